This design comes from an exercise in tuning for small area on the open sky130 flow, not from production work.
At most, simulation tests tie the RTL to the original design; equivalence was not proved.
Runs are listed by start time; runs that overlapped did not see each other's results, and the first one shown may already differ from the original design.
Some runs may be left out. An edit can pass the tests and still lose a function that they never use.
Function not checked in runs 4 to 7 and 15: the RTL went through the layout flow alone.

**flow/config.mk**
```make
export PLATFORM = sky130hd
export DESIGN_NAME = esfp_rx
export DESIGN_NICKNAME = esfp_rx
export VERILOG_FILES = /design/flow/design.v
export SDC_FILE = /design/flow/constraint.sdc
export NUM_CORES = 4
export LEC_CHECK = 0
export CAP_MARGIN = 20
export CORE_MARGIN = 2
export CORE_UTILIZATION = 40
export SLEW_MARGIN = 20
```
**flow/constraint.sdc**
```tcl
create_clock -name core_clock -period 10.0 [get_ports {clk}]
set_input_delay 2.0000 -clock core_clock [delete_from_list [all_inputs] [get_ports {clk}]]
set_output_delay 2.0000 -clock core_clock [all_outputs]
set_load 0.01 [all_outputs]
```
**flow/design.v**
```verilog
module esfp_rx #(
    parameter BUF_SIZE = 1514
) (
    input  wire         clk,
    input  wire         rst,         
    input  wire [127:0] lip,         
    input  wire         rx_valid,
    input  wire [7:0]   rx_data,
    input  wire         rx_last,
    output reg          done,
    output reg  [4:0]   disp,
    output reg          ck_done,
    output reg          ckok,
    output reg  [31:0]  ckacc,
    output reg  [15:0]  ckres
);
    localparam [4:0] DROP_OVERSIZE = 5'd1,  DROP_SHORT    = 5'd2,  DROP_ETHERTYPE = 5'd3,
                     DROP_VERSION  = 5'd4,  DROP_LENGTH   = 5'd5,  DROP_UL_SHORT  = 5'd6,
                     DROP_UDP_LEN  = 5'd7,  DROP_CKSUM    = 5'd8,  IGN_NH         = 5'd9,
                     IGN_ICMP_TYPE = 5'd10, IGN_NS_TARGET = 5'd11, REPLIED_NA     = 5'd12,
                     REPLIED_ECHO  = 5'd13, DELIVERED_NA  = 5'd14, DELIVERED_UDP  = 5'd15;
    localparam [7:0] NH_ICMPV6 = 8'd58, NH_UDP = 8'd17;
    localparam [7:0] T_ECHO_REQ = 8'd128, T_NS = 8'd135, T_NA = 8'd136;
    reg  [15:0] cnt;         
    reg         finish;      
    reg  [15:0] flen;        
    reg  [15:0] etype;       
    reg  [7:0]  ver_byte;    
    reg  [15:0] plen;        
    reg  [7:0]  nh;          
    reg  [7:0]  icmp_type;   
    reg  [15:0] icmp_ck;     
    reg  [15:0] udp_len;     
    reg  [15:0] udp_ck;      
    reg         tgt_eq;      
    reg  [31:0] acc;         
    wire [15:0] pos = cnt;
    wire        in_addr    = (pos >= 16'd22) && (pos < 16'd54);
    wire [16:0] seg_end    = 17'd54 + {1'b0, plen};
    wire        in_seg     = (pos >= 16'd54) && ({1'b0, pos} < seg_end);
    wire        is_ck_icmp = (nh == NH_ICMPV6) && (pos == 16'd56 || pos == 16'd57);
    wire        is_ck_udp  = (nh == NH_UDP)    && (pos == 16'd60 || pos == 16'd61);
    wire        summed     = in_addr || (in_seg && !is_ck_icmp && !is_ck_udp);
    wire [31:0] weighted   = pos[0] ? {24'd0, rx_data} : {16'd0, rx_data, 8'd0};
    wire [31:0] acc_base   = (pos == 16'd0) ? 32'd0 : acc;
    wire [3:0]  tgt_idx    = pos[3:0] - 4'd14;
    wire [7:0]  lip_byte   = lip[8*(15 - tgt_idx) +: 8];
    wire        in_tgt     = (pos >= 16'd62) && (pos < 16'd78);
    always @(posedge clk) begin
        if (rst) begin
            cnt    <= 16'd0;
            finish <= 1'b0;
            flen   <= 16'd0;
            acc    <= 32'd0;
            tgt_eq <= 1'b1;
            etype <= 16'd0; ver_byte <= 8'd0; plen <= 16'd0; nh <= 8'd0;
            icmp_type <= 8'd0; icmp_ck <= 16'd0; udp_len <= 16'd0; udp_ck <= 16'd0;
        end else begin
            finish <= rx_valid && rx_last;
            if (rx_valid) begin
                if (rx_last) begin
                    cnt  <= 16'd0;
                    flen <= (cnt == 16'hFFFF) ? 16'hFFFF : cnt + 16'd1;
                end else if (cnt != 16'hFFFF) begin
                    cnt <= cnt + 16'd1;
                end
                acc <= acc_base + (summed ? weighted : 32'd0);
                if (pos == 16'd0)
                    tgt_eq <= 1'b1;
                else if (in_tgt && rx_data != lip_byte)
                    tgt_eq <= 1'b0;
                case (pos)
                    16'd12: etype[15:8]   <= rx_data;
                    16'd13: etype[7:0]    <= rx_data;
                    16'd14: ver_byte      <= rx_data;
                    16'd18: plen[15:8]    <= rx_data;
                    16'd19: plen[7:0]     <= rx_data;
                    16'd20: nh            <= rx_data;
                    16'd54: icmp_type     <= rx_data;
                    16'd56: icmp_ck[15:8] <= rx_data;
                    16'd57: icmp_ck[7:0]  <= rx_data;
                    16'd58: udp_len[15:8] <= rx_data;
                    16'd59: udp_len[7:0]  <= rx_data;
                    16'd60: udp_ck[15:8]  <= rx_data;
                    16'd61: udp_ck[7:0]   <= rx_data;
                    default: ;
                endcase
            end
        end
    end
    wire [31:0] sum_total = acc + {16'd0, plen} + {24'd0, nh};
    wire [16:0] fold1     = {1'b0, sum_total[15:0]} + {1'b0, sum_total[31:16]};
    wire [16:0] fold2     = {1'b0, fold1[15:0]} + {16'd0, fold1[16]};
    wire [15:0] folded    = fold2[15:0];
    wire [15:0] ck_calc   = (~folded == 16'd0) ? 16'hFFFF : ~folded;
    wire [15:0] ck_field  = (nh == NH_UDP) ? udp_ck : icmp_ck;
    wire        ck_match  = (ck_calc == ck_field);
    reg  [4:0]  r_disp;
    reg         r_ck_done;
    always @(*) begin
        r_disp    = 5'd0;
        r_ck_done = 1'b0;
        if (flen > BUF_SIZE)
            r_disp = DROP_OVERSIZE;
        else if (flen < 16'd54)
            r_disp = DROP_SHORT;
        else if (etype != 16'h86DD)
            r_disp = DROP_ETHERTYPE;
        else if (ver_byte[7:4] != 4'd6)
            r_disp = DROP_VERSION;
        else if (seg_end > {1'b0, flen})
            r_disp = DROP_LENGTH;
        else if (nh == NH_ICMPV6) begin
            if (plen < 16'd4)
                r_disp = DROP_UL_SHORT;
            else begin
                r_ck_done = 1'b1;
                if (!ck_match)
                    r_disp = DROP_CKSUM;
                else if (icmp_type == T_NS) begin
                    if (plen < 16'd24)
                        r_disp = DROP_UL_SHORT;
                    else if (!tgt_eq)
                        r_disp = IGN_NS_TARGET;
                    else
                        r_disp = REPLIED_NA;
                end else if (icmp_type == T_NA) begin
                    if (plen < 16'd24)
                        r_disp = DROP_UL_SHORT;
                    else
                        r_disp = DELIVERED_NA;
                end else if (icmp_type == T_ECHO_REQ)
                    r_disp = REPLIED_ECHO;
                else
                    r_disp = IGN_ICMP_TYPE;
            end
        end else if (nh == NH_UDP) begin
            if (plen < 16'd8)
                r_disp = DROP_UL_SHORT;
            else if (udp_len != plen)
                r_disp = DROP_UDP_LEN;
            else begin
                r_ck_done = 1'b1;
                r_disp    = ck_match ? DELIVERED_UDP : DROP_CKSUM;
            end
        end else
            r_disp = IGN_NH;
    end
    always @(posedge clk) begin
        if (rst) begin
            done    <= 1'b0;
            disp    <= 5'd0;
            ck_done <= 1'b0;
            ckok    <= 1'b0;
            ckacc   <= 32'd0;
            ckres   <= 16'd0;
        end else begin
            done <= finish;
            if (finish) begin
                disp    <= r_disp;
                ck_done <= r_ck_done;
                ckok    <= ck_match;
                ckacc   <= sum_total;
                ckres   <= ck_calc;
            end
        end
    end
endmodule
```
**flow/run.sh**
```bash
#!/bin/bash
# synth_recipe.tcl (not shown) runs the flow's synth.tcl, then flattens the netlist and writes it again
# the make line also repeats each setting of config.mk as NAME=value (left out here)
make -C /OpenROAD-flow-scripts/flow DESIGN_CONFIG=/design/flow/config.mk WORK_HOME=/design/flow/orfs CLKGATE_MAP_FILE= SYNTH_SCRIPT=/design/flow/synth_recipe.tcl finish
```
==> run summary, run 1 <==
most frequent cells in the layout=238 x nor2_1, 231 x nand2_1, 216 x dfxtp_1, 193 x clkdlybuf4s50_1, 144 x a21oi_1; CP endpoint kind=register; Worst Hold Depth=2; core area=38400 sq um; TNS Setup=0 ns; largest registers=acc: 32 flops, ckacc: 32 flops; setup slack at placement=0.0818 ns; Starting DRT DRC Count=901; largest net degree at the start of global routing=99; htree depth=1; vias per cell=5.59; post-synthesis cell area=15500 sq um; YS warnings=1; fin nets=2262; hold buffers post-CTS=0; post-route clock period utilization=0.931; wire per inst=18.7 um; starting density of the core=0.403; Worst Tran Pin Value=1.09 ns; number of synthesized flops with an enable pin=0; first-pass GRT wire length=75.9 mm; Hold WC Path Type=reg2reg; Die ar.=40300 sq um; met2 usage=0.405; FF-to-FF path depth=42; CTS sink cnt=221; share of layout cells above drive strength 1=0.0864; outcome=no timing/DRC/antenna violations; CP max stage cell=fa_1; top cells by area, synth=dfxtp_1 29%, ha_1 7.7%, mux4_2 5.8%, nor2_1 5.8%, nand2_1 5.6%; worst hold slack=0.448 ns; post-synth top area share=0.286; Req. time, crit path=10.46 ns; input/output buffers=194; slowest stage delay, CP=0.44 ns; total wire length=47.7 mm; number of CTS-inserted buffers=26; GRT Total Usage=0.234; critical path class=reg2reg; final hold vios=0; CTS max path bufs=3; met3 Resource Use GR=0.0294; CTS tree=built; Cell Rows=72; antenna violations before repair=0; FMAX=107 MHz; flops & latches, synth=221; synth-to-layout area growth=21.5%; syn avg cell area=8.22 sq um; Worst-Skew Late Latency=0.56 ns; gr ovfl total=0; grt met1 use=0.296; diodes inserted=0; final setup violation count=0; crit-path max FO=8; register area share after synthesis=0.286; Chip Height=201 um; via count=14300; crit start category=register; io pins=196; RSZ-0062 raised after global routing=no; Synth area leader=dfxtp_1; CP arrival=9.76 ns; cell count after synthesis=1882; Async S/R FF share, synth=0; clock transition at the registers of the reported paths=0.06 ns; placed wire-length estimate=36.0 mm; clk root buf=clkbuf_16; Slew Viols, Final=0; Synth Flop Type=dfxtp_1; drt drc=0; worst setup margin=0.691 ns; drt first pass iters=5; minimum clock period=9.31 ns; post-synthesis cell type count=94; Routed Antenna Nets=0; max-cap violations=0; Routability Congestion=0.922; vias in the first global route=13800; Slew headroom=0.263; Top Usage Layer GRT=met2; chip width=201 um; skew final=0.0183 ns; most common cell after layout, fill and taps aside=nor2_1
==> cell usage after synthesis, drive strengths merged, types with 10 or more instances <==
master / count
a2111oi: 10
a211oi: 19
a21o: 29
a21oi: 147
a221oi: 18
a311oi: 15
and2: 44
and3: 12
buf: 16
clkbuf: 98
dfxtp: 221
fa: 11
ha: 95
inv: 74
mux2i: 72
mux4: 40
nand2: 232
nand3: 51
nand4: 23
nor2: 238
nor3: 39
nor4: 13
o211ai: 14
o21a: 25
o21ai: 43
o21bai: 11
or2: 14
or3: 11
xnor2: 87
xor2: 41
==> path summary, 6_finish.rpt <==
| check | endpoint | from | slack (ns) |
|---|---|---|---|
| min | ver_byte[6] | ver_byte[6] | 0.45 |
| min reg2reg | ver_byte[6] | ver_byte[6] | 0.45 |
| max reg2reg | disp[1] | nh[1] | 0.69 |
| max | disp[1] | nh[1] | 0.69 |
==> critical path, delay by kind of cell (launching register included) <==
kind / cells / cell delay (ns)
AOI/OAI and AO/OA: 25 / 4.98
xor gates and xnor gates: 1 / 0.19
adders and majority gates: 6 / 1.90
buffers and inverters: 3 / 0.47
DFF: 1 / 0.40
and+or+nand+nor: 7 / 1.27
==> layer usage <==
metal / vias up / wire [um]
li1: 6947 / -
met1: 6763 / 20500
met2: 494 / 22700
met3: 83 / 2800
met4: 0 / 1720
met5: - / 0
==> area by class of cell <==
type                    instances  area (sq um)
fillers                      3753         19600
multi-input cells            1473         10400
flip-flops and latches        221          4430
repair buffers                220          2160
clock buffers                  38           787
well taps                     518           648
inverters                      74           278
clock inverters                10           130
==> through the flow <==
step                area (sq um)  instances  utilization
finish                     18800       2554        0.490
global route               18800       2554        0.490
CTS                        18700       2548        0.486
detailed placement         17700       2500        0.462
global placement           17700       2500        0.462
floorplan                  15500       1882            -
==> cell families (layout without fill, tap and decap cells) <==
logic type,count (synthesis),in the layout,share of synthesized area
simple gates,734,734,0.220
compound gates,388,388,0.172
flops,221,221,0.286
buf+inv,188,342,0.0492
xor+xnor,130,130,0.0753
mux,114,114,0.106
fa+ha+maj,106,106,0.0910
other cells,1,1,0.000242
==> repair_timing <==
action	CTS	global route
setup buffers	0	5
endpoints found under the setup margin	0	5
resized for setup	0	22
Power of run 1 is not shown: the default activity estimate is doubtful for this run.
==> inputs of run 2 (changes only) <==
==> flow/design.v (replaced) <==
module esfp_rx #(
    parameter BUF_SIZE = 1514
) (
    input  wire         clk,
    input  wire         rst,         
    input  wire [127:0] lip,         
    input  wire         rx_valid,
    input  wire [7:0]   rx_data,
    input  wire         rx_last,
    output reg          done,
    output reg  [4:0]   disp,
    output reg          ck_done,
    output wire         ckok,
    output wire [31:0]  ckacc,
    output wire [15:0]  ckres
);
    localparam [4:0] DROP_OVERSIZE = 5'd1,  DROP_SHORT    = 5'd2,  DROP_ETHERTYPE = 5'd3,
                     DROP_VERSION  = 5'd4,  DROP_LENGTH   = 5'd5,  DROP_UL_SHORT  = 5'd6,
                     DROP_UDP_LEN  = 5'd7,  DROP_CKSUM    = 5'd8,  IGN_NH         = 5'd9,
                     IGN_ICMP_TYPE = 5'd10, IGN_NS_TARGET = 5'd11, REPLIED_NA     = 5'd12,
                     REPLIED_ECHO  = 5'd13, DELIVERED_NA  = 5'd14, DELIVERED_UDP  = 5'd15;
    localparam [10:0] Q0   = 11'd1994;           
    localparam [10:0] QSAT = 11'd1461;           
    reg  [10:0] q;
    reg  [10:0] plen;        
    reg         pbig;        
    reg         eth_bad;     
    reg         ver_bad;     
    reg         nh_icmp;     
    reg         nh_udp;      
    reg  [1:0]  ty;          
    reg         tgt_eq;      
    reg         ulen_ok;     
    reg  [15:0] fld;         
    reg  [25:0] acc;         
    wire        neg     = q > 11'd1993;              
    wire        in_addr = &q[10:5];                  
    wire        in_seg  = q < plen;                  
    wire        is_fld  = (nh_icmp && q[10:1] == 10'd1) || (nh_udp && q[10:1] == 10'd3);
    wire        p18     = q == Q0 + 11'd18;
    wire        p19     = q == Q0 + 11'd19;
    wire        p20     = q == Q0 + 11'd20;
    wire        summed  = in_addr || p18 || p19 || p20 || (in_seg && !is_fld);
    wire        lowb    = q[0] || p20;               
    wire [7:0]  addb    = (rx_valid && summed) ? rx_data : 8'd0;
    wire [25:0] acc_b   = p18 ? 26'd0 : acc;
    wire [3:0]  tk      = {~q[3], q[2:0]};
    wire [7:0]  lip_b   = lip[8*(15 - tk) +: 8];
    wire        in_tgt  = q[10:3] == 8'd1 || q[10:3] == 8'd2;
    wire [7:0]  plen_b  = q[0] ? plen[7:0] : {5'd0, plen[10:8]};
    always @(posedge clk) begin
        if (rst) begin
            q    <= Q0;
            done <= 1'b0;
        end else begin
            done <= rx_valid && rx_last;
            if (done)
                q <= Q0;
            else if (rx_valid && q != QSAT)
                q <= q + 11'd1;
        end
        acc <= acc_b + (lowb ? {18'd0, addb} : {10'd0, addb, 8'd0});
        if (rx_valid) begin
            if (q == Q0 + 11'd12) eth_bad <= rx_data != 8'h86;
            if (q == Q0 + 11'd13 && rx_data != 8'hDD) eth_bad <= 1'b1;
            if (q == Q0 + 11'd14) ver_bad <= rx_data[7:4] != 4'd6;
            if (p18) begin
                pbig       <= |rx_data[7:3];
                plen[10:8] <= rx_data[2:0];
            end
            if (p19) plen[7:0] <= rx_data;
            if (p20) begin
                nh_icmp <= rx_data == 8'd58;
                nh_udp  <= rx_data == 8'd17;
            end
            if (q == 11'd0)
                ty <= (rx_data == 8'd128) ? 2'd1 : (rx_data == 8'd135) ? 2'd2 :
                      (rx_data == 8'd136) ? 2'd3 : 2'd0;
            if (q == 11'd4) ulen_ok <= rx_data == plen_b;
            if (q == 11'd5 && rx_data != plen_b) ulen_ok <= 1'b0;
            if (in_tgt) tgt_eq <= (tgt_eq || q == 11'd8) && rx_data == lip_b;
            if (is_fld) fld <= {fld[7:0], rx_data};
        end
    end
    wire [16:0] fold1   = {1'b0, acc[15:0]} + {7'd0, acc[25:16]};
    wire [15:0] folded  = fold1[15:0] + {15'd0, fold1[16]};
    assign ckres  = (&folded) ? 16'hFFFF : ~folded;
    assign ckok   = ckres == fld;
    assign ckacc  = {6'd0, acc};
    wire lt4  = plen < 11'd4;
    wire lt8  = plen < 11'd8;
    wire lt24 = plen < 11'd24;
    always @(*) begin
        ck_done = 1'b0;
        if (q == QSAT)
            disp = DROP_OVERSIZE;
        else if (neg)
            disp = DROP_SHORT;
        else if (eth_bad)
            disp = DROP_ETHERTYPE;
        else if (ver_bad)
            disp = DROP_VERSION;
        else if (pbig || in_seg)
            disp = DROP_LENGTH;
        else if (nh_icmp) begin
            if (lt4)
                disp = DROP_UL_SHORT;
            else begin
                ck_done = 1'b1;
                if (!ckok)
                    disp = DROP_CKSUM;
                else if (ty[1] && lt24)
                    disp = DROP_UL_SHORT;
                else if (ty == 2'd2)
                    disp = tgt_eq ? REPLIED_NA : IGN_NS_TARGET;
                else if (ty == 2'd3)
                    disp = DELIVERED_NA;
                else if (ty == 2'd1)
                    disp = REPLIED_ECHO;
                else
                    disp = IGN_ICMP_TYPE;
            end
        end else if (nh_udp) begin
            if (lt8)
                disp = DROP_UL_SHORT;
            else if (!ulen_ok)
                disp = DROP_UDP_LEN;
            else begin
                ck_done = 1'b1;
                disp    = ckok ? DELIVERED_UDP : DROP_CKSUM;
            end
        end else
            disp = IGN_NH;
    end
endmodule
==> run 2 against run 1 <==
Against the previous run: still clean on timing, DRC and antenna; clock skew is 0.011 ns lower; register-to-register slack better by 2.2 ns; critical path depth is 19 lower; synthesized cell count is 56% lower; final cell count is 52% lower; hold slack better by 0.061 ns; die area is 51% lower; global-route usage is 0.10 points higher; sequential cell count is 147 lower; cell area is 48% lower; largest cell class unchanged.
==> run summary, run 2 <==
htree depth=3 (+2); crit-path max FO=16 (+8); Synth Flop Type=dfxtp_1; drt first pass iters=5 (unchanged); register area share after synthesis=0.250 (-0.0363); via count=7088 (-50%); post-synthesis cell type count=83 (-12%); FF-to-FF path depth=26 (-38%); post-synth top area share=0.146 (-0.139); YS warnings=1 (unchanged); CP max stage cell=or4_4; Starting DRT DRC Count=430 (-52%); Slew headroom=0.367 (+0.104); WL met1=10.0 mm (-51%); flops & latches, synth=74 (-67%); Routed Antenna Nets=0 (unchanged); Slew Viols, Final=0 (unchanged); post-route clock period utilization=0.929 (-0.00146); largest net degree at the start of global routing=48 (-52%); worst setup margin=0.706 ns (+0.0146 ns); syn avg cell area=8.89 sq um (+8.1%); CP arrival=7.29 ns (-2.47 ns); outcome=no timing/DRC/antenna violations; core area=18000 sq um (-53%); clock transition at the registers of the reported paths=0.06 ns (about the same); number of CTS-inserted buffers=9 (-65%); Req. time, crit path=8.00 ns (-2.46 ns); wire per inst=19.0 um (+1.6%); CTS tree=built; crit-path cells=ha_1 > inv_1 > fa_1 > nor2b_1 > o2111ai_1 > a211oi_1 > o21ai_1 > nor3_1 > ha_1 > nor2b_1 > and2_1 > nand3_1 > or3_1 > o2bb2ai_1 > o2111ai_1 > a211oi_4 > nor2_1 > nand2_1 > a21boi_1 > or4_4 > nor4_4 > a31oi_1 > clkdlybuf4s50_1; vias in the first global route=6920 (-50%); vias per cell=5.75 (+2.8%); post_cts resized=0 (unchanged); io pins=196 (unchanged); skew final=0.00739 ns (-0.0109 ns); clk root buf=clkbuf_16; final setup violation count=0 (unchanged); total wire length=23.4 mm (-51%); TNS Setup=0 ns (unchanged); Hold Path End=fld[11]; met3 WL post-DR=1.26 mm (-55%); Chip Height=140 um (-30%); Worst Tran Pin Value=0.948 ns (-0.144 ns); starting density of the core=0.409 (+0.00622); fin nets=1182 (-48%); placed wire-length estimate=18.9 mm (-48%); routed wl met2=11.8 mm (-48%); Cell Rows=49 (-32%); critical path class=reg2out; diodes inserted=0 (unchanged); slowest stage delay, CP=0.55 ns (+0.11 ns); number of synthesized flops with an enable pin=36 (+36); minimum clock period=9.29 ns (-0.0146 ns); reg2reg start=q[2]; input/output buffers=188 (-3.1%); FMAX=108 MHz (+0.16%); share of layout cells above drive strength 1=0.0877 (+0.00129); crit start category=register; cell count after synthesis=830 (-56%); most frequent cells in the layout=188 x clkdlybuf4s50_1, 70 x nor2_1, 68 x nand2_1, 57 x xnor2_1, 42 x ha_1; Post-CTS Setup Bufs=0 (unchanged); final hold vios=0 (unchanged); max layer used=met4; chip width=140 um (-30%); first-pass GRT wire length=36.5 mm (-52%); most common cell after layout, fill and taps aside=clkdlybuf4s50_1; critical path buffer and inverter count=2 (-1); RSZ-0062 raised after global routing=no; CTS sink cnt=74 (-67%); fillers=1692 (-55%); Routability Congestion=0.885 (-4.1%); Worst Hold Depth=0 (-2); Async S/R FF share, synth=0 (unchanged); cell with the most instances after synthesis=nor2_1; CTS max path bufs=2 (-1); CP endpoint kind=output port; top cells by area, synth=edfxtp_1 15%, mux4_2 12%, dfxtp_1 10%, ha_1 7.1%, xnor2_1 6.8%; GRT Total Usage=0.235 (+0.000996); RR Endpoint=acc[19]; Die ar.=19600 sq um (-51%); number of flip-flops under the largest register name=26; Reg2Reg Setup Slack=2.88 ns (+2.19 ns); largest register by flop count=acc; Synth area leader=edfxtp_1; Hold WC Path Type=reg2reg; post-synthesis cell area=7380 sq um (-52%); drt drc=0 (unchanged); hold buffers post-CTS=0 (unchanged); Post-synth top cells=70 x nor2_1, 68 x nand2_1, 57 x xnor2_1, 42 x ha_1, 40 x mux4_2; worst hold path startpoint=fld[3]; synth-to-layout area growth=32.1%; largest registers=acc: 26 flops, fld: 16 flops; setup slack at placement=0.989 ns (+0.908 ns); antenna violations before repair=0 (unchanged); gr ovfl total=0 (unchanged); Worst-Skew Late Latency=0.34 ns (-0.22 ns); max-cap violations=0 (unchanged); CP top delay family=simple AND/OR/NAND/NOR gates
## run 2: metrics by stage
| stage | hold slack, ns | instances | util | instance area (sq um) |
|---|---|---|---|---|
| finish | 0.509 | 1232 | 0.541 | 9750 |
| detailed placement | 0.497 | 1216 | 0.523 | 9440 |
| global placement | 0.491 | 1216 | 0.523 | 9430 |
| global route | 0.517 | 1232 | 0.541 | 9750 |
| CTS | 0.513 | 1232 | 0.540 | 9740 |
| floorplan | 0.472 | 836 | - | 7400 |
## run 2: per-layer routing
layer,up-vias,track usage
met5,-,0
met2,233,0.423
met3,26,0.0344
met1,3391,0.296
met4,0,0.0532
li1,3438,-
## run 2: kinds of logic after synthesis
group	share of synthesized area
flip-flops	0.250
buffers and inverters	0.0425
AO/OA/AOI/OAI	0.152
AND/OR/NAND/NOR	0.258
other	0.000508
XOR/XNOR	0.0912
adder cells (fa/ha/maj)	0.0766
multiplexers	0.129
## run 2: layout make-up
type | count | area [sq um] | area share
clock buffers | 9 | 225 | 0.0231
repair buffers | 195 | 1930 | 0.198
flip-flops and latches | 74 | 1840 | 0.189
clock inverters | 7 | 76.3 | 0.00783
well taps | 229 | 287 | 0.0294
multi-input cells | 687 | 5270 | 0.540
inverters | 31 | 116 | 0.0119
## run 2: worst max-delay path by stage
stage                  from       to  slack (ns)  cells past startpoint
global route        acc[16]  disp[3]       0.005                     23
detailed placement  acc[16]  disp[3]        0.99                     23
global placement    acc[16]  disp[3]        1.15                     23
finish              acc[16]  disp[3]        0.71                     23
CTS                 acc[16]  disp[3]        0.59                     23
floorplan           acc[16]  disp[3]        2.31                     23
Power of run 2 is not shown: the default activity estimate is doubtful for this run.
==> inputs of run 3 (changes only) <==
--- a/flow/config.mk
+++ b/flow/config.mk
@@ -5,6 +5,7 @@
 export SDC_FILE = /design/flow/constraint.sdc
 export NUM_CORES = 4
 export LEC_CHECK = 0
+export ABC_AREA = 1
 export CAP_MARGIN = 20
 export CORE_MARGIN = 2
 export CORE_UTILIZATION = 40
==> run 3 against run 2 <==
Against the previous run: global-route usage is 2.3 points higher; still clean; critical path type unchanged; synthesized area decreased by 0.12%; fmax grew 17%; utilization shrank 0.37 points; critical endpoint is now disp[0]; first-iteration DRC count rose by 14%; critical path depth is 20 higher.
==> run summary, run 3 <==
Routed Antenna Nets=0 (unchanged); CP arrival=5.93 ns (-1.36 ns); minimum clock period=7.93 ns (-1.36 ns); syn avg cell area=6.24 sq um (-30%); top cells by area, synth=nand2_1 15%, edfxtp_1 15%, dfxtp_1 10%, nor2_1 8.2%, inv_1 7.7%; final hold vios=0 (unchanged); drt first pass iters=5 (unchanged); post-route clock period utilization=0.793 (-0.136); Async S/R FF share, synth=0 (unchanged); met2 usage=0.434 (+0.0105); Post-synth top cells=298 x nand2_1, 161 x nor2_1, 152 x inv_1, 93 x o21ai_0, 85 x nand3_1; CP max stage cell=clkdlybuf4s50_1; flops & latches, synth=74 (unchanged); Worst-Skew Late Latency=0.34 ns (about the same); synth-to-layout area growth=31.4%; crit-path max FO=31 (+15); via count=8129 (+15%); CP top delay family=simple AND/OR/NAND/NOR gates; critical path buffer and inverter count=6 (+4); Chip Height=140 um (about the same); Req. time, crit path=8.00 ns (about the same); vias in the first global route=7712 (+11%); FMAX=126 MHz (+17%); outcome=no timing/DRC/antenna violations; met3 Resource Use GR=0.0299 (-0.00447); chip width=140 um (about the same); antenna violations before repair=0 (unchanged); largest net degree at the start of global routing=81 (+69%); share of layout cells above drive strength 1=0.0436 (-0.0442); hold buffers post-CTS=0 (unchanged); register area share after synthesis=0.250 (+0.000296); total wire length=25.7 mm (+10%); Slew Viols, Final=0 (unchanged); clk root buf=clkbuf_16; skew final=0.00868 ns (+0.00129 ns); number of CTS-inserted buffers=9 (unchanged); Starting DRT DRC Count=491 (+14%); number of synthesized flops with an enable pin=36 (unchanged); htree depth=3 (unchanged); Slew headroom=0.397 (+0.0296); critical path class=reg2out; Die ar.=19500 sq um (-0.12%); drt drc=0 (unchanged); TNS Setup=0 ns (unchanged); largest register by flop count=acc; CTS tree=built; number of flip-flops under the largest register name=26 (unchanged); clock transition at the registers of the reported paths=0.06 ns (about the same); GRT Total Usage=0.258 (+0.0230); placed wire-length estimate=20.8 mm (+10%); Synth Flop Type=dfxtp_1; max-cap violations=0 (unchanged); most common cell after layout, fill and taps aside=nand2_1; Cell Rows=49 (unchanged); cell with the most instances after synthesis=nand2_1; first-pass GRT wire length=40.2 mm (+10%); cell count after synthesis=1182 (+42%); core area=18000 sq um (unchanged); RSZ-0062 raised after global routing=no; cell repeated most along the worst path=nand2_1; wire per inst=16.3 um (-14%); Hold WC Path Type=reg2reg; fin nets=1534 (+30%); Synth area leader=nand2_1; post_cts resized=0 (unchanged); CP endpoint kind=output port; io pins=196 (unchanged); gr ovfl total=0 (unchanged); Routability Congestion=0.868 (-1.8%); final setup violation count=0 (unchanged); starting density of the core=0.409 (-0.000486); YS warnings=1 (unchanged); CTS sink cnt=74 (unchanged); Top Usage Layer GRT=met2; CTS max path bufs=2 (unchanged); Post-CTS Setup Bufs=0 (unchanged); Worst Tran Pin Value=0.901 ns (-0.0464 ns); fillers=1867 (+10%); grt met1 use=0.347 (+0.0507); post-synthesis cell type count=48 (-42%); input/output buffers=188 (unchanged); most frequent cells in the layout=298 x nand2_1, 188 x clkdlybuf4s50_1, 161 x nor2_1, 152 x inv_1, 93 x o21ai_0; vias per cell=5.14 (-11%); diodes inserted=0 (unchanged); largest registers=acc: 26 flops, fld: 16 flops; crit start category=register; slowest stage delay, CP=0.54 ns (about the same); post-synthesis cell area=7370 sq um (-0.12%); post-synth top area share=0.152 (+0.00527)
[run 3: cell types whose count changed in the layout (fill, tap and decap cells not counted), moves of 14 or more]
cell,before,now
and2_1,35,2
nand2_1,68,298
o22ai_1,0,34
nor2b_1,14,0
nor2_1,70,161
nand3_1,31,85
nor3_1,37,10
mux4_2,40,0
o21ai_0,22,93
inv_1,31,152
xnor2_1,57,4
[run 3: kinds of logic after synthesis]
| group | synth area share |
|---|---|
| AO/OA/AOI/OAI | 0.154 |
| XOR/XNOR | 0.0392 |
| adder cells (fa/ha/maj) | 0.0767 |
| buffers and inverters | 0.111 |
| flip-flops | 0.250 |
| other | 0.000509 |
| AND/OR/NAND/NOR | 0.369 |
[run 3: worst reg2reg max path, cell delays in order, from the launching register on]
cell and delay, ns:
dfxtp_2 0.31, buf_4 0.34, clkinv_1 0.11, buf_4 0.56
ha_1 0.39, nand3_1 0.10, buf_4 0.27, nand2_1 0.10
a21oi_1 0.04, a31oi_1 0.53, nand2_1 0.18, nor2_1 0.14
ha_1 0.20, fa_1 0.22, a31oi_1 0.13, o21ai_0 0.41
a21o_1 0.21, a21oi_1 0.07, o21bai_1 0.20, nand2_1 0.08
nand2_1 0.09, a21oi_1 0.10, o31ai_1 0.40, nand3_1 0.20
nor3_1 0.27, nand3_1 0.13, xor2_1 0.16
[run 3: layout make-up]
| cell class | count | area, sq um | share of cell area |
|---|---|---|---|
| well taps | 229 | 287 | 0.0296 |
| clock buffers | 12 | 268 | 0.0276 |
| repair buffers | 194 | 1930 | 0.199 |
| clock inverters | 3 | 20.0 | 0.00207 |
| multi-input cells | 910 | 4740 | 0.489 |
| inverters | 161 | 604 | 0.0624 |
| flip-flops and latches | 74 | 1840 | 0.190 |
[run 3: worst paths after layout]
kind / startpoint / to / slack, ns / cells after the start
worst max register to register: q[0] / acc[24] / 3.94 / 26
worst min-delay path: fld[5] / fld[13] / 0.48 / 0
worst min register to register: fld[5] / fld[13] / 0.48 / 0
worst max-delay path: acc[0] / disp[0] / 2.07 / 43
[run 3: metrics by stage]
| stage | setup WS [ns] | hold slack [ns] | instances | util | instance area, sq um |
|---|---|---|---|---|---|
| after floorplan | 3.78 | 0.441 | 1188 | - | 7390 |
| after global placement | 2.59 | 0.464 | 1568 | 0.521 | 9400 |
| after detailed placement | 2.41 | 0.465 | 1568 | 0.521 | 9400 |
| after CTS | 2.05 | 0.478 | 1583 | 0.537 | 9680 |
| after global routing | 1.37 | 0.496 | 1583 | 0.537 | 9680 |
| final | 2.07 | 0.476 | 1583 | 0.537 | 9680 |
[run 3: layer usage]
| layer | up-vias | share of wire |
|---|---|---|
| li1 | 4250 | - |
| met1 | 3599 | 0.45 |
| met2 | 234 | 0.47 |
| met3 | 46 | 0.052 |
| met4 | 0 | 0.026 |
| met5 | - | 0 |
Power of run 3 is not shown: the default activity estimate is doubtful for this run.
==> inputs of run 4 (changes only) <==
--- a/flow/design.v
+++ b/flow/design.v
@@ -19,11 +19,37 @@
                      DROP_UDP_LEN  = 5'd7,  DROP_CKSUM    = 5'd8,  IGN_NH         = 5'd9,
                      IGN_ICMP_TYPE = 5'd10, IGN_NS_TARGET = 5'd11, REPLIED_NA     = 5'd12,
                      REPLIED_ECHO  = 5'd13, DELIVERED_NA  = 5'd14, DELIVERED_UDP  = 5'd15;
+    function [26:0] radd;
+        input [25:0] a;
+        input [25:0] b;
+        input        c;
+        integer i;
+        reg cy;
+        begin
+            cy = c;
+            for (i = 0; i < 26; i = i + 1) begin
+                radd[i] = a[i] ^ b[i] ^ cy;
+                cy = (a[i] & b[i]) | (cy & (a[i] ^ b[i]));
+            end
+            radd[26] = cy;
+        end
+    endfunction
+    function rlt11;
+        input [10:0] a;
+        input [10:0] b;
+        integer i;
+        reg lt;
+        begin
+            lt = 1'b0;
+            for (i = 0; i < 11; i = i + 1)
+                lt = (~a[i] & b[i]) | (~(a[i] ^ b[i]) & lt);
+            rlt11 = lt;
+        end
+    endfunction
     localparam [10:0] Q0   = 11'd1994;           
     localparam [10:0] QSAT = 11'd1461;           
     reg  [10:0] q;
     reg  [10:0] plen;        
-    reg         pbig;        
     reg         eth_bad;     
     reg         ver_bad;     
     reg         nh_icmp;     
@@ -33,9 +59,9 @@
     reg         ulen_ok;     
     reg  [15:0] fld;         
     reg  [25:0] acc;         
-    wire        neg     = q > 11'd1993;              
+    wire        neg     = (&q[10:6]) && (q[5] || q[4] || (q[3] && (q[2] || q[1])));
     wire        in_addr = &q[10:5];                  
-    wire        in_seg  = q < plen;                  
+    wire        in_seg  = rlt11(q, plen);            
     wire        is_fld  = (nh_icmp && q[10:1] == 10'd1) || (nh_udp && q[10:1] == 10'd3);
     wire        p18     = q == Q0 + 11'd18;
     wire        p19     = q == Q0 + 11'd19;
@@ -44,8 +70,17 @@
     wire        lowb    = q[0] || p20;               
     wire [7:0]  addb    = (rx_valid && summed) ? rx_data : 8'd0;
     wire [25:0] acc_b   = p18 ? 26'd0 : acc;
+    wire [26:0] acc_n   = radd(acc_b, lowb ? {18'd0, addb} : {10'd0, addb, 8'd0}, 1'b0);
+    wire        qsat    = q == QSAT;
+    wire [26:0] q_n     = radd({15'd0, q}, 26'd0, rx_valid && !qsat);
     wire [3:0]  tk      = {~q[3], q[2:0]};
-    wire [7:0]  lip_b   = lip[8*(15 - tk) +: 8];
+    reg  [7:0]  lip_b;
+    integer k;
+    always @(*) begin
+        lip_b = 8'd0;
+        for (k = 0; k < 16; k = k + 1)
+            lip_b = lip_b | (lip[8*(15 - k) +: 8] & {8{tk == k}});
+    end
     wire        in_tgt  = q[10:3] == 8'd1 || q[10:3] == 8'd2;
     wire [7:0]  plen_b  = q[0] ? plen[7:0] : {5'd0, plen[10:8]};
     always @(posedge clk) begin
@@ -56,17 +91,16 @@
             done <= rx_valid && rx_last;
             if (done)
                 q <= Q0;
-            else if (rx_valid && q != QSAT)
-                q <= q + 11'd1;
+            else
+                q <= q_n[10:0];
         end
-        acc <= acc_b + (lowb ? {18'd0, addb} : {10'd0, addb, 8'd0});
+        acc <= acc_n[25:0];
         if (rx_valid) begin
             if (q == Q0 + 11'd12) eth_bad <= rx_data != 8'h86;
             if (q == Q0 + 11'd13 && rx_data != 8'hDD) eth_bad <= 1'b1;
             if (q == Q0 + 11'd14) ver_bad <= rx_data[7:4] != 4'd6;
             if (p18) begin
-                pbig       <= |rx_data[7:3];
-                plen[10:8] <= rx_data[2:0];
+                plen[10:8] <= (|rx_data[7:3]) ? 3'b111 : rx_data[2:0];
             end
             if (p19) plen[7:0] <= rx_data;
             if (p20) begin
@@ -82,17 +116,18 @@
             if (is_fld) fld <= {fld[7:0], rx_data};
         end
     end
-    wire [16:0] fold1   = {1'b0, acc[15:0]} + {7'd0, acc[25:16]};
-    wire [15:0] folded  = fold1[15:0] + {15'd0, fold1[16]};
+    wire [26:0] fold1   = radd({10'd0, acc[15:0]}, {16'd0, acc[25:16]}, 1'b0);
+    wire [26:0] fold2   = radd({10'd0, fold1[15:0]}, 26'd0, fold1[16]);
+    wire [15:0] folded  = fold2[15:0];
     assign ckres  = (&folded) ? 16'hFFFF : ~folded;
     assign ckok   = ckres == fld;
     assign ckacc  = {6'd0, acc};
-    wire lt4  = plen < 11'd4;
-    wire lt8  = plen < 11'd8;
-    wire lt24 = plen < 11'd24;
+    wire lt4  = plen[10:2] == 9'd0;
+    wire lt8  = plen[10:3] == 8'd0;
+    wire lt24 = plen[10:5] == 6'd0 && !(plen[4] && plen[3]);
     always @(*) begin
         ck_done = 1'b0;
-        if (q == QSAT)
+        if (qsat)
             disp = DROP_OVERSIZE;
         else if (neg)
             disp = DROP_SHORT;
@@ -100,7 +135,7 @@
             disp = DROP_ETHERTYPE;
         else if (ver_bad)
             disp = DROP_VERSION;
-        else if (pbig || in_seg)
+        else if (in_seg)
             disp = DROP_LENGTH;
         else if (nh_icmp) begin
             if (lt4)
==> flow/flow/run.sh (new file) <==
#!/bin/bash
# Own layout flow: the standard flow with two changes.
#  - synthesis: the standard flow's script, with ABC's default mapping script and without
#    the full-adder extraction (smaller logic; registers are unchanged);
#  - port buffers: the smallest buffer cell instead of the default choice.
set -euo pipefail
HERE=$(pwd)
sed "1a source $HERE/flow/synth_override.tcl" synth_recipe.tcl > own_synth.tcl
sed "s#SYNTH_SCRIPT=[^ ]*#SYNTH_SCRIPT=$HERE/own_synth.tcl#" standard.sh > own_standard.sh
export BUFFER_PORTS_ARGS="-buffer_cell sky130_fd_sc_hd__buf_1"
bash own_standard.sh > own_flow.log 2>&1
==> flow/flow/abc.script (new file) <==
strash
&get -n
&fraig -x
&put
scorr
dc2
strash
&get -n
&dch -f
&nf -R 1000
&put
==> flow/flow/synth_override.tcl (new file) <==
# Read by the synthesis script before ORFS's synth.tcl: map the logic with
# this flow's ABC script (an area-oriented one), keep full adders out of the
# adder mapping, and buffer pass-through wires with the smallest buffer.
if { [info exists ::env(ADDER_MAP_FILE)] } { unset ::env(ADDER_MAP_FILE) }
set ::env(MIN_BUF_CELL_AND_PORTS) "sky130_fd_sc_hd__buf_1 A X"
set own_abc_script [file join [file dirname [info script]] abc.script]
proc abc {args} {
  global own_abc_script
  set i [lsearch -exact $args -script]
  if { $i >= 0 } { set args [lreplace $args [expr {$i + 1}] [expr {$i + 1}] $own_abc_script] }
  puts "abc (own flow): $args"
  yosys abc {*}$args
}
==> flow/standard.sh (new file) <==
#!/bin/bash
# synth_recipe.tcl (not shown) runs the flow's synth.tcl, then flattens the netlist and writes it again
# the make line also repeats each setting of config.mk as NAME=value (left out here)
make -C /OpenROAD-flow-scripts/flow DESIGN_CONFIG=/design/flow/config.mk WORK_HOME=/design/flow/orfs CLKGATE_MAP_FILE= SYNTH_SCRIPT=/design/flow/synth_recipe.tcl "${@:-finish}"
--- a/flow/config.mk
+++ b/flow/config.mk
@@ -5,8 +5,9 @@
 export SDC_FILE = /design/flow/constraint.sdc
 export NUM_CORES = 4
 export LEC_CHECK = 0
-export ABC_AREA = 1
+export ABC_CLOCK_PERIOD_IN_PS = 10000
 export CAP_MARGIN = 20
 export CORE_MARGIN = 2
 export CORE_UTILIZATION = 40
+export CTS_BUF_LIST = sky130_fd_sc_hd__clkbuf_4
 export SLEW_MARGIN = 20
removed: flow/run.sh
==> run 4 against run 3 <==
Against the previous run: fmax is 18% lower; non-clock buffer count is 76 higher; synthesized area is 29% lower; hold slack better by 0.025 ns; cell area is 26% lower; still clean; largest cell class unchanged.
==> run summary, run 4 <==
met3 Resource Use GR=0.0594 (+0.0294); largest net degree at the start of global routing=30 (-63%); post-route clock period utilization=0.967 (+0.174); CP arrival=7.67 ns (+1.74 ns); skew final=0.0162 ns (+0.00753 ns); io pins=196 (unchanged); post-synthesis cell area=5250 sq um (-29%); synth-to-layout area growth=36.0%; post-synthesis cell type count=48 (unchanged); CTS sink cnt=73 (-1.4%); Post-synth top cells=86 x nand2_1, 60 x nor2_1, 48 x xnor2_1, 44 x xor2_1, 38 x dfxtp_1; worst hold slack=0.501 ns (+0.0249 ns); drt drc=0 (unchanged); total wire length=19.6 mm (-24%); critical path class=reg2out; vias in the first global route=5951 (-23%); syn avg cell area=8.39 sq um (+34%); final hold vios=0 (unchanged); crit-path max FO=4 (-87%); clock transition at the registers of the reported paths=0.12 ns (+0.06 ns); YS warnings=1 (unchanged); most frequent cells in the layout=186 x buf_1, 81 x buf_4, 79 x nand2_1, 55 x nor2_1, 48 x xnor2_1; starting density of the core=0.413 (+0.00377); flops & latches, synth=73 (-1.4%); Post-Layout Cell Count=1084 (-32%); Die ar.=14100 sq um (-28%); vias per cell=5.66 (+10%); largest register by flop count=acc; met2 usage=0.438 (+0.00397); Worst Tran Pin Value=1.15 ns (+0.250 ns); Starting DRT DRC Count=749 (+53%); number of flip-flops under the largest register name=26 (unchanged); fillers=1250 (-33%); wire per inst=18.1 um (+11%); register area share after synthesis=0.345 (+0.0952); htree depth=3 (unchanged); Slew headroom=0.227 (-0.170); number of synthesized flops with an enable pin=35 (-2.8%); minimum clock period=9.67 ns (+1.74 ns); Hold WC Path Type=reg2reg; Area after DPL=6650 sq um (-29%); GRT Total Usage=0.274 (+0.0169); CP top delay family=adder cells; worst setup margin=0.330 ns (-1.74 ns); Slew Viols, Final=0 (unchanged); CTS max path bufs=2 (unchanged); share of layout cells above drive strength 1=0.171 (+0.128); CTS tree=built; Req. time, crit path=8.00 ns (about the same); largest registers=acc: 26 flops, fld: 16 flops; hold buffers post-CTS=0 (unchanged); Synth area leader=edfxtp_1; core area=12700 sq um (-29%); Top Usage Layer GRT=met2; final setup violation count=0 (unchanged); crit start category=register; gr ovfl total=0 (unchanged); max-cap violations=0 (unchanged); most common cell after layout, fill and taps aside=buf_1; Routed Antenna Nets=0 (unchanged); input/output buffers=188 (unchanged); Chip Height=119 um (-15%); FMAX=103 MHz (-18%); outcome=no timing/DRC/antenna violations; drt first pass iters=10 (+5); CP max stage cell=or4_4; Async S/R FF share, synth=0 (unchanged); top cells by area, synth=edfxtp_1 20%, dfxtp_1 14%, xnor2_1 8.0%, xor2_1 7.3%, nand2_1 6.1%; Synth Flop Type=dfxtp_1; slowest stage delay, CP=0.44 ns (-0.10 ns); number of CTS-inserted buffers=9 (unchanged); clk root buf=clkbuf_4; dpl cells=1047 (-33%); CP endpoint kind=output port; setup slack at placement=-0.192 ns (-2.60 ns); chip width=119 um (-15%); post-route cell area=7140 sq um (-26%); cell count after synthesis=626 (-47%); cell with the most instances after synthesis=nand2_1; grt met1 use=0.372 (+0.0257); Cell Rows=41 (-16%); post-synth top area share=0.200 (+0.0484); placed wire-length estimate=15.2 mm (-27%); via count=6137 (-25%); fin nets=1046 (-32%); antenna violations before repair=1 (+1); critical path buffer and inverter count=11 (+5); Routability Congestion=0.939 (+8.1%); Worst-Skew Late Latency=0.46 ns (+0.12 ns); first-pass GRT wire length=30.6 mm (-24%)
run 4: changes by cell type after synthesis, sizes merged, moves of 30 or more:
cell    change
clkbuf     -30
nand3      -57
o21ai      -78
inv       -159
a222oi     +32
nor2      -113
ha         -42
nand2     -220
xnor2      +44
run 4: cell families after synthesis:
family | Yosys count | synth area share
AO/OA/AOI/OAI | 126 | 0.179
XOR/XNOR | 92 | 0.153
adder cells (fa/ha/maj) | 24 | 0.0457
buffers and inverters | 34 | 0.0243
flip-flops | 73 | 0.345
multiplexers | 3 | 0.00572
other | 1 | 0.000714
AND/OR/NAND/NOR | 273 | 0.246
run 4: final cells by class:
type / count / area, sq um / area share
multi-input combinational: 525 / 3540 / 0.496
sequential: 73 / 1820 / 0.255
timing repair buffer: 270 / 1330 / 0.186
tap: 172 / 215 / 0.0301
inverter: 27 / 101 / 0.0142
clock buffer: 11 / 82.6 / 0.0116
clock inverter: 5 / 56.3 / 0.00788
antenna: 1 / 2.50 / 0.000350
run 4: stage by stage:
step / setup TNS [ns] / utilization
2_1_floorplan: -0.0173 / -
3_3_place_gp: -0.0273 / 0.522
3_5_place_dp: -0.352 / 0.522
4_1_cts: 0 / 0.546
5_1_grt: -0.00389 / 0.561
6_report: 0 / 0.561
run 4: worst paths after layout:
kind                            startpoint      end  slack, ns  cells after the start
worst max-delay path                acc[1]  disp[0]       0.33                     39
worst min register to register        done     q[0]       0.50                      1
worst min-delay path                  done     q[0]       0.50                      1
worst max register to register     plen[0]  acc[25]       0.58                     40
run 4: what timing repair did:
action | CTS | global route
pin swaps | 6 | 18
hold endpoints to repair | 0 | 0
endpoints found under the setup margin | 7 | 9
resized for setup | 25 | 42
setup buffers | 11 | 9
run 4: per-layer routing:
metal	up-vias	wire length (um)
met5	-	0
met4	0	343
met3	31	1600
met2	271	9280
met1	2919	8420
li1	2916	-
Power of run 4 is not shown: the default activity estimate is doubtful for this run.
==> inputs of run 5 (changes only) <==
--- a/flow/config.mk
+++ b/flow/config.mk
@@ -9,5 +9,5 @@
 export CAP_MARGIN = 20
 export CORE_MARGIN = 2
 export CORE_UTILIZATION = 40
-export CTS_BUF_LIST = sky130_fd_sc_hd__clkbuf_4
+export CTS_BUF_LIST = sky130_fd_sc_hd__clkbuf_8
 export SLEW_MARGIN = 20
==> run 5 against run 4 <==
Against the previous run: cell area rose by 0.44%; hold slack lost 0.0050 ns; final cell count is essentially flat; clock-buffer cell count fell by 2; sequential share of layout area shrank 0.11 points; synthesized cell count is the same; sequential cell count unchanged; setup slack improved by 0.0027 ns; register-to-register slack got worse by 0.03 ns; wire length up 0.18%; clock skew shrank 0.0013 ns; critical endpoint unchanged; highest routed layer unchanged.
==> run summary, run 5 <==
first-pass GRT wire length=30.7 mm (+0.34%); Worst Tran Pin Value=1.26 ns (+0.105 ns); Routability Congestion=0.939 (unchanged); Worst-Skew Late Latency=0.37 ns (-0.09 ns); input/output buffers=188 (unchanged); Chip Height=119 um (unchanged); post-route clock period utilization=0.967 (about the same); YS warnings=1 (unchanged); Worst Hold Depth=1 (unchanged); fillers=1241 (-0.72%); Hold WC Path Type=reg2reg; final hold vios=0 (unchanged); Area after DPL=6650 sq um (unchanged); Cell Rows=41 (unchanged); skew final=0.0149 ns (-0.00134 ns); FMAX=103 MHz (about the same); xor and xnor area share after synthesis=0.153 (unchanged); top cells by area, synth=edfxtp_1 20%, dfxtp_1 14%, xnor2_1 8.0%, xor2_1 7.3%, nand2_1 6.1%; Seq. cell area=1820 sq um (unchanged); vias in the first global route=5968 (+0.29%); diodes inserted=0 (-1); CTS sink cnt=73 (unchanged); Req. time, crit path=8.00 ns (about the same); slowest stage delay, CP=0.44 ns (about the same); Post-Layout Cell Count=1083 (-0.092%); largest register by flop count=acc; Routed Antenna Nets=0 (unchanged); crit start category=register; outcome=no timing/DRC/antenna violations; cell count after synthesis=626 (unchanged); fin nets=1046 (unchanged); drt first pass iters=7 (-3); cell repeated most along the worst path=buf_4; RR Endpoint=acc[25]; Die ar.=14100 sq um (unchanged); final setup violation count=0 (unchanged); worst hold path startpoint=done; CP endpoint kind=output port; post-synth top area share=0.200 (unchanged); syn avg cell area=8.39 sq um (unchanged); Post-synth top cells=86 x nand2_1, 60 x nor2_1, 48 x xnor2_1, 44 x xor2_1, 38 x dfxtp_1; GRT Total Usage=0.274 (about the same); Slew headroom=0.156 (-0.0706); Slew Viols, Final=0 (unchanged); chip width=119 um (unchanged); number of synthesized flops with an enable pin=35 (unchanged); antenna violations before repair=0 (-1); vias per cell=5.66 (about the same); via count=6133 (-0.065%); multiplexer share of the synthesized area=0.00572 (unchanged); area share of fa/ha/maj cells after synthesis=0.0457 (unchanged); minimum clock period=9.67 ns (-0.00267 ns); htree depth=3 (unchanged); wire per inst=18.2 um (+0.28%); multi-input logic area=3520 sq um (-0.42%); crit-path max FO=4 (unchanged); post-route cell area=7170 sq um (+0.44%); post-synthesis cell area=5250 sq um (unchanged); most common cell after layout, fill and taps aside=buf_1; FF-to-FF path depth=40 (unchanged); clock transition at the registers of the reported paths=0.08 ns (-0.04 ns); CP arrival=7.67 ns (about the same); reg2reg start=plen[0]; CTS tree=built; critical path class=reg2out; share of layout cells above drive strength 1=0.166 (-0.00549); CTS max path bufs=2 (unchanged); io pins=196 (unchanged); number of CTS-inserted buffers=9 (unchanged); post-synthesis simple-gate area fraction=0.246 (unchanged); largest net degree at the start of global routing=30 (unchanged); CP max stage cell=or4_4; most frequent cells in the layout=186 x buf_1, 81 x buf_4, 79 x nand2_1, 55 x nor2_1, 48 x xnor2_1; dpl cells=1047 (unchanged); flops & latches, synth=73 (unchanged); Synth area leader=edfxtp_1; Hold Path End=q[0]; largest registers=acc: 26 flops, fld: 16 flops; core area=12700 sq um (unchanged); register area share after synthesis=0.345 (unchanged); TNS Setup=0 ns (unchanged); Reg2Reg Setup Slack=0.55 ns (-0.03 ns); cell with the most instances after synthesis=nand2_1; Starting DRT DRC Count=732 (-2.3%); largest family of logic cells by synthesized area=simple AND/OR/NAND/NOR gates; Compound-Gate Fraction of Synth Area=0.179 (unchanged); Synth Flop Type=dfxtp_1; total wire length=19.7 mm (+0.18%); clk root buf=clkbuf_8; Async S/R FF share, synth=0 (unchanged); starting density of the core=0.413 (unchanged); placed wire-length estimate=15.2 mm (unchanged); drt drc=0 (unchanged); synth-to-layout area growth=36.6%; max-cap violations=0 (unchanged); post-synthesis cell type count=48 (unchanged); number of flip-flops under the largest register name=26 (unchanged); gr ovfl total=0 (unchanged)
-- run 5: layout make-up --
cell class	count	share of cell area
multi-input cells	525	0.491
clock inverters	7	0.00889
clock buffers	9	0.0173
inverters	27	0.0141
well taps	172	0.0300
repair buffers	270	0.185
flip-flops and latches	73	0.253
-- run 5: kinds of logic after synthesis --
| logic type | Yosys count |
|---|---|
| AO/OA/AOI/OAI | 126 |
| XOR/XNOR | 92 |
| adder cells (fa/ha/maj) | 24 |
| buffers and inverters | 34 |
| flip-flops | 73 |
| multiplexers | 3 |
| other | 1 |
| AND/OR/NAND/NOR | 273 |
-- run 5: metrics by stage --
stage | hold WS [ns] | worst slack [ns] | utilization
floorplan | 0.435 | -0.0173 | -
global placement | 0.477 | -0.0273 | 0.522
detailed placement | 0.477 | -0.192 | 0.522
CTS | 0.497 | 0.0403 | 0.549
global route | 0.503 | -0.0525 | 0.564
finish | 0.496 | 0.333 | 0.564
-- run 5: how the worst max path moves through the flow --
stage,endpoint,start
final,disp[0],acc[17]
after global routing,disp[0],acc[17]
after CTS,disp[0],acc[17]
after detailed placement,disp[0],acc[17]
after global placement,acc[25],plen[0]
after floorplan,acc[25],q[0]
-- run 5: critical path, delay by kind of cell (launching register included) --
family	cells	cell delay (ns)
adder cells (fa/ha/maj)	8	2.70
XOR/XNOR	1	0.16
flip-flops	1	0.34
AO/OA/AOI/OAI	4	0.66
buffers and inverters	11	1.29
AND/OR/NAND/NOR	15	2.17
-- run 5: layer usage --
layer	track usage	up-vias	part of all wire
met2	0.439	274	0.47
li1	-	2905	-
met5	0	-	0
met1	0.374	2918	0.44
met3	0.0550	36	0.072
met4	0.0818	0	0.019
-- run 5: what timing repair did --
item	4_1_cts	5_1_grt
gates resized for setup	22	40
pin swaps	5	19
setup buffers	11	9
endpoints found under the hold margin	0	0
hold buffers	0	0
setup endpoints to repair	6	8
Power of run 5 is not shown: the default activity estimate is doubtful for this run.
==> inputs of run 6 (changes only) <==
--- a/flow/design.v
+++ b/flow/design.v
@@ -59,20 +59,25 @@
     reg         ulen_ok;     
     reg  [15:0] fld;         
     reg  [25:0] acc;         
+    reg         c16;         
+    reg         seg;         
+    reg         eac;         
+    reg         fin1, fin2;  
     wire        neg     = (&q[10:6]) && (q[5] || q[4] || (q[3] && (q[2] || q[1])));
     wire        in_addr = &q[10:5];                  
-    wire        in_seg  = rlt11(q, plen);            
     wire        is_fld  = (nh_icmp && q[10:1] == 10'd1) || (nh_udp && q[10:1] == 10'd3);
     wire        p18     = q == Q0 + 11'd18;
     wire        p19     = q == Q0 + 11'd19;
     wire        p20     = q == Q0 + 11'd20;
-    wire        summed  = in_addr || p18 || p19 || p20 || (in_seg && !is_fld);
+    wire        summed  = in_addr || p18 || p19 || p20 || (seg && !is_fld);
     wire        lowb    = q[0] || p20;               
     wire [7:0]  addb    = (rx_valid && summed) ? rx_data : 8'd0;
-    wire [25:0] acc_b   = p18 ? 26'd0 : acc;
-    wire [26:0] acc_n   = radd(acc_b, lowb ? {18'd0, addb} : {10'd0, addb, 8'd0}, 1'b0);
+    wire [15:0] acc_b   = p18 ? 16'd0 : acc[15:0];
+    wire [26:0] lo_n    = radd({10'd0, acc_b}, lowb ? {18'd0, addb} : {10'd0, addb, 8'd0}, 1'b0);
+    wire [26:0] hi_n    = radd({16'd0, acc[25:16]}, 26'd0, c16);
     wire        qsat    = q == QSAT;
     wire [26:0] q_n     = radd({15'd0, q}, 26'd0, rx_valid && !qsat);
+    wire [10:0] q_nx    = done ? Q0 : q_n[10:0];
     wire [3:0]  tk      = {~q[3], q[2:0]};
     reg  [7:0]  lip_b;
     integer k;
@@ -82,19 +87,25 @@
             lip_b = lip_b | (lip[8*(15 - k) +: 8] & {8{tk == k}});
     end
     wire        in_tgt  = q[10:3] == 8'd1 || q[10:3] == 8'd2;
+    wire [26:0] fold0   = radd({10'd0, acc[15:0]}, {16'd0, acc[25:16]}, 1'b0);
     wire [7:0]  plen_b  = q[0] ? plen[7:0] : {5'd0, plen[10:8]};
     always @(posedge clk) begin
         if (rst) begin
             q    <= Q0;
+            fin1 <= 1'b0;
+            fin2 <= 1'b0;
             done <= 1'b0;
         end else begin
-            done <= rx_valid && rx_last;
-            if (done)
-                q <= Q0;
-            else
-                q <= q_n[10:0];
+            fin1 <= rx_valid && rx_last;
+            fin2 <= fin1;
+            done <= fin2;
+            q    <= q_nx;
         end
-        acc <= acc_n[25:0];
+        seg         <= rlt11(q_nx, plen);
+        acc[15:0]   <= lo_n[15:0];
+        c16         <= lo_n[16];
+        acc[25:16]  <= p18 ? 10'd0 : hi_n[9:0];
+        eac         <= fold0[16];
         if (rx_valid) begin
             if (q == Q0 + 11'd12) eth_bad <= rx_data != 8'h86;
             if (q == Q0 + 11'd13 && rx_data != 8'hDD) eth_bad <= 1'b1;
@@ -116,8 +127,7 @@
             if (is_fld) fld <= {fld[7:0], rx_data};
         end
     end
-    wire [26:0] fold1   = radd({10'd0, acc[15:0]}, {16'd0, acc[25:16]}, 1'b0);
-    wire [26:0] fold2   = radd({10'd0, fold1[15:0]}, 26'd0, fold1[16]);
+    wire [26:0] fold2   = radd({10'd0, acc[15:0]}, {16'd0, acc[25:16]}, eac);
     wire [15:0] folded  = fold2[15:0];
     assign ckres  = (&folded) ? 16'hFFFF : ~folded;
     assign ckok   = ckres == fld;
@@ -135,7 +145,7 @@
             disp = DROP_ETHERTYPE;
         else if (ver_bad)
             disp = DROP_VERSION;
-        else if (in_seg)
+        else if (seg)
             disp = DROP_LENGTH;
         else if (nh_icmp) begin
             if (lt4)
==> flow/flow/synth_override.tcl (replaced) <==
# Read by the synthesis script before ORFS's synth.tcl: map the logic with
# ABC's default script (no -script), keep full adders out of the adder
# mapping, and buffer pass-through wires with the smallest buffer.
if { [info exists ::env(ADDER_MAP_FILE)] } { unset ::env(ADDER_MAP_FILE) }
set ::env(MIN_BUF_CELL_AND_PORTS) "sky130_fd_sc_hd__buf_1 A X"
proc abc {args} {
  set i [lsearch -exact $args -script]
  if { $i >= 0 } { set args [lreplace $args $i [expr {$i + 1}]] }
  puts "abc (own flow): $args"
  yosys abc {*}$args
}
removed: flow/flow/abc.script
==> run 6 against run 5 <==
Against the previous run: still clean on timing, DRC and antenna; setup slack better by 0.35 ns; synthesized area grew 3.8%; register-to-register slack improved by 3.5 ns; non-clock buffer count shrank 64; wire length grew 3.0%; clock-buffer cell count stayed put; final cell count is 3.0% lower; via count down 1.3%; critical path type unchanged; largest cell class unchanged.
==> run summary, run 6 <==
antenna violations before repair=0 (unchanged); worst hold path startpoint=fin1; Post-CTS Setup Bufs=0 (-11); input/output buffers=188 (unchanged); critical path class=reg2out; total wire length=20.3 mm (+3.0%); placed wire-length estimate=15.7 mm (+3.4%); drt drc=0 (unchanged); Seq. cell area=1910 sq um (+5.2%); FF-to-FF path depth=21 (-48%); core area=13300 sq um (+4.5%); synth-to-layout area growth=21.9%; share of layout cells above drive strength 1=0.0446 (-0.121); CP endpoint kind=output port; Die ar.=14600 sq um (+3.7%); Starting DRT DRC Count=741 (+1.2%); drt first pass iters=8 (+1); fillers=1332 (+7.3%); Worst Tran Pin Value=1.03 ns (-0.231 ns); Slew headroom=0.314 (+0.158); Slew Viols, Final=0 (unchanged); post-synthesis cell type count=51 (+6.3%); most common cell after layout, fill and taps aside=buf_1; crit-path max FO=16 (+12); number of CTS-inserted buffers=9 (unchanged); GRT Total Usage=0.275 (+0.000774); cell repeated most along the worst path=maj3_1; post_cts resized=0 (-100%); minimum clock period=9.32 ns (-0.352 ns); CP max stage cell=maj3_1; outcome=no timing/DRC/antenna violations; critical path buffer and inverter count=2 (-9); final setup violation count=0 (unchanged); first-pass GRT wire length=31.3 mm (+1.8%); Worst-Skew Late Latency=0.37 ns (about the same); largest net degree at the start of global routing=23 (-23%); RR Endpoint=c16; gr ovfl total=0 (unchanged); flops & latches, synth=78 (+6.8%); register area share after synthesis=0.351 (+0.00577); worst hold slack=0.442 ns (-0.0539 ns); Worst Hold Depth=1 (unchanged); Cell Rows=42 (+2.4%); clock transition at the registers of the reported paths=0.08 ns (about the same); via count=6052 (-1.3%); Routed Antenna Nets=0 (unchanged); htree depth=3 (unchanged); TNS Setup=0 ns (unchanged); CP arrival=7.32 ns (-0.35 ns); slowest stage delay, CP=0.49 ns (+0.05 ns); Req. time, crit path=8.00 ns (about the same); syn avg cell area=8.02 sq um (-4.5%); FMAX=107 MHz (+3.8%); worst setup path endpoint=disp[1]; CTS max path bufs=2 (unchanged); Synth Flop Type=dfxtp_1; vias per cell=5.76 (+1.8%); cell with the most instances after synthesis=nor2_1; top cells by area, synth=edfxtp_1 19%, dfxtp_1 16%, xnor2_1 5.8%, nor2_1 5.4%, a222oi_1 5.0%; Routability Congestion=0.979 (+4.3%); clk root buf=clkbuf_8; Chip Height=121 um (+1.8%); cell count after synthesis=680 (+8.6%); hold buffers post-CTS=0 (unchanged); number of flip-flops under the largest register name=26 (unchanged); Hold WC Path Type=reg2reg; crit-path cells=maj3_1 > a21oi_1 > o21ai_0 > maj3_1 > maj3_1 > maj3_1 > maj3_1 > maj3_1 > maj3_1 > maj3_1 > and3_1 > nor4_1 > buf_4 > a21boi_0 > a22o_1 > nor4_1 > nand4_1 > nor2_1 > a22o_1 > a211oi_1 > o31ai_1 > and2_1 > buf_1; multi-input logic area=3350 sq um (-5.0%); final hold vios=0 (unchanged); Post-synth top cells=79 x nor2_1, 64 x nand2_1, 44 x nor3_1, 43 x dfxtp_1, 38 x a21oi_1; starting density of the core=0.410 (-0.00283); largest registers=acc: 26 flops, fld: 16 flops; most frequent cells in the layout=188 x buf_1, 79 x nor2_1, 64 x nand2_1, 43 x nor3_1, 43 x dfxtp_1; diodes inserted=0 (unchanged); CTS sink cnt=78 (+6.8%); CP Depth=23 (-41%); Async S/R FF share, synth=0 (unchanged); crit path launch=acc[16]; CP top delay family=adder cells; post-route clock period utilization=0.932 (-0.0352); CTS tree=built; RSZ-0062 raised after global routing=no; post-synth top area share=0.193 (-0.00731); reg2reg start=q[2]; vias in the first global route=5693 (-4.6%); YS warnings=1 (unchanged); max-cap violations=0 (unchanged); post-synthesis cell area=5450 sq um (+3.8%); crit start category=register; io pins=196 (unchanged); skew final=0.0126 ns (-0.00223 ns); fin nets=1009 (-3.5%); wire per inst=19.3 um (+6.2%); Reg2Reg Setup Slack=4.05 ns (+3.50 ns); Synth area leader=edfxtp_1; largest register by flop count=acc; number of synthesized flops with an enable pin=35 (unchanged); chip width=121 um (+1.8%)
[run 6: changes by cell type after synthesis, moves of 22 or more]
| cell | change |
|---|---|
| clkbuf_1 | +27 |
| clkinv_1 | -27 |
| inv_1 | +24 |
| nand2_1 | -22 |
| nor3_1 | +24 |
| xor2_1 | -22 |
[run 6: worst min-delay path by stage]
| stage | to | slack (ns) |
|---|---|---|
| floorplan | done | 0.41 |
| global placement | fin2 | 0.42 |
| detailed placement | done | 0.42 |
| CTS | done | 0.45 |
| global route | done | 0.47 |
| finish | fin2 | 0.44 |
[run 6: logic make-up (layout without fill, tap and decap cells)]
kind of cell / Yosys count / in the layout / synth area share
buffers and inverters: 58 / 246 / 0.0399
AO/OA/AOI/OAI: 175 / 175 / 0.226
other: 1 / 7 / 0.000688
AND/OR/NAND/NOR: 296 / 296 / 0.264
XOR/XNOR: 58 / 58 / 0.0932
flip-flops: 78 / 78 / 0.351
multiplexers: 4 / 4 / 0.00735
adder cells (fa/ha/maj): 10 / 10 / 0.0184
[run 6: layer usage]
layer	wire length, um	track usage
met5	0	0
met4	308	0.0712
met3	1520	0.0443
met2	9250	0.429
met1	9180	0.396
[run 6: final cells by class]
cell class / instances / area share
flip-flops and latches: 78 / 0.288
inverters: 24 / 0.0136
well taps: 176 / 0.0331
clock buffers: 9 / 0.0186
repair buffers: 206 / 0.126
clock inverters: 7 / 0.0171
multi-input cells: 550 / 0.504
[run 6: metrics by stage]
step                area (sq um)  utilization  cells  setup WS (ns)
detailed placement          6400        0.482   1033           1.07
CTS                         6640        0.500   1049          0.646
finish                      6650        0.500   1050          0.684
global route                6650        0.500   1050          0.247
floorplan                   5470            -    686           1.47
global placement            6400        0.481   1033           1.26
Power of run 6 is not shown: the default activity estimate is doubtful for this run.
==> inputs of run 7 (changes only) <==
--- a/flow/design.v
+++ b/flow/design.v
@@ -10,7 +10,7 @@
     output reg          done,
     output reg  [4:0]   disp,
     output reg          ck_done,
-    output wire         ckok,
+    output reg          ckok,
     output wire [31:0]  ckacc,
     output wire [15:0]  ckres
 );
@@ -62,7 +62,7 @@
     reg         c16;         
     reg         seg;         
     reg         eac;         
-    reg         fin1, fin2;  
+    reg         fin1, fin2, fin3;  
     wire        neg     = (&q[10:6]) && (q[5] || q[4] || (q[3] && (q[2] || q[1])));
     wire        in_addr = &q[10:5];                  
     wire        is_fld  = (nh_icmp && q[10:1] == 10'd1) || (nh_udp && q[10:1] == 10'd3);
@@ -94,11 +94,13 @@
             q    <= Q0;
             fin1 <= 1'b0;
             fin2 <= 1'b0;
+            fin3 <= 1'b0;
             done <= 1'b0;
         end else begin
             fin1 <= rx_valid && rx_last;
             fin2 <= fin1;
-            done <= fin2;
+            fin3 <= fin2;
+            done <= fin3;
             q    <= q_nx;
         end
         seg         <= rlt11(q_nx, plen);
@@ -106,6 +108,7 @@
         c16         <= lo_n[16];
         acc[25:16]  <= p18 ? 10'd0 : hi_n[9:0];
         eac         <= fold0[16];
+        ckok        <= ckres == fld;
         if (rx_valid) begin
             if (q == Q0 + 11'd12) eth_bad <= rx_data != 8'h86;
             if (q == Q0 + 11'd13 && rx_data != 8'hDD) eth_bad <= 1'b1;
@@ -130,7 +133,6 @@
     wire [26:0] fold2   = radd({10'd0, acc[15:0]}, {16'd0, acc[25:16]}, eac);
     wire [15:0] folded  = fold2[15:0];
     assign ckres  = (&folded) ? 16'hFFFF : ~folded;
-    assign ckok   = ckres == fld;
     assign ckacc  = {6'd0, acc};
     wire lt4  = plen[10:2] == 9'd0;
     wire lt8  = plen[10:3] == 8'd0;
==> flow/flow/abc.script (new file) <==
strash
&get -n
&fraig -x
&put
scorr
dc2
strash
&get -n
&dch -f
&nf -R 1000
&put
==> flow/flow/synth_override.tcl (replaced) <==
# Read by the synthesis script before ORFS's synth.tcl: map the logic with
# this flow's ABC script (an area-oriented one), keep full adders out of the
# adder mapping, and buffer pass-through wires with the smallest buffer.
if { [info exists ::env(ADDER_MAP_FILE)] } { unset ::env(ADDER_MAP_FILE) }
set ::env(MIN_BUF_CELL_AND_PORTS) "sky130_fd_sc_hd__buf_1 A X"
set own_abc_script [file join [file dirname [info script]] abc.script]
proc abc {args} {
  global own_abc_script
  set i [lsearch -exact $args -script]
  if { $i >= 0 } { set args [lreplace $args [expr {$i + 1}] [expr {$i + 1}] $own_abc_script] }
  puts "abc (own flow): $args"
  yosys abc {*}$args
}
==> run 7 against run 6 <==
Against the previous run: largest cell class unchanged; still clean on timing, DRC and antenna; sequential cell count rose by 2; cell area fell by 3.3%; register-to-register slack got worse by 2.2 ns; hold slack barely moved.
==> run summary, run 7 <==
fillers=1338 (+0.45%); critical path class=in2reg; diodes inserted=0 (unchanged); drt first pass iters=6 (-2); outcome=no timing/DRC/antenna violations; slowest stage delay, CP=0.41 ns (-0.08 ns); placed wire-length estimate=14.5 mm (-7.9%); met2 usage=0.472 (+0.0430); Seq. cell area=1950 sq um (+2.1%); clock transition at the registers of the reported paths=0.08 ns (about the same); multi-input logic area=3250 sq um (-3.1%); FF-to-FF path depth=25 (+19%); number of flip-flops under the largest register name=26 (unchanged); CTS max path bufs=2 (unchanged); largest register by flop count=acc; reg2reg start=q[0]; wire per inst=18.1 um (-6.2%); drt drc=0 (unchanged); worst setup path endpoint=acc[15]; worst hold slack=0.442 ns (-0.0000380 ns); CP max stage cell=maj3_1; Starting DRT DRC Count=477 (-36%); Synth Flop Type=dfxtp_1; crit path launch=rx_valid; CP arrival=8.50 ns (+1.18 ns); first-pass GRT wire length=28.7 mm (-8.3%); vias in the first global route=5549 (-2.5%); CP endpoint kind=register; max-cap violations=0 (unchanged); Post-synth top cells=79 x nor2_1, 70 x nand2_1, 45 x dfxtp_1, 40 x a21oi_1, 38 x xnor2_1; Reg2Reg Setup Slack=1.84 ns (-2.21 ns); register area share after synthesis=0.371 (+0.0202); Slew headroom=0.213 (-0.101); number of synthesized flops with an enable pin=35 (unchanged); grt met1 use=0.297 (-0.0991); cell with the most instances after synthesis=nor2_1; met3 Resource Use GR=0.0347 (-0.00959); fin nets=975 (-3.4%); antenna violations before repair=0 (unchanged); hold buffers post-CTS=0 (unchanged); vias per cell=5.71 (-0.87%); largest net degree at the start of global routing=22 (-4.3%); post_cts resized=0 (unchanged); post-route clock period utilization=0.826 (-0.105); most common cell after layout, fill and taps aside=buf_1; final setup violation count=0 (unchanged); input/output buffers=188 (unchanged); Hold WC Path Type=reg2reg; Cell Rows=41 (-2.4%); syn avg cell area=8.36 sq um (+4.4%); largest registers=acc: 26 flops, fld: 16 flops; post-synthesis cell type count=47 (-7.8%); most frequent cells in the layout=188 x buf_1, 79 x nor2_1, 70 x nand2_1, 45 x dfxtp_1, 40 x a21oi_1; chip width=119 um (-1.7%); crit start category=primary input; cell count after synthesis=629 (-7.5%); Post-Layout Cell Count=1012 (-3.6%); Worst-Skew Late Latency=0.36 ns (about the same); top cells by area, synth=edfxtp_1 20%, dfxtp_1 17%, xnor2_1 6.3%, a222oi_1 5.7%, nor2_1 5.6%; starting density of the core=0.414 (+0.00361); total wire length=18.3 mm (-9.6%); post-synthesis cell area=5260 sq um (-3.5%); number of CTS-inserted buffers=9 (unchanged); CTS tree=built; minimum clock period=8.26 ns (-1.05 ns); YS warnings=1 (unchanged); cell repeated most along the worst path=maj3_1; RSZ-0062 raised after global routing=no; post-synth top area share=0.200 (+0.00692); Routability Congestion=0.968 (-1.1%); RR Endpoint=acc[15]; crit-path cells=buf_1 > clkinv_1 > a21oi_1 > buf_4 > nand2_1 > nor3_1 > nand2_1 > o21ai_0 > a21oi_1 > maj3_1 > maj3_1 > maj3_1 > maj3_1 > maj3_1 > maj3_1 > maj3_1 > maj3_1 > maj3_1 > maj3_1 > maj3_1 > nor2_1 > nor2_1 > xnor2_1; Req. time, crit path=10.24 ns (+2.24 ns); CTS sink cnt=80 (+2.6%); TNS Setup=0 ns (unchanged); flops & latches, synth=80 (+2.6%); gr ovfl total=0 (unchanged); Top Usage Layer GRT=met2; core area=12700 sq um (-4.3%); dpl cells=996 (-3.6%); Slew Viols, Final=0 (unchanged); Synth area leader=edfxtp_1; crit-path max FO=16 (unchanged); Worst Tran Pin Value=1.17 ns (+0.146 ns); Post-CTS Setup Bufs=0 (unchanged); io pins=196 (unchanged); synth-to-layout area growth=22.1%; FMAX=121 MHz (+13%); via count=5782 (-4.5%); share of layout cells above drive strength 1=0.0286 (-0.0161); htree depth=3 (unchanged); Die ar.=14100 sq um (-3.4%); GRT Total Usage=0.258 (-0.0171); clk root buf=clkbuf_8; Async S/R FF share, synth=0 (unchanged); Routed Antenna Nets=0 (unchanged); Chip Height=119 um (-1.7%); final hold vios=0 (unchanged); skew final=0.00983 ns (-0.00281 ns)
==> run 7: kinds of logic (layout without fill, tap and decap cells) <==
| group | Yosys count | after routing | synth area share |
|---|---|---|---|
| other | 1 | 7 | 0.000713 |
| multiplexers | 3 | 3 | 0.00571 |
| AO/OA/AOI/OAI | 149 | 149 | 0.200 |
| XOR/XNOR | 68 | 68 | 0.113 |
| buffers and inverters | 27 | 232 | 0.0193 |
| flip-flops | 80 | 80 | 0.371 |
| adder cells (fa/ha/maj) | 19 | 19 | 0.0361 |
| AND/OR/NAND/NOR | 282 | 282 | 0.254 |
==> run 7: how the worst min path moves through the flow <==
| stage | end | cells past startpoint | startpoint |
|---|---|---|---|
| floorplan | done | 1 | fin3 |
| global placement | fin2 | 1 | fin1 |
| detailed placement | fin3 | 1 | fin2 |
| CTS | fin3 | 1 | fin2 |
| global route | fin2 | 1 | fin1 |
| finish | fin3 | 1 | fin2 |
==> run 7: critical path, delay by kind of cell <==
kind	cells	cell delay (ns)
AO/OA/AOI/OAI	3	0.47
buffers and inverters	3	0.76
adder cells (fa/ha/maj)	11	4.40
AND/OR/NAND/NOR	5	0.72
XOR/XNOR	1	0.13
==> run 7: area by class of cell <==
class / instances / area share
multi-input combinational: 528 / 0.505
sequential: 80 / 0.304
timing repair buffer: 196 / 0.119
tap: 172 / 0.0335
clock buffer: 9 / 0.0193
inverter: 20 / 0.0117
clock inverter: 7 / 0.00759
==> run 7: per-stage QoR <==
stage / instance area [sq um] / worst slack, ns / utilization
after CTS: 6420 / 1.82 / 0.504
after detailed placement: 6240 / 1.46 / 0.491
after global placement: 6240 / 1.57 / 0.491
final: 6430 / 1.74 / 0.505
after floorplan: 5280 / 1.81 / -
after global routing: 6430 / 1.45 / 0.505
==> run 7: per-layer routing <==
layer,share of wire,up-vias
met2,0.51,256
met5,0,-
met4,0.032,0
li1,-,2785
met1,0.40,2701
met3,0.061,40
Power of run 7 is not shown: the default activity estimate is doubtful for this run.
==> inputs of run 8 (changes only) <==
--- a/flow/design.v
+++ b/flow/design.v
@@ -87,7 +87,9 @@
             lip_b = lip_b | (lip[8*(15 - k) +: 8] & {8{tk == k}});
     end
     wire        in_tgt  = q[10:3] == 8'd1 || q[10:3] == 8'd2;
-    wire [26:0] fold0   = radd({10'd0, acc[15:0]}, {16'd0, acc[25:16]}, 1'b0);
+    wire [15:0] nlo     = ~acc[15:0];
+    wire [15:0] nhi     = {6'h3F, ~acc[25:16]};
+    wire [26:0] fold0   = radd({10'd0, nlo}, {10'd0, nhi}, 1'b0);
     wire [7:0]  plen_b  = q[0] ? plen[7:0] : {5'd0, plen[10:8]};
     always @(posedge clk) begin
         if (rst) begin
@@ -130,9 +132,8 @@
             if (is_fld) fld <= {fld[7:0], rx_data};
         end
     end
-    wire [26:0] fold2   = radd({10'd0, acc[15:0]}, {16'd0, acc[25:16]}, eac);
-    wire [15:0] folded  = fold2[15:0];
-    assign ckres  = (&folded) ? 16'hFFFF : ~folded;
+    wire [26:0] fold2   = radd({10'd0, nlo}, {10'd0, nhi}, eac);
+    assign ckres  = fold2[15:0];
     assign ckacc  = {6'd0, acc};
     wire lt4  = plen[10:2] == 9'd0;
     wire lt8  = plen[10:3] == 8'd0;
--- a/flow/config.mk
+++ b/flow/config.mk
@@ -8,6 +8,6 @@
 export ABC_CLOCK_PERIOD_IN_PS = 10000
 export CAP_MARGIN = 20
 export CORE_MARGIN = 2
-export CORE_UTILIZATION = 40
+export CORE_UTILIZATION = 65
 export CTS_BUF_LIST = sky130_fd_sc_hd__clkbuf_8
 export SLEW_MARGIN = 20
==> run 8 against run 7 <==
Against the previous run: still clean; hold slack improved by 0.018 ns; global-route usage rose by 17 points; sequential cell count did not move; critical path depth fell by 3; register-to-register slack got worse by 0.62 ns; sequential share of layout area rose by 0.95 points; setup slack got worse by 0.57 ns; fmax fell by 6.5%; synthesized area fell by 2.3%; critical endpoint unchanged; highest routed layer unchanged.
==> run summary, run 8 <==
wire per inst=20.6 um (+14%); diodes inserted=0 (unchanged); post-synth top area share=0.204 (+0.00462); RSZ-0062 raised after global routing=no; CP endpoint kind=register; crit-path cells=buf_1 > o31a_1 > nand2_1 > nor3_1 > a21oi_1 > maj3_1 > maj3_1 > maj3_1 > maj3_1 > maj3_1 > maj3_1 > maj3_1 > maj3_1 > maj3_1 > maj3_1 > maj3_1 > maj3_1 > nor2_1 > nor2_1 > xnor2_1; starting density of the core=0.669 (+0.255); Starting DRT DRC Count=865 (+81%); cell count after synthesis=594 (-5.6%); Cell Rows=32 (-22%); crit-path max FO=16 (unchanged); Synth Flop Type=dfxtp_1; critical path buffer and inverter count=1 (-2); Async S/R FF share, synth=0 (unchanged); Slew Viols, Final=0 (unchanged); CP Depth=20 (-13%); antenna violations before repair=0 (unchanged); number of synthesized flops with an enable pin=35 (unchanged); slowest stage delay, CP=0.61 ns (+0.20 ns); synth-to-layout area growth=21.2%; CP arrival=9.11 ns (+0.61 ns); htree depth=3 (unchanged); CTS sink cnt=80 (unchanged); post-synthesis cell type count=46 (-2.1%); YS warnings=1 (unchanged); number of CTS-inserted buffers=9 (unchanged); input/output buffers=188 (unchanged); placed wire-length estimate=14.0 mm (-3.5%); Synth area leader=edfxtp_1; clock transition at the registers of the reported paths=0.08 ns (about the same); Routed Antenna Nets=0 (unchanged); CTS max path bufs=2 (unchanged); minimum clock period=8.84 ns (+0.572 ns); Worst Hold Depth=1 (unchanged); most frequent cells in the layout=188 x buf_1, 71 x nor2_1, 56 x nand2_1, 45 x dfxtp_1, 37 x xor2_1; hold buffers post-CTS=0 (unchanged); register area share after synthesis=0.380 (+0.00858); most common cell after layout, fill and taps aside=buf_1; top cells by area, synth=edfxtp_1 20%, dfxtp_1 18%, xor2_1 6.3%, xnor2_1 6.0%, a222oi_1 5.5%; clk root buf=clkbuf_8; final setup violation count=0 (unchanged); crit start category=primary input; core area=7690 sq um (-40%); Seq. cell area=1950 sq um (unchanged); drt first pass iters=9 (+3); largest register by flop count=acc; Post-synth top cells=71 x nor2_1, 56 x nand2_1, 45 x dfxtp_1, 37 x xor2_1; critical path class=in2reg; flops & latches, synth=80 (unchanged); vias in the first global route=5909 (+6.5%); syn avg cell area=8.66 sq um (+3.5%); post-route clock period utilization=0.884 (+0.0572); drt drc=0 (unchanged); first-pass GRT wire length=28.5 mm (-0.51%); share of layout cells above drive strength 1=0.0262 (-0.00239); cell with the most instances after synthesis=nor2_1; GRT Total Usage=0.425 (+0.167); skew final=0.0142 ns (+0.00436 ns); FMAX=113 MHz (-6.5%); worst hold slack=0.460 ns (+0.0178 ns); final hold vios=0 (unchanged); Util after Layout=0.811 (+0.306); post-synthesis cell area=5140 sq um (-2.3%); fillers=476 (-64%); Worst-Skew Late Latency=0.37 ns (about the same); TNS Setup=0 ns (unchanged); post-route cell area=6230 sq um (-3.0%); FF-to-FF path depth=23 (-8.0%); fin nets=937 (-3.9%); CP max stage cell=o31a_1; gr ovfl total=0 (unchanged); Worst Tran Pin Value=1.13 ns (-0.0429 ns); vias per cell=6.77 (+19%); Slew headroom=0.242 (+0.0288); Die ar.=8640 sq um (-39%); largest net degree at the start of global routing=22 (unchanged); Req. time, crit path=10.28 ns (+0.04 ns); Routability Congestion=0.991 (+2.4%); max-cap violations=0 (unchanged); post_cts resized=0 (unchanged); multi-input logic area=3150 sq um (-2.9%); Area after DPL=6010 sq um (-3.8%); Hold WC Path Type=reg2reg; largest registers=acc: 26 flops, fld: 16 flops; via count=6121 (+5.9%); chip width=92.9 um (-22%); CTS tree=built; outcome=no timing/DRC/antenna violations; Chip Height=92.9 um (-22%); io pins=196 (unchanged); Post-CTS Setup Bufs=0 (unchanged); total wire length=18.6 mm (+1.7%); number of flip-flops under the largest register name=26 (unchanged); CP top delay family=adder cells; cell repeated most along the worst path=maj3_1
run 8: kinds of logic (layout without fill, tap and decap cells):
kind of cell / Yosys count / in the layout / share of synthesized area
other cells: 1 / 7 / 0.000729
simple gates: 259 / 259 / 0.245
mux: 3 / 3 / 0.00584
flops: 80 / 80 / 0.380
compound gates: 141 / 141 / 0.194
xor+xnor: 72 / 72 / 0.123
buf+inv: 18 / 220 / 0.0131
fa+ha+maj: 20 / 20 / 0.0389
run 8: worst paths after layout:
kind                            startpoint  endpoint  slack (ns)
worst min-delay path                  fin1      fin2        0.46
worst min register to register        fin1      fin2        0.46
worst max-delay path              rx_valid   acc[15]        1.16
worst max register to register        q[0]   acc[15]        1.22
run 8: cell type report:
cell class | count | share of cell area
multi-input cells | 502 | 0.506
flip-flops and latches | 80 | 0.313
repair buffers | 193 | 0.119
well taps | 102 | 0.0205
clock buffers | 9 | 0.0199
clock inverters | 7 | 0.0151
inverters | 11 | 0.00663
run 8: routing by layer:
layer | GRT usage | vias to the layer above | routed length, um
met5 | 0 | - | 0
li1 | - | 2684 | -
met2 | 0.736 | 531 | 9030
met4 | 0.227 | 0 | 1060
met1 | 0.487 | 2789 | 6530
met3 | 0.0952 | 117 | 2000
run 8: per-stage QoR:
stage | std cells | setup slack (ns)
2_1_floorplan | 600 | 1.95
3_3_place_gp | 888 | 1.29
3_5_place_dp | 888 | 1.01
4_1_cts | 904 | 1.28
5_1_grt | 904 | 0.879
6_report | 904 | 1.16
Power of run 8 is not shown: the default activity estimate is doubtful for this run.
==> inputs of run 9 (changes only) <==
--- a/flow/config.mk
+++ b/flow/config.mk
@@ -8,6 +8,6 @@
 export ABC_CLOCK_PERIOD_IN_PS = 10000
 export CAP_MARGIN = 20
 export CORE_MARGIN = 2
-export CORE_UTILIZATION = 65
+export CORE_UTILIZATION = 40
 export CTS_BUF_LIST = sky130_fd_sc_hd__clkbuf_8
 export SLEW_MARGIN = 20
==> run 9 against run 8 <==
Against the previous run: still clean; clock skew increased by 0.0013 ns; sequential cell count unchanged; non-clock buffer count is 5 higher; synthesized area is the same; cell area grew 2.6%; die area increased by 60%; clock-buffer cell count stayed put; synthesized cell count stayed put; wire length is 4.3% lower; final cell count up 8.3%.
==> run summary, run 9 <==
cell with the most instances after synthesis=nor2_1; largest register by flop count=acc; crit-path cells=nand2b_1 > nor2_1 > a21oi_1 > o22ai_1 > o31a_1 > nand2_1 > nor3_1 > a21oi_1 > maj3_1 > maj3_1 > maj3_1 > maj3_1 > maj3_1 > maj3_1 > maj3_1 > maj3_1 > maj3_1 > maj3_1 > maj3_1 > maj3_1 > nor2_1 > nor2_1 > xnor2_1; Post-CTS Setup Bufs=0 (unchanged); synth-to-layout area growth=24.3%; Slew headroom=0.206 (-0.0359); Worst Tran Pin Value=1.18 ns (+0.0535 ns); share of layout cells above drive strength 1=0.0347 (+0.00851); io pins=196 (unchanged); crit-path max FO=20 (+4); input/output buffers=188 (unchanged); crit start category=register; cell repeated most along the worst path=maj3_1; total wire length=17.8 mm (-4.3%); CP max stage cell=dfxtp_1; minimum clock period=8.66 ns (-0.174 ns); vias in the first global route=5309 (-10%); final hold vios=0 (unchanged); Worst Hold Depth=1 (unchanged); largest net degree at the start of global routing=22 (unchanged); most common cell after layout, fill and taps aside=buf_1; CTS tree=built; Starting DRT DRC Count=552 (-36%); Chip Height=117 um (+26%); Hold Path End=fin3; register area share after synthesis=0.380 (unchanged); GRT Total Usage=0.253 (-0.172); FMAX=115 MHz (+2.0%); worst setup margin=1.34 ns (+0.174 ns); outcome=no timing/DRC/antenna violations; Synth Flop Type=dfxtp_1; starting density of the core=0.409 (-0.260); CP arrival=8.92 ns (-0.19 ns); diodes inserted=0 (unchanged); YS warnings=1 (unchanged); hold buffers post-CTS=0 (unchanged); drt first pass iters=7 (-2); post-synth top area share=0.204 (unchanged); Routed Antenna Nets=0 (unchanged); Req. time, crit path=10.26 ns (-0.02 ns); CTS max path bufs=2 (unchanged); fin nets=942 (+0.53%); FF-to-FF path depth=23 (unchanged); slowest stage delay, CP=0.82 ns (+0.21 ns); Routability Congestion=0.916 (-7.6%); gr ovfl total=0 (unchanged); most frequent cells in the layout=188 x buf_1, 71 x nor2_1, 56 x nand2_1, 45 x dfxtp_1, 37 x xor2_1; Post-synth top cells=71 x nor2_1, 56 x nand2_1, 45 x dfxtp_1, 37 x xor2_1; Async S/R FF share, synth=0 (unchanged); number of flip-flops under the largest register name=26 (unchanged); clock transition at the registers of the reported paths=0.09 ns (about the same); RR Endpoint=acc[15]; first-pass GRT wire length=27.6 mm (-3.2%); htree depth=3 (unchanged); TNS Setup=0 ns (unchanged); worst hold path startpoint=fin2; via count=5677 (-7.3%); reg2reg start=q[0]; CP endpoint kind=register; fillers=1237 (+160%); clk root buf=clkbuf_8; setup slack at placement=1.01 ns (+0.000680 ns); largest registers=acc: 26 flops, fld: 16 flops; antenna violations before repair=0 (unchanged); syn avg cell area=8.66 sq um (unchanged); cell count after synthesis=594 (unchanged); Cell Rows=41 (+28%); post-synthesis cell type count=46 (unchanged); critical path class=reg2reg; post-synthesis cell area=5140 sq um (unchanged); number of synthesized flops with an enable pin=35 (unchanged); CTS sink cnt=80 (unchanged); RSZ-0062 raised after global routing=no; skew final=0.0154 ns (+0.00125 ns); Die ar.=13800 sq um (+60%); placed wire-length estimate=13.9 mm (-0.33%); wire per inst=18.2 um (-12%); final setup violation count=0 (unchanged); chip width=117 um (+26%); number of CTS-inserted buffers=9 (unchanged); Hold WC Path Type=reg2reg; drt drc=0 (unchanged); Synth area leader=edfxtp_1; Reg2Reg Setup Slack=1.34 ns (+0.12 ns); top cells by area, synth=edfxtp_1 20%, dfxtp_1 18%, xor2_1 6.3%, xnor2_1 6.0%, a222oi_1 5.5%; flops & latches, synth=80 (unchanged); Slew Viols, Final=0 (unchanged); max-cap violations=0 (unchanged); vias per cell=5.80 (-14%); Worst-Skew Late Latency=0.37 ns (about the same); post_cts resized=0 (unchanged); core area=12600 sq um (+63%); post-route clock period utilization=0.866 (-0.0174)
-- run 9: changes by cell type in the layout (fill, tap and decap cells not counted), sizes merged --
cell	change
clkinvlp	-1
clkinv	-2
buf	+5
bufinv	+1
inv	+2
-- run 9: worst max-delay path: cells and delay by family (launching register included) --
| kind | cells | cell delay [ns] |
|---|---|---|
| fa+ha+maj | 12 | 4.85 |
| xor+xnor | 1 | 0.12 |
| simple gates | 6 | 1.75 |
| flops | 1 | 0.82 |
| compound gates | 4 | 1.00 |
-- run 9: worst max-delay path by stage --
stage,start,endpoint,slack [ns]
finish,q[0],acc[15],1.34
global placement,rx_valid,acc[15],1.25
global route,q[0],acc[15],0.82
floorplan,rx_valid,acc[15],1.95
CTS,rx_valid,acc[15],1.38
detailed placement,rx_valid,acc[15],1.01
-- run 9: cell type report --
class                      count  area, sq um  share of cell area
clock buffer                   9          124              0.0194
multi-input combinational    502         3160               0.495
inverter                      11         41.3             0.00646
tap                          172          215              0.0337
sequential                    80         1950               0.305
clock inverter                 7          118              0.0184
timing repair buffer         198          781               0.122
-- run 9: routing by layer --
| layer | vias up | share of wire | global-route usage | routed length, um |
|---|---|---|---|---|
| li1 | 2686 | - | - | - |
| met5 | - | 0 | 0 | 0 |
| met3 | 41 | 0.075 | 0.0486 | 1340 |
| met2 | 298 | 0.51 | 0.454 | 9030 |
| met4 | 0 | 0.034 | 0.114 | 612 |
| met1 | 2652 | 0.38 | 0.291 | 6830 |
-- run 9: cells by family (layout without fill, tap and decap cells) --
group | Yosys count | in the layout | synth area share
other cells | 1 | 7 | 0.000729
compound gates | 141 | 141 | 0.194
fa+ha+maj | 20 | 20 | 0.0389
mux | 3 | 3 | 0.00584
simple gates | 259 | 259 | 0.245
buf+inv | 18 | 225 | 0.0131
flops | 80 | 80 | 0.380
xor+xnor | 72 | 72 | 0.123
-- run 9: per-stage QoR --
step	util	cells	area, sq um	hold slack [ns]
after floorplan	-	600	5160	0.414
after global placement	0.488	962	6130	0.421
after detailed placement	0.489	963	6150	0.429
after CTS	0.508	979	6390	0.454
after global routing	0.509	979	6390	0.456
final	0.509	979	6390	0.445
Power of run 9 is not shown: the default activity estimate is doubtful for this run.
==> inputs of run 10 (changes only) <==
==> flow/flow/run.sh (replaced) <==
#!/bin/bash
# Own layout flow: the standard flow with these changes.
#  - synthesis: the standard flow's script, with an area-oriented ABC script and full
#    adders only in the adder extraction (registers are unchanged);
#  - port buffers: the smallest buffer cell instead of the default choice;
#  - clock tree: no dummy load cells.
set -euo pipefail
HERE=$(pwd)
sed "1a source $HERE/flow/synth_override.tcl" synth_recipe.tcl > own_synth.tcl
sed "s#SYNTH_SCRIPT=[^ ]*#SYNTH_SCRIPT=$HERE/own_synth.tcl#" standard.sh > own_standard.sh
export BUFFER_PORTS_ARGS="-buffer_cell sky130_fd_sc_hd__buf_1"
export CTS_ARGS="-sink_clustering_enable -repair_clock_nets -dont_use_dummy_load -sink_clustering_size 30 -sink_clustering_max_diameter 100 -buf_list sky130_fd_sc_hd__clkbuf_8"
bash own_standard.sh > own_flow.log 2>&1
==> flow/flow/synth_override.tcl (replaced) <==
# Read by the synthesis script before ORFS's synth.tcl: map the logic with
# this flow's ABC script (an area-oriented one), extract only full adders
# (no half adders) for the adder mapping, and buffer pass-through wires with
# the smallest buffer.
set ::env(MIN_BUF_CELL_AND_PORTS) "sky130_fd_sc_hd__buf_1 A X"
set own_abc_script [file join [file dirname [info script]] abc.script]
proc abc {args} {
  global own_abc_script
  set i [lsearch -exact $args -script]
  if { $i >= 0 } { set args [lreplace $args [expr {$i + 1}] [expr {$i + 1}] $own_abc_script] }
  puts "abc (own flow): $args"
  yosys abc {*}$args
}
proc extract_fa {args} {
  puts "extract_fa (own flow): -fa"
  yosys extract_fa -fa
}
--- a/flow/config.mk
+++ b/flow/config.mk
@@ -8,6 +8,5 @@
 export ABC_CLOCK_PERIOD_IN_PS = 10000
 export CAP_MARGIN = 20
 export CORE_MARGIN = 2
-export CORE_UTILIZATION = 40
-export CTS_BUF_LIST = sky130_fd_sc_hd__clkbuf_8
+export CORE_UTILIZATION = 55
 export SLEW_MARGIN = 20
==> run 10 against run 9 <==
Against the previous run: register-to-register slack improved by 0.20 ns; sequential share of layout area increased by 1.6 points; cell area decreased by 5.0%; sequential cell count unchanged; via count decreased by 2.0%; first-iteration DRC count increased by 17%; die area decreased by 28%; clock-buffer cell count unchanged; hold slack got worse by 0.00065 ns; synthesized area decreased by 1.6%; clock skew increased by 0.0060 ns.
==> run summary, run 10 <==
CTS max path bufs=2 (unchanged); total wire length=17.7 mm (-0.50%); core area=9060 sq um (-28%); Synth Flop Type=dfxtp_1; most common cell after layout, fill and taps aside=buf_1; Hold WC Path Type=reg2reg; post-route clock period utilization=0.847 (-0.0197); Seq. cell area=1950 sq um (unchanged); share of layout cells above drive strength 1=0.0198 (-0.0149); xor and xnor area share after synthesis=0.0398 (-0.0828); starting density of the core=0.558 (+0.149); CTS sink cnt=80 (unchanged); Post-synth top cells=76 x nor2_1, 50 x nand2_1, 45 x dfxtp_1, 35 x edfxtp_1, 31 x a222oi_1; drt drc=0 (unchanged); Chip Height=99.9 um (-15%); multi-input logic area=3010 sq um (-4.8%); largest register by flop count=acc; critical path class=reg2reg; post-synth top area share=0.208 (+0.00323); hold buffers post-CTS=0 (unchanged); FMAX=118 MHz (+2.3%); FF-to-FF path depth=27 (+17%); crit-path max FO=10 (-50%); cell count after synthesis=558 (-6.1%); RSZ-0062 raised after global routing=no; clk root buf=clkbuf_8; most frequent cells in the layout=188 x buf_1, 76 x nor2_1, 50 x nand2_1, 45 x dfxtp_1, 35 x edfxtp_1; largest family of logic cells by synthesized area=simple AND/OR/NAND/NOR gates; skew final=0.0215 ns (+0.00601 ns); Synth area leader=edfxtp_1; Routed Antenna Nets=0 (unchanged); TNS Setup=0 ns (unchanged); input/output buffers=188 (unchanged); Worst Tran Pin Value=1.12 ns (-0.0605 ns); YS warnings=1 (unchanged); via count=5563 (-2.0%); Routability Congestion=1.06 (+15%); outcome=no timing/DRC/antenna violations; post_cts resized=0 (unchanged); CTS tree=built; vias in the first global route=5379 (+1.3%); Post-CTS Setup Bufs=0 (unchanged); diodes inserted=0 (unchanged); Slew Viols, Final=0 (unchanged); vias per cell=6.39 (+10%); minimum clock period=8.47 ns (-0.197 ns); cell with the most instances after synthesis=nor2_1; Cell Rows=35 (-15%); largest registers=acc: 26 flops, fld: 16 flops; Async S/R FF share, synth=0 (unchanged); drt first pass iters=8 (+1); area share of fa/ha/maj cells after synthesis=0.101 (+0.0619); Slew headroom=0.247 (+0.0407); chip width=99.9 um (-15%); Worst-Skew Late Latency=0.36 ns (about the same); Util after Layout=0.670 (+0.161); largest net degree at the start of global routing=21 (-4.5%); post-synthesis simple-gate area fraction=0.245 (-0.000318); flops & latches, synth=80 (unchanged); number of flip-flops under the largest register name=26 (unchanged); max-cap violations=0 (unchanged); worst hold slack=0.444 ns (-0.000652 ns); number of CTS-inserted buffers=9 (unchanged); number of synthesized flops with an enable pin=35 (unchanged); final setup violation count=0 (unchanged); GRT Total Usage=0.359 (+0.106); htree depth=3 (unchanged); Req. time, crit path=10.31 ns (+0.05 ns); antenna violations before repair=0 (unchanged); io pins=196 (unchanged); multiplexer share of the synthesized area=0.00593 (+0.0000924); gr ovfl total=0 (unchanged); Compound-Gate Fraction of Synth Area=0.197 (+0.00306); placed wire-length estimate=13.9 mm (-0.11%); wire per inst=20.4 um (+12%); crit start category=register; synth-to-layout area growth=19.9%; first-pass GRT wire length=27.2 mm (-1.6%); CP endpoint kind=register; CP arrival=8.77 ns (-0.15 ns); top cells by area, synth=edfxtp_1 21%, dfxtp_1 18%, fa_1 9.9%, a222oi_1 6.1%, nor2_1 5.6%; Die ar.=9990 sq um (-28%); Worst Hold Depth=1 (unchanged); syn avg cell area=9.07 sq um (+4.8%); fin nets=926 (-1.7%); final hold vios=0 (unchanged); clock transition at the registers of the reported paths=0.08 ns (about the same); fillers=786 (-36%); Starting DRT DRC Count=647 (+17%); register area share after synthesis=0.386 (+0.00600); post-synthesis cell area=5060 sq um (-1.6%); post-synthesis cell type count=48 (+4.3%)
## run 10: cells by family after synthesis
| group | Yosys count |
|---|---|
| muxes | 3 |
| adders and majority gates | 26 |
| xor gates and xnor gates | 23 |
| DFF | 80 |
| buffers and inverters | 34 |
| AOI/OAI and AO/OA | 139 |
| and+or+nand+nor | 252 |
| other | 1 |
## run 10: routing by layer
layer  track usage  share of wire  wire length, um  vias up
li1              -              -                -     2504
met1         0.398           0.36             6430     2573
met2         0.615           0.48             8520      395
met3        0.0738          0.087             1540       91
met4         0.251          0.070             1240        0
met5             0              0                0        -
## run 10: final timing paths
check	startpoint	endpoint	slack [ns]
max reg2reg	q[7]	acc[15]	1.53
min reg2reg	fin1	fin2	0.44
min	fin1	fin2	0.44
max	q[7]	acc[15]	1.53
## run 10: through the flow
step	cell area (sq um)	instances	setup WS (ns)
global route	6070	870	1.14
floorplan	5080	564	1.92
finish	6070	870	1.53
detailed placement	5940	861	1.29
CTS	6060	870	1.63
global placement	5940	861	1.40
## run 10: layout make-up
cell class              count  share of cell area
clock buffers               9              0.0204
well taps                 111              0.0229
multi-input cells         450               0.496
inverters                  27              0.0167
repair buffers            193               0.122
flip-flops and latches     80               0.322
## run 10: critical path: stages (launching register included)
cell,delay [ns]
dfxtp_1,0.38
or4_1,0.56
nor4_1,0.59
nand2_1,0.11
nand2_1,0.09
o31ai_1,0.08
o31a_1,0.42
nand2_1,0.15
nor3_1,0.08
fa_1,0.41
fa_1,0.40
fa_1,0.42
fa_1,0.40
fa_1,0.40
fa_1,0.40
fa_1,0.40
fa_1,0.38
fa_1,0.40
fa_1,0.39
fa_1,0.39
fa_1,0.37
clkinv_1,0.06
fa_1,0.18
clkinv_1,0.08
fa_1,0.36
clkinv_1,0.06
fa_1,0.40
clkinv_1,0.05
Power of run 10 is not shown: the default activity estimate is doubtful for this run.
==> inputs of run 11 (changes only) <==
--- a/flow/flow/run.sh
+++ b/flow/flow/run.sh
@@ -9,5 +9,5 @@
 sed "1a source $HERE/flow/synth_override.tcl" synth_recipe.tcl > own_synth.tcl
 sed "s#SYNTH_SCRIPT=[^ ]*#SYNTH_SCRIPT=$HERE/own_synth.tcl#" standard.sh > own_standard.sh
 export BUFFER_PORTS_ARGS="-buffer_cell sky130_fd_sc_hd__buf_1"
-export CTS_ARGS="-sink_clustering_enable -repair_clock_nets -dont_use_dummy_load -sink_clustering_size 30 -sink_clustering_max_diameter 100 -buf_list sky130_fd_sc_hd__clkbuf_8"
+export CTS_ARGS="-sink_clustering_enable -repair_clock_nets -dont_use_dummy_load -buf_list sky130_fd_sc_hd__clkbuf_8"
 bash own_standard.sh > own_flow.log 2>&1
--- a/flow/config.mk
+++ b/flow/config.mk
@@ -8,5 +8,5 @@
 export ABC_CLOCK_PERIOD_IN_PS = 10000
 export CAP_MARGIN = 20
 export CORE_MARGIN = 2
-export CORE_UTILIZATION = 55
+export CORE_UTILIZATION = 65
 export SLEW_MARGIN = 20
==> run 11 against run 10 <==
Against the previous run: wire length rose by 0.29%; clock skew up 0.0017 ns; cell area shrank 0.14%; via count grew 2.8%; first-iteration DRC count rose by 37%; sequential cell count unchanged; setup slack worse by 0.15 ns; critical path depth unchanged; sequential share of layout area hardly changed; non-clock buffer count up 1; critical endpoint unchanged; largest cell class unchanged.
==> run summary, run 11 <==
clk root buf=clkbuf_8; YS warnings=1 (unchanged); Die ar.=8510 sq um (-15%); clock transition at the registers of the reported paths=0.08 ns (about the same); FMAX=116 MHz (-1.7%); drt first pass iters=9 (+1); largest registers=acc: 26 flops, fld: 16 flops; Req. time, crit path=10.30 ns (about the same); diodes inserted=0 (unchanged); Synth area leader=edfxtp_1; via count=5719 (+2.8%); post-route clock period utilization=0.862 (+0.0150); crit-path max FO=10 (unchanged); post-synthesis cell area=5060 sq um (unchanged); final hold vios=0 (unchanged); cell count after synthesis=558 (unchanged); most common cell after layout, fill and taps aside=buf_1; number of synthesized flops with an enable pin=35 (unchanged); gr ovfl total=0 (unchanged); wire per inst=20.6 um (+1.2%); minimum clock period=8.62 ns (+0.150 ns); first-pass GRT wire length=27.8 mm (+2.6%); hold buffers post-CTS=0 (unchanged); Worst-Skew Late Latency=0.36 ns (about the same); RSZ-0062 raised after global routing=no; Synth Flop Type=dfxtp_1; CTS max path bufs=2 (unchanged); core area=7650 sq um (-16%); most frequent cells in the layout=188 x buf_1, 76 x nor2_1, 50 x nand2_1, 45 x dfxtp_1, 35 x edfxtp_1; drt drc=0 (unchanged); Async S/R FF share, synth=0 (unchanged); Cell Rows=32 (-8.6%); post-synthesis cell type count=48 (unchanged); number of flip-flops under the largest register name=26 (unchanged); Post-CTS Setup Bufs=0 (unchanged); htree depth=3 (unchanged); cell with the most instances after synthesis=nor2_1; Routability Congestion=1.01 (-4.8%); chip width=92.3 um (-7.7%); CTS sink cnt=80 (unchanged); total wire length=17.8 mm (+0.29%); Worst Tran Pin Value=1.14 ns (+0.0200 ns); placed wire-length estimate=13.7 mm (-1.8%); starting density of the core=0.662 (+0.104); post_cts resized=0 (unchanged); skew final=0.0232 ns (+0.00173 ns); CTS tree=built; final setup violation count=0 (unchanged); max-cap violations=0 (unchanged); largest net degree at the start of global routing=21 (unchanged); crit start category=register; Chip Height=92.3 um (-7.7%); Post-synth top cells=76 x nor2_1, 50 x nand2_1, 45 x dfxtp_1, 35 x edfxtp_1, 31 x a222oi_1; fillers=534 (-32%); Slew Viols, Final=0 (unchanged); vias per cell=6.63 (+3.8%); post-synth top area share=0.208 (unchanged); Starting DRT DRC Count=884 (+37%); Hold WC Path Type=reg2reg; input/output buffers=188 (unchanged); CP endpoint kind=register; TNS Setup=0 ns (unchanged); vias in the first global route=5381 (+0.037%); top cells by area, synth=edfxtp_1 21%, dfxtp_1 18%, fa_1 9.9%, a222oi_1 6.1%, nor2_1 5.6%; GRT Total Usage=0.426 (+0.0678); share of layout cells above drive strength 1=0.0197 (-0.0000260); CP arrival=8.92 ns (+0.15 ns); syn avg cell area=9.07 sq um (unchanged); number of CTS-inserted buffers=9 (unchanged); antenna violations before repair=0 (unchanged); critical path class=reg2reg; fin nets=927 (+0.11%); Slew headroom=0.234 (-0.0135); register area share after synthesis=0.386 (unchanged); Routed Antenna Nets=0 (unchanged); io pins=196 (unchanged); synth-to-layout area growth=19.7%; outcome=no timing/DRC/antenna violations; largest register by flop count=acc; flops & latches, synth=80 (unchanged)
==> run 11: final timing paths <==
kind	slack [ns]	to	cells after the start	startpoint
max reg2reg	1.38	acc[15]	27	q[7]
min reg2reg	0.45	ckok	1	fld[14]
min	0.45	ckok	1	fld[14]
max	1.38	acc[15]	27	q[7]
==> run 11: area by class of cell <==
class                      count  area, sq um  share of cell area
sequential                    80         1950               0.322
multi-input combinational    450         3010               0.496
clock buffer                   9          124              0.0204
inverter                      27          101              0.0167
timing repair buffer         194          751               0.124
tap                          102          128              0.0211
==> run 11: logic make-up (layout without fill, tap and decap cells) <==
| family | count (synthesis) | in the layout | synth area share |
|---|---|---|---|
| mux | 3 | 3 | 0.00593 |
| other cells | 1 | 7 | 0.000741 |
| xor+xnor | 23 | 23 | 0.0398 |
| buf+inv | 34 | 230 | 0.0252 |
| fa+ha+maj | 26 | 26 | 0.101 |
| simple gates | 252 | 252 | 0.245 |
| flops | 80 | 80 | 0.386 |
| compound gates | 139 | 139 | 0.197 |
==> run 11: metrics by stage <==
step	util	setup WS, ns	std cells	area [sq um]	hold slack [ns]
after global routing	0.793	1.09	862	6060	0.483
after CTS	0.793	1.48	862	6060	0.452
after detailed placement	0.776	1.24	853	5940	0.429
after global placement	0.776	1.47	853	5940	0.423
final	0.793	1.38	862	6060	0.451
after floorplan	-	1.92	564	5080	0.414
==> run 11: worst max-delay path, stage by stage (launching register included) <==
cell and delay [ns]:
dfxtp_1 0.37, or4_1 0.59, nor4_1 0.60, nand2_1 0.13, nand2_1 0.09, o31ai_1 0.06, o31a_1 0.41, nand2_1 0.16
nor3_1 0.09, fa_1 0.41, fa_1 0.40, fa_1 0.42, fa_1 0.42, fa_1 0.42, fa_1 0.41, fa_1 0.39
fa_1 0.39, fa_1 0.38, fa_1 0.39, fa_1 0.42, fa_1 0.41, clkinv_1 0.07, fa_1 0.16, clkinv_1 0.07
fa_1 0.37, clkinv_1 0.07, fa_1 0.41, clkinv_1 0.05
==> run 11: per-layer routing <==
metal	global-route usage	wire, um	up-vias
li1	-	-	2516
met1	0.522	6460	2594
met2	0.714	8500	524
met3	0.0813	1850	85
met4	0.229	976	0
met5	0	0	-
Power of run 11 is not shown: the default activity estimate is doubtful for this run.
==> inputs of run 12 (changes only) <==
--- a/flow/flow/run.sh
+++ b/flow/flow/run.sh
@@ -9,5 +9,5 @@
 sed "1a source $HERE/flow/synth_override.tcl" synth_recipe.tcl > own_synth.tcl
 sed "s#SYNTH_SCRIPT=[^ ]*#SYNTH_SCRIPT=$HERE/own_synth.tcl#" standard.sh > own_standard.sh
 export BUFFER_PORTS_ARGS="-buffer_cell sky130_fd_sc_hd__buf_1"
-export CTS_ARGS="-sink_clustering_enable -repair_clock_nets -dont_use_dummy_load -buf_list sky130_fd_sc_hd__clkbuf_8"
+export CTS_ARGS="-sink_clustering_enable -repair_clock_nets -dont_use_dummy_load -root_buf sky130_fd_sc_hd__clkbuf_8 -buf_list sky130_fd_sc_hd__clkbuf_4"
 bash own_standard.sh > own_flow.log 2>&1
==> run 12 against run 11 <==
Against the previous run: final cell count stayed put; first-iteration DRC count did not move; synthesized area stayed put; critical path type unchanged; wire length did not move; register-to-register slack is essentially flat; critical path depth unchanged; non-clock buffer count unchanged.
==> run summary, run 12 <==
YS warnings=1 (unchanged); io pins=196 (unchanged); post_cts resized=0 (unchanged); Slew headroom=0.234 (unchanged); Hold WC Path Type=reg2reg; drt first pass iters=9 (unchanged); Chip Height=92.3 um (unchanged); worst setup margin=1.38 ns (unchanged); drt drc=0 (unchanged); RSZ-0062 raised after global routing=no; largest net degree at the start of global routing=21 (unchanged); post-synth top area share=0.208 (unchanged); flops & latches, synth=80 (unchanged); FMAX=116 MHz (unchanged); final hold vios=0 (unchanged); Hold Path End=ckok; Starting DRT DRC Count=884 (unchanged); FF-to-FF path depth=27 (unchanged); vias per cell=6.63 (unchanged); setup slack at placement=1.24 ns (unchanged); input/output buffers=188 (unchanged); wire per inst=20.6 um (unchanged); Reg2Reg Setup Slack=1.38 ns (about the same); largest register by flop count=acc; CTS max path bufs=2 (unchanged); Post-CTS Setup Bufs=0 (unchanged); CTS sink cnt=80 (unchanged); number of synthesized flops with an enable pin=35 (unchanged); RR Endpoint=acc[15]; first-pass GRT wire length=27.8 mm (unchanged); minimum clock period=8.62 ns (unchanged); core area=7650 sq um (unchanged); largest family of logic cells by synthesized area=simple AND/OR/NAND/NOR gates; antenna violations before repair=0 (unchanged); vias in the first global route=5381 (unchanged); CP endpoint kind=register; syn avg cell area=9.07 sq um (unchanged); post-synthesis cell area=5060 sq um (unchanged); skew final=0.0232 ns (unchanged); outcome=no timing/DRC/antenna violations; Async S/R FF share, synth=0 (unchanged); placed wire-length estimate=13.7 mm (unchanged); reg2reg start=q[7]; Routability Congestion=1.01 (unchanged); number of flip-flops under the largest register name=26 (unchanged); xor and xnor area share after synthesis=0.0398 (unchanged); area share of fa/ha/maj cells after synthesis=0.101 (unchanged); Synth Flop Type=dfxtp_1; fillers=534 (unchanged); Cell Rows=32 (unchanged); top cells by area, synth=edfxtp_1 21%, dfxtp_1 18%, fa_1 9.9%, a222oi_1 6.1%, nor2_1 5.6%; Routed Antenna Nets=0 (unchanged); crit start category=register; diodes inserted=0 (unchanged); Slew Viols, Final=0 (unchanged); CTS tree=built; most common cell after layout, fill and taps aside=buf_1; htree depth=3 (unchanged); crit path launch=q[7]; share of layout cells above drive strength 1=0.0197 (unchanged); Worst-Skew Late Latency=0.36 ns (about the same); starting density of the core=0.662 (unchanged); synth-to-layout area growth=19.7% (unchanged); Worst Tran Pin Value=1.14 ns (unchanged); CP arrival=8.92 ns (about the same); worst hold path startpoint=fld[14]; worst hold slack=0.451 ns (unchanged); crit-path max FO=10 (unchanged); GRT Total Usage=0.426 (unchanged); cell with the most instances after synthesis=nor2_1; final setup violation count=0 (unchanged); total wire length=17.8 mm (unchanged); critical path class=reg2reg; Req. time, crit path=10.30 ns (about the same); Post-synth top cells=76 x nor2_1, 50 x nand2_1, 45 x dfxtp_1, 35 x edfxtp_1, 31 x a222oi_1; TNS Setup=0 ns (unchanged); clk root buf=clkbuf_8; largest registers=acc: 26 flops, fld: 16 flops; Compound-Gate Fraction of Synth Area=0.197 (unchanged); chip width=92.3 um (unchanged); multiplexer share of the synthesized area=0.00593 (unchanged); Worst Hold Depth=1 (unchanged); via count=5719 (unchanged); clock transition at the registers of the reported paths=0.08 ns (about the same); gr ovfl total=0 (unchanged); cell count after synthesis=558 (unchanged); max-cap violations=0 (unchanged); register area share after synthesis=0.386 (unchanged); fin nets=927 (unchanged); Synth area leader=edfxtp_1; post-synthesis simple-gate area fraction=0.245 (unchanged); number of CTS-inserted buffers=9 (unchanged); post-synthesis cell type count=48 (unchanged); hold buffers post-CTS=0 (unchanged); Die ar.=8510 sq um (unchanged); most frequent cells in the layout=188 x buf_1, 76 x nor2_1, 50 x nand2_1, 45 x dfxtp_1, 35 x edfxtp_1; post-route clock period utilization=0.862 (unchanged)
run 12: cell counts after synthesis:
Identical to the previous run, type by type.
run 12: cells by family after synthesis:
group                    count (synthesis)
AO/OA/AOI/OAI                          139
XOR/XNOR                                23
adder cells (fa/ha/maj)                 26
buffers and inverters                   34
flip-flops                              80
multiplexers                             3
other                                    1
AND/OR/NAND/NOR                        252
run 12: worst max path at each step:
stage,endpoint,slack (ns)
detailed placement,acc[15],1.24
global placement,acc[15],1.47
finish,acc[15],1.38
global route,acc[15],1.09
CTS,acc[15],1.48
floorplan,acc[15],1.92
run 12: metal layers:
metal | part of all wire | global-route usage | wire length, um
met4 | 0.055 | 0.229 | 976
met1 | 0.36 | 0.522 | 6460
met5 | 0 | 0 | 0
met3 | 0.10 | 0.0813 | 1850
met2 | 0.48 | 0.714 | 8500
run 12: layout make-up:
type,instances,area (sq um),share of cell area
inverter,27,101,0.0167
tap,102,128,0.0211
clock buffer,9,124,0.0204
multi-input combinational,450,3010,0.496
timing repair buffer,194,751,0.124
sequential,80,1950,0.322
run 12: through the flow:
step | util | instances | instance area (sq um)
after global placement | 0.776 | 853 | 5940
after floorplan | - | 564 | 5080
after detailed placement | 0.776 | 853 | 5940
after CTS | 0.793 | 862 | 6060
after global routing | 0.793 | 862 | 6060
final | 0.793 | 862 | 6060
run 12: worst max-delay path, stage by stage, from the launching register on:
cell,delay [ns]
dfxtp_1,0.37
or4_1,0.59
nor4_1,0.60
nand2_1,0.13
nand2_1,0.09
o31ai_1,0.06
o31a_1,0.41
nand2_1,0.16
nor3_1,0.09
fa_1,0.41
fa_1,0.40
fa_1,0.42
fa_1,0.42
fa_1,0.42
fa_1,0.41
fa_1,0.39
fa_1,0.39
fa_1,0.38
fa_1,0.39
fa_1,0.42
fa_1,0.41
clkinv_1,0.07
fa_1,0.16
clkinv_1,0.07
fa_1,0.37
clkinv_1,0.07
fa_1,0.41
clkinv_1,0.05
Power of run 12 is not shown: the default activity estimate is doubtful for this run.
==> inputs of run 13 (changes only) <==
--- a/flow/config.mk
+++ b/flow/config.mk
@@ -6,7 +6,8 @@
 export NUM_CORES = 4
 export LEC_CHECK = 0
 export ABC_CLOCK_PERIOD_IN_PS = 10000
-export CAP_MARGIN = 20
+export CAP_MARGIN = 10
 export CORE_MARGIN = 2
 export CORE_UTILIZATION = 65
-export SLEW_MARGIN = 20
+export GPL_TIMING_DRIVEN = 0
+export SLEW_MARGIN = 10
==> run 13 against run 12 <==
Against the previous run: synthesized area did not move; still clean; via count increased by 0.26%; sequential share of layout area is essentially flat; synthesized cell count is the same; non-clock buffer count grew 2; first-iteration DRC count decreased by 4.2%; global-route usage decreased by 0.41 points; die area unchanged; setup slack better by 0.0074 ns; hold slack worse by 0.0011 ns; register-to-register slack about the same; critical path depth shrank 4; highest routed layer unchanged.
==> run summary, run 13 <==
minimum clock period=8.61 ns (-0.00735 ns); Reg2Reg Setup Slack=1.39 ns (about the same); most frequent cells in the layout=195 x buf_1, 76 x nor2_1, 50 x nand2_1, 45 x dfxtp_1, 35 x edfxtp_1; most common cell after layout, fill and taps aside=buf_1; largest family of logic cells by synthesized area=simple AND/OR/NAND/NOR gates; critical path buffer and inverter count=4 (unchanged); largest registers=acc: 26 flops, fld: 16 flops; Post-CTS Setup Bufs=0 (unchanged); outcome=no timing/DRC/antenna violations; YS warnings=1 (unchanged); post-route cell area=6070 sq um (about the same); Slew Viols, Final=0 (unchanged); CTS tree=built; wire per inst=20.5 um (-0.82%); worst setup margin=1.39 ns (+0.00735 ns); Post-synth top cells=76 x nor2_1, 50 x nand2_1, 45 x dfxtp_1, 35 x edfxtp_1, 31 x a222oi_1; drt drc=0 (unchanged); Routability Congestion=1.03 (+2.1%); clock transition at the registers of the reported paths=0.08 ns (about the same); Area after DPL=5940 sq um (unchanged); first-pass GRT wire length=27.7 mm (-0.67%); Chip Height=92.3 um (unchanged); Routed Antenna Nets=0 (unchanged); diodes inserted=0 (unchanged); Synth Flop Type=dfxtp_1; synth-to-layout area growth=19.8% (about the same); Hold WC Path Type=reg2reg; Slew headroom=0.113 (-0.121); starting density of the core=0.662 (unchanged); total wire length=17.7 mm (-0.59%); io pins=196 (unchanged); post-route clock period utilization=0.861 (about the same); antenna violations before repair=0 (unchanged); critical path class=reg2reg; Starting DRT DRC Count=847 (-4.2%); CP endpoint kind=register; via count=5734 (+0.26%); crit start category=register; CTS sink cnt=80 (unchanged); gr ovfl total=0 (unchanged); fillers=537 (+0.56%); vias in the first global route=5583 (+3.8%); post-synth top area share=0.208 (unchanged); cell with the most instances after synthesis=nor2_1; drt first pass iters=8 (-1); GRT Total Usage=0.422 (-0.00409); Req. time, crit path=10.30 ns (about the same); skew final=0.0225 ns (-0.000711 ns); CTS max path bufs=2 (unchanged); clk root buf=clkbuf_8; Compound-Gate Fraction of Synth Area=0.197 (unchanged); Worst-Skew Late Latency=0.36 ns (about the same); post-synthesis cell area=5060 sq um (unchanged); post_cts resized=0 (unchanged); Worst Tran Pin Value=1.32 ns (+0.180 ns); crit-path max FO=19 (+9); fin nets=929 (+0.22%); placed wire-length estimate=13.7 mm (about the same); FMAX=116 MHz (about the same); post-synthesis simple-gate area fraction=0.245 (unchanged); chip width=92.3 um (unchanged); post-synthesis cell type count=48 (unchanged); flops & latches, synth=80 (unchanged); number of synthesized flops with an enable pin=35 (unchanged); slowest stage delay, CP=0.75 ns (+0.15 ns); core area=7650 sq um (unchanged); TNS Setup=0 ns (unchanged); crit-path cells=nand2_1 > nor3_2 > nand2_1 > and2_0 > fa_1 > fa_1 > fa_1 > fa_1 > fa_1 > fa_1 > fa_1 > fa_1 > fa_1 > fa_1 > fa_1 > fa_1 > clkinv_1 > fa_1 > clkinv_1 > fa_1 > clkinv_1 > fa_1 > clkinv_1; Async S/R FF share, synth=0 (unchanged); xor and xnor area share after synthesis=0.0398 (unchanged); worst hold slack=0.450 ns (-0.00109 ns); RSZ-0062 raised after global routing=no; syn avg cell area=9.07 sq um (unchanged); vias per cell=6.64 (about the same); cell count after synthesis=558 (unchanged); hold buffers post-CTS=0 (unchanged); Synth area leader=edfxtp_1; htree depth=3 (unchanged); multiplexer share of the synthesized area=0.00593 (unchanged); CP arrival=8.91 ns (about the same); Die ar.=8510 sq um (unchanged); register area share after synthesis=0.386 (unchanged); CP max stage cell=nor3_2; cell repeated most along the worst path=fa_1; setup slack at placement=1.29 ns (+0.0505 ns); final hold vios=0 (unchanged); final setup violation count=0 (unchanged); input/output buffers=188 (unchanged); largest register by flop count=acc; Cell Rows=32 (unchanged); number of CTS-inserted buffers=9 (unchanged); share of layout cells above drive strength 1=0.0171 (-0.00268); area share of fa/ha/maj cells after synthesis=0.101 (unchanged); number of flip-flops under the largest register name=26 (unchanged); CP top delay family=adder cells; top cells by area, synth=edfxtp_1 21%, dfxtp_1 18%, fa_1 9.9%, a222oi_1 6.1%, nor2_1 5.6%; largest net degree at the start of global routing=21 (unchanged); max-cap violations=0 (unchanged)
[run 13: cell counts after synthesis]
No cell type changed its count.
[run 13: path summary, 6_finish.rpt]
check | start | to | cells after the start
worst min-delay path | fin3 | done | 1
worst max register to register | q[2] | acc[15] | 23
worst min register to register | fin3 | done | 1
worst max-delay path | q[2] | acc[15] | 23
[run 13: metrics by stage]
step / instances / util
2_1_floorplan: 564 / -
3_3_place_gp: 854 / 0.774
3_5_place_dp: 855 / 0.776
4_1_cts: 864 / 0.793
5_1_grt: 864 / 0.793
6_report: 864 / 0.793
[run 13: cells by family after synthesis]
group | Yosys count
AO/OA/AOI/OAI | 139
adder cells (fa/ha/maj) | 26
flip-flops | 80
other | 1
AND/OR/NAND/NOR | 252
buffers and inverters | 34
XOR/XNOR | 23
multiplexers | 3
[run 13: worst reg2reg max path, stage by stage (launching register included)]
cell      delay (ns)
dfxtp_1         0.58
nand2_1         0.24
nor3_2          0.75
nand2_1         0.61
and2_0          0.39
fa_1            0.44
fa_1            0.39
fa_1            0.40
fa_1            0.40
fa_1            0.40
fa_1            0.39
fa_1            0.39
fa_1            0.41
fa_1            0.40
fa_1            0.39
fa_1            0.39
fa_1            0.37
clkinv_1        0.06
fa_1            0.16
clkinv_1        0.07
fa_1            0.36
clkinv_1        0.07
fa_1            0.41
clkinv_1        0.06
[run 13: cell type report]
class / count / area [sq um] / share of cell area
clock buffer: 9 / 124 / 0.0204
multi-input combinational: 450 / 3020 / 0.498
tap: 102 / 128 / 0.0210
timing repair buffer: 189 / 713 / 0.118
sequential: 80 / 1950 / 0.322
inverter: 27 / 101 / 0.0167
buffer: 7 / 26.3 / 0.00433
[run 13: layer usage]
| metal | routed length, um | share of wire | vias up | GRT usage |
|---|---|---|---|---|
| li1 | - | - | 2510 | - |
| met1 | 6030 | 0.34 | 2597 | 0.501 |
| met2 | 8580 | 0.49 | 524 | 0.721 |
| met3 | 2090 | 0.12 | 103 | 0.0896 |
| met4 | 983 | 0.056 | 0 | 0.223 |
| met5 | 0 | 0 | - | 0 |
Power of run 13 is not shown: the default activity estimate is doubtful for this run.
==> inputs of run 14 (changes only) <==
--- a/flow/flow/run.sh
+++ b/flow/flow/run.sh
@@ -9,5 +9,5 @@
 sed "1a source $HERE/flow/synth_override.tcl" synth_recipe.tcl > own_synth.tcl
 sed "s#SYNTH_SCRIPT=[^ ]*#SYNTH_SCRIPT=$HERE/own_synth.tcl#" standard.sh > own_standard.sh
 export BUFFER_PORTS_ARGS="-buffer_cell sky130_fd_sc_hd__buf_1"
-export CTS_ARGS="-sink_clustering_enable -repair_clock_nets -dont_use_dummy_load -root_buf sky130_fd_sc_hd__clkbuf_8 -buf_list sky130_fd_sc_hd__clkbuf_4"
+export CTS_ARGS="-sink_clustering_enable -repair_clock_nets -dont_use_dummy_load -root_buf sky130_fd_sc_hd__clkbuf_8 -tree_buf sky130_fd_sc_hd__clkbuf_4 -buf_list sky130_fd_sc_hd__clkbuf_4"
 bash own_standard.sh > own_flow.log 2>&1
--- a/flow/config.mk
+++ b/flow/config.mk
@@ -6,8 +6,7 @@
 export NUM_CORES = 4
 export LEC_CHECK = 0
 export ABC_CLOCK_PERIOD_IN_PS = 10000
-export CAP_MARGIN = 10
+export CAP_MARGIN = 20
 export CORE_MARGIN = 2
 export CORE_UTILIZATION = 65
-export GPL_TIMING_DRIVEN = 0
-export SLEW_MARGIN = 10
+export SLEW_MARGIN = 20
==> run 14 against run 13 <==
Against the previous run: utilization fell by 0.065 points; via count fell by 0.26%; setup slack got worse by 0.0074 ns; hold slack improved by 0.0011 ns; die area did not move; largest cell class unchanged; synthesized area did not move; sequential share of layout area barely moved; synthesized cell count did not move.
==> run summary, run 14 <==
flops & latches, synth=80 (unchanged); post-synth top area share=0.208 (unchanged); vias in the first global route=5381 (-3.6%); max-cap violations=0 (unchanged); post-synthesis cell area=5060 sq um (unchanged); Worst Tran Pin Value=1.14 ns (-0.180 ns); slowest stage delay, CP=0.60 ns (-0.15 ns); final setup violation count=0 (unchanged); chip width=92.3 um (unchanged); post_cts resized=0 (unchanged); final hold vios=0 (unchanged); input/output buffers=188 (unchanged); hold buffers post-CTS=0 (unchanged); post-route cell area=6060 sq um (about the same); critical path buffer and inverter count=4 (unchanged); outcome=no timing/DRC/antenna violations; number of flip-flops under the largest register name=26 (unchanged); cell repeated most along the worst path=fa_1; gr ovfl total=0 (unchanged); TNS Setup=0 ns (unchanged); top cells by area, synth=edfxtp_1 21%, dfxtp_1 18%, fa_1 9.9%, a222oi_1 6.1%, nor2_1 5.6%; Slew Viols, Final=0 (unchanged); number of synthesized flops with an enable pin=35 (unchanged); FMAX=116 MHz (about the same); Routed Antenna Nets=0 (unchanged); wire per inst=20.6 um (+0.83%); most common cell after layout, fill and taps aside=buf_1; total wire length=17.8 mm (+0.59%); CTS tree=built; synth-to-layout area growth=19.7% (about the same); antenna violations before repair=0 (unchanged); drt first pass iters=9 (+1); YS warnings=1 (unchanged); number of CTS-inserted buffers=9 (unchanged); Routability Congestion=1.01 (-2.1%); Synth Flop Type=dfxtp_1; dpl cells=853 (-0.23%); Post-synth top cells=76 x nor2_1, 50 x nand2_1, 45 x dfxtp_1, 35 x edfxtp_1, 31 x a222oi_1; most frequent cells in the layout=188 x buf_1, 76 x nor2_1, 50 x nand2_1, 45 x dfxtp_1, 35 x edfxtp_1; RSZ-0062 raised after global routing=no; io pins=196 (unchanged); placed wire-length estimate=13.7 mm (about the same); CP arrival=8.92 ns (about the same); cell count after synthesis=558 (unchanged); CP endpoint kind=register; largest net degree at the start of global routing=21 (unchanged); GRT Total Usage=0.426 (+0.00409); CP max stage cell=nor4_1; minimum clock period=8.62 ns (+0.00735 ns); cell with the most instances after synthesis=nor2_1; skew final=0.0232 ns (+0.000711 ns); largest registers=acc: 26 flops, fld: 16 flops; CP top delay family=adder cells; worst hold slack=0.451 ns (+0.00109 ns); CTS sink cnt=80 (unchanged); largest register by flop count=acc; vias per cell=6.63 (about the same); post-synthesis cell type count=48 (unchanged); Die ar.=8510 sq um (unchanged); crit-path max FO=10 (-9); first-pass GRT wire length=27.8 mm (+0.67%); Starting DRT DRC Count=884 (+4.4%); Area after DPL=5940 sq um (unchanged); Post-Layout Cell Count=862 (-0.23%); critical path class=reg2reg; Slew headroom=0.234 (+0.121); Cell Rows=32 (unchanged); Async S/R FF share, synth=0 (unchanged); syn avg cell area=9.07 sq um (unchanged); Req. time, crit path=10.30 ns (about the same); Post-CTS Setup Bufs=0 (unchanged); clk root buf=clkbuf_8; via count=5719 (-0.26%); crit start category=register; post-route clock period utilization=0.862 (about the same); fin nets=927 (-0.22%); CTS max path bufs=2 (unchanged); core area=7650 sq um (unchanged); htree depth=3 (unchanged); diodes inserted=0 (unchanged); Chip Height=92.3 um (unchanged); register area share after synthesis=0.386 (unchanged); clock transition at the registers of the reported paths=0.08 ns (about the same); Hold WC Path Type=reg2reg; drt drc=0 (unchanged); share of layout cells above drive strength 1=0.0197 (+0.00268); Worst-Skew Late Latency=0.36 ns (about the same); starting density of the core=0.662 (unchanged); Synth area leader=edfxtp_1
## run 14: cell counts after synthesis
Identical to the previous run, type by type.
## run 14: area by class of cell
cell class | instances | area (sq um)
Inverter | 27 | 101
Fill cell | 534 | 1590
Clock buffer | 9 | 124
Multi-Input combinational cell | 450 | 3010
Timing Repair Buffer | 194 | 751
Sequential cell | 80 | 1950
Tap cell | 102 | 128
## run 14: per-layer routing
| metal | up-vias | part of all wire | track usage |
|---|---|---|---|
| met4 | 0 | 0.055 | 0.229 |
| met2 | 524 | 0.48 | 0.714 |
| met1 | 2594 | 0.36 | 0.522 |
| met5 | - | 0 | 0 |
| li1 | 2516 | - | - |
| met3 | 85 | 0.10 | 0.0813 |
## run 14: final timing paths
kind,start,endpoint,slack [ns],cells past startpoint
max,q[7],acc[15],1.38,27
min,fld[14],ckok,0.45,1
max reg2reg,q[7],acc[15],1.38,27
min reg2reg,fld[14],ckok,0.45,1
## run 14: through the flow
stage               utilization  worst slack, ns
floorplan                     -             1.92
global placement          0.776             1.47
detailed placement        0.776             1.24
CTS                       0.793             1.48
global route              0.793             1.09
finish                    0.793             1.38
## run 14: cell families (layout without fill, tap and decap cells)
kind of cell / Yosys count / count (layout) / synth area share
and+or+nand+nor: 252 / 252 / 0.245
other: 1 / 7 / 0.000741
DFF: 80 / 80 / 0.386
muxes: 3 / 3 / 0.00593
adders and majority gates: 26 / 26 / 0.101
xor gates and xnor gates: 23 / 23 / 0.0398
AOI/OAI and AO/OA: 139 / 139 / 0.197
buffers and inverters: 34 / 230 / 0.0252
## run 14: worst reg2reg max path, cell delays in order, from the launching register on
cell and delay [ns]:
dfxtp_1 0.37, or4_1 0.59, nor4_1 0.60, nand2_1 0.13, nand2_1 0.09, o31ai_1 0.06
o31a_1 0.41, nand2_1 0.16, nor3_1 0.09, fa_1 0.41, fa_1 0.40, fa_1 0.42
fa_1 0.42, fa_1 0.42, fa_1 0.41, fa_1 0.39, fa_1 0.39, fa_1 0.38
fa_1 0.39, fa_1 0.42, fa_1 0.41, clkinv_1 0.07, fa_1 0.16, clkinv_1 0.07
fa_1 0.37, clkinv_1 0.07, fa_1 0.41, clkinv_1 0.05
Power of run 14 is not shown: the default activity estimate is doubtful for this run.
==> inputs of run 15 (changes only) <==
--- a/flow/design.v
+++ b/flow/design.v
@@ -50,13 +50,13 @@
     localparam [10:0] QSAT = 11'd1461;           
     reg  [10:0] q;
     reg  [10:0] plen;        
-    reg         eth_bad;     
-    reg         ver_bad;     
-    reg         nh_icmp;     
-    reg         nh_udp;      
-    reg  [1:0]  ty;          
+    reg  [1:0]  cls;
+    reg         x, y;
     reg         tgt_eq;      
-    reg         ulen_ok;     
+    wire        nh_udp  = cls == 2'd1;
+    wire        nh_icmp = cls == 2'd2;
+    wire        hdr_bad = cls == 2'd3;
+    wire [1:0]  ty      = {y, x};
     reg  [15:0] fld;         
     reg  [25:0] acc;         
     reg         c16;         
@@ -112,22 +112,29 @@
         eac         <= fold0[16];
         ckok        <= ckres == fld;
         if (rx_valid) begin
-            if (q == Q0 + 11'd12) eth_bad <= rx_data != 8'h86;
-            if (q == Q0 + 11'd13 && rx_data != 8'hDD) eth_bad <= 1'b1;
-            if (q == Q0 + 11'd14) ver_bad <= rx_data[7:4] != 4'd6;
+            if (q == Q0 + 11'd12) begin
+                cls <= (rx_data != 8'h86) ? 2'd3 : 2'd0;
+                x   <= 1'b0;
+            end
+            if (q == Q0 + 11'd13 && rx_data != 8'hDD) cls <= 2'd3;
+            if (q == Q0 + 11'd14 && !hdr_bad && rx_data[7:4] != 4'd6) begin
+                cls <= 2'd3;
+                x   <= 1'b1;
+            end
             if (p18) begin
                 plen[10:8] <= (|rx_data[7:3]) ? 3'b111 : rx_data[2:0];
             end
             if (p19) plen[7:0] <= rx_data;
             if (p20) begin
-                nh_icmp <= rx_data == 8'd58;
-                nh_udp  <= rx_data == 8'd17;
+                if (!hdr_bad)
+                    cls <= (rx_data == 8'd58) ? 2'd2 : (rx_data == 8'd17) ? 2'd1 : 2'd0;
             end
-            if (q == 11'd0)
-                ty <= (rx_data == 8'd128) ? 2'd1 : (rx_data == 8'd135) ? 2'd2 :
-                      (rx_data == 8'd136) ? 2'd3 : 2'd0;
-            if (q == 11'd4) ulen_ok <= rx_data == plen_b;
-            if (q == 11'd5 && rx_data != plen_b) ulen_ok <= 1'b0;
+            if (q == 11'd0) begin
+                y <= rx_data == 8'd135 || rx_data == 8'd136;
+                if (nh_icmp) x <= rx_data == 8'd128 || rx_data == 8'd136;
+            end
+            if (q == 11'd4 && nh_udp) x <= rx_data == plen_b;
+            if (q == 11'd5 && nh_udp && rx_data != plen_b) x <= 1'b0;
             if (in_tgt) tgt_eq <= (tgt_eq || q == 11'd8) && rx_data == lip_b;
             if (is_fld) fld <= {fld[7:0], rx_data};
         end
@@ -144,10 +151,8 @@
             disp = DROP_OVERSIZE;
         else if (neg)
             disp = DROP_SHORT;
-        else if (eth_bad)
-            disp = DROP_ETHERTYPE;
-        else if (ver_bad)
-            disp = DROP_VERSION;
+        else if (hdr_bad)
+            disp = x ? DROP_VERSION : DROP_ETHERTYPE;
         else if (seg)
             disp = DROP_LENGTH;
         else if (nh_icmp) begin
@@ -171,7 +176,7 @@
         end else if (nh_udp) begin
             if (lt8)
                 disp = DROP_UL_SHORT;
-            else if (!ulen_ok)
+            else if (!x)
                 disp = DROP_UDP_LEN;
             else begin
                 ck_done = 1'b1;
--- a/flow/flow/run.sh
+++ b/flow/flow/run.sh
@@ -9,5 +9,5 @@
 sed "1a source $HERE/flow/synth_override.tcl" synth_recipe.tcl > own_synth.tcl
 sed "s#SYNTH_SCRIPT=[^ ]*#SYNTH_SCRIPT=$HERE/own_synth.tcl#" standard.sh > own_standard.sh
 export BUFFER_PORTS_ARGS="-buffer_cell sky130_fd_sc_hd__buf_1"
-export CTS_ARGS="-sink_clustering_enable -repair_clock_nets -dont_use_dummy_load -root_buf sky130_fd_sc_hd__clkbuf_8 -tree_buf sky130_fd_sc_hd__clkbuf_4 -buf_list sky130_fd_sc_hd__clkbuf_4"
+export CTS_ARGS="-sink_clustering_enable -repair_clock_nets -dont_use_dummy_load -buf_list sky130_fd_sc_hd__clkbuf_8"
 bash own_standard.sh > own_flow.log 2>&1
==> run 15 against run 14 <==
Against the previous run: still clean; critical path depth decreased by 3; utilization unchanged; wire length increased by 5.1%; register-to-register slack got worse by 0.13 ns; hold slack got worse by 0.015 ns; via count increased by 3.7%; final cell count increased by 2.1%; die area decreased by 0.12%; setup slack got worse by 0.17 ns; fmax decreased by 1.9%; synthesized cell count increased by 3.2%; global-route usage increased by 1.6 points; largest cell class unchanged.
==> run summary, run 15 <==
Chip Height=92.2 um (about the same); Slew headroom=0.243 (+0.00992); Util after Layout=0.793 (unchanged); post_cts resized=0 (unchanged); CP Depth=24 (-11%); diodes inserted=0 (unchanged); Post-synth top cells=72 x nor2_1, 65 x nand2_1, 45 x dfxtp_1, 32 x clkinv_1, 32 x edfxtp_1; vias in the first global route=5543 (+3.0%); GRT Total Usage=0.443 (+0.0164); crit start category=primary input; wire per inst=21.2 um (+3.0%); Die ar.=8500 sq um (-0.12%); hold buffers post-CTS=0 (unchanged); share of layout cells above drive strength 1=0.0206 (+0.000829); Hold WC Path Type=reg2reg; post-synth top area share=0.190 (-0.0176); cell count after synthesis=576 (+3.2%); CP endpoint kind=register; input/output buffers=188 (unchanged); Post-CTS Setup Bufs=0 (unchanged); Starting DRT DRC Count=888 (+0.45%); post-synthesis cell area=5060 sq um (-0.12%); Worst Tran Pin Value=1.12 ns (-0.0162 ns); slowest stage delay, CP=0.43 ns (-0.17 ns); top cells by area, synth=edfxtp_1 19%, dfxtp_1 18%, fa_1 9.9%, nor2_1 5.3%, a222oi_1 4.9%; largest net degree at the start of global routing=21 (unchanged); RSZ-0062 raised after global routing=no; placed wire-length estimate=14.1 mm (+3.4%); most frequent cells in the layout=188 x buf_1, 72 x nor2_1, 65 x nand2_1, 45 x dfxtp_1; CTS max path bufs=2 (unchanged); Synth Flop Type=dfxtp_1; Async S/R FF share, synth=0 (unchanged); Hold Path End=fin3; core area=7650 sq um (unchanged); skew final=0.0297 ns (+0.00648 ns); Cell Rows=32 (unchanged); Worst-Skew Late Latency=0.35 ns (about the same); Reg2Reg Setup Slack=1.25 ns (-0.13 ns); number of synthesized flops with an enable pin=32 (-8.6%); FMAX=114 MHz (-1.9%); Req. time, crit path=10.29 ns (about the same); YS warnings=1 (unchanged); Slew Viols, Final=0 (unchanged); number of CTS-inserted buffers=9 (unchanged); htree depth=3 (unchanged); total wire length=18.7 mm (+5.1%); synth-to-layout area growth=19.9%; final setup violation count=0 (unchanged); CTS tree=built; register area share after synthesis=0.368 (-0.0173); final hold vios=0 (unchanged); via count=5933 (+3.7%); crit-path max FO=12 (+2); critical path buffer and inverter count=6 (+2); first-pass GRT wire length=28.7 mm (+3.1%); post-route clock period utilization=0.878 (+0.0168); minimum clock period=8.78 ns (+0.168 ns); number of flip-flops under the largest register name=26 (unchanged); post-synthesis cell type count=48 (unchanged); Routed Antenna Nets=0 (unchanged); CP arrival=9.07 ns (+0.15 ns); cell repeated most along the worst path=fa_1; largest register by flop count=acc; largest registers=acc: 26 flops, fld: 16 flops; gr ovfl total=0 (unchanged); area share of fa/ha/maj cells after synthesis=0.101 (+0.000125); CTS sink cnt=77 (-3.8%); vias per cell=6.74 (+1.6%); drt first pass iters=8 (-1); chip width=92.2 um (about the same); worst hold path startpoint=fin2; syn avg cell area=8.78 sq um (-3.2%); xor and xnor area share after synthesis=0.0416 (+0.00178); clk root buf=clkbuf_8; Worst Hold Depth=1 (unchanged); Seq. cell area=1860 sq um (-4.6%); outcome=no timing/DRC/antenna violations; Synth area leader=edfxtp_1; drt drc=0 (unchanged); Routability Congestion=0.964 (-4.2%); post-synthesis simple-gate area fraction=0.247 (+0.00179); RR Endpoint=acc[15]; starting density of the core=0.661 (-0.000818); critical path class=in2reg; CP max stage cell=fa_1; FF-to-FF path depth=26 (-3.7%); multi-input logic area=3080 sq um (+2.4%); CP top delay family=adder cells; most common cell after layout, fill and taps aside=buf_1; cell with the most instances after synthesis=nor2_1; antenna violations before repair=0 (unchanged); max-cap violations=0 (unchanged); multiplexer share of the synthesized area=0.00594 (+0.00000734); clock transition at the registers of the reported paths=0.08 ns (about the same); reg2reg start=q[0]; TNS Setup=0 ns (unchanged); fin nets=945 (+1.9%); fillers=478 (-10%); io pins=196 (unchanged); Compound-Gate Fraction of Synth Area=0.207 (+0.00989); largest family of logic cells by synthesized area=simple AND/OR/NAND/NOR gates; crit-path cells=buf_1 > buf_4 > a21boi_0 > nand2_1 > nor3_1 > fa_1 > fa_1 > fa_1 > fa_1 > fa_1 > fa_1 > fa_1 > fa_1 > fa_1 > fa_1 > fa_1 > fa_1 > clkinv_1 > fa_1 > clkinv_1 > fa_1 > clkinv_1 > fa_1 > clkinv_1; flops & latches, synth=77 (-3.8%)
-- run 15: cell type report --
cell class | instances | area share
inverters | 32 | 0.0198
flip-flops and latches | 77 | 0.307
clock buffers | 9 | 0.0204
repair buffers | 194 | 0.124
multi-input cells | 466 | 0.508
well taps | 102 | 0.0211
-- run 15: kinds of logic after synthesis --
kind of cell,after synthesis
xor gates and xnor gates,24
other,1
DFF,77
adders and majority gates,26
muxes,3
and+or+nand+nor,260
buffers and inverters,39
AOI/OAI and AO/OA,146
-- run 15: worst max-delay path by stage --
| stage | from | endpoint | slack (ns) |
|---|---|---|---|
| floorplan | rx_valid | acc[15] | 1.81 |
| global route | q[0] | acc[15] | 1.08 |
| detailed placement | rx_valid | acc[15] | 1.08 |
| CTS | rx_valid | acc[15] | 1.35 |
| finish | rx_valid | acc[15] | 1.22 |
| global placement | rx_valid | acc[15] | 1.35 |
-- run 15: metrics by stage --
| step | worst slack (ns) | cell area (sq um) | cells | hold WS [ns] |
|---|---|---|---|---|
| 2_1_floorplan | 1.81 | 5080 | 582 | 0.414 |
| 3_3_place_gp | 1.35 | 5940 | 871 | 0.420 |
| 3_5_place_dp | 1.08 | 5940 | 871 | 0.429 |
| 4_1_cts | 1.35 | 6060 | 880 | 0.436 |
| 5_1_grt | 1.08 | 6060 | 880 | 0.462 |
| 6_report | 1.22 | 6060 | 880 | 0.437 |
-- run 15: metal layers --
| layer | global-route usage | wire length [um] | vias to the layer above |
|---|---|---|---|
| met3 | 0.101 | 2140 | 123 |
| met2 | 0.752 | 8880 | 534 |
| met5 | 0 | 0 | - |
| met1 | 0.524 | 6500 | 2703 |
| li1 | - | - | 2573 |
| met4 | 0.233 | 1170 | 0 |
Power of run 15 is not shown: the default activity estimate is doubtful for this run.
==> inputs of run 16 (changes only) <==
==> flow/design.v: back to that of run 8 <==
--- a/flow/config.mk
+++ b/flow/config.mk
@@ -8,5 +8,5 @@
 export ABC_CLOCK_PERIOD_IN_PS = 10000
 export CAP_MARGIN = 20
 export CORE_MARGIN = 2
-export CORE_UTILIZATION = 65
+export CORE_UTILIZATION = 75
 export SLEW_MARGIN = 20
==> run 16 against run 15 <==
Against the previous run: the run now fails in 3_3_place_gp; synthesized cell count fell by 3.1%; synthesized area rose by 0.12%.
==> run summary, run 16 <==
Tool Error=[ERROR GPL-0301] Utilization 100.865 % exceeds 100%.; outcome=stopped before the end; Cell Rows=29 (-9.4%); flops & latches, synth=80 (+3.9%); YS warnings=1 (unchanged); register area share after synthesis=0.386 (+0.0173); post-synthesis cell type count=48 (unchanged); post-synthesis cell area=5060 sq um (+0.12%); input/output buffers=188 (unchanged); syn avg cell area=9.07 sq um (+3.4%); Last stage=3_3_place_gp; cell count after synthesis=558 (-3.1%); cell with the most instances after synthesis=nor2_1; Async S/R FF share, synth=0 (unchanged); number of synthesized flops with an enable pin=35 (+9.4%); Synth Flop Type=dfxtp_1; Post-synth top cells=76 x nor2_1, 50 x nand2_1, 45 x dfxtp_1, 35 x edfxtp_1, 31 x a222oi_1; Synth area leader=edfxtp_1; post-synth top area share=0.208 (+0.0176); top cells by area, synth=edfxtp_1 21%, dfxtp_1 18%, fa_1 9.9%, a222oi_1 6.1%, nor2_1 5.6%; starting density of the core=0.788 (+0.127); Chip Height=86.2 um (-6.6%); io pins=196 (unchanged); chip width=86.2 um (-6.6%)
==> run 16: cell types whose count changed after synthesis, sizes merged, moves of 4 or more <==
cell / delta
a222oi: +6
and3: +4
clkinv: -5
nand2: -15
nand2b: +5
nand3: -8
nor2: +4
nor3: -4
xnor2: -5
xor2: +4
==> run 16: cell families after synthesis <==
logic type               synth area share
AO/OA/AOI/OAI                       0.197
XOR/XNOR                           0.0398
adder cells (fa/ha/maj)             0.101
buffers and inverters              0.0252
flip-flops                          0.386
multiplexers                      0.00593
other                            0.000741
AND/OR/NAND/NOR                     0.245
==> inputs of run 17 (changes only) <==
==> flow/flow/abc.script (replaced) <==
strash
&get -n
&fraig -x
&put
scorr
dc2
strash
dc2
strash
&get -n
&dch -f
&nf -R 1000
&put
--- a/flow/config.mk
+++ b/flow/config.mk
@@ -8,5 +8,5 @@
 export ABC_CLOCK_PERIOD_IN_PS = 10000
 export CAP_MARGIN = 20
 export CORE_MARGIN = 2
-export CORE_UTILIZATION = 75
+export CORE_UTILIZATION = 65
 export SLEW_MARGIN = 20
==> run 17 against run 16 <==
Against the previous run: the run now finishes clean; synthesized cell count did not move; synthesized area is 0.30% lower.
==> run summary, run 17 <==
max layer used=met4; Post-synth top cells=77 x nor2_1, 50 x nand2_1, 45 x dfxtp_1, 35 x edfxtp_1; Area after DPL=5920 sq um; crit start category=primary input; most frequent cells in the layout=188 x buf_1, 77 x nor2_1, 50 x nand2_1, 45 x dfxtp_1, 35 x edfxtp_1; Worst-Skew Late Latency=0.37 ns; critical path class=in2reg; Routability Congestion=1.02; diodes inserted=0; cell count after synthesis=558 (unchanged); syn avg cell area=9.05 sq um (-0.30%); hold buffers post-CTS=0; clk root buf=clkbuf_8; placed wire-length estimate=14.5 mm; WL met1=6.40 mm; htree depth=3; cell with the most instances after synthesis=nor2_1; input/output buffers=188 (unchanged); vias per cell=6.80; Synth Flop Type=dfxtp_1; post-synthesis cell area=5050 sq um (-0.30%); core area=7610 sq um; Starting DRT DRC Count=959; Die ar.=8490 sq um; Routed Antenna Nets=0; outcome=no timing/DRC/antenna violations; largest register by flop count=acc; TNS Setup=0 ns; fillers=488; top cells by area, synth=edfxtp_1 21%, dfxtp_1 18%, fa_1 9.9%, a222oi_1 6.1%, nor2_1 5.7%; post-route clock period utilization=0.867; gr ovfl total=0; io pins=196 (unchanged); minimum clock period=8.67 ns; Hold WC Path Type=reg2reg; number of CTS-inserted buffers=9; post-synth top area share=0.208 (+0.000618); chip width=92.1 um (+6.9%); final hold vios=0; drt drc=0; skew final=0.0404 ns; total wire length=18.8 mm; most common cell after layout, fill and taps aside=buf_1; CTS max path bufs=2; Slew headroom=0.238; Slew Viols, Final=0; synth-to-layout area growth=19.8%; antenna violations before repair=0; crit-path max FO=11; post-route cell area=6050 sq um; RSZ-0062 raised after global routing=no; share of layout cells above drive strength 1=0.0211; Synth area leader=edfxtp_1; via count=5851; register area share after synthesis=0.387 (+0.00115); clock transition at the registers of the reported paths=0.08 ns; Post-CTS Setup Bufs=0; YS warnings=1 (unchanged); flops & latches, synth=80 (unchanged); Req. time, crit path=10.30 ns; routed wl met2=8.95 mm; final setup violation count=0; number of synthesized flops with an enable pin=35 (unchanged); largest registers=acc: 26 flops, fld: 16 flops; starting density of the core=0.663 (-0.125); fin nets=926; largest net degree at the start of global routing=23; Worst Tran Pin Value=1.13 ns; wire per inst=21.8 um; post_cts resized=0; CP arrival=8.97 ns; Async S/R FF share, synth=0 (unchanged); drt first pass iters=11; met3 WL post-DR=2.33 mm; CTS sink cnt=80; FMAX=115 MHz; GRT Total Usage=0.441; number of flip-flops under the largest register name=26; CTS tree=built; Cell Rows=32 (+10%); Chip Height=92.1 um (+6.9%); first-pass GRT wire length=28.5 mm; CP endpoint kind=register; post-synthesis cell type count=45 (-6.3%); vias in the first global route=5464; max-cap violations=0
run 17: cell types whose count changed after synthesis, sizes merged, moves of 3 or more:
cell,before,now
nand4,14,11
xor2,10,5
o21ai,23,20
and3,16,12
nor2b,9,6
o2111ai,1,4
a31oi,4,8
clkinv,27,31
a211oi,4,7
run 17: kinds of logic (layout without fill, tap and decap cells):
family	count (synthesis)	after routing	synth area share
other cells	1	7	0.000743
fa+ha+maj	25	25	0.0992
simple gates	239	239	0.227
mux	3	3	0.00595
flops	80	80	0.387
compound gates	152	152	0.218
buf+inv	38	233	0.0283
xor+xnor	20	20	0.0347
run 17: final cells by class:
type	count	area [sq um]	share of cell area
Clock buffer	9	124	0.0205
Tap cell	102	128	0.0211
Inverter	31	116	0.0192
Multi-Input combinational cell	446	2990	0.494
Timing Repair Buffer	193	743	0.123
Sequential cell	80	1950	0.323
run 17: metrics by stage:
stage	hold slack (ns)	util	std cells	setup slack [ns]
2_1_floorplan	0.414	-	564	1.85
3_3_place_gp	0.419	0.777	852	1.35
3_5_place_dp	0.434	0.778	852	1.07
4_1_cts	0.456	0.794	861	1.41
5_1_grt	0.466	0.795	861	1.11
6_report	0.448	0.795	861	1.33
run 17: routing by layer:
layer,GRT usage,vias to the layer above
met2,0.737,559
met1,0.558,2656
met3,0.0764,112
met5,0,-
met4,0.211,0
li1,-,2524
run 17: worst paths after layout:
kind              depth (start not counted)  endpoint      from  slack [ns]
setup / recovery                         24   acc[15]  rx_valid        1.33
hold / removal                            1      done      fin3        0.45
setup reg to reg                         24   acc[15]      q[0]        1.53
hold reg to reg                           1      done      fin3        0.45
run 17: critical path, stage by stage:
cell and delay [ns]:
buf_1 0.23, clkinv_1 0.16, a31oi_1 0.16, nand2_1 0.25, nor2_1 0.08, fa_1 0.43, fa_1 0.39, fa_1 0.40
fa_1 0.42, fa_1 0.40, fa_1 0.39, fa_1 0.42, fa_1 0.42, fa_1 0.39, fa_1 0.39, fa_1 0.40
fa_1 0.41, clkinv_1 0.07, fa_1 0.16, clkinv_1 0.08, fa_1 0.38, clkinv_1 0.08, fa_1 0.40, clkinv_1 0.06
Power of run 17 is not shown: the default activity estimate is doubtful for this run.

[static timing again, ports no longer ideal]
The flow's constraints put no driver on any port. The routed layouts listed below were extracted and timed again, unchanged, in two steps.
Step 1, drivers: a clkbuf_16 drives clk and a buf_2 each remaining input, both assumed.
Step 2, shift: input delay + t, output delay - t, t = (earliest + latest rising clock arrival at the registers) / 2. This alone moves slack from input paths to output paths.
Slacks: ideal / step 1 / step 2; pairs: ideal / step 1.
run | t (ns) | setup slack, ns | hold slack, ns | worst setup path at the end | worst data-port slew with drivers (ns)
run 1 | 0.599 | 0.691 / 0.691 / 0.691 | 0.448 / 0.448 / 0.448 | register to register | 0.05
run 2 | 0.382 | 0.706 / 0.665 / 1.047 | 0.509 / 0.509 / 0.509 | register to output | 0.07
run 3 | 0.370 | 2.066 / 2.032 / 2.402 | 0.476 / 0.476 / 0.476 | register to output | 0.07
run 4 | 0.483 | 0.330 / 0.296 / 0.581 | 0.501 / 0.501 / 0.501 | register to register | 0.06
run 5 | 0.398 | 0.333 / 0.300 / 0.553 | 0.496 / 0.496 / 0.496 | register to register | 0.06
run 6 | 0.395 | 0.684 / 0.648 / 1.043 | 0.442 / 0.442 / 0.442 | register to output | 0.07
run 7 | 0.390 | 1.735 / 1.748 / 1.358 | 0.442 / 0.442 / 0.442 | input to register | 0.05
run 8 | 0.398 | 1.163 / 1.174 / 0.776 | 0.460 / 0.460 / 0.460 | input to register | 0.07
run 9 | 0.394 | 1.338 / 1.338 / 0.978 | 0.445 / 0.445 / 0.445 | input to register | 0.06
run 10 | 0.382 | 1.534 / 1.534 / 1.221 | 0.444 / 0.444 / 0.444 | input to register | 0.04
run 11 | 0.385 | 1.384 / 1.384 / 1.077 | 0.451 / 0.451 / 0.451 | input to register | 0.08
run 12 | 0.385 | 1.384 / 1.384 / 1.077 | 0.451 / 0.451 / 0.451 | input to register | 0.08
run 13 | 0.386 | 1.392 / 1.392 / 1.193 | 0.450 / 0.450 / 0.450 | input to register | 0.07
run 14 | 0.385 | 1.384 / 1.384 / 1.077 | 0.451 / 0.451 / 0.451 | input to register | 0.08
run 15 | 0.376 | 1.216 / 1.229 / 0.853 | 0.437 / 0.437 / 0.437 | input to register | 0.06
run 17 | 0.381 | 1.328 / 1.341 / 0.961 | 0.448 / 0.448 / 0.448 | input to register | 0.10
After both steps setup and hold are still met in every run listed. For run 8, which loses most, drivers alone change the setup slack by +0.011 ns; drivers and shift together by -0.387 ns.
